This is an optimization exercise on Yosys and OpenROAD, whose aim is small area, not a production implementation. Only simulation tests tie the RTL to the original design; equivalence was not proved. Order is by start time. A run may have started before the one above it ended, and the first run may already hold edits. Some runs may be left out. An edit can pass the tests and still lose a function that they never use. Power is estimated from default activity; no workload was simulated.

==> config.mk <==
export PLATFORM = sky130hd
export DESIGN_NAME = canbox_bridge
export DESIGN_NICKNAME = canbox_bridge
export VERILOG_FILES = /design/flow/design.v
export SDC_FILE = /design/flow/constraint.sdc
export NUM_CORES = 4
export LEC_CHECK = 0
export CAP_MARGIN = 20
export CORE_MARGIN = 2
export CORE_UTILIZATION = 40
export SLEW_MARGIN = 20
==> constraint.sdc <==
create_clock -name core_clock -period 30.0 [get_ports {clk}]
set_input_delay 6.0000 -clock core_clock [delete_from_list [all_inputs] [get_ports {clk}]]
set_output_delay 6.0000 -clock core_clock [all_outputs]
set_load 0.01 [all_outputs]
==> design.v <==
module cbc_can_decode (
    input  wire [28:0] id,
    input  wire [3:0]  len,
    input  wire [63:0] data,      
    output wire        we_doors,
    output wire        we_rpm,
    output wire        we_odo,
    output wire        we_speed,
    output wire        we_fuel,
    output wire        we_temp,
    output wire        we_wheel,
    output wire        we_bonnet,
    output wire        short_frame,
    output wire        fr_door,
    output wire        fl_door,
    output wire        rl_door,
    output wire        rr_door,
    output wire        tailgate,
    output wire        bonnet,
    output wire [15:0] rpm,
    output wire [31:0] odometer,
    output wire [15:0] speed,
    output wire [7:0]  fuel_lvl,
    output wire        low_fuel,
    output wire [15:0] temp,
    output wire [7:0]  wheel
);
    wire [7:0] d0 = data[7:0];
    wire [7:0] d1 = data[15:8];
    wire [7:0] d2 = data[23:16];
    wire [7:0] d3 = data[31:24];
    wire [7:0] d4 = data[39:32];
    wire [7:0] d5 = data[47:40];
    wire [7:0] d6 = data[55:48];
    wire [7:0] d7 = data[63:56];
    wire [3:0] elen = (len > 4'd8) ? 4'd8 : len;
    reg [7:0] hit;        
    reg [3:0] need;
    always @* begin
        hit  = 8'd0;
        need = 4'd0;
        case (id)
            29'h350: begin hit[0] = 1'b1; need = 4'd8; end
            29'h186: begin hit[1] = 1'b1; need = 4'd2; end
            29'h5D7: begin hit[2] = 1'b1; need = 4'd6; end
            29'h354: begin hit[3] = 1'b1; need = 4'd2; end
            29'h6FB: begin hit[4] = 1'b1; need = 4'd4; end
            29'h5DA: begin hit[5] = 1'b1; need = 4'd1; end
            29'h0C6: begin hit[6] = 1'b1; need = 4'd2; end
            29'h4F8: begin hit[7] = 1'b1; need = 4'd1; end
            default: ;
        endcase
    end
    wire long_enough = (elen >= need);
    wire [7:0] we = long_enough ? hit : 8'd0;
    assign we_doors    = we[0];
    assign we_rpm      = we[1];
    assign we_odo      = we[2];
    assign we_speed    = we[3];
    assign we_fuel     = we[4];
    assign we_temp     = we[5];
    assign we_wheel    = we[6];
    assign we_bonnet   = we[7];
    assign short_frame = (|hit) & ~long_enough;
    assign fr_door  = data[51];
    assign fl_door  = data[53];
    assign rl_door  = data[57];
    assign rr_door  = data[57];
    assign tailgate = data[35];
    wire [15:0] raw01 = {d0, d1};
    assign rpm = raw01 / 16'd10;
    wire [31:0] raw25 = {d2, d3, d4, d5};
    wire [27:0] raw25_sh = raw25[31:4];
    wire [27:0] odo_q = raw25_sh / 28'd100;
    assign odometer = {4'd0, odo_q};
    assign speed = raw01 / 16'd100;
    assign fuel_lvl = {1'b0, d3[7:1]};
    assign low_fuel = d3[7];
    assign temp = {8'd0, d0} - 16'd40;
    wire signed [17:0] wheel_off = $signed({2'b00, raw01}) - 18'sd32900;
    wire signed [17:0] wheel_q   = wheel_off / 18'sd50;    
    assign wheel = wheel_q[7:0];
    assign bonnet = ~d0[3];
endmodule
module cbc_encoder #(
    parameter [15:0] VOLT_X100 = 16'h04B0
) (
    input  wire [5:0]  pos,
    input  wire        fr_door,
    input  wire        fl_door,
    input  wire        rl_door,
    input  wire        rr_door,
    input  wire        tailgate,
    input  wire        bonnet,
    input  wire [15:0] rpm,
    input  wire [15:0] speed,
    input  wire [31:0] odometer,
    input  wire [7:0]  fuel_lvl,
    input  wire [15:0] temp,
    input  wire [7:0]  wheel,
    input  wire [7:0]  flags,
    output reg  [7:0]  byte_out
);
    wire [7:0] doors = {2'b00, bonnet, tailgate, rr_door, rl_door, fr_door, fl_door};
    wire [7:0] chk1  = ~(8'h41 + 8'h02 + 8'h01 + doors);
    wire [15:0] sp  = speed * 16'd100;
    wire [23:0] odo = odometer[23:0];
    wire [7:0] sum2 = 8'h41 + 8'h0D + 8'h02
                    + rpm[15:8] + rpm[7:0]
                    + sp[15:8] + sp[7:0]
                    + VOLT_X100[15:8] + VOLT_X100[7:0]
                    + temp[15:8] + temp[7:0]
                    + odo[23:16] + odo[15:8] + odo[7:0]
                    + fuel_lvl;
    wire [7:0] chk2 = ~sum2;
    wire [7:0] chk3 = ~(8'h41 + 8'h02 + 8'h03 + flags);
    wire signed [15:0] wheel_x27 = $signed(wheel) * 16'sd27;
    wire signed [15:0] angle     = wheel_x27 / 16'sd5;    
    wire [7:0] chk4 = ~(8'h26 + 8'h02 + angle[7:0] + angle[15:8]);
    always @* begin
        case (pos)
            6'd0:  byte_out = 8'hFF;
            6'd1:  byte_out = 8'h2E;
            6'd2:  byte_out = 8'h41;
            6'd3:  byte_out = 8'h02;
            6'd4:  byte_out = 8'h01;
            6'd5:  byte_out = doors;
            6'd6:  byte_out = chk1;
            6'd7:  byte_out = 8'h2E;
            6'd8:  byte_out = 8'h41;
            6'd9:  byte_out = 8'h0D;
            6'd10: byte_out = 8'h02;
            6'd11: byte_out = rpm[15:8];
            6'd12: byte_out = rpm[7:0];
            6'd13: byte_out = sp[15:8];
            6'd14: byte_out = sp[7:0];
            6'd15: byte_out = VOLT_X100[15:8];
            6'd16: byte_out = VOLT_X100[7:0];
            6'd17: byte_out = temp[15:8];
            6'd18: byte_out = temp[7:0];
            6'd19: byte_out = odo[23:16];
            6'd20: byte_out = odo[15:8];
            6'd21: byte_out = odo[7:0];
            6'd22: byte_out = fuel_lvl;
            6'd23: byte_out = chk2;
            6'd24: byte_out = 8'h2E;
            6'd25: byte_out = 8'h41;
            6'd26: byte_out = 8'h02;
            6'd27: byte_out = 8'h03;
            6'd28: byte_out = flags;
            6'd29: byte_out = chk3;
            6'd30: byte_out = 8'h2E;
            6'd31: byte_out = 8'h26;
            6'd32: byte_out = 8'h02;
            6'd33: byte_out = angle[7:0];
            6'd34: byte_out = angle[15:8];
            6'd35: byte_out = chk4;
            default: byte_out = 8'h00;
        endcase
    end
endmodule
module canbox_bridge #(
    parameter [15:0] VOLT_X100 = 16'h04B0
) (
    input  wire        clk,
    input  wire        rst,           
    input  wire        rx_valid,
    output wire        rx_ready,
    input  wire [7:0]  rx_data,
    input  wire        can_valid,
    output wire        can_ready,
    input  wire [28:0] can_id,
    input  wire [3:0]  can_len,
    input  wire [63:0] can_data,
    input  wire        tick_valid,
    output wire        tick_ready,
    output wire        tx_valid,
    input  wire        tx_ready,
    output wire [7:0]  tx_data,
    input  wire        strict_chk,
    output reg         err_frame_too_large,
    output reg         err_checksum,
    output reg         err_can_short
);
    localparam [2:0] S_WAIT = 3'd0, S_CMD = 3'd1, S_LEN = 3'd2, S_DATA = 3'd3, S_CRC = 3'd4;
    localparam [7:0] START   = 8'h2E;
    localparam [7:0] CMD_INJ = 8'hEE;
    localparam [7:0] MAX_LEN = 8'd28;
    reg [2:0]   fs;
    reg [5:0]   idx;
    reg [255:0] buf_q;               
    reg         fr_door, fl_door, rl_door, rr_door, tailgate, bonnet;
    reg [15:0]  rpm;
    reg [15:0]  speed;
    reg [31:0]  odometer;
    reg [7:0]   fuel_lvl;
    reg         low_fuel;
    reg         low_voltage;         
    reg [15:0]  temp;
    reg [7:0]   wheel;
    reg [7:0]   last_flags;
    reg         busy;                
    reg [5:0]   pos;                 
    reg         bcast;               
    reg [1:0]   rr_first;
    reg g_rx, g_can, g_tick;
    always @* begin
        g_rx = 1'b0; g_can = 1'b0; g_tick = 1'b0;
        if (!busy) begin
            case (rr_first)
                2'd0: begin
                    if (rx_valid)        g_rx   = 1'b1;
                    else if (can_valid)  g_can  = 1'b1;
                    else if (tick_valid) g_tick = 1'b1;
                end
                2'd1: begin
                    if (can_valid)       g_can  = 1'b1;
                    else if (tick_valid) g_tick = 1'b1;
                    else if (rx_valid)   g_rx   = 1'b1;
                end
                default: begin
                    if (tick_valid)      g_tick = 1'b1;
                    else if (rx_valid)   g_rx   = 1'b1;
                    else if (can_valid)  g_can  = 1'b1;
                end
            endcase
        end
    end
    assign rx_ready   = g_rx;
    assign can_ready  = g_can;
    assign tick_ready = g_tick;
    wire acc_rx   = rx_valid   & g_rx;
    wire acc_can  = can_valid  & g_can;
    wire acc_tick = tick_valid & g_tick;
    wire [7:0] b = rx_data;
    reg [255:0] buf_n;
    always @* begin
        buf_n = buf_q;
        buf_n[idx[4:0]*8 +: 8] = b;
    end
    reg [7:0] frame_sum;
    integer k;
    always @* begin
        frame_sum = 8'd0;
        for (k = 1; k < 32; k = k + 1)
            frame_sum = frame_sum + buf_q[8*k +: 8];
    end
    wire       completing = acc_rx && (fs == S_CRC);
    wire       chk_ok     = ((~frame_sum) == b);
    wire       dispatch   = completing && (!strict_chk || chk_ok);
    wire       inject     = dispatch && (buf_n[15:8] == CMD_INJ);
    wire [28:0] dec_id   = acc_can ? can_id   : {21'd0, buf_n[39:32]};
    wire [3:0]  dec_len  = acc_can ? can_len  : 4'd8;
    wire [63:0] dec_data = acc_can ? can_data : buf_n[119:56];
    wire        dec_go   = acc_can | inject;
    wire        we_doors, we_rpm, we_odo, we_speed, we_fuel, we_temp, we_wheel, we_bonnet;
    wire        dec_short;
    wire        n_fr_door, n_fl_door, n_rl_door, n_rr_door, n_tailgate, n_bonnet;
    wire [15:0] n_rpm, n_speed, n_temp;
    wire [31:0] n_odometer;
    wire [7:0]  n_fuel_lvl, n_wheel;
    wire        n_low_fuel;
    cbc_can_decode u_dec (
        .id(dec_id), .len(dec_len), .data(dec_data),
        .we_doors(we_doors), .we_rpm(we_rpm), .we_odo(we_odo), .we_speed(we_speed),
        .we_fuel(we_fuel), .we_temp(we_temp), .we_wheel(we_wheel), .we_bonnet(we_bonnet),
        .short_frame(dec_short),
        .fr_door(n_fr_door), .fl_door(n_fl_door), .rl_door(n_rl_door), .rr_door(n_rr_door),
        .tailgate(n_tailgate), .bonnet(n_bonnet),
        .rpm(n_rpm), .odometer(n_odometer), .speed(n_speed),
        .fuel_lvl(n_fuel_lvl), .low_fuel(n_low_fuel), .temp(n_temp), .wheel(n_wheel)
    );
    wire [7:0] flags = {low_fuel, low_voltage, 6'd0};
    wire [7:0] enc_byte;
    cbc_encoder #(.VOLT_X100(VOLT_X100)) u_enc (
        .pos(pos),
        .fr_door(fr_door), .fl_door(fl_door), .rl_door(rl_door), .rr_door(rr_door),
        .tailgate(tailgate), .bonnet(bonnet),
        .rpm(rpm), .speed(speed), .odometer(odometer), .fuel_lvl(fuel_lvl),
        .temp(temp), .wheel(wheel), .flags(flags),
        .byte_out(enc_byte)
    );
    assign tx_valid = busy;
    assign tx_data  = enc_byte;
    wire   tx_fire  = busy & tx_ready;
    always @(posedge clk) begin
        if (rst) begin
            fs          <= S_WAIT;
            idx         <= 6'd0;
            buf_q       <= 256'd0;
            fr_door     <= 1'b0;
            fl_door     <= 1'b0;
            rl_door     <= 1'b0;
            rr_door     <= 1'b0;
            tailgate    <= 1'b0;
            bonnet      <= 1'b0;
            rpm         <= 16'd0;
            speed       <= 16'd0;
            odometer    <= 32'd0;
            fuel_lvl    <= 8'd0;
            low_fuel    <= 1'b0;
            low_voltage <= 1'b0;
            temp        <= 16'd0;
            wheel       <= 8'd0;
            last_flags  <= 8'd0;
            busy        <= 1'b0;
            pos         <= 6'd0;
            bcast       <= 1'b0;
            rr_first    <= 2'd0;
            err_frame_too_large <= 1'b0;
            err_checksum        <= 1'b0;
            err_can_short       <= 1'b0;
        end else begin
            err_frame_too_large <= 1'b0;
            err_checksum        <= 1'b0;
            err_can_short       <= acc_can & dec_short;
            if (acc_rx)   rr_first <= 2'd1;
            if (acc_can)  rr_first <= 2'd2;
            if (acc_tick) rr_first <= 2'd0;
            if (acc_rx) begin
                case (fs)
                    S_WAIT: begin
                        if (b == START) begin
                            buf_q       <= {248'd0, START};
                            idx         <= 6'd1;
                            fs          <= S_CMD;
                        end
                    end
                    S_CMD: begin
                        buf_q[15:8] <= b;
                        idx         <= 6'd2;
                        fs          <= S_LEN;
                    end
                    S_LEN: begin
                        buf_q[23:16] <= b;
                        if (b > MAX_LEN) begin
                            err_frame_too_large <= 1'b1;
                            idx <= 6'd0;
                            fs  <= S_WAIT;
                        end else begin
                            idx <= 6'd3;
                            fs  <= (b == 8'd0) ? S_CRC : S_DATA;
                        end
                    end
                    S_DATA: begin
                        buf_q <= buf_n;
                        idx   <= idx + 6'd1;
                        if ({2'b00, idx} + 8'd1 - 8'd3 >= buf_q[23:16])
                            fs <= S_CRC;
                    end
                    S_CRC: begin
                        buf_q <= buf_n;
                        idx   <= 6'd0;
                        fs    <= S_WAIT;
                        if (strict_chk && !chk_ok)
                            err_checksum <= 1'b1;
                    end
                    default: begin
                        idx <= 6'd0;
                        fs  <= S_WAIT;
                    end
                endcase
            end
            if (dec_go) begin
                if (we_doors) begin
                    fr_door  <= n_fr_door;
                    fl_door  <= n_fl_door;
                    rl_door  <= n_rl_door;
                    rr_door  <= n_rr_door;
                    tailgate <= n_tailgate;
                end
                if (we_rpm)    rpm      <= n_rpm;
                if (we_odo)    odometer <= n_odometer;
                if (we_speed)  speed    <= n_speed;
                if (we_fuel) begin
                    fuel_lvl <= n_fuel_lvl;
                    low_fuel <= n_low_fuel;
                end
                if (we_temp)   temp     <= n_temp;
                if (we_wheel)  wheel    <= n_wheel;
                if (we_bonnet) bonnet   <= n_bonnet;
            end
            if (completing) begin
                busy  <= 1'b1;
                pos   <= 6'd0;
                bcast <= inject;
            end else if (acc_tick) begin
                busy  <= 1'b1;
                pos   <= 6'd1;
                bcast <= 1'b1;
            end else if (tx_fire) begin
                if (pos == 6'd0 && !bcast) begin
                    busy <= 1'b0;
                end else if (pos == 6'd35) begin
                    busy <= 1'b0;
                end else if (pos == 6'd23) begin
                    pos <= (flags != last_flags) ? 6'd24 : 6'd30;
                end else begin
                    if (pos == 6'd29)
                        last_flags <= flags;
                    pos <= pos + 6'd1;
                end
            end
        end
    end
endmodule
==> run.sh <==
#!/bin/bash
# synth_recipe.tcl (not shown) runs the flow's synth.tcl, then flattens the netlist and writes it again
# the make line also repeats each setting of config.mk as NAME=value (left out here)
make -C /OpenROAD-flow-scripts/flow DESIGN_CONFIG=/design/flow/config.mk WORK_HOME=/design/flow/orfs CLKGATE_MAP_FILE= SYNTH_SCRIPT=/design/flow/synth_recipe.tcl finish
==> summary.log, run 1 <==
qor: setup_path.crit_slowest_cell a211oi_2
qor: clocking.post_cts_resize_count 0
qor: setup_path.endpoint_kind register
qor: drt.detail_route.iter0.violations 3091
qor: final_layout.num-fill-cells 8551
qor: final_layout.layout.cells.non_filler 5440
qor: final_layout.area.sequential 6910 um^2
qor: drt.routed.top_layer met5
qor: placement.gp_routability_congestion 0.949
qor: setup_path.crit_required 30.53 ns
qor: setup_path.crit-reg2reg-capture odometer[0]$_SDFFE_PP0P_
qor: placement.port_buffers 107
qor: floorplanning.start_util 40.5%
qor: drt.vias_per_cell 5.85
qor: floorplanning.floorplan.rows 107
qor: yosys.ys_dominant_reg_cell dfxtp_1
qor: clocking.clock_tree_root_buffer_cell clkbuf_16
qor: setup_path.worst-r2r-setup-slack 10.91 ns
qor: setup_path.crit_type input pin to register
qor: grt.grt_antenna_before_repair 3
qor: placement.dp.final_hpwl 85600 um
qor: clocking.maximum_level_of_the_cts_h_tree 2
qor: sta.fin_setup_tns 0 ns
qor: yosys.muxShareOfSynthArea 3.65%
qor: yosys.dominant_combinational_cell_family_by_area_after_synthesis compound AO/OA/AOI/OAI gates
qor: yosys.synth_common_cells nor2_1, dfxtp_1, inv_1
qor: yosys.netlist-cell-type-count 135
qor: final_layout.design.final.nets 4751
qor: floorplanning.die_width 298 um
qor: sta.hold_viol_final 0
qor: setup_path.timing.critical_path.slowest_cell_delay 0.68 ns
qor: yosys.ys_seq_area_share 19.9%
qor: yosys.synth_async_sr_flop_share 0%
qor: sta.relSlewSlack 22.6%
qor: floorplanning.fp.dieArea 89000 um^2
qor: clocking.cts_buffers 43
qor: setup_path.worstSetupStartpoint can_valid
qor: yosys.post_synth_and_or_nand_nor_area_fraction 17.9%
qor: drt.detailroute.wirelength.met3 9450 um
qor: grt.first_global_vias 29.8k
qor: floorplanning.die_y 298 um
qor: final_layout.multiInputGateArea 25500 um^2
qor: setup_path.timing.critical_path.arrival 24.04 ns
qor: yosys.post-synth-top-count-cell nor2_1
qor: yosys.mappedNetlistArea 34600 um^2
qor: drt.met1Wirelength 50400 um
qor: grt.globalRoute.totalOverflow 0
qor: worst_hold_path.worst_hold_path_type register to register
qor: setup_path.cp_max_fo 47
qor: setup_path.worst_r2r_startpoint idx[0]$_SDFFE_PP0P_
qor: yosys.synth-xor-area-share 7.04%
qor: setup_path.start_kind input pin
qor: yosys.yosys.area.top_type_share 19.9%
qor: clocking.cts_max_path_buffers 3
qor: floorplanning.core_area 85500 um^2
qor: drt.wl_per_cell 20.7 um
qor: final_layout.synthToLayoutAreaGrowth 10.2%
qor: setup_path.r2r_cells 59
qor: run_status.outcome no timing/DRC/antenna violations
qor: final_layout.drive_gt1_share 6.13%
qor: floorplanning.ioPinCount 127
qor: yosys.seq_cells_post_synth 345
qor: grt.grt_pass1_wl 174000 um
qor: sta.number_of_max_slew_violations_in_the_final_report 0
qor: sta.rsz0062_at_grt false
qor: grt.track_usage 24.7%
qor: yosys.synth_enable_flop_cells 0
qor: drt.dr.pass1.iters 6
qor: setup_path.cp-endpoint odometer[0]$_SDFFE_PP0P_
qor: drt.remaining_drc_errors 0
qor: drt.postRouteWirelength 113000 um
qor: yosys.postSynthNetCount 4754
qor: yosys.syn_area_per_cell 8.13 um^2
qor: yosys.synth_area_leaders dfxtp_1, fa_1, nor2_1
qor: sta.layout_min_cycle_time 23.51 ns
qor: clocking.cts_post_setup_buffers_inserted 0
qor: sta.actual_slew_at_the_worst_max_slew_pin 1.13 ns
qor: yosys.post_synth_fa_ha_maj_area_fraction 19.8%
qor: clocking.clk_transition_reported_paths 0.06 ns
qor: sta.final.setup_skew 0.0569 ns
qor: drt.routed-wl-met2 49000 um
qor: grt.maximum_number_of_pins_on_one_net_before_global_route_repair 104
qor: clocking.cts_tree done
qor: yosys.synthCells 4261
qor: clocking.cts-hold-fix-buffers 0
qor: sta.maxClockFrequency 42.5 MHz
qor: sta.number_of_setup_violations_in_the_final_report 0
qor: yosys.post-synth-top-area-cell dfxtp_1
qor: yosys.synth_warnings 3
qor: clocking.clock_sinks 345
qor: yosys.synth-compound-area-share 25.2%
qor: clocking.clkLatencyLatePin 0.62 ns
qor: drt.final_antenna_net_count 0
qor: run.maxCapViolations 0
qor: drt.vias 31.8k
qor: placement.dp_cells 5357
qor: sta.final.period_utilization 78.4%
## sequential cells by signal, summed over array words and instances (netlist names), 2 cells and up
signal / count
rpm: 13
fuel_lvl: 6
temp: 9
idx: 6
pos: 6
odometer: 22
speed: 10
rr_first: 2
fs: 3
wheel: 8
buf_q: 248
## worst min path at each step
stage | start | endpoint | slack [ns] | cells past startpoint
6_report | last_flags[7]$_SDFFE_PP0P_ | last_flags[7]$_SDFFE_PP0P_ | 0.50 | 2
3_5_place_dp | last_flags[7]$_SDFFE_PP0P_ | last_flags[7]$_SDFFE_PP0P_ | 0.49 | 2
5_1_grt | last_flags[7]$_SDFFE_PP0P_ | last_flags[7]$_SDFFE_PP0P_ | 0.54 | 2
3_3_place_gp | last_flags[7]$_SDFFE_PP0P_ | last_flags[7]$_SDFFE_PP0P_ | 0.47 | 2
2_1_floorplan | fr_door$_SDFFE_PP0P_ | fr_door$_SDFFE_PP0P_ | 0.44 | 2
4_1_cts | last_flags[7]$_SDFFE_PP0P_ | last_flags[7]$_SDFFE_PP0P_ | 0.50 | 2
## cell usage in the layout (no fill, tap or decap), drive strengths merged, types with 106 or more instances in the layout
| cell | count |
|---|---|
| fa | 243 |
| nor2 | 608 |
| a21oi | 216 |
| inv | 341 |
| ha | 138 |
| a22oi | 237 |
| nand2 | 258 |
| clkdlybuf4s50 | 106 |
| xnor2 | 215 |
| dfxtp | 345 |
| o21ai | 206 |
## cell families (layout without fill, tap and decap cells)
kind of cell	Yosys count	count (layout)
flip-flops	345	345
buffers and inverters	547	579
AND/OR/NAND/NOR	1342	1342
other	0	3
adder cells (fa/ha/maj)	408	408
multiplexers	123	123
XOR/XNOR	275	275
AO/OA/AOI/OAI	1221	1221
## layer usage
layer | up-vias | track usage, %
li1 | 15200 | -
met1 | 15300 | 34.6
met2 | 1123 | 37.8
met3 | 164 | 5.35
met4 | 2 | 7.92
met5 | - | 0
## per-stage QoR
stage               instance area, um^2  setup slack (ns)  utilization [%]  hold WS (ns)
global route                      38200              5.27             44.6         0.543
global placement                  36600              6.24             42.8         0.471
floorplan                         34600             10.22                -         0.443
CTS                               38200              6.79             44.6         0.496
detailed placement                36600              6.19             42.8         0.488
finish                            38200              6.49             44.6         0.497
## final cells by class
type,count,area share (%)
multi-input cells,3369,66.8
flip-flops and latches,345,18.1
repair buffers,159,3.83
well taps,1144,3.75
inverters,340,3.35
clock buffers,57,3.14
clock inverters,23,0.986
diodes,3,0.0197
## worst max-delay path, delay by kind of cell
family	cells	cell delay, ns
simple gates	11	2.95
buf+inv	2	0.93
mux	2	0.60
xor+xnor	3	0.95
fa+ha+maj	2	0.71
compound gates	35	11.83
Power of run 1 is left out: the tool's default activity adds up to more than one toggle a clock period on the data nets, which glitch-free logic cannot reach.
==> run 2: changes to the inputs <==
--- a/design.v
+++ b/design.v
@@ -190,3 +190,7 @@
     reg [5:0]   idx;
-    reg [255:0] buf_q;               
+    reg [7:0]   lenb;                
+    reg [7:0]   sum;                 
+    reg         is_ee;               
+    reg         id_c6;               
+    reg [7:0]   bd0, bd1;            
     reg         fr_door, fl_door, rl_door, rr_door, tailgate, bonnet;
@@ -235,14 +239,6 @@
     wire [7:0] b = rx_data;
-    reg [255:0] buf_n;
-    always @* begin
-        buf_n = buf_q;
-        buf_n[idx[4:0]*8 +: 8] = b;
-    end
-    reg [7:0] frame_sum;
-    integer k;
-    always @* begin
-        frame_sum = 8'd0;
-        for (k = 1; k < 32; k = k + 1)
-            frame_sum = frame_sum + buf_q[8*k +: 8];
-    end
+    wire       at4 = (idx == 6'd4);
+    wire       at7 = (idx == 6'd7);
+    wire       at8 = (idx == 6'd8);
+    wire [7:0] frame_sum = sum;
     wire       completing = acc_rx && (fs == S_CRC);
@@ -250,6 +246,9 @@
     wire       dispatch   = completing && (!strict_chk || chk_ok);
-    wire       inject     = dispatch && (buf_n[15:8] == CMD_INJ);
-    wire [28:0] dec_id   = acc_can ? can_id   : {21'd0, buf_n[39:32]};
+    wire       inject     = dispatch && is_ee;
+    wire        n_c6     = at4 ? (b == 8'hC6) : id_c6;
+    wire [7:0]  n_d0     = at7 ? b : bd0;
+    wire [7:0]  n_d1     = at8 ? b : bd1;
+    wire [28:0] dec_id   = acc_can ? can_id   : (n_c6 ? 29'h0C6 : 29'h0);
     wire [3:0]  dec_len  = acc_can ? can_len  : 4'd8;
-    wire [63:0] dec_data = acc_can ? can_data : buf_n[119:56];
+    wire [63:0] dec_data = acc_can ? can_data : {48'd0, n_d1, n_d0};
     wire        dec_go   = acc_can | inject;
@@ -289,3 +288,3 @@
             idx         <= 6'd0;
-            buf_q       <= 256'd0;
+            lenb <= 8'd0; sum <= 8'd0; is_ee <= 1'b0; id_c6 <= 1'b0; bd0 <= 8'd0; bd1 <= 8'd0;
             fr_door     <= 1'b0;
@@ -323,3 +322,3 @@
                         if (b == START) begin
-                            buf_q       <= {248'd0, START};
+                            id_c6 <= 1'b0; bd0 <= 8'd0; bd1 <= 8'd0;
                             idx         <= 6'd1;
@@ -329,3 +328,3 @@
                     S_CMD: begin
-                        buf_q[15:8] <= b;
+                        sum <= b; is_ee <= (b == CMD_INJ);
                         idx         <= 6'd2;
@@ -334,3 +333,3 @@
                     S_LEN: begin
-                        buf_q[23:16] <= b;
+                        lenb <= b; sum <= sum + b;
                         if (b > MAX_LEN) begin
@@ -345,5 +344,5 @@
                     S_DATA: begin
-                        buf_q <= buf_n;
+                        sum <= sum + b; id_c6 <= n_c6; bd0 <= n_d0; bd1 <= n_d1;
                         idx   <= idx + 6'd1;
-                        if ({2'b00, idx} + 8'd1 - 8'd3 >= buf_q[23:16])
+                        if ({2'b00, idx} + 8'd1 - 8'd3 >= lenb)
                             fs <= S_CRC;
@@ -351,3 +350,3 @@
                     S_CRC: begin
-                        buf_q <= buf_n;
+                        id_c6 <= n_c6; bd0 <= n_d0; bd1 <= n_d1;
                         idx   <= 6'd0;
==> run 2 against run 1 <==
Core utilization decreased by 0.44 points; critical path type unchanged; sequential cell count down 214; cell area fell by 36%; non-clock buffer count shrank 28; synthesized cell count down 28%; largest cell class unchanged; count of clock-buffer cells in the layout down 39; sequential share of layout area down 7.3 points; critical path depth is 6 lower; final cell count is 30% lower; global-route usage about the same; critical endpoint unchanged.
==> summary.log, run 2 <==
qor: run_status.outcome no timing/DRC/antenna violations
qor: yosys.ys_dominant_reg_cell dfxtp_1
qor: drt.postRouteWirelength 71900 um [-36%]
qor: sta.setup_ws 8.41 ns [+1.92 ns]
qor: yosys.dominant_combinational_cell_family_by_area_after_synthesis compound AO/OA/AOI/OAI gates
qor: floorplanning.core_area 54900 um^2 [-36%]
qor: setup_path.crit_required 30.38 ns [-0.15 ns]
qor: drt.dr.pass1.iters 6 [unchanged]
qor: drt.wl_per_cell 19.0 um [-8.2%]
qor: yosys.netlist-cell-type-count 127 [-5.9%]
qor: placement.placed_cell_area 23600 um^2 [-35%]
qor: yosys.postSynthNetCount 3370 [-29%]
qor: floorplanning.die_width 239 um [-20%]
qor: drt.final_antenna_net_count 0 [unchanged]
qor: sta.timing.hold.ws 0.497 ns [-0.000407 ns]
qor: setup_path.crit_type input pin to register
qor: sta.layout_min_cycle_time 21.59 ns [-1.92 ns]
qor: grt.grt_antenna_before_repair 2 [-1]
qor: yosys.post_synth_and_or_nand_nor_area_fraction 24.0% [+6.1 points]
qor: final_layout.multiInputGateArea 18100 um^2 [-29%]
qor: yosys.synth_common_cells nor2_1, nand2_1, inv_1
qor: clocking.cts_max_path_buffers 2 [-1]
qor: yosys.synthCells 3068 [-28%]
qor: clocking.clkLatencyLatePin 0.45 ns [-0.17 ns]
qor: yosys.post_synth_fa_ha_maj_area_fraction 14.2% [-5.6 points]
qor: clocking.clock_sinks 131 [-62%]
qor: yosys.synth_warnings 3 [unchanged]
qor: grt.use_met2 40.4% [+2.7 points]
qor: clocking.clk_transition_reported_paths 0.07 ns [about the same]
qor: sta.maxClockFrequency 46.3 MHz [+8.9%]
qor: clocking.cts_tree done
qor: drt.remaining_drc_errors 0 [unchanged]
qor: placement.dp.final_hpwl 56500 um [-34%]
qor: floorplanning.floorplan.rows 86 [-20%]
qor: placement.gp_routability_congestion 0.931 [-1.9%]
qor: worst_hold_path.min_delay_path_depth 2 [unchanged]
qor: sta.fin_setup_tns 0 ns [unchanged]
qor: yosys.post-synth-top-count-cell nor2_1
qor: sta.number_of_setup_violations_in_the_final_report 0 [unchanged]
qor: sta.final.setup_skew 0.0249 ns [-0.0320 ns]
qor: floorplanning.fp.dieArea 57100 um^2 [-36%]
qor: grt.globalRoute.busiestLayer met2
qor: yosys.synth-compound-area-share 29.9% [+4.7 points]
qor: grt.track_usage 24.7% [-0.035 points]
qor: floorplanning.die_y 239 um [-20%]
qor: final_layout.design.final.nets 3368 [-29%]
qor: grt.globalRoute.totalOverflow 0 [unchanged]
qor: setup_path.start_kind input pin
qor: final_layout.area.sequential 2620 um^2 [-62%]
qor: final_layout.layout.cell_area.non_filler 24300 um^2 [-36%]
qor: setup_path.crit_slowest_cell clkdlybuf4s50_1
qor: final_layout.largest_reg_flops 22 [-91%]
qor: final_layout.synthToLayoutAreaGrowth 9.75%
qor: yosys.mappedNetlistArea 22100 um^2 [-36%]
qor: setup_path.endpoint_kind register
qor: final_layout.largest_register odometer
qor: yosys.synth_enable_flop_cells 0 [unchanged]
qor: clocking.clock_tree_root_buffer_cell clkbuf_16
qor: yosys.seq_cells_post_synth 131 [-62%]
qor: clocking.cts-hold-fix-buffers 0 [unchanged]
qor: clocking.cts_buffers 17 [-60%]
qor: placement.port_buffers 107 [unchanged]
qor: sta.hold_viol_final 0 [unchanged]
qor: final_layout.antenna_cells 0 [-3]
qor: sta.number_of_max_slew_violations_in_the_final_report 0 [unchanged]
qor: setup_path.worst-r2r-setup-slack 14.43 ns [+3.52 ns]
qor: grt.grt_pass1_wl 116000 um [-34%]
qor: grt.global_route.usage.met3 3.29% [-2.1 points]
qor: setup_path.timing.critical_path.slowest_cell_delay 1.04 ns [+0.36 ns]
qor: final_layout.biggestRegsByFlops odometer: 22 flops, rpm: 13 flops, speed: 10 flops
qor: worst_hold_path.worst_hold_path_type register to register
qor: yosys.synth_area_leaders dfxtp_1, xnor2_1, ha_1
qor: sta.rsz0062_at_grt false
qor: sta.final.period_utilization 72.0% [-6.4 points]
qor: yosys.synth_async_sr_flop_share 0% [unchanged]
qor: placement.post-place-ws 8.26 ns [+2.07 ns]
qor: yosys.yosys.area.top_type_share 11.9% [-8.1 points]
qor: drt.detail_route.iter0.violations 1946 [-37%]
qor: grt.first_global_vias 21.5k [-28%]
qor: drt.vias_per_cell 6.10 [+4.3%]
qor: run.maxCapViolations 0 [unchanged]
qor: final_layout.drive_gt1_share 6.14% [+0.012 points]
qor: sta.relSlewSlack 29.1% [+6.5 points]
qor: floorplanning.start_util 40.3% [-0.22 points]
qor: sta.actual_slew_at_the_worst_max_slew_pin 1.06 ns [-0.0682 ns]
qor: yosys.synth-xor-area-share 9.10% [+2.1 points]
qor: yosys.muxShareOfSynthArea 4.66% [+1.0 points]
qor: yosys.syn_area_per_cell 7.20 um^2 [-11%]
qor: clocking.post_cts_resize_count 0 [unchanged]
qor: clocking.cts_post_setup_buffers_inserted 0 [unchanged]
qor: setup_path.cp_max_fo 25 [-47%]
qor: final_layout.num-fill-cells 5572 [-35%]
qor: final_layout.most_used_cells_in_the_layout_excluding_fill_and_tap_cells nor2_1, nand2_1, inv_1
qor: grt.maximum_number_of_pins_on_one_net_before_global_route_repair 70 [-33%]
qor: yosys.post-synth-top-area-cell dfxtp_1
qor: clocking.maximum_level_of_the_cts_h_tree 4 [+2]
qor: setup_path.timing.critical_path.arrival 21.98 ns [-2.06 ns]
qor: floorplanning.ioPinCount 127 [unchanged]
qor: final_layout.mostFrequentLayoutCell nor2_1
qor: yosys.ys_seq_area_share 11.9% [-8.1 points]
qor: setup_path.r2r_cells 50 [-15%]
qor: drt.vias 23.1k [-27%]
qor: grt.globalRouteMet1Util 34.3% [-0.30 points]
run 2: kinds of logic (layout without fill, tap and decap cells):
| logic type | count (synthesis) | in the layout |
|---|---|---|
| muxes | 98 | 98 |
| adders and majority gates | 215 | 215 |
| AOI/OAI and AO/OA | 936 | 936 |
| buffers and inverters | 356 | 367 |
| xor gates and xnor gates | 222 | 222 |
| and+or+nand+nor | 1110 | 1110 |
| DFF | 131 | 131 |
run 2: stage by stage:
step / cells / util [%]
2_1_floorplan: 3068 / -
3_3_place_gp: 3751 / 43.1
3_5_place_dp: 3751 / 43.1
4_1_cts: 3783 / 44.2
5_1_grt: 3783 / 44.2
6_report: 3783 / 44.2
run 2: final cells by class:
type                    instances  share of cell area (%)
inverters                     204                    3.16
multi-input cells            2581                    74.7
repair buffers                131                    5.15
flip-flops and latches        131                    10.8
well taps                     704                    3.63
clock buffers                  18                    1.81
clock inverters                14                   0.696
run 2: worst paths after layout:
check / end / startpoint
worst max-delay path: odometer[0]$_SDFFE_PP0P_ / can_data[19]
worst min-delay path: lenb[5]$_SDFFE_PP0P_ / lenb[5]$_SDFFE_PP0P_
worst max register to register: odometer[0]$_SDFFE_PP0P_ / rr_first[0]$_SDFFE_PP0P_
worst min register to register: lenb[5]$_SDFFE_PP0P_ / lenb[5]$_SDFFE_PP0P_
run 2: worst max-delay path, delay by kind of cell:
| family | cells | cell delay [ns] |
|---|---|---|
| AOI/OAI and AO/OA | 27 | 9.07 |
| xor gates and xnor gates | 3 | 1.32 |
| buffers and inverters | 1 | 1.04 |
| and+or+nand+nor | 14 | 3.31 |
| muxes | 4 | 1.22 |
run 2: routing by layer:
metal	up-vias	part of all wire (%)	routed length, um
li1	11200	-	-
met1	11000	47	33500
met2	783	46	32800
met3	85	6.0	4300
met4	2	1.7	1210
met5	-	0.019	14
Power of run 2 is left out for the same reason.
==> run 3: changes to the inputs <==
==> design.v (replaced) <==
module cbc_can_decode (
    input  wire [28:0] id,
    input  wire [3:0]  len,
    output wire        doors,
    output wire        rpm,
    output wire        odo,
    output wire        speed,
    output wire        fuel,
    output wire        temp,
    output wire        wheel,
    output wire        bonnet,
    output wire        short_frame
);
    wire [3:0] elen = len[3] ? 4'd8 : len;
    wire h350 = (id == 29'h350);
    wire h186 = (id == 29'h186);
    wire h5D7 = (id == 29'h5D7);
    wire h354 = (id == 29'h354);
    wire h6FB = (id == 29'h6FB);
    wire h5DA = (id == 29'h5DA);
    wire h0C6 = (id == 29'h0C6);
    wire h4F8 = (id == 29'h4F8);
    wire ge1 = (elen != 4'd0);
    wire ge2 = (elen >= 4'd2);
    wire ge4 = (elen >= 4'd4);
    wire ge6 = (elen >= 4'd6);
    wire ge8 = (elen == 4'd8);
    assign doors  = h350 & ge8;
    assign rpm    = h186 & ge2;
    assign odo    = h5D7 & ge6;
    assign speed  = h354 & ge2;
    assign fuel   = h6FB & ge4;
    assign temp   = h5DA & ge1;
    assign wheel  = h0C6 & ge2;
    assign bonnet = h4F8 & ge1;
    assign short_frame = (h350 & ~ge8) | ((h186 | h354 | h0C6) & ~ge2) | (h5D7 & ~ge6)
                       | (h6FB & ~ge4) | ((h5DA | h4F8) & ~ge1);
endmodule
module cbc_encoder (
    input  wire [5:0] pos,
    output reg  [7:0] cbyte,
    output reg        konst,
    output reg  [3:0] sw,
    output reg  [3:0] ew,
    output reg  [1:0] smode
);
    always @* begin
        cbyte = 8'h00; konst = 1'b0; sw = 4'd0; ew = 4'd0;
        case (pos)
            6'd0, 6'd36:                 begin konst = 1'b1; cbyte = 8'hFF; end
            6'd1, 6'd7, 6'd24, 6'd30:    begin konst = 1'b1; cbyte = 8'h2E; end
            6'd2, 6'd8, 6'd25:           begin konst = 1'b1; cbyte = 8'h41; end
            6'd3, 6'd10, 6'd26:          begin konst = 1'b1; cbyte = 8'h02; end
            6'd4:                        begin konst = 1'b1; cbyte = 8'h01; end
            6'd9:                        begin konst = 1'b1; cbyte = 8'h0D; end
            6'd15:                       begin konst = 1'b1; cbyte = 8'h04; end
            6'd16:                       begin konst = 1'b1; cbyte = 8'hB0; end
            6'd27:                       begin konst = 1'b1; cbyte = 8'h03; end
            6'd31:                       begin konst = 1'b1; cbyte = 8'h26; end
            6'd32:                       begin cbyte = 8'h02; sw = 4'd10; ew = 4'd10; end
            6'd5:                        begin sw = 4'd15; ew = 4'd15; end
            6'd6, 6'd23, 6'd29, 6'd35:   begin sw = 4'd0;  ew = 4'd0;  end
            6'd11:                       begin sw = 4'd7;  ew = 4'd7;  end
            6'd12:                       begin sw = 4'd8;  ew = 4'd8;  end
            6'd13:                       begin sw = 4'd5;  ew = 4'd5;  end
            6'd14:                       begin sw = 4'd4;  ew = 4'd4;  end
            6'd17:                       begin sw = 4'd6;  ew = 4'd7;  end
            6'd18:                       begin sw = 4'd6;  ew = 4'd6;  end
            6'd19:                       begin sw = 4'd12; ew = 4'd12; end
            6'd20:                       begin sw = 4'd13; ew = 4'd13; end
            6'd21:                       begin sw = 4'd14; ew = 4'd14; end
            6'd22, 6'd28:                begin sw = 4'd9;  ew = 4'd9;  end
            6'd33:                       begin sw = 4'd10; ew = 4'd10; end
            6'd34:                       begin sw = 4'd10; ew = 4'd11; end
            default: ;
        endcase
        case (pos)
            6'd0, 6'd1, 6'd6, 6'd7, 6'd23, 6'd24, 6'd29, 6'd30, 6'd35, 6'd36: smode = 2'd0;
            6'd2, 6'd8, 6'd25, 6'd31:                                         smode = 2'd1;
            default:                                                          smode = 2'd2;
        endcase
    end
endmodule
module canbox_bridge (
    input  wire        clk,
    input  wire        rst,           
    input  wire        rx_valid,
    output wire        rx_ready,
    input  wire [7:0]  rx_data,
    input  wire        can_valid,
    output wire        can_ready,
    input  wire [28:0] can_id,
    input  wire [3:0]  can_len,
    input  wire [63:0] can_data,
    input  wire        tick_valid,
    output wire        tick_ready,
    output wire        tx_valid,
    input  wire        tx_ready,
    output wire [7:0]  tx_data,
    input  wire        strict_chk,
    output reg         err_frame_too_large,
    output reg         err_checksum,
    output reg         err_can_short
);
    localparam [2:0] S_CLR = 3'd0, S_IDLE = 3'd1, S_PROC = 3'd2, S_INJ = 3'd3,
                     S_FILL = 3'd4, S_ADD = 3'd5, S_SEND = 3'd6;
    reg [127:0] r;           
    reg [6:0]   p;           
    reg [2:0]   st;
    reg         run;         
    reg [1:0]   src;         
    reg [5:0]   bpos;        
    reg [7:0]   tx;
    reg [6:0]   rem;         
    reg         br;          
    reg [3:0]   idx;         
    reg [4:0]   rc;          
    reg         ee;          
    reg         c6;          
    wire [2:0] k    = p[2:0];
    wire [3:0] win  = p[6:3];
    wire [3:0] kk   = p[3:0];
    wire       h    = r[0];
    wire       p127 = (p == 7'd127);
    wire c_doors, c_rpm, c_odo, c_sp, c_fuel, c_temp, c_wheel, c_bon, c_short;
    cbc_can_decode u_dec (
        .id(can_id), .len(can_len),
        .doors(c_doors), .rpm(c_rpm), .odo(c_odo), .speed(c_sp), .fuel(c_fuel),
        .temp(c_temp), .wheel(c_wheel), .bonnet(c_bon), .short_frame(c_short)
    );
    reg cb;
    always @* begin
        cb = 1'b0;
        case (p)
            7'd16: cb = can_data[7];
            7'd17: cb = can_data[6];
            7'd18: cb = can_data[5];
            7'd19: cb = can_data[4];
            7'd20: cb = can_data[3];
            7'd21: cb = can_data[2];
            7'd22: cb = can_data[1];
            7'd23: cb = can_data[0];
            7'd24: cb = can_data[15];
            7'd25: cb = can_data[14];
            7'd26: cb = can_data[13];
            7'd27: cb = can_data[12];
            7'd28: cb = can_data[11];
            7'd29: cb = can_data[10];
            7'd30: cb = can_data[9];
            7'd31: cb = can_data[8];
            7'd32: cb = can_data[8];
            7'd33: cb = can_data[9];
            7'd34: cb = can_data[10];
            7'd35: cb = can_data[11];
            7'd36: cb = can_data[12];
            7'd37: cb = can_data[13];
            7'd38: cb = can_data[14];
            7'd39: cb = can_data[15];
            7'd40: cb = can_data[0];
            7'd41: cb = can_data[1];
            7'd42: cb = can_data[2];
            7'd43: cb = can_data[3];
            7'd44: cb = can_data[4];
            7'd45: cb = can_data[5];
            7'd46: cb = can_data[6];
            7'd47: cb = can_data[7];
            7'd48: cb = can_data[0];
            7'd49: cb = can_data[1];
            7'd50: cb = can_data[2];
            7'd51: cb = can_data[3];
            7'd52: cb = can_data[4];
            7'd53: cb = can_data[5];
            7'd54: cb = can_data[6];
            7'd55: cb = can_data[7];
            7'd56: cb = can_data[7];
            7'd57: cb = can_data[6];
            7'd58: cb = can_data[5];
            7'd59: cb = can_data[4];
            7'd60: cb = can_data[3];
            7'd61: cb = can_data[2];
            7'd62: cb = can_data[1];
            7'd63: cb = can_data[0];
            7'd64: cb = can_data[15];
            7'd65: cb = can_data[14];
            7'd66: cb = can_data[13];
            7'd67: cb = can_data[12];
            7'd68: cb = can_data[11];
            7'd69: cb = can_data[10];
            7'd70: cb = can_data[9];
            7'd71: cb = can_data[8];
            7'd73: cb = can_data[31];
            7'd74: cb = can_data[30];
            7'd75: cb = can_data[29];
            7'd76: cb = can_data[28];
            7'd77: cb = can_data[27];
            7'd78: cb = can_data[26];
            7'd79: cb = can_data[25];
            7'd92: cb = can_data[23];
            7'd93: cb = can_data[22];
            7'd94: cb = can_data[21];
            7'd95: cb = can_data[20];
            7'd96: cb = can_data[19];
            7'd97: cb = can_data[18];
            7'd98: cb = can_data[17];
            7'd99: cb = can_data[16];
            7'd100: cb = can_data[31];
            7'd101: cb = can_data[30];
            7'd102: cb = can_data[29];
            7'd103: cb = can_data[28];
            7'd104: cb = can_data[27];
            7'd105: cb = can_data[26];
            7'd106: cb = can_data[25];
            7'd107: cb = can_data[24];
            7'd108: cb = can_data[39];
            7'd109: cb = can_data[38];
            7'd110: cb = can_data[37];
            7'd111: cb = can_data[36];
            7'd112: cb = can_data[35];
            7'd113: cb = can_data[34];
            7'd114: cb = can_data[33];
            7'd115: cb = can_data[32];
            7'd116: cb = can_data[47];
            7'd117: cb = can_data[46];
            7'd118: cb = can_data[45];
            7'd119: cb = can_data[44];
            7'd122: cb = can_data[3];
            7'd123: cb = can_data[35];
            7'd124: cb = can_data[57];
            7'd125: cb = can_data[57];
            7'd126: cb = can_data[51];
            7'd127: cb = can_data[53];
            default: cb = 1'b0;
        endcase
    end
    wire [7:0] cbyte;
    wire       konst;
    wire [3:0] sw, ew;
    wire [1:0] smode;
    cbc_encoder u_enc (.pos(bpos), .cbyte(cbyte), .konst(konst), .sw(sw), .ew(ew), .smode(smode));
    reg g_rx, g_can, g_tick;
    always @* begin
        g_rx = 1'b0; g_can = 1'b0; g_tick = 1'b0;
        if (st == S_IDLE && p127) begin
            case (src)
                2'd0: begin
                    if (rx_valid)        g_rx   = 1'b1;
                    else if (can_valid)  g_can  = 1'b1;
                    else if (tick_valid) g_tick = 1'b1;
                end
                2'd1: begin
                    if (can_valid)       g_can  = 1'b1;
                    else if (tick_valid) g_tick = 1'b1;
                    else if (rx_valid)   g_rx   = 1'b1;
                end
                default: begin
                    if (tick_valid)      g_tick = 1'b1;
                    else if (rx_valid)   g_rx   = 1'b1;
                    else if (can_valid)  g_can  = 1'b1;
                end
            endcase
        end
    end
    wire proc_rx  = (st == S_PROC) && (src == 2'd1);
    wire proc_can = (st == S_PROC) && (src == 2'd2);
    assign rx_ready   = proc_rx & p127;
    assign can_ready  = proc_can & p127;
    assign tick_ready = g_tick;
    assign tx_valid   = (st == S_SEND);
    assign tx_data    = tx;
    wire [7:0] b      = rx_data;
    wire f_wait = (idx == 4'd0);
    wire f_cmd  = (idx == 4'd1);
    wire f_len  = (idx == 4'd2);
    wire f_body = !f_wait && !f_cmd && !f_len;
    wire f_crc  = f_body && (rc == 5'd0);
    wire f_data = f_body && (rc != 5'd0);
    wire rxk    = b[k];
    wire rxkm   = b[~k];
    reg        div_first, div_w6;
    reg [6:0]  dv;
    reg        dx;
    wire [7:0] dt  = {div_first ? 7'd0 : {div_w6 ? 1'b0 : rem[6], rem[5:0]}, dx};
    wire       dge = (dt >= {1'b0, dv});
    wire [7:0] dtn = dge ? (dt - {1'b0, dv}) : dt;
    localparam [15:0] W_OFF = 16'h8084;
    localparam [7:0]  W_ADD = 8'd110;       
    localparam [7:0]  T_OFF = 8'h28;        
    wire useconst = konst | (bpos == 6'd32);
    wire f_fst  = konst ? (k == 3'd0) : ((win == sw) && (k == 3'd0));
    wire f_end  = konst ? (k == 3'd7) : ((win == ew) && (k == 3'd7));
    wire f_act  = run | f_fst;
    wire a_fst  = (p == 7'd0);
    wire a_end  = (p == 7'd7);
    wire a_act  = run | a_fst;
    wire       sgn  = rem[3];
    wire [2:0] m5   = rem[2:0];
    wire [15:0] negs = sgn ? ((m5 == 3'd0) ? 16'd0 : (16'd5 - {13'd0, m5})) : (16'd0 - {13'd0, m5});
    wire       t0   = (kk <= 4'd7)  ? h : sgn;
    wire       t1   = (kk == 4'd0)  ? 1'b0 : (kk <= 4'd8)  ? r[127] : sgn;
    wire       t3   = (kk <  4'd3)  ? 1'b0 : (kk <= 4'd10) ? r[125] : sgn;
    wire       t4   = (kk <  4'd4)  ? 1'b0 : (kk <= 4'd11) ? r[124] : sgn;
    wire [2:0] pbc  = (kk == 4'd0) ? 3'd0 : rem[6:4];
    wire [3:0] pbs  = {3'd0, t0} + {3'd0, t1} + {3'd0, t3} + {3'd0, t4} + {3'd0, negs[kk]} + {1'b0, pbc};
    wire       pbx  = pbs[0];
    wire       pby2 = (kk >= 4'd2) ? tx[6] : 1'b0;
    wire       pbb  = (kk == 4'd0) ? 1'b0 : br;
    wire       pby  = pbx ^ pby2 ^ pbb;
    wire       pbbo = (~pbx & (pby2 | pbb)) | (pby2 & pbb);
    reg [2:0] wt;
    always @* begin
        case (k)
            3'd0: wt = 3'd2; 3'd1: wt = 3'd4; 3'd2: wt = 3'd3; 3'd3: wt = 3'd1;
            3'd4: wt = 3'd2; 3'd5: wt = 3'd4; 3'd6: wt = 3'd3; default: wt = 3'd4;
        endcase
    end
    wire [2:0] pam  = (k == 3'd0) ? 3'd0 : rem[2:0];
    wire [3:0] pas  = {1'b0, pam} + {1'b0, wt};
    wire [2:0] pan  = h ? ((pas >= 4'd5) ? pas[2:0] - 3'd5 : pas[2:0]) : pam;
    reg       wr, wb;
    reg [7:0] tx_n;
    reg [6:0] rem_n;
    reg       br_n;
    reg       cin, tk, sb;
    wire      wheel_op = (proc_can && c_wheel) || (st == S_INJ);
    always @* begin
        wr = 1'b0; wb = 1'b0;
        tx_n = tx; rem_n = rem; br_n = br;
        div_first = 1'b0; div_w6 = 1'b0; dv = 7'd100; dx = cb;
        cin = 1'b0; tk = tx[k]; sb = 1'b0;
        case (st)
            S_CLR: begin
                wr = 1'b1; wb = 1'b0;
            end
            S_PROC, S_INJ: begin
                if (proc_rx) begin
                    if (win == 4'd1) begin
                        cin = (k == 3'd0) ? 1'b0 : br;
                        if (f_cmd) begin
                            wr = 1'b1; wb = rxk;
                        end else if (f_len || f_data) begin
                            wr = 1'b1; wb = h ^ rxk ^ cin;
                            br_n = (h & rxk) | (h & cin) | (rxk & cin);
                        end else if (f_crc) begin
                            br_n = ((k == 3'd0) ? 1'b1 : br) & (h ^ rxk);
                        end
                    end
                    if (win == 4'd2 || win == 4'd3) begin
                        if (f_wait && b == 8'h2E) begin
                            wr = 1'b1; wb = 1'b0;
                        end
                        if (f_body && ((win == 4'd2 && idx == 4'd7) || (win == 4'd3 && idx == 4'd8))) begin
                            wr = 1'b1; wb = rxkm;
                        end
                    end
                end else begin
                    if (wheel_op) begin
                        if (win == 4'd2 || win == 4'd3) begin
                            div_first = (p == 7'd16); div_w6 = 1'b1; dv = 7'd50;
                            dx = (st == S_INJ) ? h : cb;
                            tx_n = {tx[6:0], dge};
                            rem_n[5:0] = dtn[5:0];
                            br_n     = (div_first ? 1'b1 : br) & (dx == W_OFF[~kk]);
                            rem_n[6] = (div_first ? 1'b0 : rem[6]) | ((div_first ? 1'b1 : br) & ~dx & W_OFF[~kk]);
                        end
                        if (p == 7'd79)
                            br_n = rem[6] & (rem[5:0] != 6'd0);
                        if (win == 4'd10) begin
                            wr = 1'b1; wb = tk ^ W_ADD[k] ^ br;
                            br_n = (tk & W_ADD[k]) | (tk & br) | (W_ADD[k] & br);
                        end
                    end
                    if (proc_can && c_sp) begin
                        if (win == 4'd2 || win == 4'd3) begin
                            div_first = (p == 7'd16); dv = 7'd100;
                            rem_n = dtn[6:0];
                        end
                        if (win == 4'd4 || win == 4'd5) begin
                            sb  = (kk < 4'd7) ? rem[kk[2:0]] : 1'b0;
                            cin = (p == 7'd32) ? 1'b0 : br;
                            wr = 1'b1; wb = cb ^ sb ^ cin;
                            br_n = (~cb & (sb | cin)) | (sb & cin);
                        end
                    end
                    if (proc_can && c_rpm && p >= 7'd56 && p <= 7'd71) begin
                        div_first = (p == 7'd56); dv = 7'd10;
                        rem_n = dtn[6:0];
                        wr = 1'b1; wb = dge;
                    end
                    if (proc_can && c_odo && p >= 7'd92 && p <= 7'd119) begin
                        div_first = (p == 7'd92); dv = 7'd100;
                        rem_n = dtn[6:0];
                        wr = 1'b1; wb = dge;
                    end
                    if (proc_can && c_temp && win == 4'd6) begin
                        wr = 1'b1; wb = cb ^ T_OFF[k];
                    end
                    if (proc_can && c_fuel && p >= 7'd73 && p <= 7'd79) begin
                        wr = 1'b1; wb = cb;
                    end
                    if (proc_can && c_doors && p >= 7'd123) begin
                        wr = 1'b1; wb = cb;
                    end
                    if (proc_can && c_bon && p == 7'd122) begin
                        wr = 1'b1; wb = ~cb;
                    end
                end
            end
            S_FILL: if (f_act) begin
                if (useconst)
                    tx_n = {cbyte[k], tx[7:1]};
                case (bpos)
                    6'd5:  tx_n = {tx[6:0], (k >= 3'd2) & h};
                    6'd6, 6'd23, 6'd29, 6'd35:
                           tx_n = {~h, tx[7:1]};
                    6'd11: tx_n = {tx[6:0], (k >= 3'd3) & h};
                    6'd12, 6'd20, 6'd21:
                           tx_n = {tx[6:0], h};
                    6'd13, 6'd14:
                           tx_n = {h, tx[7:1]};
                    6'd17, 6'd18: begin
                        cin = (p == 7'd48) ? 1'b0 : br;
                        if (win == 4'd6) begin
                            br_n = T_OFF[k] ? (h | cin) : (~h & cin);
                            if (bpos == 6'd18) tx_n = {h ^ cin, tx[7:1]};
                        end else begin
                            tx_n = {br, tx[7:1]};
                        end
                    end
                    6'd19: tx_n = {tx[6:0], (k >= 3'd2) & h};
                    6'd22: begin
                        tx_n = {tx[6:0], (k != 3'd0) & h};
                        if (k == 3'd0) begin
                            rem_n[0] = h ^ r[1];
                            wr = 1'b1; wb = r[1];
                        end
                    end
                    6'd28: tx_n = {tx[6:0], (k == 3'd0) & h};
                    6'd32: begin
                        rem_n[2:0] = pan;
                        if (k == 3'd7) rem_n[3] = h;
                    end
                    6'd33, 6'd34: begin
                        tx_n = {pby, tx[7:1]};
                        rem_n[6:4] = pbs[3:1];
                        br_n = pbbo;
                    end
                    default: ;
                endcase
            end
            S_ADD: if (a_act) begin
                cin = (k == 3'd0) ? 1'b0 : br;
                sb  = (smode == 2'd1) ? 1'b0 : h;
                wr = 1'b1; wb = sb ^ tk ^ cin;
                br_n = (sb & tk) | (sb & cin) | (tk & cin);
            end
            default: ;
        endcase
    end
    always @(posedge clk)
        r <= {wr ? wb : h, r[127:1]};
    always @(posedge clk) begin
        tx  <= tx_n;
        rem <= rem_n;
        br  <= br_n;
    end
    wire c6n = (idx == 4'd4) ? (b == 8'hC6) : c6;
    always @(posedge clk) begin
        if (rst) begin
            p    <= 7'd0;
            st   <= S_CLR;
            run  <= 1'b0;
            src  <= 2'd0;
            bpos <= 6'd0;
            idx  <= 4'd0;
            rc   <= 5'd0;
            ee   <= 1'b0;
            c6   <= 1'b0;
            err_frame_too_large <= 1'b0;
            err_checksum        <= 1'b0;
            err_can_short       <= 1'b0;
        end else begin
            p <= p + 7'd1;
            err_frame_too_large <= 1'b0;
            err_checksum        <= 1'b0;
            err_can_short       <= 1'b0;
            case (st)
                S_CLR: if (p127) st <= S_IDLE;
                S_IDLE: begin
                    if (g_tick) begin
                        src <= 2'd0; bpos <= 6'd1; st <= S_FILL;
                    end else if (g_rx) begin
                        src <= 2'd1; st <= S_PROC;
                    end else if (g_can) begin
                        src <= 2'd2; st <= S_PROC;
                    end
                end
                S_PROC: if (p127) begin
                    st <= S_IDLE;
                    if (src == 2'd2) begin
                        err_can_short <= c_short;
                    end else if (f_wait) begin
                        if (b == 8'h2E) begin idx <= 4'd1; c6 <= 1'b0; end
                    end else if (f_cmd) begin
                        idx <= 4'd2; ee <= (b == 8'hEE);
                    end else if (f_len) begin
                        if (b > 8'd28) begin
                            err_frame_too_large <= 1'b1; idx <= 4'd0;
                        end else begin
                            idx <= 4'd3; rc <= b[4:0];
                        end
                    end else if (f_data) begin
                        rc <= rc - 5'd1;
                        if (idx != 4'd9) idx <= idx + 4'd1;
                        c6 <= c6n;
                    end else begin
                        idx <= 4'd0;
                        c6  <= c6n;
                        st  <= S_FILL;
                        bpos <= 6'd36;
                        if (strict_chk && !br) begin
                            err_checksum <= 1'b1;
                        end else if (ee) begin
                            bpos <= 6'd0;
                            if (c6n) st <= S_INJ;
                        end
                    end
                end
                S_INJ: if (p127) begin bpos <= 6'd0; st <= S_FILL; end
                S_FILL: begin
                    if (f_act && f_end) begin
                        run <= 1'b0;
                        st  <= (smode == 2'd0) ? S_SEND : S_ADD;
                    end else if (f_fst) run <= 1'b1;
                end
                S_ADD: begin
                    if (a_act && a_end) begin
                        run <= 1'b0; st <= S_SEND;
                    end else if (a_fst) run <= 1'b1;
                end
                S_SEND: if (tx_ready) begin
                    if (bpos == 6'd35 || bpos == 6'd36) st <= S_IDLE;
                    else begin
                        st <= S_FILL;
                        bpos <= (bpos == 6'd23) ? (rem[0] ? 6'd24 : 6'd30) : bpos + 6'd1;
                    end
                end
                default: st <= S_IDLE;
            endcase
        end
    end
endmodule
--- a/config.mk
+++ b/config.mk
@@ -7,2 +7,3 @@
 export LEC_CHECK = 0
+export ABC_AREA = 1
 export CAP_MARGIN = 20
==> run 3 against run 2 <==
Critical endpoint is now tick_ready; first-iteration DRC count shrank 57%; register-to-register slack gained 11 ns; count of clock-buffer cells in the layout decreased by 1; final cell count is 47% lower; largest cell class unchanged; die area fell by 50%; maximum frequency increased by 60%; sequential share of layout area grew 20 points; synthesized area down 50%; wire length fell by 54%; sequential cell count rose by 61; global-route usage shrank 1.3 points; core utilization up 3.8 points.
==> summary.log, run 3 <==
qor: sta.number_of_max_slew_violations_in_the_final_report 0 [unchanged]
qor: sta.final.period_utilization 45.0% [-27 points]
qor: grt.global_route.usage.met3 3.13% [-0.17 points]
qor: final_layout.area.sequential 4000 um^2 [+53%]
qor: yosys.synth_area_leaders dfxtp_1, nand2_1, nor2_1
qor: sta.final.setup_skew 0.0210 ns [-0.00383 ns]
qor: final_layout.num-fill-cells 2708 [-51%]
qor: placement.dp_cells 1958 [-48%]
qor: run_status.outcome no timing/DRC/antenna violations
qor: yosys.seq_cells_post_synth 192 [+47%]
qor: run.maxCapViolations 0 [unchanged]
qor: clocking.clkLatencyLatePin 0.45 ns [about the same]
qor: yosys.synth_common_cells nand2_1, nor2_1, inv_1
qor: grt.globalRouteMet1Util 31.4% [-2.9 points]
qor: floorplanning.fp.dieArea 28800 um^2 [-50%]
qor: power_and_ir_drop.static-leakage-power 5.77 nW
qor: clocking.clock_sinks 192 [+47%]
qor: final_layout.biggestRegsByFlops r: 128 flops, tx: 8 flops
qor: clocking.post_cts_resize_count 0 [unchanged]
qor: setup_path.timing.critical_path.slowest_cell_delay 0.53 ns [-0.51 ns]
qor: sta.hold_viol_final 0 [unchanged]
qor: yosys.mappedNetlistArea 11000 um^2 [-50%]
qor: final_layout.layout.cells.non_filler 1990 [-47%]
qor: final_layout.mostFrequentLayoutCell nand2_1
qor: sta.maxClockFrequency 74.0 MHz [+60%]
qor: clocking.cts_tree done
qor: setup_path.crit_slowest_cell clkdlybuf4s50_1
qor: drt.wl_per_cell 16.8 um [-12%]
qor: placement.dp.final_hpwl 25100 um [-56%]
qor: final_layout.design.final.nets 1801 [-47%]
qor: placement.gp_routability_congestion 0.959 [+3.0%]
qor: setup_path.worstPathCellList clkdlybuf4s50_1 > inv_1 > nor2_1 > o21ai_0 > nand3_2 > inv_1 > clkdlybuf4s50_1
qor: grt.track_usage 23.4% [-1.3 points]
qor: yosys.post-synth-top-count-cell nand2_1
qor: grt.grt_antenna_before_repair 0 [-2]
qor: yosys.post-synth-top-area-cell dfxtp_1
qor: drt.final_antenna_net_count 0 [unchanged]
qor: power_and_ir_drop.finalPower 0.835 mW
qor: final_layout.largest_reg_flops 128 [+480%]
qor: yosys.ys_dominant_reg_cell dfxtp_1
qor: grt.use_met2 39.0% [-1.4 points]
qor: yosys.netlist-cell-type-count 62 [-51%]
qor: setup_path.cp_max_fo 3 [-88%]
qor: clocking.cts-hold-fix-buffers 0 [unchanged]
qor: yosys.synth_async_sr_flop_share 0% [unchanged]
qor: drt.dr.pass1.iters 5 [-1]
qor: placement.port_buffers 109 [+1.9%]
qor: grt.first_global_vias 10.1k [-53%]
qor: sta.layout_min_cycle_time 13.51 ns [-8.09 ns]
qor: drt.remaining_drc_errors 0 [unchanged]
qor: yosys.synthCells 1536 [-50%]
qor: worst_hold_path.worst_hold_path_type register to register
qor: final_layout.multiInputGateArea 5870 um^2 [-68%]
qor: sta.number_of_setup_violations_in_the_final_report 0 [unchanged]
qor: clocking.clk_transition_reported_paths 0.09 ns [+0.02 ns]
qor: sta.fin_setup_tns 0 ns [unchanged]
qor: setup_path.timing.critical_path.arrival 7.51 ns [-14.47 ns]
qor: grt.globalRoute.totalOverflow 0 [unchanged]
qor: grt.grt_pass1_wl 53400 um [-54%]
qor: placement.post-place-ws 16.46 ns [+8.20 ns]
qor: yosys.yosys.area.top_type_share 32.1% [+20 points]
qor: final_layout.finalCoreUtilization 48.0% [+3.8 points]
qor: clocking.cts_max_path_buffers 2 [unchanged]
qor: setup_path.crit_type input pin to output port
qor: yosys.ys_seq_area_share 36.5% [+25 points]
qor: drt.vias_per_cell 5.33 [-13%]
qor: setup_path.start_kind input pin
qor: final_layout.antenna_cells 0 [unchanged]
qor: clocking.maximum_level_of_the_cts_h_tree 4 [unchanged]
qor: setup_path.endpoint_kind output port
qor: yosys.synth_warnings 2 [-1]
qor: floorplanning.ioPinCount 127 [unchanged]
qor: final_layout.drive_gt1_share 7.94% [+1.8 points]
qor: yosys.syn_area_per_cell 7.15 um^2 [-0.78%]
qor: drt.postRouteWirelength 33300 um [-54%]
qor: yosys.postSynthNetCount 1701 [-50%]
qor: sta.rsz0062_at_grt false
qor: sta.setup_ws 16.49 ns [+8.09 ns]
qor: floorplanning.core_area 27000 um^2 [-51%]
qor: grt.maximum_number_of_pins_on_one_net_before_global_route_repair 30 [-57%]
qor: power_and_ir_drop.power.ir.vdd_worst 0.0394 mV
qor: clocking.cts_buffers 17 [unchanged]
qor: clocking.clock_tree_root_buffer_cell clkbuf_16
qor: final_layout.largest_register r
qor: final_layout.most_used_cells_in_the_layout_excluding_fill_and_tap_cells nand2_1, nor2_1, inv_1
qor: sta.actual_slew_at_the_worst_max_slew_pin 0.967 ns [-0.0965 ns]
qor: setup_path.worst-r2r-setup-slack 25.24 ns [+10.81 ns]
qor: yosys.synth_enable_flop_cells 16 [+16]
qor: sta.relSlewSlack 35.6% [+6.4 points]
qor: final_layout.synthToLayoutAreaGrowth 17.8%
qor: floorplanning.die_width 170 um [-29%]
qor: floorplanning.die_y 170 um [-29%]
qor: drt.vias 10.6k [-54%]
qor: floorplanning.start_util 40.7% [+0.46 points]
qor: power_and_ir_drop.p_per_area 64.6 nW/um^2
qor: grt.globalRoute.busiestLayer met2
qor: drt.detail_route.iter0.violations 844 [-57%]
qor: clocking.cts_post_setup_buffers_inserted 0 [unchanged]
qor: setup_path.crit_required 24.00 ns [-6.38 ns]
qor: floorplanning.floorplan.rows 60 [-30%]
[run 3: through the flow]
stage                     hold slack (ns)  instance area, um^2
final                               0.315                12900
after global routing                0.330                12900
after CTS                           0.312                12900
after detailed placement            0.312                12300
after global placement              0.312                12300
after floorplan                     0.310                11000
[run 3: cell type report]
| type | count | share of cell area, % |
|---|---|---|
| Inverter | 222 | 6.55 |
| Tap cell | 341 | 3.30 |
| Sequential cell | 192 | 31.0 |
| Clock buffer | 17 | 3.29 |
| Multi-Input combinational cell | 1087 | 45.4 |
| Timing Repair Buffer | 116 | 8.84 |
| Clock inverter | 15 | 1.64 |
[run 3: cell families (layout without fill, tap and decap cells)]
| group | after synthesis | after routing | share of synthesized area (%) |
|---|---|---|---|
| buffers and inverters | 257 | 370 | 10.0 |
| AND/OR/NAND/NOR | 734 | 734 | 29.9 |
| AO/OA/AOI/OAI | 285 | 285 | 15.7 |
| XOR/XNOR | 15 | 15 | 1.20 |
| adder cells (fa/ha/maj) | 53 | 53 | 6.72 |
| flip-flops | 192 | 192 | 36.5 |
[run 3: path summary, 6_finish.rpt]
kind,from,endpoint,cells past startpoint
min reg2reg,r[52]$_DFF_P_,r[51]$_DFF_P_,0
max,rx_valid,tick_ready,7
max reg2reg,p[0]$_SDFF_PP0_,tx[7]$_DFFE_PP_,14
min,r[52]$_DFF_P_,r[51]$_DFF_P_,0
[run 3: routing by layer]
metal,up-vias,share of wire [%]
li1,5258,-
met1,4886,46
met2,407,46
met3,62,6.2
met4,0,2.4
met5,-,0
[run 3: worst max-delay path: cells and delay by family]
| kind | cells | cell delay [ns] |
|---|---|---|
| buf+inv | 4 | 1.13 |
| compound gates | 1 | 0.19 |
| simple gates | 2 | 0.18 |
[run 3: report_power, final]
group          internal [mW]  total, mW  switching [mW]
Clock                  0.118      0.243           0.125
Combinational          0.101      0.283           0.182
Sequential             0.287      0.309          0.0218
Total                  0.506      0.835           0.329
==> run 4: changes to the inputs <==
==> design.v (replaced) <==
module cbc_can_decode (
    input  wire [28:0] id,
    input  wire [3:0]  len,
    output wire        doors,
    output wire        rpm,
    output wire        odo,
    output wire        speed,
    output wire        fuel,
    output wire        temp,
    output wire        wheel,
    output wire        bonnet,
    output wire        short_frame
);
    wire [3:0] elen = len[3] ? 4'd8 : len;
    wire h350 = (id == 29'h350);
    wire h186 = (id == 29'h186);
    wire h5D7 = (id == 29'h5D7);
    wire h354 = (id == 29'h354);
    wire h6FB = (id == 29'h6FB);
    wire h5DA = (id == 29'h5DA);
    wire h0C6 = (id == 29'h0C6);
    wire h4F8 = (id == 29'h4F8);
    wire ge1 = (elen != 4'd0);
    wire ge2 = (elen >= 4'd2);
    wire ge4 = (elen >= 4'd4);
    wire ge6 = (elen >= 4'd6);
    wire ge8 = (elen == 4'd8);
    assign doors  = h350 & ge8;
    assign rpm    = h186 & ge2;
    assign odo    = h5D7 & ge6;
    assign speed  = h354 & ge2;
    assign fuel   = h6FB & ge4;
    assign temp   = h5DA & ge1;
    assign wheel  = h0C6 & ge2;
    assign bonnet = h4F8 & ge1;
    assign short_frame = (h350 & ~ge8) | ((h186 | h354 | h0C6) & ~ge2) | (h5D7 & ~ge6)
                       | (h6FB & ~ge4) | ((h5DA | h4F8) & ~ge1);
endmodule
module cbc_encoder (
    input  wire [5:0] pos,
    output wire [3:0] op,
    output wire [7:0] cbyte,
    output wire [6:0] ws,
    output wire [6:0] we,
    output wire [1:0] smode
);
    localparam [3:0] OP_CONST = 4'd0, OP_SHL = 4'd1, OP_SHR = 4'd2, OP_CHK = 4'd3,
                     OP_TH = 4'd4, OP_TL = 4'd5, OP_F = 4'd6, OP_PA = 4'd7, OP_PB = 4'd8;
    assign op =
        (pos == 6'd32) ? OP_PA :
        (pos == 6'd5) ? OP_SHL :
        (pos == 6'd6 || pos == 6'd23 || pos == 6'd29 || pos == 6'd35) ? OP_CHK :
        (pos == 6'd11) ? OP_SHL :
        (pos == 6'd12) ? OP_SHL :
        (pos == 6'd13) ? OP_SHR :
        (pos == 6'd14) ? OP_SHR :
        (pos == 6'd17) ? OP_TH :
        (pos == 6'd18) ? OP_TL :
        (pos == 6'd19) ? OP_SHL :
        (pos == 6'd20) ? OP_SHL :
        (pos == 6'd21) ? OP_SHL :
        (pos == 6'd22) ? OP_SHL :
        (pos == 6'd28) ? OP_F :
        (pos == 6'd33) ? OP_PB :
        (pos == 6'd34) ? OP_PB :
        4'd0;
    assign cbyte =
        (pos == 6'd0 || pos == 6'd36) ? 8'hFF :
        (pos == 6'd1 || pos == 6'd7 || pos == 6'd24 || pos == 6'd30) ? 8'h2E :
        (pos == 6'd2 || pos == 6'd8 || pos == 6'd25) ? 8'h41 :
        (pos == 6'd3 || pos == 6'd10 || pos == 6'd26) ? 8'h02 :
        (pos == 6'd4) ? 8'h01 :
        (pos == 6'd9) ? 8'h0D :
        (pos == 6'd15) ? 8'h04 :
        (pos == 6'd16) ? 8'hB0 :
        (pos == 6'd27) ? 8'h03 :
        (pos == 6'd31) ? 8'h26 :
        (pos == 6'd32) ? 8'h02 :
        8'd0;
    assign ws =
        (pos == 6'd5) ? 7'd72 :
        (pos == 6'd6 || pos == 6'd23 || pos == 6'd29 || pos == 6'd35) ? 7'd50 :
        (pos == 6'd11) ? 7'd59 :
        (pos == 6'd12) ? 7'd64 :
        (pos == 6'd13) ? 7'd32 :
        (pos == 6'd14) ? 7'd24 :
        (pos == 6'd17) ? 7'd40 :
        (pos == 6'd18) ? 7'd40 :
        (pos == 6'd19) ? 7'd78 :
        (pos == 6'd20) ? 7'd84 :
        (pos == 6'd21) ? 7'd92 :
        (pos == 6'd22) ? 7'd108 :
        (pos == 6'd28) ? 7'd58 :
        7'd0;
    assign we =
        (pos == 6'd32) ? 7'd7 :
        (pos == 6'd5) ? 7'd77 :
        (pos == 6'd6 || pos == 6'd23 || pos == 6'd29 || pos == 6'd35) ? 7'd57 :
        (pos == 6'd11) ? 7'd63 :
        (pos == 6'd12) ? 7'd71 :
        (pos == 6'd13) ? 7'd39 :
        (pos == 6'd14) ? 7'd31 :
        (pos == 6'd17) ? 7'd54 :
        (pos == 6'd18) ? 7'd47 :
        (pos == 6'd19) ? 7'd83 :
        (pos == 6'd20) ? 7'd91 :
        (pos == 6'd21) ? 7'd99 :
        (pos == 6'd22) ? 7'd114 :
        (pos == 6'd28) ? 7'd58 :
        (pos == 6'd33) ? 7'd7 :
        (pos == 6'd34) ? 7'd15 :
        7'd0;
    assign smode =
        (pos == 6'd0 || pos == 6'd1 || pos == 6'd6 || pos == 6'd7 || pos == 6'd23 || pos == 6'd24 ||
         pos == 6'd29 || pos == 6'd30 || pos == 6'd35 || pos == 6'd36) ? 2'd0 :
        (pos == 6'd2 || pos == 6'd8 || pos == 6'd25 || pos == 6'd31) ? 2'd1 : 2'd2;
endmodule
module canbox_bridge (
    input  wire        clk,
    input  wire        rst,           
    input  wire        rx_valid,
    output wire        rx_ready,
    input  wire [7:0]  rx_data,
    input  wire        can_valid,
    output wire        can_ready,
    input  wire [28:0] can_id,
    input  wire [3:0]  can_len,
    input  wire [63:0] can_data,
    input  wire        tick_valid,
    output wire        tick_ready,
    output wire        tx_valid,
    input  wire        tx_ready,
    output wire [7:0]  tx_data,
    input  wire        strict_chk,
    output reg         err_frame_too_large,
    output reg         err_checksum,
    output reg         err_can_short
);
    localparam [6:0] PLAST = 7'd114;
    localparam [2:0] S_CLR = 3'd0, S_IDLE = 3'd1, S_PROC = 3'd2, S_INJ = 3'd3,
                     S_FILL = 3'd4, S_ADD = 3'd5, S_SEND = 3'd6;
    localparam [3:0] OP_CONST = 4'd0, OP_SHL = 4'd1, OP_SHR = 4'd2, OP_CHK = 4'd3,
                     OP_TH = 4'd4, OP_TL = 4'd5, OP_F = 4'd6, OP_PA = 4'd7, OP_PB = 4'd8;
    localparam [15:0] W_OFF = 16'h8084;     
    localparam [7:0]  W_ADD = 8'd110;       
    localparam [7:0]  T_OFF = 8'h28;        
    reg [114:0] r;           
    reg [6:0]   p;           
    reg [2:0]   st;
    reg         run;         
    reg [1:0]   src;         
    reg [5:0]   bpos;        
    reg [7:0]   tx;
    reg [6:0]   rem;         
    reg         br;          
    reg [3:0]   idx;         
    reg [4:0]   rc;          
    reg         ee;          
    reg         c6;          
    wire [2:0] k     = p[2:0];
    wire [3:0] kk    = p[3:0];
    wire       h     = r[0];
    wire       plast = (p == PLAST);
    wire c_doors, c_rpm, c_odo, c_sp, c_fuel, c_temp, c_wheel, c_bon, c_short;
    cbc_can_decode u_dec (
        .id(can_id), .len(can_len),
        .doors(c_doors), .rpm(c_rpm), .odo(c_odo), .speed(c_sp), .fuel(c_fuel),
        .temp(c_temp), .wheel(c_wheel), .bonnet(c_bon), .short_frame(c_short)
    );
    wire [3:0] pw   = p[6:3];
    wire [2:0] bsel = (pw == 4'd2 || pw == 4'd3 || pw == 4'd8) ? 3'd1 :
                      (pw == 4'd9)  ? 3'd2 :
                      (pw == 4'd10 || pw == 4'd13 || pw == 4'd14) ? 3'd3 :
                      (pw == 4'd11) ? 3'd4 :
                      (pw == 4'd12) ? 3'd5 : 3'd0;
    wire [2:0] xm   = (pw == 4'd3 || pw == 4'd4 || pw == 4'd5) ? 3'd0 :
                      (pw == 4'd13 || pw == 4'd14) ? 3'd3 : 3'd7;
    wire [2:0] ci = k ^ xm;
    wire cb = (bsel == 3'd0) ? can_data[{3'd0, ci}] :
              (bsel == 3'd1) ? can_data[{3'd1, ci}] :
              (bsel == 3'd2) ? can_data[{3'd2, ci}] :
              (bsel == 3'd3) ? can_data[{3'd3, ci}] :
              (bsel == 3'd4) ? can_data[{3'd4, ci}] : can_data[{3'd5, ci}];
    wire db = (p == 7'd72) ? ~can_data[3] :
              (p == 7'd73) ? can_data[35] :
              (p == 7'd74 || p == 7'd75) ? can_data[57] :
              (p == 7'd76) ? can_data[51] :
              (p == 7'd77) ? can_data[53] : 1'b0;
    wire [3:0] op;
    wire [7:0] cbyte;
    wire [6:0] ws, we;
    wire [1:0] smode;
    cbc_encoder u_enc (.pos(bpos), .op(op), .cbyte(cbyte), .ws(ws), .we(we), .smode(smode));
    reg g_rx, g_can, g_tick;
    always @* begin
        g_rx = 1'b0; g_can = 1'b0; g_tick = 1'b0;
        if (st == S_IDLE && plast) begin
            case (src)
                2'd0: begin
                    if (rx_valid)        g_rx   = 1'b1;
                    else if (can_valid)  g_can  = 1'b1;
                    else if (tick_valid) g_tick = 1'b1;
                end
                2'd1: begin
                    if (can_valid)       g_can  = 1'b1;
                    else if (tick_valid) g_tick = 1'b1;
                    else if (rx_valid)   g_rx   = 1'b1;
                end
                default: begin
                    if (tick_valid)      g_tick = 1'b1;
                    else if (rx_valid)   g_rx   = 1'b1;
                    else if (can_valid)  g_can  = 1'b1;
                end
            endcase
        end
    end
    wire proc_rx  = (st == S_PROC) && (src == 2'd1);
    wire proc_can = (st == S_PROC) && (src == 2'd2);
    wire can_last = run | ~c_wheel;        
    assign rx_ready   = proc_rx & plast;
    assign can_ready  = proc_can & plast & can_last;
    assign tick_ready = g_tick;
    assign tx_valid   = (st == S_SEND);
    assign tx_data    = tx;
    wire [7:0] b      = rx_data;
    wire f_wait = (idx == 4'd0);
    wire f_cmd  = (idx == 4'd1);
    wire f_len  = (idx == 4'd2);
    wire f_body = !f_wait && !f_cmd && !f_len;
    wire f_crc  = f_body && (rc == 5'd0);
    wire f_data = f_body && (rc != 5'd0);
    wire rxs    = b[k ^ 3'd4];         
    wire rxm    = b[~k];               
    reg        div_first, div_w6;
    reg [6:0]  dv;
    reg        dx;
    wire [7:0] dt  = {div_first ? 7'd0 : {div_w6 ? 1'b0 : rem[6], rem[5:0]}, dx};
    wire       dge = (dt >= {1'b0, dv});
    wire [7:0] dtn = dge ? (dt - {1'b0, dv}) : dt;
    wire const_op = (op == OP_CONST);
    wire f_fst  = const_op ? ((k == 3'd0) && (p != 7'd112)) : (p == ws);
    wire f_end  = const_op ? (k == 3'd7) : (p == we);
    wire f_act  = run | f_fst;
    wire a_fst  = (p == 7'd50);
    wire a_end  = (p == 7'd57);
    wire a_act  = run | a_fst;
    wire        sgn  = rem[3];
    wire [2:0]  m5   = rem[2:0];
    wire [2:0]  nlo  = sgn ? ((m5 == 3'd0) ? 3'd0 : (3'd5 - m5)) : (3'd0 - m5);
    wire        nhi  = !sgn && (m5 != 3'd0);
    wire        negk = (kk < 4'd3) ? nlo[kk[1:0]] : nhi;
    wire        t0   = (kk <= 4'd7)  ? h : sgn;
    wire        t1   = (kk == 4'd0)  ? 1'b0 : (kk <= 4'd8)  ? r[114] : sgn;
    wire        t3   = (kk <  4'd3)  ? 1'b0 : (kk <= 4'd10) ? r[112] : sgn;
    wire        t4   = (kk <  4'd4)  ? 1'b0 : (kk <= 4'd11) ? r[111] : sgn;
    wire [2:0]  pbc  = (kk == 4'd0) ? 3'd0 : rem[6:4];
    wire [3:0]  pbs  = {3'd0, t0} + {3'd0, t1} + {3'd0, t3} + {3'd0, t4} + {3'd0, negk} + {1'b0, pbc};
    wire        pbx  = pbs[0];
    wire        pby2 = tx[6];
    wire        pbb  = (kk == 4'd0) ? 1'b0 : br;
    wire        pby  = pbx ^ pby2 ^ pbb;
    wire        pbbo = (~pbx & (pby2 | pbb)) | (pby2 & pbb);
    wire [2:0] wt = (k == 3'd3) ? 3'd1 : (k == 3'd0 || k == 3'd4) ? 3'd2 :
                    (k == 3'd2 || k == 3'd6) ? 3'd3 : 3'd4;
    wire [2:0] pam  = (k == 3'd0) ? 3'd0 : rem[2:0];
    wire [3:0] pas  = {1'b0, pam} + {1'b0, wt};
    wire [2:0] pan  = h ? ((pas >= 4'd5) ? pas[2:0] - 3'd5 : pas[2:0]) : pam;
    reg       wr, wb;
    reg [1:0] tsh;           
    reg       tin;
    reg [6:0] rem_n;
    reg       br_n;
    reg       cin, sb, bo;
    wire      wheel_op = (proc_can && c_wheel) || (st == S_INJ);
    wire      corr     = rem[6] & (rem[5:0] != 6'd0);
    always @* begin
        wr = 1'b0; wb = 1'b0;
        tsh = 2'd0; tin = 1'b0;
        rem_n = rem; br_n = br;
        div_first = 1'b0; div_w6 = 1'b0; dv = 7'd100; dx = cb;
        cin = 1'b0; sb = 1'b0; bo = 1'b0;
        case (st)
            S_CLR: begin
                wr = 1'b1; wb = 1'b0;
            end
            S_PROC, S_INJ: begin
                if (proc_rx) begin
                    if (p >= 7'd100 && p <= 7'd107) begin
                        cin = (p == 7'd100) ? 1'b0 : br;
                        if (f_cmd) begin
                            wr = 1'b1; wb = rxs;
                        end else if (f_len || f_data) begin
                            wr = 1'b1; wb = h ^ rxs ^ cin;
                            br_n = (h & rxs) | (h & cin) | (rxs & cin);
                        end else if (f_crc) begin
                            br_n = ((p == 7'd100) ? 1'b1 : br) & (h ^ rxs);
                        end
                    end
                    if (p >= 7'd8 && p <= 7'd23) begin
                        if (f_wait && b == 8'h2E) begin
                            wr = 1'b1; wb = 1'b0;
                        end
                        if (f_body && ((p <= 7'd15 && idx == 4'd7) || (p >= 7'd16 && idx == 4'd8))) begin
                            wr = 1'b1; wb = rxm;
                        end
                    end
                end else begin
                    if (wheel_op) begin
                        if (!run && p >= 7'd8 && p <= 7'd23) begin
                            div_first = (p == 7'd8); div_w6 = 1'b1; dv = 7'd50;
                            dx = (st == S_INJ) ? h : cb;
                            tsh = 2'd1; tin = dge;
                            rem_n[5:0] = dtn[5:0];
                            br_n     = (div_first ? 1'b1 : br) & (dx == W_OFF[4'd15 - (p[3:0] ^ 4'd8)]);
                            rem_n[6] = (div_first ? 1'b0 : rem[6])
                                     | ((div_first ? 1'b1 : br) & ~dx & W_OFF[4'd15 - (p[3:0] ^ 4'd8)]);
                        end
                        if (run && p <= 7'd7) begin
                            cin = (p == 7'd0) ? corr : br;
                            wr = 1'b1; wb = tx[0] ^ W_ADD[k] ^ cin;
                            br_n = (tx[0] & W_ADD[k]) | (tx[0] & cin) | (W_ADD[k] & cin);
                            tsh = 2'd2; tin = tx[0];
                        end
                    end
                    if (proc_can && c_sp) begin
                        if (p >= 7'd8 && p <= 7'd23) begin
                            div_first = (p == 7'd8); dv = 7'd100;
                            rem_n = dtn[6:0];
                        end
                        if (p >= 7'd24 && p <= 7'd39) begin
                            sb  = (p <= 7'd30) ? rem[k] : 1'b0;
                            cin = (p == 7'd24) ? 1'b0 : br;
                            wr = 1'b1; wb = cb ^ sb ^ cin;
                            br_n = (~cb & (sb | cin)) | (sb & cin);
                        end
                    end
                    if (proc_can && c_rpm && p >= 7'd56 && p <= 7'd71) begin
                        div_first = (p == 7'd56); dv = 7'd10;
                        rem_n = dtn[6:0];
                        wr = (p >= 7'd59); wb = dge;
                    end
                    if (proc_can && c_odo && p >= 7'd72 && p <= 7'd99) begin
                        div_first = (p == 7'd72); dv = 7'd100;
                        rem_n = dtn[6:0];
                        wr = (p >= 7'd78); wb = dge;
                    end
                    if (proc_can && c_temp && p >= 7'd40 && p <= 7'd47) begin
                        wr = 1'b1; wb = cb ^ T_OFF[k];
                    end
                    if (proc_can && c_fuel && p >= 7'd108) begin
                        wr = 1'b1; wb = cb;
                    end
                    if (proc_can && c_doors && p >= 7'd73 && p <= 7'd77) begin
                        wr = 1'b1; wb = db;
                    end
                    if (proc_can && c_bon && p == 7'd72) begin
                        wr = 1'b1; wb = db;
                    end
                end
            end
            S_FILL: if (f_act) begin
                case (op)
                    OP_CONST: begin tsh = 2'd2; tin = cbyte[k]; end
                    OP_PA: begin
                        tsh = 2'd2; tin = cbyte[k];
                        rem_n[2:0] = pan;
                        if (k == 3'd7) rem_n[3] = h;
                    end
                    OP_SHL: begin tsh = 2'd1; tin = h; end
                    OP_SHR: begin tsh = 2'd2; tin = h; end
                    OP_CHK: begin
                        tsh = 2'd2; tin = ~h;
                        if (p == 7'd57) rem_n[0] = r[1] ^ r[51];
                    end
                    OP_TH, OP_TL: begin
                        tsh = 2'd2;
                        cin = (p == 7'd40) ? 1'b0 : br;
                        bo  = T_OFF[k] ? (h | cin) : (~h & cin);
                        if (p <= 7'd47) begin
                            br_n = bo;
                            tin  = (op == OP_TH) ? bo : (h ^ cin);
                        end else begin
                            tin  = tx[7];
                        end
                    end
                    OP_F: begin
                        tsh = 2'd2; tin = r[50];
                        wr = 1'b1; wb = r[50];           
                    end
                    OP_PB: begin
                        tsh = 2'd2; tin = pby;
                        rem_n[6:4] = pbs[3:1];
                        br_n = pbbo;
                    end
                    default: ;
                endcase
            end
            S_ADD: if (a_act) begin
                cin = (p == 7'd50) ? 1'b0 : br;
                sb  = (smode == 2'd1) ? 1'b0 : h;
                wr = 1'b1; wb = sb ^ tx[0] ^ cin;
                br_n = (sb & tx[0]) | (sb & cin) | (tx[0] & cin);
                tsh = 2'd2; tin = tx[0];
            end
            default: ;
        endcase
    end
    always @(posedge clk)
        r <= {wr ? wb : h, r[114:1]};
    always @(posedge clk) begin
        if (st == S_SEND && tx_ready)
            tx <= 8'd0;
        else if (tsh == 2'd1)
            tx <= {tx[6:0], tin};
        else if (tsh == 2'd2)
            tx <= {tin, tx[7:1]};
        rem <= rem_n;
        br  <= br_n;
    end
    wire c6n = (idx == 4'd4) ? (b == 8'hC6) : c6;
    always @(posedge clk) begin
        if (rst) begin
            p    <= 7'd0;
            st   <= S_CLR;
            run  <= 1'b0;
            src  <= 2'd0;
            bpos <= 6'd0;
            idx  <= 4'd0;
            rc   <= 5'd0;
            ee   <= 1'b0;
            c6   <= 1'b0;
            err_frame_too_large <= 1'b0;
            err_checksum        <= 1'b0;
            err_can_short       <= 1'b0;
        end else begin
            p <= plast ? 7'd0 : p + 7'd1;
            err_frame_too_large <= 1'b0;
            err_checksum        <= 1'b0;
            err_can_short       <= 1'b0;
            case (st)
                S_CLR: if (plast) st <= S_IDLE;
                S_IDLE: begin
                    if (g_tick) begin
                        src <= 2'd0; bpos <= 6'd1; st <= S_FILL;
                    end else if (g_rx) begin
                        src <= 2'd1; st <= S_PROC;
                    end else if (g_can) begin
                        src <= 2'd2; st <= S_PROC;
                    end
                end
                S_PROC: if (plast) begin
                    if (src == 2'd2) begin
                        if (can_last) begin
                            err_can_short <= c_short;
                            run <= 1'b0;
                            st  <= S_IDLE;
                        end else begin
                            run <= 1'b1;
                        end
                    end else begin
                        st <= S_IDLE;
                        if (f_wait) begin
                            if (b == 8'h2E) begin idx <= 4'd1; c6 <= 1'b0; end
                        end else if (f_cmd) begin
                            idx <= 4'd2; ee <= (b == 8'hEE);
                        end else if (f_len) begin
                            if (b > 8'd28) begin
                                err_frame_too_large <= 1'b1; idx <= 4'd0;
                            end else begin
                                idx <= 4'd3; rc <= b[4:0];
                            end
                        end else if (f_data) begin
                            rc <= rc - 5'd1;
                            if (idx != 4'd9) idx <= idx + 4'd1;
                            c6 <= c6n;
                        end else begin
                            idx  <= 4'd0;
                            c6   <= c6n;
                            st   <= S_FILL;
                            bpos <= 6'd36;
                            if (strict_chk && !br) begin
                                err_checksum <= 1'b1;
                            end else if (ee) begin
                                bpos <= 6'd0;
                                if (c6n) st <= S_INJ;
                            end
                        end
                    end
                end
                S_INJ: if (plast) begin
                    if (run) begin
                        run <= 1'b0; bpos <= 6'd0; st <= S_FILL;
                    end else begin
                        run <= 1'b1;
                    end
                end
                S_FILL: begin
                    if (f_act && f_end) begin
                        run <= 1'b0;
                        st  <= (smode == 2'd0) ? S_SEND : S_ADD;
                    end else if (f_fst) run <= 1'b1;
                end
                S_ADD: begin
                    if (a_act && a_end) begin
                        run <= 1'b0; st <= S_SEND;
                    end else if (a_fst) run <= 1'b1;
                end
                S_SEND: if (tx_ready) begin
                    if (bpos == 6'd35 || bpos == 6'd36) st <= S_IDLE;
                    else begin
                        st <= S_FILL;
                        bpos <= (bpos == 6'd23) ? (rem[0] ? 6'd24 : 6'd30) : bpos + 6'd1;
                    end
                end
                default: st <= S_IDLE;
            endcase
        end
    end
endmodule
==> run 4 against run 3 <==
Maximum frequency fell by 8.0%; non-clock buffer count rose by 2; clock power fell by 4%; hold slack improved by 0.0087 ns; synthesized area fell by 7.6%; critical path depth rose by 4; sequential power fell by 16%; register-to-register slack got worse by 0.40 ns; sequential share of layout area fell by 3.4 points; wire length fell by 2.6%; sequential cell count fell by 28; die area fell by 7.4%; highest routed layer unchanged.
==> summary.log, run 4 <==
qor: run_status.outcome no timing/DRC/antenna violations
qor: placement.gp_routability_congestion 0.995 [+3.7%]
qor: setup_path.crit_type input pin to output port
qor: floorplanning.ioPinCount 127 [unchanged]
qor: yosys.seq_cells_post_synth 164 [-15%]
qor: floorplanning.floorplan.rows 58 [-3.3%]
qor: yosys.ys_seq_area_share 33.1% [-3.3 points]
qor: yosys.yosys.area.top_type_share 30.8% [-1.3 points]
qor: final_layout.most_used_cells_in_the_layout_excluding_fill_and_tap_cells nand2_1, inv_1, nor2_1
qor: final_layout.mostFrequentLayoutCell nand2_1
qor: final_layout.largest_register r
qor: clocking.cts_max_path_buffers 2 [unchanged]
qor: drt.vias 10.5k [-1.3%]
qor: setup_path.endpoint_kind output port
qor: setup_path.timing.critical_path.arrival 8.69 ns [+1.18 ns]
qor: final_layout.num-fill-cells 2545 [-6.0%]
qor: grt.grt_pass1_wl 50700 um [-5.0%]
qor: sta.maxClockFrequency 68.1 MHz [-8.0%]
qor: sta.rsz0062_at_grt false
qor: final_layout.multiInputGateArea 5640 um^2 [-4.0%]
qor: yosys.ys_dominant_reg_cell dfxtp_1
qor: sta.fin_setup_tns 0 ns [unchanged]
qor: final_layout.drive_gt1_share 5.21% [-2.7 points]
qor: grt.grt_antenna_before_repair 1 [+1]
qor: power_and_ir_drop.power.ir.vdd_worst 0.0397 mV [+0.85%]
qor: clocking.cts-hold-fix-buffers 0 [unchanged]
qor: final_layout.area.sequential 3360 um^2 [-16%]
qor: power_and_ir_drop.p_per_area 63.9 nW/um^2 [-1.1%]
qor: yosys.synth-compound-area-share 16.5% [+0.82 points]
qor: final_layout.design.final.nets 1796 [-0.28%]
qor: drt.final_antenna_net_count 0 [unchanged]
qor: drt.detail_route.iter0.violations 985 [+17%]
qor: floorplanning.core_area 25000 um^2 [-7.1%]
qor: setup_path.start_kind input pin
qor: power_and_ir_drop.static-leakage-power 5.49 nW [-4.7%]
qor: sta.relSlewSlack 43.6% [+8.0 points]
qor: yosys.synth_area_leaders dfxtp_1, nand2_1, inv_1
qor: yosys.synth_common_cells nand2_1, inv_1, nor2_1
qor: placement.port_buffers 113 [+3.7%]
qor: yosys.synth_enable_flop_cells 8 [-8]
qor: clocking.post_cts_resize_count 0 [unchanged]
qor: clocking.clock_tree_root_buffer_cell clkbuf_16
qor: clocking.cts_buffers 17 [unchanged]
qor: drt.dr.pass1.iters 6 [+1]
qor: clocking.cts_post_setup_buffers_inserted 0 [unchanged]
qor: floorplanning.die_width 163 um [-3.8%]
qor: placement.dp.final_hpwl 25000 um [-0.15%]
qor: worst_hold_path.worst_hold_path_type register to register
qor: setup_path.crit_required 24.00 ns [about the same]
qor: yosys.synth_warnings 1 [-1]
qor: grt.first_global_vias 9751 [-3.6%]
qor: grt.track_usage 24.3% [+0.98 points]
qor: yosys.dominant_combinational_cell_family_by_area_after_synthesis simple AND/OR/NAND/NOR gates
qor: clocking.maximum_level_of_the_cts_h_tree 4 [unchanged]
qor: grt.maximum_number_of_pins_on_one_net_before_global_route_repair 29 [-3.3%]
qor: sta.hold_viol_final 0 [unchanged]
qor: yosys.syn_area_per_cell 6.62 um^2 [-7.3%]
qor: floorplanning.fp.dieArea 26700 um^2 [-7.4%]
qor: drt.vias_per_cell 5.29 [-0.89%]
qor: clocking.clock_sinks 164 [-15%]
qor: sta.actual_slew_at_the_worst_max_slew_pin 0.825 ns [-0.141 ns]
qor: floorplanning.start_util 40.5% [-0.21 points]
qor: yosys.mappedNetlistArea 10100 um^2 [-7.6%]
qor: drt.remaining_drc_errors 0 [unchanged]
qor: yosys.postSynthNetCount 1691 [-0.59%]
qor: sta.number_of_setup_violations_in_the_final_report 0 [unchanged]
qor: yosys.post-synth-top-area-cell dfxtp_1
qor: yosys.post-synth-top-count-cell nand2_1
qor: yosys.netlist-cell-type-count 55 [-11%]
qor: grt.globalRoute.totalOverflow 0 [unchanged]
qor: yosys.post_synth_fa_ha_maj_area_fraction 6.54% [-0.19 points]
qor: clocking.clkLatencyLatePin 0.44 ns [about the same]
qor: final_layout.largest_reg_flops 115 [-10%]
qor: yosys.synthCells 1532 [-0.26%]
qor: sta.number_of_max_slew_violations_in_the_final_report 0 [unchanged]
qor: final_layout.biggestRegsByFlops r: 115 flops, tx: 8 flops
qor: clocking.cts_tree done
qor: yosys.post_synth_and_or_nand_nor_area_fraction 30.8% [+0.89 points]
qor: floorplanning.die_y 163 um [-3.8%]
qor: sta.final.setup_skew 0.0208 ns [-0.000207 ns]
qor: final_layout.synthToLayoutAreaGrowth 20.3%
qor: yosys.muxShareOfSynthArea 0% [unchanged]
qor: run.maxCapViolations 0 [unchanged]
qor: sta.layout_min_cycle_time 14.69 ns [+1.18 ns]
qor: drt.wl_per_cell 16.4 um [-2.2%]
qor: yosys.synth_async_sr_flop_share 0% [unchanged]
qor: power_and_ir_drop.finalPower 0.779 mW [-6.7%]
qor: yosys.synth-xor-area-share 1.73% [+0.53 points]
qor: clocking.clk_transition_reported_paths 0.09 ns [about the same]
qor: setup_path.cp_max_fo 7 [+4]
qor: sta.final.period_utilization 49.0% [+3.9 points]
qor: drt.postRouteWirelength 32500 um [-2.6%]
[run 4: changes by cell type after synthesis, sizes merged, moves of 14 or more]
cell,before,now
nor3,23,49
nand2,345,307
nand3,110,124
nor2,222,194
inv,220,264
dfxtp,176,156
[run 4: worst max-delay path, cell delays in order]
cell             delay (ns)
clkdlybuf4s50_1        0.39
or2_2                  0.29
nor3_1                 0.27
nand2_1                0.13
inv_1                  0.18
nand3_1                0.09
nor4_1                 0.34
nand3_1                0.29
nand3_1                0.14
inv_1                  0.08
clkdlybuf4s50_1        0.48
[run 4: cell families (layout without fill, tap and decap cells)]
group                      Yosys count  count (layout)
AOI/OAI and AO/OA                  291             291
xor gates and xnor gates            20              20
other                                0               1
buffers and inverters              298             416
adders and majority gates           47              47
and+or+nand+nor                    712             712
DFF                                164             164
[run 4: layout make-up]
cell class / count / area share, %
multi-input combinational: 1070 / 46.2
clock buffer: 17 / 3.49
inverter: 266 / 8.18
sequential: 164 / 27.6
timing repair buffer: 118 / 9.58
clock inverter: 15 / 1.61
antenna: 1 / 0.0205
tap: 330 / 3.38
[run 4: power by group]
group          total (mW)  switching (mW)  internal, mW
registers           0.259          0.0212         0.238
logic               0.287           0.180         0.107
clock network       0.234           0.118         0.116
total               0.779           0.319         0.460
[run 4: metal layers]
metal	up-vias	share of wire (%)	global-route usage (%)
met2	429	43	38.6
met1	4738	46	32.6
li1	5231	-	-
met4	0	3.3	9.98
met5	-	0	0
met3	73	7.8	4.44
[run 4: final timing paths]
kind                                    endpoint  slack, ns  cells after the start            start
worst min-delay path               r[18]$_DFF_P_       0.32                      0    r[19]$_DFF_P_
worst max register to register  rem[5]$_DFFE_PP_      24.84                     24  p[0]$_SDFF_PP0_
worst max-delay path                   can_ready      15.31                     11       can_id[23]
worst min register to register     r[18]$_DFF_P_       0.32                      0    r[19]$_DFF_P_
[run 4: through the flow]
stage	hold slack [ns]	area, um^2	utilization, %	std cells	setup slack [ns]
floorplan	0.310	10100	-	1532	16.68
global placement	0.311	11600	46.2	1948	15.37
detailed placement	0.312	11600	46.2	1948	15.29
CTS	0.326	12200	48.7	1980	15.31
global route	0.327	12200	48.7	1980	15.15
finish	0.324	12200	48.7	1981	15.31
==> run 5: changes to the inputs <==
--- a/design.v
+++ b/design.v
@@ -237,4 +237,5 @@
     wire [7:0] dt  = {div_first ? 7'd0 : {div_w6 ? 1'b0 : rem[6], rem[5:0]}, dx};
-    wire       dge = (dt >= {1'b0, dv});
-    wire [7:0] dtn = dge ? (dt - {1'b0, dv}) : dt;
+    wire [8:0] dd  = {1'b0, dt} - {2'b00, dv};
+    wire       dge = ~dd[8];
+    wire [7:0] dtn = dge ? dd[7:0] : dt;
     wire const_op = (op == OP_CONST);
@@ -267,144 +268,87 @@
     wire [2:0] pan  = h ? ((pas >= 4'd5) ? pas[2:0] - 3'd5 : pas[2:0]) : pam;
-    reg       wr, wb;
-    reg [1:0] tsh;           
-    reg       tin;
-    reg [6:0] rem_n;
-    reg       br_n;
-    reg       cin, sb, bo;
-    wire      wheel_op = (proc_can && c_wheel) || (st == S_INJ);
-    wire      corr     = rem[6] & (rem[5:0] != 6'd0);
+    wire z_w    = (p <= 7'd7);
+    wire z_raw  = (p >= 7'd8)   && (p <= 7'd23);
+    wire z_raw0 = (p <= 7'd15);
+    wire z_sp   = (p >= 7'd24)  && (p <= 7'd39);
+    wire z_t    = (p >= 7'd40)  && (p <= 7'd47);
+    wire z_rpmd = (p >= 7'd56)  && (p <= 7'd71);
+    wire z_rpmw = (p >= 7'd59);
+    wire z_odod = (p >= 7'd72)  && (p <= 7'd99);
+    wire z_odow = (p >= 7'd78);
+    wire z_dr   = (p >= 7'd73)  && (p <= 7'd77);
+    wire z_sum  = (p >= 7'd100) && (p <= 7'd107);
+    wire z_fuel = (p >= 7'd108);
+    wire p0 = (p == 7'd0), p8 = (p == 7'd8), p24 = (p == 7'd24), p40 = (p == 7'd40),
+         p50 = (p == 7'd50), p56 = (p == 7'd56), p57 = (p == 7'd57), p72 = (p == 7'd72),
+         p100 = (p == 7'd100);
+    wire inj      = (st == S_INJ);
+    wire wheel_op = (proc_can && c_wheel) || inj;
+    wire corr     = rem[6] & (rem[5:0] != 6'd0);
+    wire e_sumc  = proc_rx && z_sum && f_cmd;
+    wire e_suma  = proc_rx && z_sum && (f_len || f_data);
+    wire e_sume  = proc_rx && z_sum && f_crc;
+    wire e_rawc  = proc_rx && z_raw && f_wait && (b == 8'h2E);
+    wire e_raww  = proc_rx && z_raw && f_body && (z_raw0 ? (idx == 4'd7) : (idx == 4'd8));
+    wire e_wdiv  = wheel_op && !run && z_raw;
+    wire e_wadd  = wheel_op && run && z_w;
+    wire e_spdiv = proc_can && c_sp && z_raw;
+    wire e_spsub = proc_can && c_sp && z_sp;
+    wire e_rpm   = proc_can && c_rpm && z_rpmd;
+    wire e_odo   = proc_can && c_odo && z_odod;
+    wire e_temp  = proc_can && c_temp && z_t;
+    wire e_fuel  = proc_can && c_fuel && z_fuel;
+    wire e_door  = proc_can && ((c_doors && z_dr) || (c_bon && p72));
+    wire fl      = (st == S_FILL) && f_act;
+    wire o_cst   = fl && ((op == OP_CONST) || (op == OP_PA));
+    wire o_shl   = fl && (op == OP_SHL);
+    wire o_shr   = fl && (op == OP_SHR);
+    wire o_chk   = fl && (op == OP_CHK);
+    wire o_th    = fl && (op == OP_TH);
+    wire o_tl    = fl && (op == OP_TL);
+    wire o_f     = fl && (op == OP_F);
+    wire o_pa    = fl && (op == OP_PA);
+    wire o_pb    = fl && (op == OP_PB);
+    wire o_t     = (o_th || o_tl) && z_t;
+    wire e_add   = (st == S_ADD) && a_act;
+    wire e_div   = e_wdiv || e_spdiv || e_rpm || e_odo;
+    wire cin = (p0 || p24 || p40 || p50 || p100) ? (p0 && wheel_op && corr) : br;
+    wire fa_sub = e_spsub || o_t;
+    wire fa_a   = e_suma ? h : e_spsub ? cb : o_t ? (h ^ T_OFF[k]) : e_add ? (h & (smode != 2'd1)) : tx[0];
+    wire fa_b   = (e_suma || e_sumc) ? rxs : e_spsub ? ((p <= 7'd30) & rem[k]) : o_t ? T_OFF[k] :
+                  e_wadd ? W_ADD[k] : tx[0];
+    wire fa_s   = fa_a ^ fa_b ^ cin;
+    wire fa_c   = ((fa_a ^ fa_sub) & fa_b) | ((fa_a ^ fa_sub) & cin) | (fa_b & cin);
     always @* begin
-        wr = 1'b0; wb = 1'b0;
-        tsh = 2'd0; tin = 1'b0;
-        rem_n = rem; br_n = br;
-        div_first = 1'b0; div_w6 = 1'b0; dv = 7'd100; dx = cb;
-        cin = 1'b0; sb = 1'b0; bo = 1'b0;
-        case (st)
-            S_CLR: begin
-                wr = 1'b1; wb = 1'b0;
-            end
-            S_PROC, S_INJ: begin
-                if (proc_rx) begin
-                    if (p >= 7'd100 && p <= 7'd107) begin
-                        cin = (p == 7'd100) ? 1'b0 : br;
-                        if (f_cmd) begin
-                            wr = 1'b1; wb = rxs;
-                        end else if (f_len || f_data) begin
-                            wr = 1'b1; wb = h ^ rxs ^ cin;
-                            br_n = (h & rxs) | (h & cin) | (rxs & cin);
-                        end else if (f_crc) begin
-                            br_n = ((p == 7'd100) ? 1'b1 : br) & (h ^ rxs);
-                        end
-                    end
-                    if (p >= 7'd8 && p <= 7'd23) begin
-                        if (f_wait && b == 8'h2E) begin
-                            wr = 1'b1; wb = 1'b0;
-                        end
-                        if (f_body && ((p <= 7'd15 && idx == 4'd7) || (p >= 7'd16 && idx == 4'd8))) begin
-                            wr = 1'b1; wb = rxm;
-                        end
-                    end
-                end else begin
-                    if (wheel_op) begin
-                        if (!run && p >= 7'd8 && p <= 7'd23) begin
-                            div_first = (p == 7'd8); div_w6 = 1'b1; dv = 7'd50;
-                            dx = (st == S_INJ) ? h : cb;
-                            tsh = 2'd1; tin = dge;
-                            rem_n[5:0] = dtn[5:0];
-                            br_n     = (div_first ? 1'b1 : br) & (dx == W_OFF[4'd15 - (p[3:0] ^ 4'd8)]);
-                            rem_n[6] = (div_first ? 1'b0 : rem[6])
-                                     | ((div_first ? 1'b1 : br) & ~dx & W_OFF[4'd15 - (p[3:0] ^ 4'd8)]);
-                        end
-                        if (run && p <= 7'd7) begin
-                            cin = (p == 7'd0) ? corr : br;
-                            wr = 1'b1; wb = tx[0] ^ W_ADD[k] ^ cin;
-                            br_n = (tx[0] & W_ADD[k]) | (tx[0] & cin) | (W_ADD[k] & cin);
-                            tsh = 2'd2; tin = tx[0];
-                        end
-                    end
-                    if (proc_can && c_sp) begin
-                        if (p >= 7'd8 && p <= 7'd23) begin
-                            div_first = (p == 7'd8); dv = 7'd100;
-                            rem_n = dtn[6:0];
-                        end
-                        if (p >= 7'd24 && p <= 7'd39) begin
-                            sb  = (p <= 7'd30) ? rem[k] : 1'b0;
-                            cin = (p == 7'd24) ? 1'b0 : br;
-                            wr = 1'b1; wb = cb ^ sb ^ cin;
-                            br_n = (~cb & (sb | cin)) | (sb & cin);
-                        end
-                    end
-                    if (proc_can && c_rpm && p >= 7'd56 && p <= 7'd71) begin
-                        div_first = (p == 7'd56); dv = 7'd10;
-                        rem_n = dtn[6:0];
-                        wr = (p >= 7'd59); wb = dge;
-                    end
-                    if (proc_can && c_odo && p >= 7'd72 && p <= 7'd99) begin
-                        div_first = (p == 7'd72); dv = 7'd100;
-                        rem_n = dtn[6:0];
-                        wr = (p >= 7'd78); wb = dge;
-                    end
-                    if (proc_can && c_temp && p >= 7'd40 && p <= 7'd47) begin
-                        wr = 1'b1; wb = cb ^ T_OFF[k];
-                    end
-                    if (proc_can && c_fuel && p >= 7'd108) begin
-                        wr = 1'b1; wb = cb;
-                    end
-                    if (proc_can && c_doors && p >= 7'd73 && p <= 7'd77) begin
-                        wr = 1'b1; wb = db;
-                    end
-                    if (proc_can && c_bon && p == 7'd72) begin
-                        wr = 1'b1; wb = db;
-                    end
-                end
-            end
-            S_FILL: if (f_act) begin
-                case (op)
-                    OP_CONST: begin tsh = 2'd2; tin = cbyte[k]; end
-                    OP_PA: begin
-                        tsh = 2'd2; tin = cbyte[k];
-                        rem_n[2:0] = pan;
-                        if (k == 3'd7) rem_n[3] = h;
-                    end
-                    OP_SHL: begin tsh = 2'd1; tin = h; end
-                    OP_SHR: begin tsh = 2'd2; tin = h; end
-                    OP_CHK: begin
-                        tsh = 2'd2; tin = ~h;
-                        if (p == 7'd57) rem_n[0] = r[1] ^ r[51];
-                    end
-                    OP_TH, OP_TL: begin
-                        tsh = 2'd2;
-                        cin = (p == 7'd40) ? 1'b0 : br;
-                        bo  = T_OFF[k] ? (h | cin) : (~h & cin);
-                        if (p <= 7'd47) begin
-                            br_n = bo;
-                            tin  = (op == OP_TH) ? bo : (h ^ cin);
-                        end else begin
-                            tin  = tx[7];
-                        end
-                    end
-                    OP_F: begin
-                        tsh = 2'd2; tin = r[50];
-                        wr = 1'b1; wb = r[50];           
-                    end
-                    OP_PB: begin
-                        tsh = 2'd2; tin = pby;
-                        rem_n[6:4] = pbs[3:1];
-                        br_n = pbbo;
-                    end
-                    default: ;
-                endcase
-            end
-            S_ADD: if (a_act) begin
-                cin = (p == 7'd50) ? 1'b0 : br;
-                sb  = (smode == 2'd1) ? 1'b0 : h;
-                wr = 1'b1; wb = sb ^ tx[0] ^ cin;
-                br_n = (sb & tx[0]) | (sb & cin) | (tx[0] & cin);
-                tsh = 2'd2; tin = tx[0];
-            end
-            default: ;
-        endcase
+        div_first = (p8 && (e_wdiv || e_spdiv)) || (p56 && e_rpm) || (p72 && e_odo);
+        div_w6    = e_wdiv;
+        dv        = e_wdiv ? 7'd50 : e_rpm ? 7'd10 : 7'd100;
+        dx        = inj ? h : cb;
     end
+    wire [3:0] wo_i = 4'd15 - (p[3:0] ^ 4'd8);
+    wire       wo_c = W_OFF[wo_i];
+    wire       eq0  = div_first ? 1'b1 : br;
+    wire wr = (st == S_CLR) || e_sumc || e_suma || e_rawc || e_raww || (e_rpm && z_rpmw) || (e_odo && z_odow)
+           || e_wadd || e_spsub || e_temp || e_fuel || e_door || o_f || e_add;
+    wire wb = ((e_suma || e_wadd || e_spsub || e_add) && fa_s)
+            | (e_sumc && rxs)
+            | (e_raww && rxm)
+            | ((e_rpm || e_odo) && dge)
+            | (e_temp && (cb ^ T_OFF[k]))
+            | (e_fuel && cb)
+            | (e_door && db)
+            | (o_f && r[50]);
     always @(posedge clk)
         r <= {wr ? wb : h, r[114:1]};
+    wire t_shl = e_wdiv || o_shl;
+    wire t_shr = o_cst || e_wadd || o_shr || o_chk || o_th || o_tl || o_f || o_pb || e_add;
+    wire t_in  = (o_cst && cbyte[k])
+               | (e_wdiv && dge)
+               | (o_shl && h)
+               | (o_shr && h)
+               | (o_chk && ~h)
+               | (o_t && (o_th ? fa_c : fa_s))
+               | (o_th && !z_t && tx[7])
+               | (o_f && r[50])
+               | (o_pb && pby)
+               | ((e_wadd || e_add) && tx[0]);
     always @(posedge clk) begin
@@ -412,8 +356,29 @@
             tx <= 8'd0;
-        else if (tsh == 2'd1)
-            tx <= {tx[6:0], tin};
-        else if (tsh == 2'd2)
-            tx <= {tin, tx[7:1]};
-        rem <= rem_n;
-        br  <= br_n;
+        else if (t_shl)
+            tx <= {tx[6:0], t_in};
+        else if (t_shr)
+            tx <= {t_in, tx[7:1]};
+    end
+    always @(posedge clk) begin
+        if (e_div) begin
+            rem[5:0] <= dtn[5:0];
+            rem[6]   <= e_wdiv ? ((div_first ? 1'b0 : rem[6]) | (eq0 & ~dx & wo_c)) : dtn[6];
+        end else if (o_pa) begin
+            rem[2:0] <= pan;
+            if (k == 3'd7) rem[3] <= h;
+        end else if (o_pb) begin
+            rem[6:4] <= pbs[3:1];
+        end else if (o_chk && p57) begin
+            rem[0] <= r[1] ^ r[51];
+        end
+    end
+    always @(posedge clk) begin
+        if (e_suma || e_wadd || e_spsub || e_add || o_t)
+            br <= fa_c;
+        else if (e_sume)
+            br <= (p100 ? 1'b1 : br) & (h ^ rxs);
+        else if (e_wdiv)
+            br <= eq0 & (dx == wo_c);
+        else if (o_pb)
+            br <= pbbo;
     end
==> flow/run.sh (new file) <==
#!/bin/bash
# The standard layout (standard.sh), with two layout choices changed:
#  - every input and output port gets a sky130_fd_sc_hd__buf_1 buffer (the
#    standard flow lets buffer_ports pick a larger delay buffer);
#  - clock tree synthesis uses sky130_fd_sc_hd__clkbuf_8 and no dummy loads.
# make's full output goes to standard.log; each ORFS step writes its own log
# under orfs/logs/.
set -euo pipefail
bash standard.sh \
  "BUFFER_PORTS_ARGS=-buffer_cell sky130_fd_sc_hd__buf_1" \
  "CTS_ARGS=-sink_clustering_enable -repair_clock_nets -buf_list sky130_fd_sc_hd__clkbuf_8 -dont_use_dummy_load" \
  finish > standard.log 2>&1
==> standard.sh (new file) <==
#!/bin/bash
# synth_recipe.tcl (not shown) runs the flow's synth.tcl, then flattens the netlist and writes it again
# the make line also repeats each setting of config.mk as NAME=value (left out here)
make -C /OpenROAD-flow-scripts/flow DESIGN_CONFIG=/design/flow/config.mk WORK_HOME=/design/flow/orfs CLKGATE_MAP_FILE= SYNTH_SCRIPT=/design/flow/synth_recipe.tcl "${@:-finish}"
removed: run.sh
==> run 5 against run 4 <==
Via count shrank 6.6%; count of clock-buffer cells in the layout unchanged; combinational power is 38% lower; hold slack lost 0.023 ns; cell area is 13% lower; critical path depth down 1; critical endpoint unchanged; highest routed layer unchanged; die area down 4.8%; synthesized cell count down 8.5%; worst setup slack better by 1.4 ns.
==> summary.log, run 5 <==
qor: run_status.outcome no timing/DRC/antenna violations
qor: drt.final_antenna_net_count 0 [unchanged]
qor: yosys.post_synth_and_or_nand_nor_area_fraction 29.1% [-1.7 points]
qor: final_layout.synthToLayoutAreaGrowth 9.51%
qor: final_layout.biggestRegsByFlops r: 115 flops, tx: 8 flops
qor: final_layout.multiInputGateArea 5340 um^2 [-5.2%]
qor: sta.relSlewSlack 35.7% [-7.8 points]
qor: yosys.muxShareOfSynthArea 0.117% [+0.12 points]
qor: power_and_ir_drop.power.ir.vdd_worst 0.0363 mV [-8.6%]
qor: yosys.netlist-cell-type-count 60 [+9.1%]
qor: yosys.postSynthNetCount 1555 [-8.0%]
qor: yosys.seq_cells_post_synth 164 [unchanged]
qor: placement.dp.final_hpwl 23700 um [-5.4%]
qor: setup_path.timing.critical_path.slowest_cell_delay 0.23 ns [-0.25 ns]
qor: floorplanning.die_y 159 um [-2.4%]
qor: setup_path.crit_required 24.00 ns [about the same]
qor: floorplanning.ioPinCount 127 [unchanged]
qor: placement.gp_routability_congestion 0.995 [about the same]
qor: clocking.clk_transition_reported_paths 0.09 ns [about the same]
qor: yosys.post_synth_fa_ha_maj_area_fraction 5.78% [-0.75 points]
qor: yosys.post-synth-top-area-cell dfxtp_1
qor: power_and_ir_drop.static-leakage-power 4.75 nW [-13%]
qor: grt.globalRoute.totalOverflow 0 [unchanged]
qor: grt.track_usage 23.5% [-0.83 points]
qor: final_layout.layout.cell_area.non_filler 10600 um^2 [-13%]
qor: drt.wl_per_cell 16.4 um [+0.20%]
qor: sta.setup_ws 16.72 ns [+1.41 ns]
qor: sta.final.period_utilization 44.3% [-4.7 points]
qor: yosys.dominant_combinational_cell_family_by_area_after_synthesis simple AND/OR/NAND/NOR gates
qor: setup_path.cp_max_fo 5 [-2]
qor: final_layout.largest_register r
qor: yosys.syn_area_per_cell 6.88 um^2 [+3.9%]
qor: setup_path.worstPathCellList buf_1 > nor2_1 > nand2_1 > nor3_1 > nand2_1 > nor3_1 > nand3_1 > nand3_1 > inv_1 > buf_1
qor: power_and_ir_drop.pint 0.365 mW [-21%]
qor: floorplanning.floorplan.rows 56 [-3.4%]
qor: run.maxCapViolations 0 [unchanged]
qor: final_layout.antenna_cells 0 [-1]
qor: sta.layout_min_cycle_time 13.28 ns [-1.41 ns]
qor: final_layout.mostFrequentLayoutCell nand2_1
qor: final_layout.design.final.nets 1657 [-7.7%]
qor: clocking.cts_post_setup_buffers_inserted 0 [unchanged]
qor: setup_path.top_family_by_delay_on_critical_path simple AND/OR/NAND/NOR gates
qor: sta.final.setup_skew 0.0294 ns [+0.00852 ns]
qor: yosys.synth-compound-area-share 18.6% [+2.1 points]
qor: setup_path.endpoint_kind output port
qor: floorplanning.fp.dieArea 25400 um^2 [-4.8%]
qor: sta.fin_setup_tns 0 ns [unchanged]
qor: yosys.synth_enable_flop_cells 8 [unchanged]
qor: drt.remaining_drc_errors 0 [unchanged]
qor: setup_path.crit-reg2reg-capture tx[0]$_SDFFE_PP0P_
qor: clocking.post_cts_resize_count 0 [unchanged]
qor: clocking.clock_tree_root_buffer_cell clkbuf_8
qor: grt.grt_pass1_wl 47800 um [-5.8%]
qor: final_layout.drive_gt1_share 4.93% [-0.29 points]
qor: drt.vias 9780 [-6.6%]
qor: yosys.ys_dominant_reg_cell dfxtp_1
qor: power_and_ir_drop.clkPwrFrac 20.7% [-9.3 points]
qor: setup_path.worst_r2r_startpoint p[1]$_SDFF_PP0_
qor: setup_path.timing.critical_path.arrival 7.28 ns [-1.41 ns]
qor: placement.placed_cell_area 10300 um^2 [-11%]
qor: drt.postRouteWirelength 29900 um [-7.9%]
qor: grt.maximum_number_of_pins_on_one_net_before_global_route_repair 28 [-3.4%]
qor: power_and_ir_drop.combPwrFrac 31.3% [-5.5 points]
qor: yosys.ys_seq_area_share 34.9% [+1.7 points]
qor: final_layout.most_used_cells_in_the_layout_excluding_fill_and_tap_cells nand2_1, inv_1, nor2_1
qor: yosys.synth_async_sr_flop_share 0% [unchanged]
qor: placement.post-place-ws 16.72 ns [+1.42 ns]
qor: clocking.clock_sinks 164 [unchanged]
qor: floorplanning.core_area 23500 um^2 [-6.0%]
qor: drt.dr.pass1.iters 5 [-1]
qor: setup_path.r2r_cells 29 [+21%]
qor: setup_path.critical_path_depth 10 [-1]
qor: yosys.yosys.area.top_type_share 32.4% [+1.6 points]
qor: sta.number_of_max_slew_violations_in_the_final_report 0 [unchanged]
qor: drt.vias_per_cell 5.37 [+1.6%]
qor: sta.hold_viol_final 0 [unchanged]
qor: grt.grt_antenna_before_repair 0 [-1]
qor: worst_hold_path.worst_hold_path_type register to register
qor: sta.maxClockFrequency 75.3 MHz [+11%]
qor: yosys.synthCells 1402 [-8.5%]
qor: final_layout.area.sequential 3360 um^2 [unchanged]
qor: clocking.maximum_level_of_the_cts_h_tree 4 [unchanged]
qor: setup_path.worstSetupStartpoint can_id[15]
qor: clocking.cts-hold-fix-buffers 0 [unchanged]
qor: power_and_ir_drop.netSwitchingFraction 36.2% [-4.8 points]
qor: clocking.clkLatencyLatePin 0.45 ns [about the same]
qor: yosys.synth_area_leaders dfxtp_1, nand2_1, inv_1
qor: floorplanning.die_width 159 um [-2.4%]
qor: power_and_ir_drop.finalPower 0.573 mW [-27%]
qor: yosys.synth_common_cells nand2_1, inv_1, nor2_1
qor: final_layout.num-fill-cells 2564 [+0.75%]
qor: setup_path.crit_type input pin to output port
qor: setup_path.cp-endpoint can_ready
qor: yosys.post-synth-top-count-cell nand2_1
qor: setup_path.crit_slowest_cell nor3_1
qor: clocking.cts_max_path_buffers 2 [unchanged]
qor: sta.rsz0062_at_grt false
qor: setup_path.wp_buf_inv 3 [-1]
qor: sta.number_of_setup_violations_in_the_final_report 0 [unchanged]
qor: placement.port_buffers 113 [unchanged]
qor: setup_path.worst-r2r-setup-slack 24.32 ns [-0.52 ns]
qor: yosys.synth-xor-area-share 1.72% [about the same]
qor: yosys.synth_warnings 1 [unchanged]
qor: yosys.mappedNetlistArea 9650 um^2 [-4.9%]
qor: grt.first_global_vias 8938 [-8.3%]
qor: final_layout.largest_reg_flops 115 [unchanged]
qor: sta.actual_slew_at_the_worst_max_slew_pin 0.956 ns [+0.131 ns]
qor: power_and_ir_drop.p_per_area 54.2 nW/um^2 [-15%]
qor: floorplanning.start_util 41.0% [+0.46 points]
qor: drt.detail_route.iter0.violations 872 [-11%]
qor: power_and_ir_drop.power_frac_seq 48.0% [+15 points]
qor: clocking.cts_buffers 17 [unchanged]
qor: setup_path.start_kind input pin
qor: power_and_ir_drop.p_sw 0.207 mW [-35%]
qor: clocking.cts_tree done
-- run 5: per-layer routing --
layer / track usage, % / wire (um) / vias to the layer above
li1: - / - / 4879
met1: 33.4 / 14100 / 4461
met2: 36.1 / 12900 / 398
met3: 4.87 / 2340 / 42
met4: 6.74 / 583 / 0
met5: 0 / 0 / -
-- run 5: area by class of cell --
type	instances	area share, %
multi-input combinational	997	50.6
sequential	164	31.8
inverter	208	7.39
timing repair buffer	116	4.23
tap	319	3.78
clock buffer	17	2.21
-- run 5: cells by family (layout without fill, tap and decap cells) --
logic type | after synthesis | in the layout
AOI/OAI and AO/OA | 298 | 298
xor gates and xnor gates | 19 | 19
adders and majority gates | 41 | 41
buffers and inverters | 241 | 341
DFF | 164 | 164
muxes | 1 | 1
and+or+nand+nor | 638 | 638
-- run 5: worst min path at each step --
| stage | startpoint | endpoint | slack, ns | depth (start not counted) |
|---|---|---|---|---|
| after CTS | r[3]$_DFF_P_ | r[2]$_DFF_P_ | 0.31 | 0 |
| after global routing | r[3]$_DFF_P_ | r[2]$_DFF_P_ | 0.30 | 0 |
| after floorplan | r[101]$_DFF_P_ | r[100]$_DFF_P_ | 0.31 | 0 |
| after detailed placement | r[103]$_DFF_P_ | r[102]$_DFF_P_ | 0.31 | 0 |
| final | r[3]$_DFF_P_ | r[2]$_DFF_P_ | 0.30 | 0 |
| after global placement | r[30]$_DFF_P_ | r[29]$_DFF_P_ | 0.31 | 0 |
-- run 5: per-stage QoR --
stage               hold slack (ns)  util (%)  std cells
finish                        0.301      44.9       1821
global route                  0.303      44.9       1821
CTS                           0.306      44.9       1821
detailed placement            0.312      43.9       1804
global placement              0.310      43.9       1804
floorplan                     0.310         -       1402
-- run 5: power by group through the flow --
stage          clock [mW]  combinational (mW)  sequential, mW
2_1_floorplan           0               0.130           0.274
4_1_cts             0.124               0.177           0.275
3_3_place_gp            0               0.175           0.279
5_1_grt             0.132               0.202           0.279
6_report            0.119               0.179           0.275
3_5_place_dp            0               0.175           0.279
==> run 6: changes to the inputs <==
==> run.sh (new file) <==
#!/bin/bash
# synth_recipe.tcl (not shown) runs the flow's synth.tcl, then flattens the netlist and writes it again
# the make line also repeats each setting of config.mk as NAME=value (left out here)
make -C /OpenROAD-flow-scripts/flow DESIGN_CONFIG=/design/flow/config.mk WORK_HOME=/design/flow/orfs CLKGATE_MAP_FILE= SYNTH_SCRIPT=/design/flow/synth_recipe.tcl finish
removed: flow/run.sh
removed: standard.sh
==> run 6 against run 5 <==
Cell area rose by 11%; wire length grew 4.4%; largest cell class unchanged; critical endpoint unchanged; highest routed layer unchanged; critical path depth is the same; critical path type unchanged.
==> summary.log, run 6 <==
qor: grt.globalRoute.totalOverflow 0 [unchanged]
qor: yosys.postSynthNetCount 1555 [unchanged]
qor: yosys.post-synth-top-count-cell nand2_1
qor: yosys.synth-xor-area-share 1.72% [unchanged]
qor: sta.fin_setup_tns 0 ns [unchanged]
qor: yosys.yosys.area.top_type_share 32.4% [unchanged]
qor: grt.track_usage 24.4% [+0.89 points]
qor: clocking.clk_transition_reported_paths 0.09 ns [about the same]
qor: sta.rsz0062_at_grt false
qor: setup_path.crit_slowest_cell clkdlybuf4s50_1
qor: clocking.cts-hold-fix-buffers 0 [unchanged]
qor: yosys.muxShareOfSynthArea 0.117% [unchanged]
qor: setup_path.worstPathCellList clkdlybuf4s50_1 > nor2_1 > nand2_1 > nor3_1 > nand2_1 > nor3_1 > nand3_1 > nand3_1 > inv_1 > clkdlybuf4s50_1
qor: yosys.post-synth-top-area-cell dfxtp_1
qor: setup_path.top_family_by_delay_on_critical_path simple AND/OR/NAND/NOR gates
qor: final_layout.area.sequential 3360 um^2 [unchanged]
qor: final_layout.antenna_cells 0 [unchanged]
qor: final_layout.synthToLayoutAreaGrowth 21.1%
qor: drt.wl_per_cell 17.0 um [+3.5%]
qor: placement.port_buffers 113 [unchanged]
qor: drt.vias_per_cell 5.38 [+0.17%]
qor: final_layout.most_used_cells_in_the_layout_excluding_fill_and_tap_cells nand2_1, inv_1, nor2_1
qor: drt.vias 9883 [+1.1%]
qor: clocking.maximum_level_of_the_cts_h_tree 4 [unchanged]
qor: power_and_ir_drop.power.ir.vdd_worst 0.0439 mV [+21%]
qor: setup_path.timing.critical_path.arrival 8.00 ns [+0.72 ns]
qor: floorplanning.fp.dieArea 25400 um^2 [unchanged]
qor: floorplanning.floorplan.rows 56 [unchanged]
qor: yosys.post_synth_and_or_nand_nor_area_fraction 29.1% [unchanged]
qor: grt.grt_antenna_before_repair 0 [unchanged]
qor: yosys.mappedNetlistArea 9650 um^2 [unchanged]
qor: setup_path.cp_max_fo 5 [unchanged]
qor: setup_path.crit_required 24.00 ns [about the same]
qor: sta.number_of_max_slew_violations_in_the_final_report 0 [unchanged]
qor: worst_hold_path.end_point_of_the_most_critical_hold_path r[37]$_DFF_P_
qor: clocking.cts_tree done
qor: yosys.synth_warnings 1 [unchanged]
qor: yosys.ys_seq_area_share 34.9% [unchanged]
qor: yosys.syn_area_per_cell 6.88 um^2 [unchanged]
qor: yosys.netlist-cell-type-count 60 [unchanged]
qor: drt.postRouteWirelength 31200 um [+4.4%]
qor: yosys.post_synth_fa_ha_maj_area_fraction 5.78% [unchanged]
qor: yosys.synth_area_leaders dfxtp_1, nand2_1, inv_1
qor: setup_path.crit_type input pin to output port
qor: drt.dr.pass1.iters 5 [unchanged]
qor: power_and_ir_drop.p_per_area 60.4 nW/um^2 [+11%]
qor: grt.first_global_vias 9289 [+3.9%]
qor: yosys.ys_dominant_reg_cell dfxtp_1
qor: yosys.seq_cells_post_synth 164 [unchanged]
qor: drt.detail_route.iter0.violations 822 [-5.7%]
qor: setup_path.worst-r2r-setup-slack 24.20 ns [-0.12 ns]
qor: setup_path.endpoint_kind output port
qor: setup_path.r2r_cells 27 [-6.9%]
qor: clocking.clock_tree_root_buffer_cell clkbuf_16
qor: grt.maximum_number_of_pins_on_one_net_before_global_route_repair 28 [unchanged]
qor: clocking.clock_sinks 164 [unchanged]
qor: final_layout.layout.cell_area.non_filler 11700 um^2 [+11%]
qor: sta.relSlewSlack 43.0% [+7.3 points]
qor: final_layout.biggestRegsByFlops r: 115 flops, tx: 8 flops
qor: power_and_ir_drop.static-leakage-power 5.25 nW [+10%]
qor: setup_path.crit-reg2reg-capture tx[0]$_SDFFE_PP0P_
qor: setup_path.timing.critical_path.slowest_cell_delay 0.47 ns [+0.24 ns]
qor: final_layout.largest_reg_flops 115 [unchanged]
qor: drt.final_antenna_net_count 0 [unchanged]
qor: floorplanning.core_area 23500 um^2 [unchanged]
qor: sta.maxClockFrequency 71.4 MHz [-5.1%]
qor: final_layout.multiInputGateArea 5340 um^2 [unchanged]
qor: sta.hold_viol_final 0 [unchanged]
qor: clocking.clkLatencyLatePin 0.44 ns [about the same]
qor: clocking.post_cts_resize_count 0 [unchanged]
qor: setup_path.critical_path_depth 10 [unchanged]
qor: sta.final.period_utilization 46.7% [+2.4 points]
qor: clocking.cts_post_setup_buffers_inserted 0 [unchanged]
qor: floorplanning.die_width 159 um [unchanged]
qor: yosys.synth-compound-area-share 18.6% [unchanged]
qor: placement.dp.final_hpwl 24200 um [+2.2%]
qor: yosys.synth_async_sr_flop_share 0% [unchanged]
qor: sta.number_of_setup_violations_in_the_final_report 0 [unchanged]
qor: final_layout.num-fill-cells 2413 [-5.9%]
qor: sta.final.setup_skew 0.0164 ns [-0.0130 ns]
qor: setup_path.start_kind input pin
qor: setup_path.wp_buf_inv 3 [unchanged]
qor: worst_hold_path.min_delay_path_depth 0 [unchanged]
qor: drt.remaining_drc_errors 0 [unchanged]
qor: worst_hold_path.holdCritStartpoint r[38]$_DFF_P_
qor: final_layout.design.final.nets 1658 [+0.060%]
qor: final_layout.largest_register r
qor: clocking.cts_max_path_buffers 2 [unchanged]
qor: sta.layout_min_cycle_time 14.00 ns [+0.713 ns]
qor: final_layout.mostFrequentLayoutCell nand2_1
qor: run.maxCapViolations 0 [unchanged]
qor: yosys.synthCells 1402 [unchanged]
qor: floorplanning.ioPinCount 127 [unchanged]
qor: worst_hold_path.worst_hold_path_type register to register
qor: run_status.outcome no timing/DRC/antenna violations
qor: setup_path.worst_r2r_startpoint p[1]$_SDFF_PP0_
qor: clocking.cts_buffers 17 [unchanged]
qor: placement.gp_routability_congestion 0.962 [-3.2%]
qor: floorplanning.die_y 159 um [unchanged]
qor: yosys.synth_common_cells nand2_1, inv_1, nor2_1
qor: sta.actual_slew_at_the_worst_max_slew_pin 0.848 ns [-0.108 ns]
qor: final_layout.drive_gt1_share 5.93% [+1.0 points]
qor: sta.timing.hold.ws 0.312 ns [+0.0119 ns]
qor: floorplanning.start_util 41.0% [unchanged]
qor: placement.placed_cell_area 11000 um^2 [+6.9%]
qor: yosys.synth_enable_flop_cells 8 [unchanged]
qor: grt.grt_pass1_wl 49700 um [+4.0%]
qor: yosys.dominant_combinational_cell_family_by_area_after_synthesis simple AND/OR/NAND/NOR gates
[run 6: cell counts after synthesis]
Identical to the previous run, type by type.
[run 6: layer usage]
layer	vias to the layer above	wire [um]	track usage (%)
met3	34	2510	4.71
met5	-	0	0
met4	0	591	6.45
met2	398	14000	39.3
li1	4899	-	-
met1	4552	14200	33.5
[run 6: cell type report]
cell class	count	area share (%)
inverters	208	6.68
flip-flops and latches	164	28.8
clock inverters	15	1.83
clock buffers	17	3.64
multi-input cells	997	45.7
well taps	319	3.42
repair buffers	117	9.94
[run 6: how the worst max path moves through the flow]
| stage | startpoint | slack, ns | to |
|---|---|---|---|
| floorplan | can_id[15] | 17.14 | can_ready |
| global placement | can_id[13] | 16.08 | can_ready |
| detailed placement | can_id[15] | 16.03 | can_ready |
| CTS | can_id[15] | 16.01 | can_ready |
| global route | can_id[15] | 15.84 | can_ready |
| finish | can_id[13] | 16.00 | can_ready |
[run 6: power breakdown]
group          internal (mW)  leakage (nW)  switching (mW)  total (mW)
logic                 0.0757          3.60           0.121       0.197
clock network          0.116         0.305           0.117       0.234
registers              0.255          1.34          0.0199       0.275
[run 6: metrics by stage]
stage	setup slack (ns)	utilization (%)	total power, mW	cells
floorplan	17.14	-	0.405	1402
global route	15.84	49.6	0.745	1837
finish	16.00	49.6	0.705	1837
global placement	16.08	46.9	0.470	1805
CTS	16.01	49.6	0.707	1837
detailed placement	16.03	46.9	0.472	1805
[run 6: kinds of logic after synthesis]
family / Yosys count
AND/OR/NAND/NOR: 638
AO/OA/AOI/OAI: 298
buffers and inverters: 241
flip-flops: 164
adder cells (fa/ha/maj): 41
XOR/XNOR: 19
multiplexers: 1
==> run 7: changes to the inputs <==
==> flow/run.sh (new file) <==
#!/bin/bash
# The standard layout (standard.sh) with these layout choices changed:
#  - after the floorplan, OpenROAD's restructure re-maps the combinational
#    logic for area (registers untouched), using the platform library
#    without its don't-use cells;
#  - every input and output port gets a sky130_fd_sc_hd__buf_1 buffer;
#  - clock tree synthesis uses sky130_fd_sc_hd__clkbuf_8 and no dummy loads.
# Each step's full output goes to its own log file in this folder; ORFS's
# steps also write their logs under orfs/logs/.
set -euo pipefail
ARGS=("BUFFER_PORTS_ARGS=-buffer_cell sky130_fd_sc_hd__buf_1"
      "CTS_ARGS=-sink_clustering_enable -repair_clock_nets -buf_list sky130_fd_sc_hd__clkbuf_8 -dont_use_dummy_load")
bash standard.sh "${ARGS[@]}" floorplan > standard_floorplan.log 2>&1
export RESULTS="$PWD/orfs/results/sky130hd/canbox_bridge/base"
export LIB="$FLOW_HOME/platforms/sky130hd/lib/sky130_fd_sc_hd__tt_025C_1v80.lib"
export RMP_LIB="$PWD/restructure.lib"
export RMP_WORK="$PWD/rmp_work"
mkdir -p "$RMP_WORK"
python3 flow/filter_lib.py "$LIB" "$RMP_LIB" > filter_lib.log 2>&1
openroad -no_init -exit flow/restructure.tcl > restructure.log 2>&1
bash standard.sh "${ARGS[@]}" finish > standard_finish.log 2>&1
==> flow/filter_lib.py (new file) <==
# Writes a copy of a Liberty file without the cells the platform marks
# don't-use, for restructure's technology mapping.
# usage: python3 filter_lib.py IN.lib OUT.lib
import re, sys
DONT = re.compile(r'sky130_fd_sc_hd__(probe_p_8|probec_p_8|lpflow_\w+)$')
text = open(sys.argv[1]).read()
out, i, n = [], 0, len(text)
head = re.compile(r'\bcell\s*\(\s*"?([\w]+)"?\s*\)\s*\{')
while True:
    m = head.search(text, i)
    if not m:
        out.append(text[i:])
        break
    # find the end of this cell group by brace counting
    depth, j = 1, m.end()
    while depth:
        c = text[j]
        if c == '{': depth += 1
        elif c == '}': depth -= 1
        j += 1
    if DONT.match(m.group(1)):
        out.append(text[i:m.start()])
    else:
        out.append(text[i:j])
    i = j
open(sys.argv[2], 'w').write(''.join(out))
==> flow/restructure.tcl (new file) <==
# Area recovery on the floorplan's combinational logic (registers are left
# as the standard synthesis made them), then the floorplan is written back.
set results $::env(RESULTS)
read_liberty $::env(LIB)
read_db $results/2_floorplan.odb
read_sdc $results/2_floorplan.sdc
report_design_area
restructure -target area -liberty_file $::env(RMP_LIB) \
  -tielo_port sky130_fd_sc_hd__conb_1/LO -tiehi_port sky130_fd_sc_hd__conb_1/HI \
  -work_dir $::env(RMP_WORK)
report_design_area
write_db $results/2_floorplan.odb
==> standard.sh (new file) <==
#!/bin/bash
# synth_recipe.tcl (not shown) runs the flow's synth.tcl, then flattens the netlist and writes it again
# the make line also repeats each setting of config.mk as NAME=value (left out here)
make -C /OpenROAD-flow-scripts/flow DESIGN_CONFIG=/design/flow/config.mk WORK_HOME=/design/flow/orfs CLKGATE_MAP_FILE= SYNTH_SCRIPT=/design/flow/synth_recipe.tcl "${@:-finish}"
removed: run.sh
==> run 7 against run 6 <==
Cell area decreased by 22%; worst setup slack worse by 1.2 ns; critical path depth is the same; final cell count fell by 20%; global-route usage is 4.0 points lower; maximum frequency down 7.7%; combinational power decreased by 35%; die area stayed put; sequential share of layout area rose by 7.9 points; critical path type unchanged; critical endpoint unchanged; highest routed layer unchanged.
==> summary.log, run 7 <==
qor: grt.globalRoute.busiestLayer met1
qor: setup_path.worst-r2r-setup-slack 23.05 ns [-1.15 ns]
qor: drt.vias_per_cell 5.76 [+7.1%]
qor: drt.detail_route.iter0.violations 1214 [+48%]
qor: sta.hold_viol_final 0 [unchanged]
qor: final_layout.synthToLayoutAreaGrowth -4.93%
qor: grt.maximum_number_of_pins_on_one_net_before_global_route_repair 22 [-21%]
qor: sta.relSlewSlack 22.8% [-20 points]
qor: sta.timing.hold.ws 0.313 ns [+0.0000380 ns]
qor: grt.use_met2 29.5% [-9.8 points]
qor: setup_path.cp_max_fo 4 [-1]
qor: floorplanning.ioPinCount 127 [unchanged]
qor: yosys.mappedNetlistArea 9650 um^2 [unchanged]
qor: run.maxCapViolations 0 [unchanged]
qor: sta.maxClockFrequency 65.9 MHz [-7.7%]
qor: worst_hold_path.end_point_of_the_most_critical_hold_path r[80]$_DFF_P_
qor: clocking.cts_post_setup_buffers_inserted 0 [unchanged]
qor: power_and_ir_drop.static-leakage-power 2.95 nW [-44%]
qor: yosys.yosys.area.top_type_share 32.4% [unchanged]
qor: yosys.post-synth-top-count-cell nand2_1
qor: yosys.syn_area_per_cell 6.88 um^2 [unchanged]
qor: power_and_ir_drop.power.ir.vdd_worst 0.0325 mV [-26%]
qor: sta.number_of_max_slew_violations_in_the_final_report 0 [unchanged]
qor: yosys.synth_enable_flop_cells 8 [unchanged]
qor: yosys.synth_common_cells nand2_1, inv_1, nor2_1
qor: yosys.synthCells 1402 [unchanged]
qor: final_layout.antenna_cells 0 [unchanged]
qor: power_and_ir_drop.pint 0.353 mW [-21%]
qor: setup_path.worst_r2r_startpoint st[1]$_SDFFE_PP0P_
qor: yosys.seq_cells_post_synth 164 [unchanged]
qor: grt.grt_pass1_wl 42000 um [-15%]
qor: yosys.synth_async_sr_flop_share 0% [unchanged]
qor: clocking.clk_transition_reported_paths 0.08 ns [about the same]
qor: final_layout.largest_reg_flops 115 [unchanged]
qor: floorplanning.fp.dieArea 25400 um^2 [unchanged]
qor: floorplanning.die_width 159 um [unchanged]
qor: grt.globalRoute.totalOverflow 0 [unchanged]
qor: setup_path.timing.critical_path.arrival 9.17 ns [+1.17 ns]
qor: setup_path.crit-reg2reg-capture tx[7]$_SDFFE_PP0P_
qor: final_layout.biggestRegsByFlops r: 115 flops, tx: 8 flops
qor: placement.dp.final_hpwl 19800 um [-18%]
qor: setup_path.r2r_cells 20 [-26%]
qor: power_and_ir_drop.finalPower 0.520 mW [-26%]
qor: placement.port_buffers 113 [unchanged]
qor: grt.track_usage 20.4% [-4.0 points]
qor: floorplanning.core_area 23500 um^2 [unchanged]
qor: clocking.maximum_level_of_the_cts_h_tree 4 [unchanged]
qor: final_layout.design.final.nets 1263 [-24%]
qor: floorplanning.start_util 41.0% [unchanged]
qor: final_layout.drive_gt1_share 2.44% [-3.5 points]
qor: setup_path.crit_type input pin to output port
qor: drt.vias 8459 [-14%]
qor: clocking.cts_tree done
qor: sta.actual_slew_at_the_worst_max_slew_pin 1.15 ns [+0.301 ns]
qor: yosys.post-synth-top-area-cell dfxtp_1
qor: sta.final.setup_skew 0.0306 ns [+0.0142 ns]
qor: drt.dr.pass1.iters 5 [unchanged]
qor: placement.post-place-ws 14.92 ns [-1.11 ns]
qor: yosys.synth_area_leaders dfxtp_1, nand2_1, inv_1
qor: clocking.cts-hold-fix-buffers 0 [unchanged]
qor: power_and_ir_drop.netSwitchingFraction 32.0% [-4.5 points]
qor: final_layout.layout.cells.non_filler 1468 [-20%]
qor: grt.globalRouteMet1Util 30.9% [-2.7 points]
qor: clocking.cts_buffers 17 [unchanged]
qor: yosys.ys_seq_area_share 34.9% [unchanged]
qor: worst_hold_path.worst_hold_path_type register to register
qor: grt.global_route.usage.met3 3.91% [-0.81 points]
qor: placement.gp_routability_congestion 0.999 [+3.8%]
qor: floorplanning.die_y 159 um [unchanged]
qor: worst_hold_path.holdCritStartpoint r[81]$_DFF_P_
qor: sta.rsz0062_at_grt false
qor: final_layout.largest_register r
qor: sta.fin_setup_tns 0 ns [unchanged]
qor: power_and_ir_drop.p_sw 0.167 mW [-35%]
qor: final_layout.most_used_cells_in_the_layout_excluding_fill_and_tap_cells dfxtp_1, nor2_1, clkinv_1
qor: yosys.synth_warnings 1 [unchanged]
qor: clocking.post_cts_resize_count 0 [unchanged]
qor: run_status.outcome no timing/DRC/antenna violations
qor: clocking.clock_tree_root_buffer_cell clkbuf_8
qor: yosys.ys_dominant_reg_cell dfxtp_1
qor: yosys.postSynthNetCount 1555 [unchanged]
qor: setup_path.crit_required 24.00 ns [about the same]
qor: power_and_ir_drop.power_frac_seq 52.5% [+14 points]
qor: worst_hold_path.min_delay_path_depth 0 [unchanged]
qor: sta.final.period_utilization 50.6% [+3.9 points]
qor: clocking.clkLatencyLatePin 0.45 ns [about the same]
qor: sta.layout_min_cycle_time 15.17 ns [+1.17 ns]
qor: power_and_ir_drop.p_per_area 56.7 nW/um^2 [-6.1%]
qor: grt.first_global_vias 7758 [-16%]
qor: sta.setup_ws 14.83 ns [-1.17 ns]
qor: grt.grt_antenna_before_repair 0 [unchanged]
qor: clocking.cts_max_path_buffers 2 [unchanged]
qor: floorplanning.floorplan.rows 56 [unchanged]
qor: setup_path.endpoint_kind output port
qor: drt.remaining_drc_errors 0 [unchanged]
qor: final_layout.mostFrequentLayoutCell dfxtp_1
qor: sta.number_of_setup_violations_in_the_final_report 0 [unchanged]
qor: setup_path.start_kind input pin
qor: setup_path.worstSetupStartpoint can_id[22]
qor: drt.final_antenna_net_count 0 [unchanged]
qor: power_and_ir_drop.clkPwrFrac 22.7% [-10 points]
qor: drt.postRouteWirelength 26000 um [-17%]
qor: yosys.netlist-cell-type-count 60 [unchanged]
qor: placement.dp_cells 1451 [-20%]
qor: drt.wl_per_cell 17.7 um [+4.0%]
qor: clocking.clock_sinks 164 [unchanged]
qor: power_and_ir_drop.combPwrFrac 24.8% [-3.1 points]
run 7: cell counts after synthesis:
No cell type changed its count.
run 7: kinds of logic (layout without fill, tap and decap cells):
family	count (synthesis)	in the layout	synth area share, %
adders and majority gates	41	0	5.78
DFF	164	164	34.9
xor gates and xnor gates	19	8	1.72
muxes	1	0	0.117
AOI/OAI and AO/OA	298	339	18.6
buffers and inverters	241	272	9.78
and+or+nand+nor	638	366	29.1
run 7: cell type report:
cell class	instances	area, um^2
clock buffer	17	234
timing repair buffer	123	499
multi-input combinational	713	4180
sequential	164	3360
inverter	132	495
fill	2513	14400
tap	319	399
run 7: through the flow:
step | instance area [um^2] | util (%)
2_1_floorplan | 9650 | -
3_3_place_gp | 8940 | 38.0
3_5_place_dp | 8940 | 38.0
4_1_cts | 9170 | 39.0
5_1_grt | 9170 | 39.0
6_report | 9170 | 39.0
run 7: routing by layer:
layer | wire, um | up-vias
met5 | 0 | -
met1 | 12700 | 3934
met3 | 2200 | 26
met2 | 10600 | 388
li1 | - | 4111
met4 | 422 | 0
run 7: power by group through the flow:
stage	Sequential, mW	Clock [mW]	Combinational, mW
CTS	0.273	0.123	0.126
finish	0.273	0.118	0.129
global route	0.277	0.131	0.142
global placement	0.277	0	0.125
floorplan	0.274	0	0.130
detailed placement	0.277	0	0.125
run 7: worst max path at each step:
| stage | end | slack [ns] | cells after the start |
|---|---|---|---|
| 2_1_floorplan | can_ready | 17.14 | 8 |
| 3_3_place_gp | can_ready | 15.02 | 10 |
| 3_5_place_dp | can_ready | 14.92 | 10 |
| 4_1_cts | can_ready | 14.90 | 10 |
| 5_1_grt | can_ready | 14.63 | 10 |
| 6_report | can_ready | 14.83 | 10 |
run 7: worst max-delay path: stages:
cell and delay (ns):
buf_1 0.06, or4_1 0.50, or4_1 0.41, or4_1 0.46, or4_1 0.46, nor4_1 0.54
nand3_1 0.30, nand3_1 0.21, clkinv_1 0.09, buf_1 0.13
==> run 8: changes to the inputs <==
--- a/design.v
+++ b/design.v
@@ -80,33 +80,30 @@
     assign ws =
-        (pos == 6'd5) ? 7'd72 :
-        (pos == 6'd6 || pos == 6'd23 || pos == 6'd29 || pos == 6'd35) ? 7'd50 :
-        (pos == 6'd11) ? 7'd59 :
-        (pos == 6'd12) ? 7'd64 :
-        (pos == 6'd13) ? 7'd32 :
-        (pos == 6'd14) ? 7'd24 :
-        (pos == 6'd17) ? 7'd40 :
-        (pos == 6'd18) ? 7'd40 :
-        (pos == 6'd19) ? 7'd78 :
-        (pos == 6'd20) ? 7'd84 :
-        (pos == 6'd21) ? 7'd92 :
-        (pos == 6'd22) ? 7'd108 :
-        (pos == 6'd28) ? 7'd58 :
+        (pos == 6'd17 || pos == 6'd18) ? 7'd24 :
+        (pos == 6'd22) ? 7'd32 :
+        (pos == 6'd6 || pos == 6'd23 || pos == 6'd29 || pos == 6'd35) ? 7'd39 :
+        (pos == 6'd28) ? 7'd47 :
+        (pos == 6'd19) ? 7'd56 :
+        (pos == 6'd20) ? 7'd62 :
+        (pos == 6'd21) ? 7'd70 :
+        (pos == 6'd14) ? 7'd78 :
+        (pos == 6'd13) ? 7'd84 :
+        (pos == 6'd5) ? 7'd92 :
+        (pos == 6'd11) ? 7'd98 :
+        (pos == 6'd12) ? 7'd103 :
         7'd0;
     assign we =
-        (pos == 6'd32) ? 7'd7 :
-        (pos == 6'd5) ? 7'd77 :
-        (pos == 6'd6 || pos == 6'd23 || pos == 6'd29 || pos == 6'd35) ? 7'd57 :
-        (pos == 6'd11) ? 7'd63 :
-        (pos == 6'd12) ? 7'd71 :
-        (pos == 6'd13) ? 7'd39 :
-        (pos == 6'd14) ? 7'd31 :
-        (pos == 6'd17) ? 7'd54 :
-        (pos == 6'd18) ? 7'd47 :
-        (pos == 6'd19) ? 7'd83 :
-        (pos == 6'd20) ? 7'd91 :
-        (pos == 6'd21) ? 7'd99 :
-        (pos == 6'd22) ? 7'd114 :
-        (pos == 6'd28) ? 7'd58 :
-        (pos == 6'd33) ? 7'd7 :
+        (pos == 6'd32 || pos == 6'd33) ? 7'd7 :
         (pos == 6'd34) ? 7'd15 :
+        (pos == 6'd18) ? 7'd31 :
+        (pos == 6'd17 || pos == 6'd22) ? 7'd38 :
+        (pos == 6'd6 || pos == 6'd23 || pos == 6'd29 || pos == 6'd35) ? 7'd46 :
+        (pos == 6'd28) ? 7'd47 :
+        (pos == 6'd19) ? 7'd61 :
+        (pos == 6'd20) ? 7'd69 :
+        (pos == 6'd21) ? 7'd77 :
+        (pos == 6'd14) ? 7'd83 :
+        (pos == 6'd13) ? 7'd91 :
+        (pos == 6'd5) ? 7'd97 :
+        (pos == 6'd11) ? 7'd102 :
+        (pos == 6'd12) ? 7'd110 :
         7'd0;
@@ -115,3 +112,3 @@
          pos == 6'd29 || pos == 6'd30 || pos == 6'd35 || pos == 6'd36) ? 2'd0 :
-        (pos == 6'd2 || pos == 6'd8 || pos == 6'd25 || pos == 6'd31) ? 2'd1 : 2'd2;
+        2'd2;
 endmodule
@@ -138,3 +135,3 @@
 );
-    localparam [6:0] PLAST = 7'd114;
+    localparam [6:0] PLAST = 7'd110;
     localparam [2:0] S_CLR = 3'd0, S_IDLE = 3'd1, S_PROC = 3'd2, S_INJ = 3'd3,
@@ -146,3 +143,3 @@
     localparam [7:0]  T_OFF = 8'h28;        
-    reg [114:0] r;           
+    reg [110:0] r;           
     reg [6:0]   p;           
@@ -169,10 +166,14 @@
     );
-    wire [3:0] pw   = p[6:3];
-    wire [2:0] bsel = (pw == 4'd2 || pw == 4'd3 || pw == 4'd8) ? 3'd1 :
-                      (pw == 4'd9)  ? 3'd2 :
-                      (pw == 4'd10 || pw == 4'd13 || pw == 4'd14) ? 3'd3 :
-                      (pw == 4'd11) ? 3'd4 :
-                      (pw == 4'd12) ? 3'd5 : 3'd0;
-    wire [2:0] xm   = (pw == 4'd3 || pw == 4'd4 || pw == 4'd5) ? 3'd0 :
-                      (pw == 4'd13 || pw == 4'd14) ? 3'd3 : 3'd7;
+    wire [4:0] pq   = p[6:2];
+    wire [2:0] bsel = (pq == 5'd4  || pq == 5'd5  || (pq == 5'd19 && p[1]) || pq == 5'd20 ||
+                       pq == 5'd26 || pq == 5'd27) ? 3'd1 :                          
+                      (pq == 5'd13 || pq == 5'd14) ? 3'd2 :                          
+                      (pq == 5'd8  || pq == 5'd9  || pq == 5'd15 || pq == 5'd16) ? 3'd3 :  
+                      (pq == 5'd17 || pq == 5'd18) ? 3'd4 :                          
+                      (pq == 5'd19 && !p[1]) ? 3'd5 :                                
+                      3'd0;                                                          
+    wire [2:0] xm   = (pq == 5'd6  || pq == 5'd7) ? 3'd0 :                           
+                      (pq >= 5'd13 && pq <= 5'd19 && !(pq == 5'd19 && p[1])) ? 3'd3 :    
+                      (pq >= 5'd19 && pq <= 5'd22) ? 3'd4 :                          
+                      3'd7;
     wire [2:0] ci = k ^ xm;
@@ -183,7 +184,7 @@
               (bsel == 3'd4) ? can_data[{3'd4, ci}] : can_data[{3'd5, ci}];
-    wire db = (p == 7'd72) ? ~can_data[3] :
-              (p == 7'd73) ? can_data[35] :
-              (p == 7'd74 || p == 7'd75) ? can_data[57] :
-              (p == 7'd76) ? can_data[51] :
-              (p == 7'd77) ? can_data[53] : 1'b0;
+    wire db = (p == 7'd92) ? ~can_data[3] :
+              (p == 7'd93) ? can_data[35] :
+              (p == 7'd94 || p == 7'd95) ? can_data[57] :
+              (p == 7'd96) ? can_data[51] :
+              (p == 7'd97) ? can_data[53] : 1'b0;
     wire [3:0] op;
@@ -231,17 +232,16 @@
     wire f_data = f_body && (rc != 5'd0);
-    wire rxs    = b[k ^ 3'd4];         
+    wire rxs    = b[k];                
     wire rxm    = b[~k];               
-    reg        div_first, div_w6;
-    reg [6:0]  dv;
+    reg        div_first, div5;
     reg        dx;
-    wire [7:0] dt  = {div_first ? 7'd0 : {div_w6 ? 1'b0 : rem[6], rem[5:0]}, dx};
-    wire [8:0] dd  = {1'b0, dt} - {2'b00, dv};
-    wire       dge = ~dd[8];
-    wire [7:0] dtn = dge ? dd[7:0] : dt;
+    wire [5:0] dt  = {div_first ? 5'd0 : rem[4:0], dx};
+    wire [6:0] dd  = {1'b0, dt} - (div5 ? 7'd5 : 7'd25);
+    wire       dge = ~dd[6];
+    wire [4:0] dtn = dge ? dd[4:0] : dt[4:0];
     wire const_op = (op == OP_CONST);
-    wire f_fst  = const_op ? ((k == 3'd0) && (p != 7'd112)) : (p == ws);
+    wire f_fst  = const_op ? ((k == 3'd0) && (p != 7'd104)) : (p == ws);
     wire f_end  = const_op ? (k == 3'd7) : (p == we);
     wire f_act  = run | f_fst;
-    wire a_fst  = (p == 7'd50);
-    wire a_end  = (p == 7'd57);
+    wire a_fst  = (p == 7'd39);
+    wire a_end  = (p == 7'd46);
     wire a_act  = run | a_fst;
@@ -253,5 +253,5 @@
     wire        t0   = (kk <= 4'd7)  ? h : sgn;
-    wire        t1   = (kk == 4'd0)  ? 1'b0 : (kk <= 4'd8)  ? r[114] : sgn;
-    wire        t3   = (kk <  4'd3)  ? 1'b0 : (kk <= 4'd10) ? r[112] : sgn;
-    wire        t4   = (kk <  4'd4)  ? 1'b0 : (kk <= 4'd11) ? r[111] : sgn;
+    wire        t1   = (kk == 4'd0)  ? 1'b0 : (kk <= 4'd8)  ? r[110] : sgn;
+    wire        t3   = (kk >= 4'd3) & r[108];       
+    wire        t4   = (kk >= 4'd4) & r[107];
     wire [2:0]  pbc  = (kk == 4'd0) ? 3'd0 : rem[6:4];
@@ -271,17 +271,17 @@
     wire z_raw0 = (p <= 7'd15);
-    wire z_sp   = (p >= 7'd24)  && (p <= 7'd39);
-    wire z_t    = (p >= 7'd40)  && (p <= 7'd47);
-    wire z_rpmd = (p >= 7'd56)  && (p <= 7'd71);
-    wire z_rpmw = (p >= 7'd59);
-    wire z_odod = (p >= 7'd72)  && (p <= 7'd99);
-    wire z_odow = (p >= 7'd78);
-    wire z_dr   = (p >= 7'd73)  && (p <= 7'd77);
-    wire z_sum  = (p >= 7'd100) && (p <= 7'd107);
-    wire z_fuel = (p >= 7'd108);
-    wire p0 = (p == 7'd0), p8 = (p == 7'd8), p24 = (p == 7'd24), p40 = (p == 7'd40),
-         p50 = (p == 7'd50), p56 = (p == 7'd56), p57 = (p == 7'd57), p72 = (p == 7'd72),
-         p100 = (p == 7'd100);
+    wire z_t    = (p >= 7'd24)  && (p <= 7'd31);
+    wire z_fuel = (p >= 7'd32)  && (p <= 7'd38);
+    wire z_sum  = (p >= 7'd48)  && (p <= 7'd55);
+    wire z_odod = (p >= 7'd52)  && (p <= 7'd77);
+    wire z_odow = (p >= 7'd56);
+    wire z_sp   = (p >= 7'd78)  && (p <= 7'd91);
+    wire z_dr   = (p >= 7'd93)  && (p <= 7'd97);
+    wire z_rpmd = (p >= 7'd96);
+    wire z_rpmw = (p >= 7'd98);
+    wire p0 = (p == 7'd0), p8 = (p == 7'd8), p22 = (p == 7'd22), p23 = (p == 7'd23), p24 = (p == 7'd24),
+         p39 = (p == 7'd39), p46 = (p == 7'd46), p48 = (p == 7'd48), p52 = (p == 7'd52), p78 = (p == 7'd78),
+         p92 = (p == 7'd92), p96 = (p == 7'd96);
     wire inj      = (st == S_INJ);
     wire wheel_op = (proc_can && c_wheel) || inj;
-    wire corr     = rem[6] & (rem[5:0] != 6'd0);
+    wire corr     = rem[6] & ((rem[4:0] != 5'd0) | rem[5]);
     wire e_sumc  = proc_rx && z_sum && f_cmd;
@@ -291,5 +291,5 @@
     wire e_raww  = proc_rx && z_raw && f_body && (z_raw0 ? (idx == 4'd7) : (idx == 4'd8));
-    wire e_wdiv  = wheel_op && !run && z_raw;
+    wire e_wdiv  = wheel_op && !run && z_raw;                  
     wire e_wadd  = wheel_op && run && z_w;
-    wire e_spdiv = proc_can && c_sp && z_raw;
+    wire e_spdiv = proc_can && c_sp && z_raw && (p <= 7'd21);
     wire e_spsub = proc_can && c_sp && z_sp;
@@ -299,3 +299,3 @@
     wire e_fuel  = proc_can && c_fuel && z_fuel;
-    wire e_door  = proc_can && ((c_doors && z_dr) || (c_bon && p72));
+    wire e_door  = proc_can && ((c_doors && z_dr) || (c_bon && p92));
     wire fl      = (st == S_FILL) && f_act;
@@ -313,6 +313,7 @@
     wire e_div   = e_wdiv || e_spdiv || e_rpm || e_odo;
-    wire cin = (p0 || p24 || p40 || p50 || p100) ? (p0 && wheel_op && corr) : br;
+    wire e_wstep = e_wdiv && !p23;
+    wire cin = (p0 || p24 || p39 || p48 || p78) ? (p0 && wheel_op && corr) : br;
     wire fa_sub = e_spsub || o_t;
-    wire fa_a   = e_suma ? h : e_spsub ? cb : o_t ? (h ^ T_OFF[k]) : e_add ? (h & (smode != 2'd1)) : tx[0];
-    wire fa_b   = (e_suma || e_sumc) ? rxs : e_spsub ? ((p <= 7'd30) & rem[k]) : o_t ? T_OFF[k] :
+    wire fa_a   = e_suma ? h : e_spsub ? cb : o_t ? (h ^ T_OFF[k]) : e_add ? h : tx[0];
+    wire fa_b   = (e_suma || e_sumc) ? rxs : e_spsub ? ((p <= 7'd82) & rem[k + 3'd2]) : o_t ? T_OFF[k] :
                   e_wadd ? W_ADD[k] : tx[0];
@@ -321,5 +322,4 @@
     always @* begin
-        div_first = (p8 && (e_wdiv || e_spdiv)) || (p56 && e_rpm) || (p72 && e_odo);
-        div_w6    = e_wdiv;
-        dv        = e_wdiv ? 7'd50 : e_rpm ? 7'd10 : 7'd100;
+        div_first = (p8 && (e_wdiv || e_spdiv)) || (p96 && e_rpm) || (p52 && e_odo);
+        div5      = e_rpm;
         dx        = inj ? h : cb;
@@ -330,3 +330,3 @@
     wire wr = (st == S_CLR) || e_sumc || e_suma || e_rawc || e_raww || (e_rpm && z_rpmw) || (e_odo && z_odow)
-           || e_wadd || e_spsub || e_temp || e_fuel || e_door || o_f || e_add;
+           || e_wadd || e_spsub || e_temp || e_fuel || e_door || o_f || e_add || o_chk;    
     wire wb = ((e_suma || e_wadd || e_spsub || e_add) && fa_s)
@@ -338,9 +338,9 @@
             | (e_door && db)
-            | (o_f && r[50]);
+            | (o_f && r[96]);
     always @(posedge clk)
-        r <= {wr ? wb : h, r[114:1]};
-    wire t_shl = e_wdiv || o_shl;
+        r <= {wr ? wb : h, r[110:1]};
+    wire t_shl = e_wstep || o_shl;
     wire t_shr = o_cst || e_wadd || o_shr || o_chk || o_th || o_tl || o_f || o_pb || e_add;
     wire t_in  = (o_cst && cbyte[k])
-               | (e_wdiv && dge)
+               | (e_wstep && dge)
                | (o_shl && h)
@@ -350,4 +350,4 @@
                | (o_th && !z_t && tx[7])
-               | (o_f && r[50])
-               | (o_pb && pby)
+               | (o_f && r[96])
+               | (o_pb && ((kk <= 4'd10) ? pby : tx[7]))
                | ((e_wadd || e_add) && tx[0]);
@@ -363,4 +363,7 @@
         if (e_div) begin
-            rem[5:0] <= dtn[5:0];
-            rem[6]   <= e_wdiv ? ((div_first ? 1'b0 : rem[6]) | (eq0 & ~dx & wo_c)) : dtn[6];
+            if (!(e_wdiv && p23)) rem[4:0] <= dtn;
+            if (e_wdiv) begin
+                rem[5] <= dx;        
+                rem[6] <= (div_first ? 1'b0 : rem[6]) | (eq0 & ~dx & wo_c);
+            end
         end else if (o_pa) begin
@@ -370,4 +373,4 @@
             rem[6:4] <= pbs[3:1];
-        end else if (o_chk && p57) begin
-            rem[0] <= r[1] ^ r[51];
+        end else if (o_chk && p46) begin
+            rem[0] <= r[1] ^ r[97];       
         end
@@ -378,3 +381,3 @@
         else if (e_sume)
-            br <= (p100 ? 1'b1 : br) & (h ^ rxs);
+            br <= (p48 ? 1'b1 : br) & (h ^ rxs);
         else if (e_wdiv)
==> run 8 against run 7 <==
Register-to-register slack better by 0.14 ns; still clean; final cell count is 0.68% higher; cell area is 1.2% lower; count of clock-buffer cells in the layout stayed put; largest power group unchanged; worst setup slack better by 0.18 ns; combinational power is 11% higher; sequential power hardly changed; first-iteration DRC count is 36% lower; sequential cell count is 4 lower; critical endpoint unchanged; synthesized area is 2.6% higher; die area is 2.5% higher; clock power hardly changed.
==> summary.log, run 8 <==
qor: sta.number_of_setup_violations_in_the_final_report 0 [unchanged]
qor: setup_path.worst_r2r_startpoint p[3]$_SDFF_PP0_
qor: power_and_ir_drop.clkPwrFrac 22.4% [-0.3 points]
qor: yosys.synth_warnings 1 [unchanged]
qor: drt.remaining_drc_errors 0 [unchanged]
qor: sta.fin_setup_tns 0 ns [unchanged]
qor: clocking.clock_sinks 160 [-2.4%]
qor: clocking.clk_transition_reported_paths 0.11 ns [+0.03 ns]
qor: sta.final.setup_skew 0.0423 ns [+0.0117 ns]
qor: floorplanning.start_util 40.7% [-0.28 points]
qor: sta.rsz0062_at_grt false
qor: setup_path.worst-r2r-setup-slack 23.19 ns [+0.14 ns]
qor: final_layout.most_used_cells_in_the_layout_excluding_fill_and_tap_cells dfxtp_1, clkinv_1, nor2_1
qor: drt.vias_per_cell 5.68 [-1.5%]
qor: setup_path.start_kind input pin
qor: placement.port_buffers 113 [unchanged]
qor: yosys.mappedNetlistArea 9900 um^2 [+2.6%]
qor: power_and_ir_drop.netSwitchingFraction 33.4% [+1.4 points]
qor: floorplanning.ioPinCount 127 [unchanged]
qor: power_and_ir_drop.power_frac_seq 51.2% [-1.3 points]
qor: sta.actual_slew_at_the_worst_max_slew_pin 0.969 ns [-0.181 ns]
qor: sta.final.period_utilization 50.0% [-0.59 points]
qor: power_and_ir_drop.combPwrFrac 26.5% [+1.7 points]
qor: power_and_ir_drop.p_sw 0.181 mW [+8.3%]
qor: floorplanning.core_area 24300 um^2 [+3.3%]
qor: setup_path.cpMostUsedCell or4_1
qor: setup_path.worstPathCellList buf_1 > or4_1 > or4_1 > or4_1 > or4_1 > nor3_1 > nand2_1 > clkinv_1 > nor3_1 > buf_1
qor: grt.grt_pass1_wl 40500 um [-3.6%]
qor: final_layout.largest_register r
qor: drt.detail_route.iter0.violations 771 [-36%]
qor: drt.vias 8391 [-0.80%]
qor: floorplanning.die_y 161 um [+1.3%]
qor: yosys.post-synth-top-area-cell dfxtp_1
qor: clocking.clkLatencyLatePin 0.46 ns [about the same]
qor: setup_path.r2r_cells 22 [+10%]
qor: grt.grt_antenna_before_repair 0 [unchanged]
qor: yosys.post-synth-top-count-cell nand2_1
qor: run_status.outcome no timing/DRC/antenna violations
qor: drt.wl_per_cell 17.4 um [-1.4%]
qor: clocking.clock_tree_root_buffer_cell clkbuf_8
qor: setup_path.endpoint_kind output port
qor: yosys.syn_area_per_cell 6.64 um^2 [-3.5%]
qor: yosys.synth_area_leaders dfxtp_1, nand2_1, inv_1
qor: setup_path.cp_max_fo 3 [-1]
qor: sta.maxClockFrequency 66.7 MHz [+1.2%]
qor: clocking.cts_buffers 17 [unchanged]
qor: yosys.seq_cells_post_synth 160 [-2.4%]
qor: worst_hold_path.worst_hold_path_type register to register
qor: power_and_ir_drop.p_per_area 59.6 nW/um^2 [+5.1%]
qor: clocking.cts_max_path_buffers 2 [unchanged]
qor: final_layout.drive_gt1_share 2.77% [+0.34 points]
qor: power_and_ir_drop.power.ir.vdd_worst 0.0442 mV [+36%]
qor: placement.post-place-ws 15.07 ns [+0.157 ns]
qor: power_and_ir_drop.static-leakage-power 2.95 nW [about the same]
qor: placement.gp_routability_congestion 1.00 [+0.17%]
qor: drt.dr.pass1.iters 5 [unchanged]
qor: yosys.netlist-cell-type-count 57 [-5.0%]
qor: clocking.cts_tree done
qor: yosys.synthCells 1491 [+6.3%]
qor: drt.postRouteWirelength 25800 um [-0.68%]
qor: yosys.postSynthNetCount 1646 [+5.9%]
qor: clocking.cts-hold-fix-buffers 0 [unchanged]
qor: yosys.synth_enable_flop_cells 8 [unchanged]
qor: sta.number_of_max_slew_violations_in_the_final_report 0 [unchanged]
qor: floorplanning.fp.dieArea 26000 um^2 [+2.5%]
qor: yosys.synth_common_cells nand2_1, inv_1, nor2_1
qor: final_layout.antenna_cells 0 [unchanged]
qor: setup_path.cp-endpoint can_ready
qor: placement.dp_cells 1461 [+0.69%]
qor: clocking.maximum_level_of_the_cts_h_tree 4 [unchanged]
qor: final_layout.mostFrequentLayoutCell dfxtp_1
qor: setup_path.worstSetupStartpoint can_id[22]
qor: sta.setup_ws 15.01 ns [+0.177 ns]
qor: clocking.cts_post_setup_buffers_inserted 0 [unchanged]
qor: grt.first_global_vias 7807 [+0.63%]
qor: final_layout.design.final.nets 1268 [+0.40%]
qor: final_layout.layout.cells.non_filler 1478 [+0.68%]
qor: setup_path.timing.critical_path.slowest_cell_delay 0.59 ns [+0.05 ns]
qor: sta.hold_viol_final 0 [unchanged]
qor: yosys.ys_seq_area_share 33.2% [-1.7 points]
qor: final_layout.biggestRegsByFlops r: 111 flops, tx: 8 flops
qor: sta.relSlewSlack 34.9% [+12 points]
qor: floorplanning.die_width 161 um [+1.3%]
qor: clocking.post_cts_resize_count 0 [unchanged]
qor: yosys.synth_async_sr_flop_share 0% [unchanged]
qor: run.maxCapViolations 0 [unchanged]
qor: setup_path.crit_slowest_cell nor3_1
qor: grt.track_usage 19.6% [-0.84 points]
qor: setup_path.crit-reg2reg-capture rem[0]$_DFFE_PP_
qor: grt.maximum_number_of_pins_on_one_net_before_global_route_repair 26 [+18%]
qor: final_layout.synthToLayoutAreaGrowth -8.42%
qor: power_and_ir_drop.pint 0.360 mW [+1.8%]
qor: final_layout.largest_reg_flops 111 [-3.5%]
qor: setup_path.crit_required 24.00 ns [about the same]
qor: drt.final_antenna_net_count 0 [unchanged]
qor: setup_path.timing.critical_path.arrival 8.99 ns [-0.18 ns]
qor: placement.dp.final_hpwl 19500 um [-1.2%]
qor: sta.layout_min_cycle_time 14.99 ns [-0.177 ns]
qor: grt.globalRoute.totalOverflow 0 [unchanged]
qor: yosys.yosys.area.top_type_share 30.7% [-1.6 points]
qor: setup_path.crit_type input pin to output port
qor: floorplanning.floorplan.rows 57 [+1.8%]
qor: yosys.ys_dominant_reg_cell dfxtp_1
==> run 8: cell count changes in the layout (fill, tap and decap cells not counted), sizes merged, moves of 13 or more <==
cell,delta
o22ai,+22
nor2,-18
nand2,+17
o21a,+17
clkinv,+13
nand3,-13
==> run 8: per-stage QoR <==
step	utilization (%)	hold slack (ns)	cell area [um^2]	total power, mW
6_report	37.3	0.290	9070	0.540
5_1_grt	37.3	0.282	9070	0.575
4_1_cts	37.3	0.286	9060	0.544
3_5_place_dp	36.3	0.312	8830	0.419
3_3_place_gp	36.3	0.310	8830	0.419
2_1_floorplan	-	0.310	9900	0.399
==> run 8: cells by family (layout without fill, tap and decap cells) <==
| group | Yosys count | after routing | share of synthesized area, % |
|---|---|---|---|
| AND/OR/NAND/NOR | 770 | 346 | 34.5 |
| buffers and inverters | 263 | 288 | 10.5 |
| AO/OA/AOI/OAI | 236 | 349 | 14.2 |
| flip-flops | 160 | 160 | 33.2 |
| adder cells (fa/ha/maj) | 43 | 0 | 5.81 |
| XOR/XNOR | 18 | 10 | 1.59 |
| multiplexers | 1 | 1 | 0.114 |
==> run 8: layer usage <==
metal	track usage [%]	vias to the layer above	part of all wire, %
met5	0	-	0
met4	6.90	0	2.5
met3	5.80	48	9.9
met2	29.0	443	41
met1	27.0	3850	47
li1	-	4050	-
==> run 8: layout make-up <==
class / instances / area [um^2]
clock buffer: 17 / 234
fill: 2579 / 15300
sequential: 160 / 3280
inverter: 145 / 544
timing repair buffer: 126 / 522
tap: 324 / 405
multi-input combinational: 706 / 4080
==> run 8: worst min-delay path by stage <==
stage | from | end | slack (ns) | depth (start not counted)
floorplan | r[101]$_DFF_P_ | r[100]$_DFF_P_ | 0.31 | 0
global placement | r[28]$_DFF_P_ | r[27]$_DFF_P_ | 0.31 | 0
detailed placement | r[13]$_DFF_P_ | r[12]$_DFF_P_ | 0.31 | 0
CTS | r[2]$_DFF_P_ | r[1]$_DFF_P_ | 0.29 | 0
global route | r[2]$_DFF_P_ | r[1]$_DFF_P_ | 0.28 | 0
finish | r[2]$_DFF_P_ | r[1]$_DFF_P_ | 0.29 | 0
==> run 8: power groups by stage <==
stage          logic (mW)  clock network (mW)  registers, mW
2_1_floorplan       0.130                   0          0.268
3_3_place_gp        0.139                   0          0.280
3_5_place_dp        0.139                   0          0.280
4_1_cts             0.140               0.127          0.277
5_1_grt             0.160               0.135          0.281
6_report            0.143               0.121          0.276
==> run 8: critical path, delay by kind of cell <==
kind          cells  cell delay [ns]
simple gates      7             2.67
buf+inv           3             0.31
==> run 9: changes to the inputs <==
--- a/config.mk
+++ b/config.mk
@@ -10,3 +10,3 @@
 export CORE_MARGIN = 2
-export CORE_UTILIZATION = 40
+export CORE_UTILIZATION = 70
 export SLEW_MARGIN = 20
==> run 9 against run 8 <==
Sequential cell count unchanged; register-to-register slack got worse by 0.71 ns; hold slack improved by 0.011 ns; clock skew down 0.014 ns; synthesized area is the same; count of clock-buffer cells in the layout is the same; total power decreased by 0.89%; critical endpoint unchanged; largest power group unchanged.
==> summary.log, run 9 <==
qor: grt.maximum_number_of_pins_on_one_net_before_global_route_repair 26 [unchanged]
qor: worst_hold_path.holdCritStartpoint r[35]$_DFF_P_
qor: final_layout.drive_gt1_share 2.26% [-0.51 points]
qor: setup_path.crit_type input pin to output port
qor: setup_path.wp_buf_inv 3 [unchanged]
qor: floorplanning.fp.dieArea 15100 um^2 [-42%]
qor: final_layout.antenna_cells 0 [unchanged]
qor: yosys.yosys.area.top_type_share 30.7% [unchanged]
qor: setup_path.crit_required 24.00 ns [about the same]
qor: sta.actual_slew_at_the_worst_max_slew_pin 0.961 ns [-0.00830 ns]
qor: clocking.cts_max_path_buffers 2 [unchanged]
qor: floorplanning.core_area 13800 um^2 [-43%]
qor: setup_path.worstPathCellList buf_1 > or4_1 > or4_1 > or4_1 > or4_1 > nor3_1 > nand2_1 > clkinv_1 > nor3_1 > buf_1
qor: placement.port_buffers 113 [unchanged]
qor: setup_path.worst_r2r_startpoint p[3]$_SDFF_PP0_
qor: yosys.mappedNetlistArea 9900 um^2 [unchanged]
qor: yosys.synth_async_sr_flop_share 0% [unchanged]
qor: sta.number_of_setup_violations_in_the_final_report 0 [unchanged]
qor: floorplanning.ioPinCount 127 [unchanged]
qor: sta.relSlewSlack 35.9% [+1.1 points]
qor: sta.final.period_utilization 49.6% [-0.34 points]
qor: yosys.syn_area_per_cell 6.64 um^2 [unchanged]
qor: setup_path.timing.critical_path.arrival 8.89 ns [-0.10 ns]
qor: final_layout.most_used_cells_in_the_layout_excluding_fill_and_tap_cells dfxtp_1, clkinv_1, nor2_1
qor: setup_path.timing.critical_path.slowest_cell_delay 0.50 ns [-0.09 ns]
qor: setup_path.endpoint_kind output port
qor: yosys.synth_warnings 1 [unchanged]
qor: yosys.ys_dominant_reg_cell dfxtp_1
qor: sta.hold_viol_final 0 [unchanged]
qor: power_and_ir_drop.static-leakage-power 2.93 nW [-0.85%]
qor: final_layout.biggestRegsByFlops r: 111 flops, tx: 8 flops
qor: yosys.ys_seq_area_share 33.2% [unchanged]
qor: placement.dp.final_hpwl 18500 um [-5.1%]
qor: clocking.clock_tree_root_buffer_cell clkbuf_8
qor: setup_path.r2r_cells 23 [+4.5%]
qor: final_layout.synthToLayoutAreaGrowth -10.7%
qor: clocking.maximum_level_of_the_cts_h_tree 4 [unchanged]
qor: floorplanning.start_util 71.6% [+31 points]
qor: drt.detail_route.iter0.violations 934 [+21%]
qor: yosys.post-synth-top-count-cell nand2_1
qor: setup_path.crit_slowest_cell or4_1
qor: grt.globalRoute.totalOverflow 0 [unchanged]
qor: yosys.synth_area_leaders dfxtp_1, nand2_1, inv_1
qor: final_layout.num-fill-cells 1269 [-51%]
qor: clocking.clkLatencyLatePin 0.45 ns [about the same]
qor: clocking.cts_tree done
qor: final_layout.design.final.nets 1263 [-0.39%]
qor: power_and_ir_drop.p_per_area 60.5 nW/um^2 [+1.6%]
qor: drt.postRouteWirelength 24100 um [-6.5%]
qor: run_status.outcome no timing/DRC/antenna violations
qor: setup_path.cp_max_fo 3 [unchanged]
qor: placement.gp_routability_congestion 1.06 [+5.9%]
qor: floorplanning.die_width 123 um [-24%]
qor: sta.fin_setup_tns 0 ns [unchanged]
qor: drt.dr.pass1.iters 5 [unchanged]
qor: clocking.cts_post_setup_buffers_inserted 0 [unchanged]
qor: final_layout.finalCoreUtilization 63.9% [+27 points]
qor: setup_path.top_family_by_delay_on_critical_path simple AND/OR/NAND/NOR gates
qor: drt.final_antenna_net_count 0 [unchanged]
qor: sta.layout_min_cycle_time 14.89 ns [-0.101 ns]
qor: grt.grt_pass1_wl 37000 um [-8.8%]
qor: sta.final.setup_skew 0.0281 ns [-0.0142 ns]
qor: sta.rsz0062_at_grt false
qor: yosys.synth_enable_flop_cells 8 [unchanged]
qor: clocking.post_cts_resize_count 0 [unchanged]
qor: run.maxCapViolations 0 [unchanged]
qor: setup_path.crit-reg2reg-capture rem[0]$_DFFE_PP_
qor: grt.track_usage 31.9% [+12 points]
qor: worst_hold_path.min_delay_path_depth 0 [unchanged]
qor: setup_path.start_kind input pin
qor: final_layout.mostFrequentLayoutCell dfxtp_1
qor: clocking.cts-hold-fix-buffers 0 [unchanged]
qor: yosys.post-synth-top-area-cell dfxtp_1
qor: drt.remaining_drc_errors 0 [unchanged]
qor: grt.first_global_vias 7303 [-6.5%]
qor: clocking.clock_sinks 160 [unchanged]
qor: clocking.clk_transition_reported_paths 0.09 ns [-0.02 ns]
qor: sta.maxClockFrequency 67.2 MHz [+0.68%]
qor: yosys.synthCells 1491 [unchanged]
qor: yosys.synth_common_cells nand2_1, inv_1, nor2_1
qor: clocking.cts_buffers 17 [unchanged]
qor: grt.grt_antenna_before_repair 0 [unchanged]
qor: setup_path.cpMostUsedCell or4_1
qor: drt.vias_per_cell 6.30 [+11%]
qor: yosys.seq_cells_post_synth 160 [unchanged]
qor: worst_hold_path.end_point_of_the_most_critical_hold_path r[34]$_DFF_P_
qor: yosys.postSynthNetCount 1646 [unchanged]
qor: drt.vias 8373 [-0.21%]
qor: final_layout.largest_register r
qor: final_layout.largest_reg_flops 111 [unchanged]
qor: setup_path.worst-r2r-setup-slack 22.48 ns [-0.71 ns]
qor: floorplanning.die_y 123 um [-24%]
qor: yosys.netlist-cell-type-count 57 [unchanged]
qor: drt.wl_per_cell 18.1 um [+4.0%]
qor: floorplanning.floorplan.rows 43 [-25%]
qor: sta.number_of_max_slew_violations_in_the_final_report 0 [unchanged]
qor: worst_hold_path.worst_hold_path_type register to register
qor: power_and_ir_drop.power.ir.vdd_worst 0.0605 mV [+37%]
[run 9: cell count changes in the layout (fill, tap and decap cells not counted), sizes merged]
cell and delta:
buf -5
[run 9: kinds of logic after synthesis]
kind of cell	synth area share, %
simple gates	34.5
fa+ha+maj	5.81
buf+inv	10.5
compound gates	14.2
mux	0.114
flops	33.2
xor+xnor	1.59
[run 9: how the worst max path moves through the flow]
| stage | startpoint | cells past startpoint | endpoint |
|---|---|---|---|
| after floorplan | can_id[17] | 7 | can_ready |
| after global placement | can_id[23] | 10 | can_ready |
| after detailed placement | can_id[22] | 10 | can_ready |
| after CTS | can_id[22] | 10 | can_ready |
| after global routing | can_id[22] | 10 | can_ready |
| final | can_id[22] | 10 | can_ready |
[run 9: cell type report]
type | instances | area, um^2 | share of cell area (%)
Timing Repair Buffer | 121 | 484 | 5.48
Inverter | 145 | 544 | 6.16
Multi-Input combinational cell | 706 | 4070 | 46.0
Sequential cell | 160 | 3280 | 37.1
Clock buffer | 17 | 234 | 2.65
Tap cell | 180 | 225 | 2.55
[run 9: per-layer routing]
layer  up-vias  GRT usage [%]  share of wire (%)
met5         -              0                  0
met4         0           9.91                2.1
met3        48           7.01                 11
met2       473           49.1                 43
met1      3819           44.6                 44
li1       4033              -                  -
[run 9: stage by stage]
stage          cell area [um^2]  hold slack, ns  setup slack (ns)  std cells  power [mW]
6_report                   8840           0.300             15.11       1329       0.535
3_3_place_gp               8610           0.311             15.25       1312       0.417
4_1_cts                    8840           0.306             15.21       1329       0.536
5_1_grt                    8840           0.317             15.11       1329       0.566
2_1_floorplan              9900           0.310             16.94       1491       0.399
3_5_place_dp               8610           0.312             15.22       1312       0.418
[run 9: power breakdown]
group | internal, mW | switching (mW) | leakage (nW)
Clock | 0.0500 | 0.0669 | 0.122
Sequential | 0.256 | 0.0212 | 1.32
Combinational | 0.0527 | 0.0883 | 1.48
Total | 0.359 | 0.176 | 2.93
[run 9: worst register-to-register path, cell delays in order (launching register included)]
cell      delay, ns
dfxtp_1        0.56
clkinv_1       0.57
nor3_1         0.49
o21ai_0        0.18
nor3_1         0.35
nor2_1         0.17
o22ai_2        0.79
clkinv_1       0.81
o22ai_1        0.40
o22ai_1        0.11
o21a_1         0.21
a221oi_1       0.27
o21ai_0        0.28
clkinv_1       0.19
o22ai_1        0.20
nor2_1         0.19
or2_0          0.18
o21ai_0        0.14
and2_0         0.19
nor2_1         0.24
clkinv_1       0.26
nand2_1        0.20
o21ai_0        0.11
o22a_1         0.20

==> static timing again, ports no longer ideal <==
No port has a modelled driver above. Below, the same layouts with a new extraction and two added sets of constraints. Step 1: set_driving_cell puts a clkbuf_16 on clk and a buf_2 on each other input, an assumption about the parent block. Step 2 adds t to the input delays and takes it off the output delays; t is the mean of the earliest and latest rising clock arrival at the registers after step 1. Input paths then give back, and output paths get back, about the clock's delay inside the block. Three values: no drivers, after step 1, after step 2; two values: the first two.
run | shift t [ns] | setup slack, ns | slew at the worst register clock pin (ns) | worst slew at a driven data input, ns
run 1 | 0.656 | 6.485 / 6.520 / 5.864 | 0.07 / 0.07 | 0.07
run 2 | 0.492 | 8.406 / 8.437 / 7.944 | 0.07 / 0.07 | 0.09
run 3 | 0.486 | 16.491 / 16.469 / 16.469 | 0.09 / 0.09 | 0.05
run 4 | 0.479 | 15.310 / 15.282 / 15.282 | 0.09 / 0.09 | 0.06
run 5 | 0.479 | 16.716 / 16.696 / 16.696 | 0.10 / 0.10 | 0.05
run 6 | 0.479 | 16.003 / 15.973 / 15.973 | 0.09 / 0.09 | 0.05
run 7 | 0.478 | 14.834 / 14.811 / 14.811 | 0.09 / 0.09 | 0.04
run 8 | 0.483 | 15.010 / 14.990 / 14.990 | 0.11 / 0.11 | 0.06
run 9 | 0.479 | 15.111 / 15.092 / 15.092 | 0.10 / 0.10 | 0.04
After both steps setup and hold are still met in every run listed. The setup slack of run 1, which loses most, moves by +0.035 ns with the drivers and by -0.621 ns with both steps.
